This design comes from an exercise in tuning for small area, a short achievable clock period and few clock cycles on the open sky130 flow, not from production work.
Function was checked by simulation only, so behaviour that the tests miss may differ from the original.
Order is by start time. A run may have started before the one above it ended, and the first run may already hold edits.
Some runs may be left out. An edit can pass the tests and still lose a function that they never use.

==> flow/design.v <==
module bkt_crc8 (
    input  wire [15:0] crc_in,
    input  wire [7:0]  data,
    output reg  [15:0] crc_out
);
    integer i;
    reg [15:0] c;
    always @* begin
        c = crc_in ^ {data, 8'h00};
        for (i = 0; i < 8; i = i + 1)
            c = c[15] ? ((c << 1) ^ 16'h1021) : (c << 1);
        crc_out = c;
    end
endmodule
module bkt_tape (
    input  wire        clk,
    input  wire        rst,            
    input  wire        cmd_valid,
    output wire        cmd_ready,
    input  wire [31:0] cmd_data,
    output reg         rsp_valid,
    output reg  [2:0]  rsp_code,
    output reg  [31:0] rsp_data,
    output reg         rsp_byte_valid,
    output reg  [1:0]  rsp_byte_seg,
    output reg  [7:0]  rsp_byte
);
    localparam [2:0] R_OK = 3'd0, R_ILLEGAL = 3'd1, R_BADARG = 3'd2,
                     R_SEQ = 3'd3, R_FATAL = 3'd4;
    localparam [3:0] PH_IDLE = 4'd0, PH_FIND_PILOT = 4'd1, PH_PILOT_FOUND = 4'd2,
                     PH_PILOT_FOUND2 = 4'd3, PH_HEADER_MARKER = 4'd4,
                     PH_READ_HEADER = 4'd5, PH_BODY_MARKER = 4'd6, PH_READ_DATA = 4'd7,
                     PH_CKSUM = 4'd8, PH_END_TRAILER = 4'd9, PH_DONE = 4'd10,
                     PH_FATAL = 4'd15;
    localparam [2:0] E_CALIBRATION = 3'd1, E_MARKER = 3'd2, E_BIT_TIMING = 3'd3,
                     E_PROTOCOL = 3'd4, E_TRUNCATED = 3'd5;
    localparam [2:0] MS_NONE = 3'd0, MS_LEAD = 3'd1, MS_MID = 3'd2, MS_FINAL = 3'd3,
                     MS_SYNC1 = 3'd4, MS_SYNC0 = 3'd5;
    localparam [15:0] P_FIC_STD   = 16'd4;
    localparam [15:0] P_MLEN_HDR  = 16'd2;
    localparam [15:0] P_MLEN_BODY = 16'd2;
    localparam [15:0] P_MLEN_END  = 16'd2;
    reg [3:0]  tp_phase;
    reg [2:0]  tp_err;
    reg [2:0]  tp_warn;
    reg [31:0] tp_pn;
    reg [63:0] tp_ps;
    reg [31:0] tp_l0h;
    reg [31:0] tp_cut;
    reg [7:0]  tp_acc;
    reg [2:0]  tp_bitcnt;
    reg        tp_syncph;
    reg [15:0] tp_rem;
    reg [2:0]  tp_msub;
    reg [15:0] tp_mcnt;
    reg [15:0] tp_mfic;
    reg        tp_mlenient;
    reg [4:0]  tp_hcnt;
    reg [16:0] tp_bcnt;
    reg [1:0]  tp_ccnt;
    reg [15:0] tp_start_addr;
    reg [15:0] tp_length;
    reg [15:0] tp_ckread;
    reg [15:0] tp_sum;
    reg [1:0]  tp_ckstat;
    reg [7:0]  hb0, hb1, hb2, hb3;    
    reg [15:0] crc;
    reg [15:0] sum;
    reg [15:0] cfg_fic_std, cfg_fic_end, cfg_mlen_hdr, cfg_mlen_body, cfg_mlen_end, cfg_dbg;
    reg        cfg_end_lenient;
    reg        busy;
    reg        dv_stage;         
    reg [5:0]  dv_cnt;
    reg [31:0] dv_rem;
    reg [31:0] dv_num;
    reg [31:0] dv_den;
    reg [31:0] dv_q;
    assign cmd_ready = !busy;
    wire        cmd_fire = cmd_valid && cmd_ready;
    wire [7:0]  opc  = cmd_data[31:24];
    wire [23:0] p    = cmd_data[23:0];
    wire [7:0]  b8   = cmd_data[7:0];
    wire [15:0] w16  = cmd_data[15:0];
    wire        rsv_n   = cmd_data[23:0] != 24'd0;
    wire        rsv_b8  = cmd_data[23:8] != 16'd0;
    wire        rsv_w16 = cmd_data[23:16] != 8'd0;
    wire [31:0] p200 = p * 8'd200;
    wire [31:0] p250 = p * 8'd250;
    wire [34:0] l0h7 = tp_l0h * 3'd7;
    wire        one_p      = {8'd0, p} > tp_cut;
    wire        zero_p     = !one_p;
    wire        guard_p    = {3'd0, p250} > l0h7;
    wire        long_ok    = {3'd0, p200} >= l0h7;
    wire [16:0] fic2m1     = {tp_mfic, 1'b0} - 17'd1;
    wire [48:0] lead_rhs   = fic2m1 * tp_l0h;
    wire        lead_ok    = {17'd0, p200} >= lead_rhs;
    wire [56:0] pl_lhs     = {tp_pn, 1'b0} * p;
    wire [66:0] pl_rhs     = tp_ps * 3'd7;
    wire        pilot_long = (tp_pn >= 32'd200) && ({10'd0, pl_lhs} > pl_rhs);
    wire        mk_viol = (tp_msub == MS_LEAD  && !lead_ok) ||
                          (tp_msub == MS_FINAL && !long_ok) ||
                          (tp_msub == MS_SYNC1 && !one_p)   ||
                          (tp_msub == MS_SYNC0 && !zero_p);
    wire [7:0]  acc_next = {tp_acc[6:0], one_p};
    wire [15:0] crc_byte_out, crc_mark_out;
    bkt_crc8 u_crc_byte (.crc_in(crc),      .data(b8), .crc_out(crc_byte_out));
    bkt_crc8 u_crc_mark (.crc_in(16'hCDB4), .data(b8), .crc_out(crc_mark_out));
    wire [16:0] add_b   = {1'b0, sum} + {9'd0, b8};
    wire [15:0] add_b_r = add_b[16] ? add_b[15:0] + 16'd1 : add_b[15:0];
    wire [16:0] add_w   = {1'b0, sum} + {1'b0, w16};
    wire [15:0] add_w_r = add_w[16] ? add_w[15:0] + 16'd1 : add_w[15:0];
    wire [16:0] tsum_b  = {1'b0, tp_sum} + {9'd0, acc_next};
    wire [15:0] tsum_r  = tsum_b[16] ? tsum_b[15:0] + 16'd1 : tsum_b[15:0];
    wire [70:0] ps100    = tp_ps * 7'd100;
    wire [32:0] dv_trial = {dv_rem, dv_num[31]};
    wire        dv_ge    = dv_trial >= {1'b0, dv_den};
    wire [32:0] dv_diff  = dv_trial - {1'b0, dv_den};
    wire [31:0] dv_rem_n = dv_ge ? dv_diff[31:0] : dv_trial[31:0];
    wire [31:0] dv_q_n   = {dv_q[30:0], dv_ge};
    wire [32:0] dv_2r    = {dv_rem_n, 1'b0};
    wire        dv_up    = (dv_2r > {1'b0, dv_den}) || (dv_2r == {1'b0, dv_den} && dv_q_n[0]);
    wire [31:0] dv_res   = dv_q_n + {31'd0, dv_up};
    wire [32:0] l0h2     = {dv_res, 1'b0};
    reg        rd_ok;
    reg [31:0] rd_val;
    always @* begin
        rd_ok  = 1'b1;
        rd_val = 32'd0;
        case (cmd_data[7:0])
            8'h10: rd_val = {28'd0, tp_phase};
            8'h11: rd_val = {29'd0, tp_err};
            8'h12: rd_val = {29'd0, tp_warn};
            8'h13: rd_val = tp_pn;
            8'h14: rd_val = tp_ps[31:0];
            8'h15: rd_val = tp_ps[63:32];
            8'h16: rd_val = tp_l0h;
            8'h17: rd_val = tp_cut;
            8'h18: rd_val = {24'd0, tp_acc};
            8'h19: rd_val = {29'd0, tp_bitcnt};
            8'h1A: rd_val = {31'd0, tp_syncph};
            8'h1B: rd_val = {16'd0, tp_rem};
            8'h1C: rd_val = {29'd0, tp_msub};
            8'h1D: rd_val = {16'd0, tp_mcnt};
            8'h1E: rd_val = {16'd0, tp_mfic};
            8'h1F: rd_val = {31'd0, tp_mlenient};
            8'h20: rd_val = {27'd0, tp_hcnt};
            8'h21: rd_val = {15'd0, tp_bcnt};
            8'h22: rd_val = {30'd0, tp_ccnt};
            8'h23: rd_val = {16'd0, tp_start_addr};
            8'h24: rd_val = {16'd0, tp_length};
            8'h25: rd_val = {16'd0, tp_ckread};
            8'h26: rd_val = {16'd0, tp_sum};
            8'h27: rd_val = {30'd0, tp_ckstat};
            8'h50: rd_val = {16'd0, crc};
            8'h58: rd_val = {16'd0, sum};
            8'h70: rd_val = {16'd0, cfg_fic_std};
            8'h71: rd_val = {16'd0, cfg_fic_end};
            8'h72: rd_val = {16'd0, cfg_mlen_hdr};
            8'h73: rd_val = {16'd0, cfg_mlen_body};
            8'h74: rd_val = {16'd0, cfg_mlen_end};
            8'h75: rd_val = {31'd0, cfg_end_lenient};
            8'h76: rd_val = {16'd0, cfg_dbg};
            default: rd_ok = 1'b0;
        endcase
    end
    task automatic tape_clear;
        begin
            tp_err <= 3'd0;  tp_warn <= 3'd0;  tp_pn <= 32'd0;  tp_ps <= 64'd0;
            tp_l0h <= 32'd0; tp_cut <= 32'd0;  tp_acc <= 8'd0;  tp_bitcnt <= 3'd0;
            tp_syncph <= 1'b0; tp_rem <= 16'd0; tp_msub <= MS_NONE; tp_mcnt <= 16'd0;
            tp_mfic <= 16'd0; tp_mlenient <= 1'b0; tp_hcnt <= 5'd0; tp_bcnt <= 17'd0;
            tp_ccnt <= 2'd0; tp_start_addr <= 16'd0; tp_length <= 16'd0;
            tp_ckread <= 16'd0; tp_sum <= 16'd0; tp_ckstat <= 2'd0;
        end
    endtask
    task automatic respond(input [2:0] code, input [31:0] data);
        begin
            rsp_valid <= 1'b1;
            rsp_code  <= code;
            rsp_data  <= data;
        end
    endtask
    task automatic fatal(input [2:0] kind);
        begin
            tp_phase <= PH_FATAL;
            tp_err   <= kind;
            respond(R_FATAL, {25'd0, kind, PH_FATAL});
        end
    endtask
    task automatic full_reset;
        begin
            tape_clear;
            tp_phase <= PH_IDLE;
            crc <= 16'hFFFF;
            sum <= 16'd0;
            cfg_fic_std <= P_FIC_STD;   cfg_fic_end <= 16'd9;
            cfg_mlen_hdr <= P_MLEN_HDR; cfg_mlen_body <= P_MLEN_BODY;
            cfg_mlen_end <= P_MLEN_END; cfg_end_lenient <= 1'b1; cfg_dbg <= 16'd0;
            busy <= 1'b0;
        end
    endtask
    reg [3:0] ph_n;
    always @(posedge clk) begin
        ph_n = tp_phase;
        rsp_valid      <= 1'b0;
        rsp_byte_valid <= 1'b0;
        if (rst) begin
            full_reset;
            rsp_code <= 3'd0;
            rsp_data <= 32'd0;
            rsp_byte_seg <= 2'd0;
            rsp_byte <= 8'd0;
        end else if (busy) begin
            dv_rem <= dv_rem_n;
            dv_num <= {dv_num[30:0], 1'b0};
            dv_q   <= dv_q_n;
            dv_cnt <= dv_cnt - 6'd1;
            if (dv_cnt == 6'd1) begin
                if (!dv_stage) begin
                    tp_l0h   <= dv_res;
                    dv_stage <= 1'b1;
                    dv_cnt   <= 6'd32;
                    dv_rem   <= {31'd0, l0h2[32]};
                    dv_num   <= l0h2[31:0];
                    dv_den   <= 32'd125;
                    dv_q     <= 32'd0;
                end else begin
                    tp_cut   <= dv_res;
                    tp_phase <= PH_PILOT_FOUND;
                    busy     <= 1'b0;
                    respond(R_OK, {25'd0, 3'd0, PH_PILOT_FOUND});
                end
            end
        end else if (cmd_fire) begin
            case (opc)
            8'h00:  
                if (rsv_n) respond(R_ILLEGAL, 32'd0);
                else       respond(R_OK, 32'd0);
            8'h01:  
                if (rsv_n) respond(R_ILLEGAL, 32'd0);
                else begin
                    full_reset;
                    respond(R_OK, 32'd0);
                end
            8'h02:  
                if (rsv_b8)      respond(R_ILLEGAL, 32'd0);
                else if (rd_ok)  respond(R_OK, rd_val);
                else             respond(R_BADARG, 32'd0);
            8'h03: begin  
                if (cmd_data[23:16] > 8'd6 ||
                    (cmd_data[23:16] <= 8'd1 && w16 == 16'd0) ||
                    (cmd_data[23:16] == 8'd5 && w16 > 16'd1))
                    respond(R_BADARG, 32'd0);
                else begin
                    case (cmd_data[18:16])
                        3'd0: cfg_fic_std     <= w16;
                        3'd1: cfg_fic_end     <= w16;
                        3'd2: cfg_mlen_hdr    <= w16;
                        3'd3: cfg_mlen_body   <= w16;
                        3'd4: cfg_mlen_end    <= w16;
                        3'd5: cfg_end_lenient <= w16[0];
                        default: cfg_dbg      <= w16;
                    endcase
                    respond(R_OK, 32'd0);
                end
            end
            8'h10:  
                if (rsv_n) respond(R_ILLEGAL, 32'd0);
                else begin
                    tape_clear;
                    tp_phase <= PH_FIND_PILOT;
                    respond(R_OK, {25'd0, 3'd0, PH_FIND_PILOT});
                end
            8'h11: begin  
                if (p == 24'd0)
                    respond(R_BADARG, 32'd0);
                else if (tp_phase == PH_IDLE || tp_phase == PH_FATAL)
                    respond(R_SEQ, 32'd0);
                else if (tp_phase == PH_DONE)
                    respond(R_OK, {25'd0, tp_err, tp_phase});
                else begin
                    case (tp_phase)
                    PH_FIND_PILOT: begin
                        if (pilot_long) begin
                            busy     <= 1'b1;
                            dv_stage <= 1'b0;
                            dv_cnt   <= 6'd32;
                            dv_rem   <= ps100[63:32];
                            dv_num   <= ps100[31:0];
                            dv_den   <= tp_pn;
                            dv_q     <= 32'd0;
                        end else if (tp_pn == 32'hFFFF_FFFF) begin
                            fatal(E_CALIBRATION);
                        end else begin
                            tp_ps <= tp_ps + {40'd0, p};
                            tp_pn <= tp_pn + 32'd1;
                            respond(R_OK, {25'd0, tp_err, ph_n});
                        end
                    end
                    PH_PILOT_FOUND: begin
                        if (!one_p) tp_warn[0] <= 1'b1;
                        tp_phase <= PH_PILOT_FOUND2;
                        respond(R_OK, {25'd0, tp_err, PH_PILOT_FOUND2});
                    end
                    PH_PILOT_FOUND2: begin
                        if (!zero_p) tp_warn[1] <= 1'b1;
                        tp_msub     <= MS_LEAD;
                        tp_mfic     <= cfg_fic_std;
                        tp_mcnt     <= cfg_mlen_hdr;
                        tp_mlenient <= 1'b0;
                        tp_phase    <= PH_HEADER_MARKER;
                        respond(R_OK, {25'd0, tp_err, PH_HEADER_MARKER});
                    end
                    PH_HEADER_MARKER, PH_BODY_MARKER, PH_END_TRAILER: begin
                        if (mk_viol && !tp_mlenient) begin
                            fatal(E_MARKER);
                        end else begin
                            if (mk_viol) tp_warn[2] <= 1'b1;
                            case (tp_msub)
                                MS_LEAD:  tp_msub <= (tp_mcnt != 16'd0) ? MS_MID : MS_FINAL;
                                MS_MID: begin
                                    tp_mcnt <= tp_mcnt - 16'd1;
                                    if (tp_mcnt == 16'd1) tp_msub <= MS_FINAL;
                                end
                                MS_FINAL: tp_msub <= MS_SYNC1;
                                MS_SYNC1: tp_msub <= MS_SYNC0;
                                default: begin
                                    tp_msub <= MS_NONE;
                                    if (tp_phase == PH_HEADER_MARKER) begin
                                        ph_n = PH_READ_HEADER;
                                        tp_rem <= 16'd20;
                                    end else if (tp_phase == PH_BODY_MARKER) begin
                                        if (tp_length == 16'd0) begin
                                            ph_n = PH_CKSUM;
                                            tp_rem <= 16'd2;
                                        end else begin
                                            ph_n = PH_READ_DATA;
                                            tp_rem <= tp_length;
                                        end
                                    end else begin
                                        ph_n = PH_DONE;
                                    end
                                    tp_acc <= 8'd0;  tp_bitcnt <= 3'd0;  tp_syncph <= 1'b0;
                                end
                            endcase
                            tp_phase <= ph_n;
                            respond(R_OK, {25'd0, tp_err, ph_n});
                        end
                    end
                    default: begin  
                        if (guard_p) begin
                            fatal(E_BIT_TIMING);
                        end else if (!tp_syncph) begin
                            tp_syncph <= 1'b1;
                            if (tp_bitcnt == 3'd7) begin
                                tp_acc    <= 8'd0;
                                tp_bitcnt <= 3'd0;
                                tp_rem    <= tp_rem - 16'd1;
                                rsp_byte_valid <= 1'b1;
                                rsp_byte       <= acc_next;
                                if (tp_phase == PH_READ_HEADER) begin
                                    rsp_byte_seg <= 2'd0;
                                    case (tp_hcnt)
                                        5'd0: hb0 <= acc_next;
                                        5'd1: hb1 <= acc_next;
                                        5'd2: hb2 <= acc_next;
                                        5'd3: hb3 <= acc_next;
                                        default: ;
                                    endcase
                                    tp_hcnt <= tp_hcnt + 5'd1;
                                end else if (tp_phase == PH_READ_DATA) begin
                                    rsp_byte_seg <= 2'd1;
                                    tp_bcnt <= tp_bcnt + 17'd1;
                                    tp_sum  <= tsum_r;
                                end else begin
                                    rsp_byte_seg <= 2'd2;
                                    if (tp_ccnt == 2'd0) tp_ckread[7:0]  <= acc_next;
                                    else                 tp_ckread[15:8] <= acc_next;
                                    tp_ccnt <= tp_ccnt + 2'd1;
                                end
                            end else begin
                                tp_acc    <= acc_next;
                                tp_bitcnt <= tp_bitcnt + 3'd1;
                            end
                            respond(R_OK, {25'd0, tp_err, ph_n});
                        end else if (!zero_p) begin
                            fatal(E_PROTOCOL);
                        end else begin
                            tp_syncph <= 1'b0;
                            if (tp_rem == 16'd0) begin
                                if (tp_phase == PH_READ_HEADER) begin
                                    tp_start_addr <= {hb1, hb0};
                                    tp_length     <= {hb3, hb2};
                                    ph_n = PH_BODY_MARKER;
                                    tp_msub     <= MS_LEAD;
                                    tp_mfic     <= cfg_fic_std;
                                    tp_mcnt     <= cfg_mlen_body;
                                    tp_mlenient <= 1'b0;
                                end else if (tp_phase == PH_READ_DATA) begin
                                    ph_n = PH_CKSUM;
                                    tp_rem <= 16'd2;
                                    tp_acc <= 8'd0;  tp_bitcnt <= 3'd0;
                                end else begin
                                    tp_ckstat   <= {tp_ckread == tp_sum, 1'b1};
                                    ph_n = PH_END_TRAILER;
                                    tp_msub     <= MS_LEAD;
                                    tp_mfic     <= cfg_fic_end;
                                    tp_mcnt     <= cfg_mlen_end;
                                    tp_mlenient <= cfg_end_lenient;
                                end
                                tp_phase <= ph_n;
                            end
                            respond(R_OK, {25'd0, tp_err, ph_n});
                        end
                    end
                    endcase
                end
            end
            8'h12:  
                if (rsv_n) respond(R_ILLEGAL, 32'd0);
                else if (tp_phase == PH_IDLE || tp_phase == PH_FATAL) respond(R_SEQ, 32'd0);
                else if (tp_phase == PH_DONE) respond(R_OK, {25'd0, tp_err, tp_phase});
                else if (tp_phase == PH_FIND_PILOT) fatal(E_CALIBRATION);
                else fatal(E_TRUNCATED);
            8'h30:  
                if (rsv_n) respond(R_ILLEGAL, 32'd0);
                else begin
                    crc <= 16'hFFFF;
                    respond(R_OK, 32'h0000FFFF);
                end
            8'h31:  
                if (rsv_b8) respond(R_ILLEGAL, 32'd0);
                else begin
                    crc <= crc_byte_out;
                    respond(R_OK, {16'd0, crc_byte_out});
                end
            8'h32:  
                if (rsv_b8) respond(R_ILLEGAL, 32'd0);
                else begin
                    crc <= crc_mark_out;
                    respond(R_OK, {16'd0, crc_mark_out});
                end
            8'h33:  
                if (rsv_w16) respond(R_ILLEGAL, 32'd0);
                else         respond(R_OK, {31'd0, crc == w16});
            8'h40:  
                if (rsv_n) respond(R_ILLEGAL, 32'd0);
                else begin
                    sum <= 16'd0;
                    respond(R_OK, 32'd0);
                end
            8'h41:  
                if (rsv_b8) respond(R_ILLEGAL, 32'd0);
                else begin
                    sum <= add_b_r;
                    respond(R_OK, {16'd0, add_b_r});
                end
            8'h42:  
                if (rsv_w16) respond(R_ILLEGAL, 32'd0);
                else begin
                    sum <= add_w_r;
                    respond(R_OK, {16'd0, add_w_r});
                end
            8'h43:  
                if (rsv_w16) respond(R_ILLEGAL, 32'd0);
                else         respond(R_OK, {31'd0, sum == w16});
            default:
                respond(R_ILLEGAL, 32'd0);
            endcase
        end
    end
endmodule
==> flow/run.sh <==
#!/bin/bash
# synth_recipe.tcl (not shown) runs the flow's synth.tcl, then flattens the netlist and writes it again
# the make line also repeats each setting of config.mk as NAME=value (left out here)
make -C /OpenROAD-flow-scripts/flow DESIGN_CONFIG=/design/flow/config.mk WORK_HOME=/design/flow/orfs CLKGATE_MAP_FILE= SYNTH_SCRIPT=/design/flow/synth_recipe.tcl finish
==> flow/config.mk <==
export PLATFORM = sky130hd
export DESIGN_NAME = bkt_tape
export DESIGN_NICKNAME = bkt_tape
export VERILOG_FILES = /design/flow/design.v
export SDC_FILE = /design/flow/constraint.sdc
export NUM_CORES = 4
export LEC_CHECK = 0
export CAP_MARGIN = 20
export CORE_MARGIN = 2
export CORE_UTILIZATION = 40
export PLACE_DENSITY = 0.6
export SLEW_MARGIN = 20
==> flow/constraint.sdc <==
create_clock -name core_clock -period 15.0 [get_ports {clk}]
set_input_delay 3.0000 -clock core_clock [delete_from_list [all_inputs] [get_ports {clk}]]
set_output_delay 3.0000 -clock core_clock [all_outputs]
set_load 0.01 [all_outputs]
==> impl_metrics.ini, run 1 <==
[floorplan]
die_w_um = 511.5
initial_core_util = 0.4017
coreArea_mm2 = 0.2565
die_h_um = 511.5
rows = 186
die_area_mm2 = 0.2616
io_pins = 83

[global_routing]
grt_pass1_wl_um = 591000
grt_pass1_vias = 88610
grt_max_degree = 144
grt_usage = 0.3010
grt_antenna_before_repair = 40
grt_overflow = 0

[cells_and_area]
layout_common_cells = inv_1, nand2_1, fa_1, ha_1, a21oi_1
nets = 14680
layout-drive-gt1-share = 0.04859
final_common_cell = inv_1
area_growth_pct = 7.716

[cts]
tritoncts = built
clk_path_buf_depth = 3
clock_latency_ns = 0.74
cts_hold_buf = 0
root_buffer = clkbuf_16
numCtsBuffers = 76
post_cts_buffers = 0
htreeDepth = 3
clock_sinks = 666
path_clk_slew_ns = 0.06

[route]
postRouteAntennaNets = 0
wl_per_cell_um = 25.32
dr.pass1.iters = 8
vias = 90580
drc = 0
wirelength_um = 397700
viasPerCell = 5.768
first_iter_violations = 9625

[critical_path]
r2r_start = tp_pn[1]$_SDFFE_PP0P_
crit_top_cell = fa_1
timing.rr.end = dv_den[14]$_SDFFCE_PP0P_
worstPathRequired_ns = 15.40
crit_arrival_ns = 14.48
worstRegToRegCells = 46
endpoint_kind = register
crit_start = cmd_data[4]
rrSetupSlack_ns = 2.24
startpoint_type = input pin
crit_path_end = dv_den[14]$_SDFFCE_PP0P_
cpPeakStageDelay_ns = 0.55
cp_slowest_cell = fa_1
critPathKind = in -> reg
critPathMaxFanout = 32

[synth]
yosys.area.top_type = fa_1
seq_area_frac_synth = 0.1455
synthArstFlopShare = 0
synth_area_leaders = fa_1, ha_1, dfxtp_1, inv_1, nand2_1
avgSynthCellArea_um2 = 8.324
synthCells = 12380
netlist.area_leader.share = 0.2658
synth_seq_cells = 666
syn-cell-area_mm2 = 0.1030
ys_types = 109
synth_ff_type = dfxtp_1
synth_edf_count = 165
yosys_warnings = 2
synth_nets = 14810

[timing]
tightest_slew_ns = 1.265
rsz0062_at_grt = false
period_needed_ns = 14.08
period_share = 0.9384
finalSetupViolCount = 0
setup_tns_ns = 0
hold_viol_final = 0
fmax_mhz = 71.05
drv_slew = 0
slew_headroom = 0.1539
finClkSkew_ns = 0.04066

[placed_design]
dp_hpwl_um = 315100
gp_congestion = 1.045
port_buffers = 82

[run_status]
status = finished clean

[hold_path]
hold_class = reg -> reg

[flow_run]
cap_violations = 0
-- worst min-delay path by stage --
stage	end	depth (start not counted)	startpoint	slack, ns
floorplan	tp_ckstat[0]$_SDFFE_PP0P_	2	tp_ckstat[0]$_SDFFE_PP0P_	0.43
global placement	tp_ckstat[0]$_SDFFE_PP0P_	2	tp_ckstat[0]$_SDFFE_PP0P_	0.44
detailed placement	cfg_dbg[11]$_SDFFE_PP0P_	2	cfg_dbg[11]$_SDFFE_PP0P_	0.44
CTS	cfg_dbg[11]$_SDFFE_PP0P_	2	cfg_dbg[11]$_SDFFE_PP0P_	0.45
global route	cfg_dbg[3]$_SDFFE_PP0P_	2	cfg_dbg[3]$_SDFFE_PP0P_	0.46
finish	cfg_dbg[11]$_SDFFE_PP0P_	2	cfg_dbg[11]$_SDFFE_PP0P_	0.45
-- per-stage QoR --
step                      instances  area (µm²)  setup WS, ns  hold slack, ns    util
after global routing          15690      110900       0.04700          0.4645  0.4325
final                         15710      111000        0.9247          0.4538  0.4327
after floorplan               12380      103000      0.004909          0.4258       -
after CTS                     15690      110900        0.8552          0.4517  0.4325
after global placement        15550      108300        0.3070          0.4386  0.4222
after detailed placement      15550      108300        0.1574          0.4437  0.4222
-- sequential cells by signal, indices dropped and copies added, names as in the netlist, 17 cells and up --
name / count
dv_rem: 32
dv_den: 32
tp_bcnt: 17
tp_ps: 64
dv_num: 31
tp_l0h: 32
tp_pn: 32
dv_q: 31
tp_cut: 32
rsp_data: 32
-- final cells by class --
cell class                      count  area, µm²
Tap cell                         3384       4234
Fill cell                       25860     145500
Sequential cell                   666      14990
Inverter                         1904       7147
Clock buffer                      105       2152
Timing Repair Buffer              375       2968
Multi-Input combinational cell   9224      78960
Antenna cell                       13      32.53
Clock inverter                     34      475.5
-- cell usage after synthesis (all sizes together), types with 41 or more instances --
| cell | n |
|---|---|
| nor4 | 48 |
| nor2 | 740 |
| dfxtp | 501 |
| ha | 1030 |
| a211oi | 56 |
| nand2 | 1775 |
| a21oi | 826 |
| nand2b | 79 |
| and3 | 98 |
| xor2 | 203 |
| a31oi | 55 |
| o211ai | 80 |
| fa | 1368 |
| o21bai | 64 |
| a22oi | 116 |
| a22o | 54 |
| nand4 | 165 |
| o21a | 55 |
| mux2i | 76 |
| nor2b | 82 |
| o22ai | 41 |
| buf | 61 |
| or3 | 65 |
| nand3 | 222 |
| edfxtp | 165 |
| a221oi | 53 |
| a31o | 41 |
| nor3 | 154 |
| and2 | 292 |
| clkbuf | 520 |
| o21ai | 430 |
| xnor2 | 326 |
| inv | 1893 |
| a21o | 217 |
-- logic make-up after synthesis --
family | Yosys count | synth area share
AND/OR/NAND/NOR | 3831 | 0.1693
buffers and inverters | 2485 | 0.09126
adder cells (fa/ha/maj) | 2398 | 0.3909
AO/OA/AOI/OAI | 2363 | 0.1477
flip-flops | 666 | 0.1455
XOR/XNOR | 529 | 0.04498
multiplexers | 103 | 0.01034
-- worst max-delay path: cells and delay by family --
| family | cells | cell delay [ns] |
|---|---|---|
| compound gates | 15 | 3.24 |
| fa+ha+maj | 9 | 4.27 |
| simple gates | 11 | 2.26 |
| xor+xnor | 1 | 0.09 |
| buf+inv | 8 | 1.53 |
-- what timing repair did --
item / CTS / global route
endpoints found under the hold margin: 0 / 0
gates resized for setup: 0 / 1
endpoints found under the setup margin: 0 / 51
-- per-layer routing --
layer  share of wire  up-vias  GRT usage
met2            0.42     4361     0.4470
met1            0.42    44890     0.4129
li1                -    40520          -
met4           0.052       12     0.1321
met5         0.00019        -  0.0005479
met3            0.11      798    0.07461
Testbench counts, summed over its fixed seeds: cycles 63,467.
Power of run 1 is not shown: the default activity estimate is doubtful for this run.
==> inputs of run 2 (changes only) <==
==> flow/design.v (replaced) <==
module bkt_crc8 (
    input  wire [15:0] crc_in,
    input  wire [7:0]  data,
    output reg  [15:0] crc_out
);
    integer i;
    reg [15:0] c;
    always @* begin
        c = crc_in ^ {data, 8'h00};
        for (i = 0; i < 8; i = i + 1)
            c = c[15] ? ((c << 1) ^ 16'h1021) : (c << 1);
        crc_out = c;
    end
endmodule
module bkt_tape (
    input  wire        clk,
    input  wire        rst,            
    input  wire        cmd_valid,
    output wire        cmd_ready,
    input  wire [31:0] cmd_data,
    output reg         rsp_valid,
    output reg  [2:0]  rsp_code,
    output reg  [31:0] rsp_data,
    output reg         rsp_byte_valid,
    output reg  [1:0]  rsp_byte_seg,
    output reg  [7:0]  rsp_byte
);
    localparam [2:0] R_OK = 3'd0, R_ILLEGAL = 3'd1, R_BADARG = 3'd2,
                     R_SEQ = 3'd3, R_FATAL = 3'd4;
    localparam [3:0] PH_IDLE = 4'd0, PH_FIND_PILOT = 4'd1, PH_PILOT_FOUND = 4'd2,
                     PH_PILOT_FOUND2 = 4'd3, PH_HEADER_MARKER = 4'd4,
                     PH_READ_HEADER = 4'd5, PH_BODY_MARKER = 4'd6, PH_READ_DATA = 4'd7,
                     PH_CKSUM = 4'd8, PH_END_TRAILER = 4'd9, PH_DONE = 4'd10,
                     PH_FATAL = 4'd15;
    localparam [2:0] E_CALIBRATION = 3'd1, E_MARKER = 3'd2, E_BIT_TIMING = 3'd3,
                     E_PROTOCOL = 3'd4, E_TRUNCATED = 3'd5;
    localparam [2:0] MS_NONE = 3'd0, MS_LEAD = 3'd1, MS_MID = 3'd2, MS_FINAL = 3'd3,
                     MS_SYNC1 = 3'd4, MS_SYNC0 = 3'd5;
    localparam [3:0] M_RUN = 4'd0, M_CHUNK = 4'd1, M_DIV = 4'd2, M_HA = 4'd3,
                     M_ACHK = 4'd4, M_F2 = 4'd5, M_F3 = 4'd6, M_HL = 4'd7,
                     M_XCHK = 4'd8, M_MP = 4'd9;
    reg [3:0]  tp_phase;
    reg [2:0]  tp_err;
    reg [2:0]  tp_warn;
    reg [31:0] tp_pn;
    reg [55:0] tp_ps;         
    reg [30:0] tp_l0h;        
    reg [24:0] tp_cut;        
    reg [7:0]  tp_acc;
    reg [2:0]  tp_bitcnt;
    reg        tp_syncph;
    reg [15:0] tp_rem;
    reg [2:0]  tp_msub;
    reg [15:0] tp_mcnt;
    reg [15:0] tp_mfic;
    reg        tp_mlenient;
    reg [4:0]  tp_hcnt;
    reg [15:0] tp_bcnt;       
    reg [1:0]  tp_ccnt;
    reg [15:0] tp_start_addr;
    reg [15:0] tp_length;
    reg [15:0] tp_ckread;
    reg [15:0] tp_sum;
    reg [1:0]  tp_ckstat;
    reg [15:0] crc;
    reg [15:0] sum;
    reg [15:0] cfg_fic_std, cfg_fic_end, cfg_mlen_hdr, cfg_mlen_body, cfg_mlen_end, cfg_dbg;
    reg        cfg_end_lenient;
    reg [3:0]  mode;
    reg [4:0]  cnt;
    reg        xmode;         
    reg        skipa;         
    reg        cand_done;     
    reg        cand_long;
    reg [32:0] rem;           
    reg [32:0] l7;            
    reg [7:0]  ccarry;        
    reg [6:0]  c125;          
    reg        dbit;          
    reg        tieflag;       
    reg        sticky;        
    reg        ir_v;
    reg [31:0] ir;
    reg        rdy;
    assign cmd_ready = rdy;
    wire [7:0]  opc  = ir[31:24];
    wire [23:0] p    = ir[23:0];
    wire [7:0]  b8   = ir[7:0];
    wire [15:0] w16  = ir[15:0];
    wire        rsv_n   = ir[23:0] != 24'd0;
    wire        rsv_b8  = ir[23:8] != 16'd0;
    wire        rsv_w16 = ir[23:16] != 8'd0;
    wire [31:0] p200 = {1'b0, p, 7'd0} + {2'b0, p, 6'd0} + {5'b0, p, 3'd0};
    wire [31:0] p250 = {p, 8'd0} - {6'b0, p, 2'd0} - {7'b0, p, 1'd0};
    wire        one_p   = {1'b0, p} > tp_cut;
    wire        zero_p  = !one_p;
    wire        guard_p = {1'b0, p250} > l7;
    wire        long_ok = {1'b0, p200} >= l7;
    wire        lead_ok = {1'b0, p200} >= rem;
    wire        pn_ge200 = tp_pn >= 32'd200;
    wire        pn_lt448 = tp_pn < 32'd448;
    wire [26:0] xc   = (tp_pn >= 32'd224) ? {1'b0, tp_ps[32:7]} : tp_ps[32:6];
    wire        cert = {3'd0, p} <= xc;
    wire        cand = pn_ge200 && !(pn_lt448 && cert);
    wire [23:0] pin  = cmd_data[23:0];
    wire [26:0] xp   = (tp_pn >= 32'd223) ? {1'b0, tp_ps[32:7]} : tp_ps[32:6];
    wire        pred = cmd_valid && rdy && cmd_data[31:24] == 8'h11 && tp_phase == PH_FIND_PILOT &&
                       tp_pn >= 32'd199 && (tp_pn >= 32'd447 || {3'd0, pin} > xp);
    wire        mk_viol = (tp_msub == MS_LEAD  && !lead_ok) ||
                          (tp_msub == MS_FINAL && !long_ok) ||
                          (tp_msub == MS_SYNC1 && !one_p)   ||
                          (tp_msub == MS_SYNC0 && !zero_p);
    wire [7:0]  acc_next = {tp_acc[6:0], one_p};
    wire [15:0] crc_byte_out, crc_mark_out;
    bkt_crc8 u_crc_byte (.crc_in(crc),      .data(b8), .crc_out(crc_byte_out));
    bkt_crc8 u_crc_mark (.crc_in(16'hCDB4), .data(b8), .crc_out(crc_mark_out));
    wire [15:0] add_v   = opc[0] ? {8'd0, b8} : w16;       
    wire [16:0] add_t   = {1'b0, sum} + {1'b0, add_v};
    wire [15:0] add_r   = add_t[15:0] + {15'd0, add_t[16]};
    wire [16:0] tsum_b  = {1'b0, tp_sum} + {9'd0, acc_next};
    wire [15:0] tsum_r  = tsum_b[15:0] + {15'd0, tsum_b[16]};
    wire        a_div   = (mode == M_DIV);
    wire        h_first;
    wire        h_bit;
    wire        h_cin;
    wire [33:0] sa_a    = h_first ? 34'd0 : {rem, a_div ? tp_l0h[30] : 1'b0};
    wire [33:0] sa_b    = a_div ? ~{1'b0, tp_pn, 1'b0} : (h_bit ? {3'd0, tp_l0h} : 34'd0);
    wire [34:0] sa_s    = {1'b0, sa_a} + {1'b0, sa_b} + {34'd0, a_div | h_cin};
    wire        dv_q    = sa_s[34];
    wire [32:0] dv_rem  = dv_q ? sa_s[32:0] : sa_a[32:0];
    wire        h_sat   = (!h_first && rem[32]) || sa_s[33] || sa_s[32];
    wire [32:0] h_acc   = {h_sat, sa_s[31:0]};
    wire [16:0] mk_k    = {tp_mfic, 1'b0} - 17'd1;
    assign h_first = (mode == M_HA && cnt == 5'd0) || (mode == M_F3) ||
                     (mode == M_MP && cnt == top_k);
    assign h_bit   = (mode == M_MP) ? mk_k[cnt] : 1'b1;
    assign h_cin   = (mode == M_HA && cnt == 5'd0);
    wire [15:0] new_fic = (tp_phase == PH_CKSUM) ? cfg_fic_end : cfg_fic_std;
    reg  [4:0]  top_k;
    reg  [4:0]  top_new;
    wire [16:0] new_k = {new_fic, 1'b0} - 17'd1;
    integer ti;
    always @* begin
        top_new = 5'd0;
        for (ti = 0; ti < 17; ti = ti + 1)
            if (new_k[ti]) top_new = ti[4:0];
    end
    reg         s125_in;
    wire [7:0]  s125_t  = {c125, s125_in};
    wire        s125_ge = s125_t >= 8'd125;
    wire [6:0]  s125_r  = s125_ge ? s125_t - 8'd125 : s125_t[6:0];
    wire [7:0]  ch      = (cnt[2:0] == 3'd7) ? 8'd0 : tp_ps[7:0];
    reg  [7:0]  pn_byte;
    always @* begin
        case (cnt[1:0])
            2'd0: pn_byte = tp_pn[7:0];
            2'd1: pn_byte = tp_pn[15:8];
            2'd2: pn_byte = tp_pn[23:16];
            default: pn_byte = tp_pn[31:24];
        endcase
        if (xmode || cnt[2]) pn_byte = 8'd0;
    end
    wire [15:0] ch_mul  = xmode ? ({5'd0, ch, 3'd0} - {8'd0, ch})
                                : ({1'b0, ch, 7'd0} + {2'b0, ch, 6'd0} + {5'd0, ch, 3'd0});
    wire [15:0] ch_t    = ch_mul + {8'd0, pn_byte} + {8'd0, ccarry};
    reg        rd_ok;
    reg [31:0] rd_val;
    always @* begin
        rd_ok  = 1'b1;
        rd_val = 32'd0;
        case (ir[7:0])
            8'h10: rd_val = {28'd0, tp_phase};
            8'h11: rd_val = {29'd0, tp_err};
            8'h12: rd_val = {29'd0, tp_warn};
            8'h13: rd_val = tp_pn;
            8'h14: rd_val = tp_ps[31:0];
            8'h15: rd_val = {8'd0, tp_ps[55:32]};
            8'h16: rd_val = {1'b0, tp_l0h};
            8'h17: rd_val = {7'd0, tp_cut};
            8'h18: rd_val = {24'd0, tp_acc};
            8'h19: rd_val = {29'd0, tp_bitcnt};
            8'h1A: rd_val = {31'd0, tp_syncph};
            8'h1B: rd_val = {16'd0, tp_rem};
            8'h1C: rd_val = {29'd0, tp_msub};
            8'h1D: rd_val = {16'd0, tp_mcnt};
            8'h1E: rd_val = {16'd0, tp_mfic};
            8'h1F: rd_val = {31'd0, tp_mlenient};
            8'h20: rd_val = {27'd0, tp_hcnt};
            8'h21: rd_val = {16'd0, tp_bcnt};
            8'h22: rd_val = {30'd0, tp_ccnt};
            8'h23: rd_val = {16'd0, tp_start_addr};
            8'h24: rd_val = {16'd0, tp_length};
            8'h25: rd_val = {16'd0, tp_ckread};
            8'h26: rd_val = {16'd0, tp_sum};
            8'h27: rd_val = {30'd0, tp_ckstat};
            8'h50: rd_val = {16'd0, crc};
            8'h58: rd_val = {16'd0, sum};
            8'h70: rd_val = {16'd0, cfg_fic_std};
            8'h71: rd_val = {16'd0, cfg_fic_end};
            8'h72: rd_val = {16'd0, cfg_mlen_hdr};
            8'h73: rd_val = {16'd0, cfg_mlen_body};
            8'h74: rd_val = {16'd0, cfg_mlen_end};
            8'h75: rd_val = {31'd0, cfg_end_lenient};
            8'h76: rd_val = {16'd0, cfg_dbg};
            default: rd_ok = 1'b0;
        endcase
    end
    task automatic tape_clear;
        begin
            tp_err <= 3'd0;  tp_warn <= 3'd0;  tp_pn <= 32'd0;  tp_ps <= 56'd0;
            tp_l0h <= 31'd0; tp_cut <= 25'd0;  tp_acc <= 8'd0;  tp_bitcnt <= 3'd0;
            tp_syncph <= 1'b0; tp_rem <= 16'd0; tp_msub <= MS_NONE; tp_mcnt <= 16'd0;
            tp_mfic <= 16'd0; tp_mlenient <= 1'b0; tp_hcnt <= 5'd0; tp_bcnt <= 16'd0;
            tp_ccnt <= 2'd0; tp_start_addr <= 16'd0; tp_length <= 16'd0;
            tp_ckread <= 16'd0; tp_sum <= 16'd0; tp_ckstat <= 2'd0;
            cand_done <= 1'b0;
        end
    endtask
    task automatic full_reset;
        begin
            tape_clear;
            tp_phase <= PH_IDLE;
            crc <= 16'hFFFF;
            sum <= 16'd0;
            cfg_fic_std <= 16'd4;  cfg_fic_end <= 16'd9;
            cfg_mlen_hdr <= 16'd2; cfg_mlen_body <= 16'd2;
            cfg_mlen_end <= 16'd2; cfg_end_lenient <= 1'b1; cfg_dbg <= 16'd0;
        end
    endtask
    reg [3:0]  ph_n;
    reg        rv;
    reg [2:0]  rc;
    reg [31:0] rdt;
    reg        consume;
    reg [3:0]  mode_n;
    reg        mk_start;
    always @(posedge clk) begin
        ph_n     = tp_phase;
        rv       = 1'b0;
        rc       = R_OK;
        rdt      = 32'd0;
        consume  = 1'b0;
        mode_n   = mode;
        mk_start = 1'b0;
        rsp_byte_valid <= 1'b0;
        rsp_byte       <= acc_next;
        rsp_byte_seg   <= (tp_phase == PH_READ_HEADER) ? 2'd0 :
                          (tp_phase == PH_READ_DATA) ? 2'd1 : 2'd2;
        if (rst) begin
            full_reset;
            mode_n = M_RUN;
        end else begin
            case (mode)
            M_RUN: if (ir_v) begin
                consume = 1'b1;
                case (opc)
                8'h00:  
                    begin rv = 1'b1; rc = rsv_n ? R_ILLEGAL : R_OK; end
                8'h01:  
                    if (rsv_n) begin rv = 1'b1; rc = R_ILLEGAL; end
                    else begin
                        full_reset;
                        rv = 1'b1;
                    end
                8'h02:  
                    if (rsv_b8)      begin rv = 1'b1; rc = R_ILLEGAL; end
                    else if (rd_ok)  begin rv = 1'b1; rdt = rd_val; end
                    else             begin rv = 1'b1; rc = R_BADARG; end
                8'h03: begin  
                    rv = 1'b1;
                    if (ir[23:16] > 8'd6 ||
                        (ir[23:16] <= 8'd1 && w16 == 16'd0) ||
                        (ir[23:16] == 8'd5 && w16 > 16'd1))
                        rc = R_BADARG;
                    else begin
                        case (ir[18:16])
                            3'd0: cfg_fic_std     <= w16;
                            3'd1: cfg_fic_end     <= w16;
                            3'd2: cfg_mlen_hdr    <= w16;
                            3'd3: cfg_mlen_body   <= w16;
                            3'd4: cfg_mlen_end    <= w16;
                            3'd5: cfg_end_lenient <= w16[0];
                            default: cfg_dbg      <= w16;
                        endcase
                    end
                end
                8'h10:  
                    if (rsv_n) begin rv = 1'b1; rc = R_ILLEGAL; end
                    else begin
                        tape_clear;
                        tp_phase <= PH_FIND_PILOT;
                        rv = 1'b1; rdt = {28'd0, PH_FIND_PILOT};
                    end
                8'h11: begin  
                    if (p == 24'd0) begin
                        rv = 1'b1; rc = R_BADARG;
                    end else if (tp_phase == PH_IDLE || tp_phase == PH_FATAL) begin
                        rv = 1'b1; rc = R_SEQ;
                    end else if (tp_phase == PH_DONE) begin
                        rv = 1'b1; rdt = {25'd0, tp_err, tp_phase};
                    end else begin
                        case (tp_phase)
                        PH_FIND_PILOT: begin
                            if (!cand_done && cand) begin
                                consume = 1'b0;
                                mode_n  = M_CHUNK;
                                cnt     <= 5'd0;
                                xmode   <= 1'b0;
                                skipa   <= 1'b0;
                                ccarry  <= 8'd0;
                                c125    <= 7'd0;
                            end else if (cand_done && cand_long) begin
                                cand_done <= 1'b0;
                                tp_phase  <= PH_PILOT_FOUND;
                                rv = 1'b1; rdt = {28'd0, PH_PILOT_FOUND};
                            end else if (tp_pn == 32'hFFFF_FFFF) begin
                                cand_done <= 1'b0;
                                tp_phase <= PH_FATAL;
                                tp_err   <= E_CALIBRATION;
                                rv = 1'b1; rc = R_FATAL; rdt = {25'd0, E_CALIBRATION, PH_FATAL};
                            end else begin
                                cand_done <= 1'b0;
                                tp_ps <= tp_ps + {32'd0, p};
                                tp_pn <= tp_pn + 32'd1;
                                rv = 1'b1; rdt = {25'd0, tp_err, ph_n};
                            end
                        end
                        PH_PILOT_FOUND: begin
                            if (!one_p) tp_warn[0] <= 1'b1;
                            tp_phase <= PH_PILOT_FOUND2;
                            rv = 1'b1; rdt = {25'd0, tp_err, PH_PILOT_FOUND2};
                        end
                        PH_PILOT_FOUND2: begin
                            if (!zero_p) tp_warn[1] <= 1'b1;
                            tp_msub     <= MS_LEAD;
                            tp_mfic     <= cfg_fic_std;
                            tp_mcnt     <= cfg_mlen_hdr;
                            tp_mlenient <= 1'b0;
                            tp_phase    <= PH_HEADER_MARKER;
                            mk_start = 1'b1;
                                                rv = 1'b1; rdt = {25'd0, tp_err, PH_HEADER_MARKER};
                        end
                        PH_HEADER_MARKER, PH_BODY_MARKER, PH_END_TRAILER: begin
                            if (mk_viol && !tp_mlenient) begin
                                tp_phase <= PH_FATAL;
                                tp_err   <= E_MARKER;
                                rv = 1'b1; rc = R_FATAL; rdt = {25'd0, E_MARKER, PH_FATAL};
                            end else begin
                                if (mk_viol) tp_warn[2] <= 1'b1;
                                case (tp_msub)
                                    MS_LEAD:  tp_msub <= (tp_mcnt != 16'd0) ? MS_MID : MS_FINAL;
                                    MS_MID: begin
                                        tp_mcnt <= tp_mcnt - 16'd1;
                                        if (tp_mcnt == 16'd1) tp_msub <= MS_FINAL;
                                    end
                                    MS_FINAL: tp_msub <= MS_SYNC1;
                                    MS_SYNC1: tp_msub <= MS_SYNC0;
                                    default: begin
                                        tp_msub <= MS_NONE;
                                        if (tp_phase == PH_HEADER_MARKER) begin
                                            ph_n = PH_READ_HEADER;
                                            tp_rem <= 16'd20;
                                        end else if (tp_phase == PH_BODY_MARKER) begin
                                            if (tp_length == 16'd0) begin
                                                ph_n = PH_CKSUM;
                                                tp_rem <= 16'd2;
                                            end else begin
                                                ph_n = PH_READ_DATA;
                                                tp_rem <= tp_length;
                                            end
                                        end else begin
                                            ph_n = PH_DONE;
                                        end
                                        tp_acc <= 8'd0;  tp_bitcnt <= 3'd0;  tp_syncph <= 1'b0;
                                    end
                                endcase
                                tp_phase <= ph_n;
                                rv = 1'b1; rdt = {25'd0, tp_err, ph_n};
                            end
                        end
                        default: begin  
                            if (guard_p) begin
                                tp_phase <= PH_FATAL;
                                tp_err   <= E_BIT_TIMING;
                                rv = 1'b1; rc = R_FATAL; rdt = {25'd0, E_BIT_TIMING, PH_FATAL};
                            end else if (!tp_syncph) begin
                                tp_syncph <= 1'b1;
                                if (tp_bitcnt == 3'd7) begin
                                    tp_acc    <= 8'd0;
                                    tp_bitcnt <= 3'd0;
                                    tp_rem    <= tp_rem - 16'd1;
                                    rsp_byte_valid <= 1'b1;
                                    if (tp_phase == PH_READ_HEADER) begin
                                        case (tp_hcnt)
                                            5'd0: rem[7:0]   <= acc_next;
                                            5'd1: rem[15:8]  <= acc_next;
                                            5'd2: rem[23:16] <= acc_next;
                                            5'd3: rem[31:24] <= acc_next;
                                            default: ;
                                        endcase
                                        tp_hcnt <= tp_hcnt + 5'd1;
                                    end else if (tp_phase == PH_READ_DATA) begin
                                        tp_bcnt <= tp_bcnt + 16'd1;
                                        tp_sum  <= tsum_r;
                                    end else begin
                                        if (tp_ccnt == 2'd0) tp_ckread[7:0]  <= acc_next;
                                        else                 tp_ckread[15:8] <= acc_next;
                                        tp_ccnt <= tp_ccnt + 2'd1;
                                    end
                                end else begin
                                    tp_acc    <= acc_next;
                                    tp_bitcnt <= tp_bitcnt + 3'd1;
                                end
                                rv = 1'b1; rdt = {25'd0, tp_err, ph_n};
                            end else if (!zero_p) begin
                                tp_phase <= PH_FATAL;
                                tp_err   <= E_PROTOCOL;
                                rv = 1'b1; rc = R_FATAL; rdt = {25'd0, E_PROTOCOL, PH_FATAL};
                            end else begin
                                tp_syncph <= 1'b0;
                                if (tp_rem == 16'd0) begin
                                    if (tp_phase == PH_READ_HEADER) begin
                                        tp_start_addr <= rem[15:0];
                                        tp_length     <= rem[31:16];
                                        ph_n = PH_BODY_MARKER;
                                        tp_msub     <= MS_LEAD;
                                        tp_mfic     <= cfg_fic_std;
                                        tp_mcnt     <= cfg_mlen_body;
                                        tp_mlenient <= 1'b0;
                                        mk_start = 1'b1;
                                                                    end else if (tp_phase == PH_READ_DATA) begin
                                        ph_n = PH_CKSUM;
                                        tp_rem <= 16'd2;
                                        tp_acc <= 8'd0;  tp_bitcnt <= 3'd0;
                                    end else begin
                                        tp_ckstat   <= {tp_ckread == tp_sum, 1'b1};
                                        ph_n = PH_END_TRAILER;
                                        tp_msub     <= MS_LEAD;
                                        tp_mfic     <= cfg_fic_end;
                                        tp_mcnt     <= cfg_mlen_end;
                                        tp_mlenient <= cfg_end_lenient;
                                        mk_start = 1'b1;
                                    end
                                    tp_phase <= ph_n;
                                end
                                rv = 1'b1; rdt = {25'd0, tp_err, ph_n};
                            end
                        end
                        endcase
                    end
                end
                8'h12:  
                    if (rsv_n) begin rv = 1'b1; rc = R_ILLEGAL; end
                    else if (tp_phase == PH_IDLE || tp_phase == PH_FATAL) begin rv = 1'b1; rc = R_SEQ; end
                    else if (tp_phase == PH_DONE) begin rv = 1'b1; rdt = {25'd0, tp_err, tp_phase}; end
                    else if (tp_phase == PH_FIND_PILOT) begin
                        tp_phase <= PH_FATAL;
                        tp_err   <= E_CALIBRATION;
                        rv = 1'b1; rc = R_FATAL; rdt = {25'd0, E_CALIBRATION, PH_FATAL};
                    end else begin
                        tp_phase <= PH_FATAL;
                        tp_err   <= E_TRUNCATED;
                        rv = 1'b1; rc = R_FATAL; rdt = {25'd0, E_TRUNCATED, PH_FATAL};
                    end
                8'h30:  
                    if (rsv_n) begin rv = 1'b1; rc = R_ILLEGAL; end
                    else begin
                        crc <= 16'hFFFF;
                        rv = 1'b1; rdt = 32'h0000FFFF;
                    end
                8'h31:  
                    if (rsv_b8) begin rv = 1'b1; rc = R_ILLEGAL; end
                    else begin
                        crc <= crc_byte_out;
                        rv = 1'b1; rdt = {16'd0, crc_byte_out};
                    end
                8'h32:  
                    if (rsv_b8) begin rv = 1'b1; rc = R_ILLEGAL; end
                    else begin
                        crc <= crc_mark_out;
                        rv = 1'b1; rdt = {16'd0, crc_mark_out};
                    end
                8'h33:  
                    if (rsv_w16) begin rv = 1'b1; rc = R_ILLEGAL; end
                    else         begin rv = 1'b1; rdt = {31'd0, crc == w16}; end
                8'h40:  
                    if (rsv_n) begin rv = 1'b1; rc = R_ILLEGAL; end
                    else begin
                        sum <= 16'd0;
                        rv = 1'b1;
                    end
                8'h41:  
                    if (rsv_b8) begin rv = 1'b1; rc = R_ILLEGAL; end
                    else begin
                        sum <= add_r;
                        rv = 1'b1; rdt = {16'd0, add_r};
                    end
                8'h42:  
                    if (rsv_w16) begin rv = 1'b1; rc = R_ILLEGAL; end
                    else begin
                        sum <= add_r;
                        rv = 1'b1; rdt = {16'd0, add_r};
                    end
                8'h43:  
                    if (rsv_w16) begin rv = 1'b1; rc = R_ILLEGAL; end
                    else         begin rv = 1'b1; rdt = {31'd0, sum == w16}; end
                default:
                    begin rv = 1'b1; rc = R_ILLEGAL; end
                endcase
                if (mk_start) begin
                    mode_n = M_MP;
                    cnt    <= top_new;
                    top_k  <= top_new;
                end
            end
            M_CHUNK: begin
                ccarry <= ch_t[15:8];
                {rem, tp_l0h} <= {ch_t[7:0], rem, tp_l0h[30:8]};
                if (cnt[2:0] != 3'd7) tp_ps <= {tp_ps[7:0], tp_ps[55:8]};
                cnt <= cnt + 5'd1;
                if (cnt[2:0] == 3'd7) begin
                    mode_n = M_DIV;
                    cnt    <= 5'd0;
                end
            end
            M_DIV: begin
                rem    <= dv_rem;
                tp_l0h <= {tp_l0h[29:0], dv_q};
                if (xmode) begin
                    tp_cut <= {tp_cut[23:0], dv_q};
                    sticky <= sticky | tp_cut[24];
                end else begin
                    dbit <= dv_q;
                    if (cnt != 5'd0) begin
                        c125   <= s125_r;
                        tp_cut <= {tp_cut[23:0], s125_ge};
                    end
                end
                cnt <= cnt + 5'd1;
                if (cnt == 5'd30) begin
                    tieflag <= (dv_rem == 33'd0);
                    cnt     <= 5'd0;
                    mode_n  = xmode ? M_XCHK : (skipa ? M_F2 : M_HA);
                end
            end
            M_HA: begin
                rem <= h_acc;
                cnt <= cnt + 5'd1;
                if (cnt == 5'd2) mode_n = M_ACHK;
            end
            M_ACHK: begin
                if (lead_ok) begin
                    mode_n = M_F2;               
                end else begin
                    mode_n = M_CHUNK;
                    xmode  <= 1'b1;
                    cnt    <= 5'd0;
                    ccarry <= 8'd0;
                    tp_cut <= 25'd0;
                    sticky <= 1'b0;
                end
            end
            M_XCHK: begin
                tp_cut <= 25'd0;
                tp_l0h <= 31'd0;
                if (one_p && !sticky) begin
                    mode_n = M_CHUNK;
                    xmode  <= 1'b0;
                    skipa  <= 1'b1;
                    cnt    <= 5'd0;
                    ccarry <= 8'd0;
                    c125   <= 7'd0;
                end else begin
                    mode_n = M_RUN;
                    cand_done <= 1'b1;
                    cand_long <= 1'b0;
                end
            end
            M_F2: begin
                tp_l0h[0] <= dbit & !tieflag;
                c125      <= s125_r;
                tp_cut    <= {tp_cut[23:0], s125_ge};
                mode_n = M_F3;
            end
            M_F3: begin
                tp_cut <= {tp_cut[23:0], s125_ge} + {24'd0, s125_r >= 7'd63};
                rem    <= h_acc;
                cnt    <= 5'd1;
                mode_n = M_HL;
            end
            M_HL: begin
                rem <= h_acc;
                cnt <= cnt + 5'd1;
                if (cnt == 5'd2) begin
                    l7 <= h_acc;
                    mode_n = M_RUN;
                    cand_done <= 1'b1;
                    cand_long <= 1'b1;
                end
            end
            M_MP: begin
                rem <= h_acc;
                cnt <= cnt - 5'd1;
                if (cnt == 5'd0) mode_n = M_RUN;
            end
            default: mode_n = M_RUN;
            endcase
        end
        mode <= mode_n;
        rsp_valid <= rv && !rst;
        rsp_code  <= rc;
        rsp_data  <= rdt;
        if (rst) begin
            ir_v <= 1'b0;
            rdy  <= 1'b1;
        end else begin
            if (cmd_valid && rdy) begin
                ir_v <= 1'b1;
                ir   <= cmd_data;
            end else if (consume) begin
                ir_v <= 1'b0;
            end
            rdy <= (mode_n == M_RUN) && !pred;
        end
    end
    always @* begin
        case (mode)
            M_F2:    s125_in = dbit & !tieflag;
            M_F3:    s125_in = 1'b0;
            default: s125_in = dbit;
        endcase
    end
endmodule
==> impl_metrics.ini, run 2 <==
[run_status]
status = finished clean

[critical_path]
worstPathRequired_ns = 15.51
endpoint_kind = register
rrSetupSlack_ns = 6.17
critPathKind = reg -> reg
cpPeakStageDelay_ns = 1.12
r2r_start = ir[0]$_DFFE_PP_
critPathMaxFanout = 15
crit_buf_inv = 4
crit_start = ir[0]$_DFFE_PP_
cp_slowest_cell = o311ai_0
startpoint_type = register
crit_arrival_ns = 9.34
cp_top_family = compound AO/OA/AOI/OAI gates

[synth]
syn-cell-area_mm2 = 0.04907
avgSynthCellArea_um2 = 8.057
synth_nets = 6578
synth.most_common_cell = nor2_1
synth_compound_area_frac = 0.2385
synthCells = 6091
synth_simple_gate_area_frac = 0.1985
yosys_warnings = 2
ys_types = 103
netlist_top_cells_count = nor2_1, nand2_1, dfxtp_1
synth_ff_type = dfxtp_1
netlist.area_leader.share = 0.1999
synthMuxAreaShare = 0.05260
synth_comb_area_leader = compound AO/OA/AOI/OAI gates
synth_seq_cells = 619
yosys.area.top_type = dfxtp_1
seq_area_frac_synth = 0.2788
synth_fa_ha_area_frac = 0.1240
synthXorXnorAreaFrac = 0.05800
synthArstFlopShare = 0
synth_edf_count = 129
synth_area_leaders = dfxtp_1, ha_1, edfxtp_1, nor2_1, mux2i_1

[timing]
period_needed_ns = 8.826
fmax_mhz = 113.3
setup_tns_ns = 0
finalSetupViolCount = 0
rsz0062_at_grt = false
finClkSkew_ns = 0.04945
tightest_slew_ns = 1.325
slew_headroom = 0.1053
period_share = 0.5884
hold_viol_final = 0
drv_slew = 0

[cells_and_area]
fillers = 12160
nets = 6527
area_growth_pct = 11.15
top_regs = tp_ps x56, l7 x33, rem x33
layout_common_cells = nor2_1, nand2_1, dfxtp_1, a21oi_1, ha_1
stdcell_area_mm2 = 0.05455
top_register = tp_ps
largest_reg_flops = 56
layout-drive-gt1-share = 0.06014
final_common_cell = nor2_1
fin_util = 0.4482

[cts]
root_buffer = clkbuf_16
clock_latency_ns = 0.73
clock_sinks = 619
post_cts_buffers = 0
numCtsBuffers = 80
htreeDepth = 3
clk_path_buf_depth = 3
cts_hold_buf = 0
cts_resized = 0
path_clk_slew_ns = 0.06
tritoncts = built

[route]
drc = 0
dr.pass1.iters = 14
vias = 51640
wl_per_cell_um = 31.96
wirelength_um = 247300
first_iter_violations = 8864
postRouteAntennaNets = 0
viasPerCell = 6.675

[hold_path]
hp-start = tp_start_addr[7]$_SDFFE_PP0P_
hold_class = reg -> reg

[global_routing]
grt_max_degree = 86
grt_usage = 0.3794
grt_pass1_wl_um = 347600
grt_pass1_vias = 46980
grt_antenna_before_repair = 22
grt_overflow = 0

[floorplan]
rows = 128
coreArea_mm2 = 0.1217
die_h_um = 354.3
die_area_mm2 = 0.1255
initial_core_util = 0.4032
die_w_um = 354.3
io_pins = 83

[flow_run]
cap_violations = 0

[placed_design]
gp_congestion = 1.079
port_buffers = 82
dpl_cell_area_mm2 = 0.05183
dp_hpwl_um = 186200
==> run 2: final cells by class <==
cell class              count  area, µm²  area share
well taps                1625       2033     0.03727
flip-flops and latches    619      13680      0.2508
clock buffers             105       2210     0.04051
multi-input cells        4840      33150      0.6077
diodes                      9      22.52   0.0004129
repair buffers            228       1962     0.03597
clock inverters            39      471.7    0.008647
inverters                 271       1017     0.01865
==> run 2: worst min-delay path, delay by kind of cell (launching register included) <==
| kind | cells | cell delay, ns |
|---|---|---|
| AND/OR/NAND/NOR | 1 | 0.06 |
| AO/OA/AOI/OAI | 1 | 0.05 |
| flip-flops | 1 | 0.32 |
==> run 2: worst paths after layout <==
kind | to | depth (start not counted)
setup / recovery | rsp_data[4]$_SDFF_PP0_ | 29
hold / removal | tp_start_addr[7]$_SDFFE_PP0P_ | 2
setup reg to reg | rsp_data[4]$_SDFF_PP0_ | 29
hold reg to reg | tp_start_addr[7]$_SDFFE_PP0P_ | 2
==> run 2: cell families after synthesis <==
family,after synthesis
AO/OA/AOI/OAI,1734
XOR/XNOR,325
adder cells (fa/ha/maj),452
buffers and inverters,632
flip-flops,619
multiplexers,255
AND/OR/NAND/NOR,2074
==> run 2: through the flow <==
step                      worst slack [ns]  hold slack, ns  instances
after floorplan                      8.307          0.3530       6091
final                                6.174          0.4695       7736
after global routing                 5.859          0.4875       7729
after detailed placement             6.444          0.4539       7583
after CTS                            6.390          0.4616       7727
after global placement               6.562          0.4482       7581
==> run 2: routing by layer <==
metal  track usage  vias up  share of wire
met5      0.008679        -         0.0013
met4        0.2250       26          0.069
met3        0.1128      781           0.13
met2        0.5359     3488           0.40
met1        0.5069    24920           0.40
li1              -    22420              -
Testbench counts for the RTL of run 2, summed over its fixed seeds: cycles 63,248.
Power of run 2 is not shown: the default activity estimate is doubtful for this run.
==> inputs of run 3 (changes only) <==
--- a/flow/design.v
+++ b/flow/design.v
@@ -38,7 +38,7 @@
                      MS_SYNC1 = 3'd4, MS_SYNC0 = 3'd5;
     localparam [3:0] M_RUN = 4'd0, M_CHUNK = 4'd1, M_DIV = 4'd2, M_HA = 4'd3,
                      M_ACHK = 4'd4, M_F2 = 4'd5, M_F3 = 4'd6, M_HL = 4'd7,
-                     M_XCHK = 4'd8, M_MP = 4'd9;
+                     M_XCHK = 4'd8, M_MP = 4'd9, M_REF = 4'd10, M_AW = 4'd11, M_XW = 4'd12;
     reg [3:0]  tp_phase;
     reg [2:0]  tp_err;
     reg [2:0]  tp_warn;
@@ -81,36 +81,79 @@
     reg        sticky;        
     reg        ir_v;
     reg [31:0] ir;
+    reg        ex_v;
+    reg [31:0] ex;
+    reg        pb_one, pb_guard, pb_long, pb_lead, pb_cert, pb_pz;
     reg        rdy;
     assign cmd_ready = rdy;
-    wire [7:0]  opc  = ir[31:24];
-    wire [23:0] p    = ir[23:0];
-    wire [7:0]  b8   = ir[7:0];
-    wire [15:0] w16  = ir[15:0];
-    wire        rsv_n   = ir[23:0] != 24'd0;
-    wire        rsv_b8  = ir[23:8] != 16'd0;
-    wire        rsv_w16 = ir[23:16] != 8'd0;
-    wire [31:0] p200 = {1'b0, p, 7'd0} + {2'b0, p, 6'd0} + {5'b0, p, 3'd0};
-    wire [31:0] p250 = {p, 8'd0} - {6'b0, p, 2'd0} - {7'b0, p, 1'd0};
-    wire        one_p   = {1'b0, p} > tp_cut;
-    wire        zero_p  = !one_p;
-    wire        guard_p = {1'b0, p250} > l7;
-    wire        long_ok = {1'b0, p200} >= l7;
-    wire        lead_ok = {1'b0, p200} >= rem;
-    wire        pn_ge200 = tp_pn >= 32'd200;
-    wire        pn_lt448 = tp_pn < 32'd448;
-    wire [26:0] xc   = (tp_pn >= 32'd224) ? {1'b0, tp_ps[32:7]} : tp_ps[32:6];
-    wire        cert = {3'd0, p} <= xc;
-    wire        cand = pn_ge200 && !(pn_lt448 && cert);
-    wire [23:0] pin  = cmd_data[23:0];
-    wire [26:0] xp   = (tp_pn >= 32'd223) ? {1'b0, tp_ps[32:7]} : tp_ps[32:6];
-    wire        pred = cmd_valid && rdy && cmd_data[31:24] == 8'h11 && tp_phase == PH_FIND_PILOT &&
-                       tp_pn >= 32'd199 && (tp_pn >= 32'd447 || {3'd0, pin} > xp);
+    function [31:0] inc32(input [31:0] x);
+        integer i, d;
+        reg [31:0] a, n;
+        begin
+            a = x;
+            for (d = 1; d < 32; d = d * 2) begin
+                n = a;
+                for (i = 0; i < 32; i = i + 1)
+                    if ((i / d) % 2 == 1) n[i] = a[i] & a[(i / d) * d - 1];
+                a = n;
+            end
+            inc32 = x ^ {a[30:0], 1'b1};
+        end
+    endfunction
+    function [15:0] inc16(input [15:0] x);
+        integer i; reg c;
+        begin
+            c = 1'b1;
+            for (i = 0; i < 16; i = i + 1) begin inc16[i] = x[i] ^ c; c = c & x[i]; end
+        end
+    endfunction
+    function [15:0] dec16(input [15:0] x);
+        integer i; reg b;
+        begin
+            b = 1'b1;
+            for (i = 0; i < 16; i = i + 1) begin dec16[i] = x[i] ^ b; b = b & !x[i]; end
+        end
+    endfunction
+    wire [7:0]  opc  = ex[31:24];
+    wire [23:0] p    = ex[23:0];
+    wire [7:0]  b8   = ex[7:0];
+    wire [15:0] w16  = ex[15:0];
+    wire        rsv_n   = !pb_pz;
+    wire        rsv_b8  = ex[23:8] != 16'd0;
+    wire        rsv_w16 = ex[23:16] != 8'd0;
+    reg         run;            
+    wire [23:0] p_t  = run ? ir[23:0] : ex[23:0];
+    wire [35:0] v_long  = {5'd0, p_t, 7'd0} + {6'd0, p_t, 6'd0} + {9'd0, p_t, 3'd0} - {3'd0, l7};
+    wire [35:0] v_lead  = {5'd0, p_t, 7'd0} + {6'd0, p_t, 6'd0} + {9'd0, p_t, 3'd0} - {3'd0, rem};
+    wire [35:0] v_guard = {4'd0, p_t, 8'd0} - {10'd0, p_t, 2'd0} - {11'd0, p_t, 1'd0} - {3'd0, l7} - 36'd1;
+    wire        t_one   = {1'b0, p_t} > tp_cut;
+    wire        t_guard = !v_guard[35];
+    wire        t_long  = !v_long[35];
+    wire        t_lead  = !v_lead[35];
+    wire        pn_hi    = |tp_pn[31:9];
+    wire [8:0]  pn_lo    = tp_pn[8:0];
+    wire        pn_ge199 = pn_hi || pn_lo >= 9'd199;
+    wire        pn_ge200 = pn_hi || pn_lo >= 9'd200;
+    wire        pn_ge223 = pn_hi || pn_lo >= 9'd223;
+    wire        pn_ge447 = pn_hi || pn_lo >= 9'd447;
+    wire        pn_ge448 = pn_hi || pn_lo >= 9'd448;
+    wire [26:0] xc   = pn_ge223 ? {1'b0, tp_ps[32:7]} : tp_ps[32:6];
+    wire        t_cert = {3'd0, p_t} <= xc;
+    wire        cand = pn_ge200 && !(!pn_ge448 && pb_cert);
+    wire        pred = ir[31:24] == 8'h11 && tp_phase == PH_FIND_PILOT &&
+                       pn_ge199 && (pn_ge447 || !t_cert);
+    wire        one_p   = pb_one;
+    wire        zero_p  = !pb_one;
+    wire        guard_p = pb_guard;
+    wire        long_ok = pb_long;
+    wire        lead_ok = pb_lead;
     wire        mk_viol = (tp_msub == MS_LEAD  && !lead_ok) ||
                           (tp_msub == MS_FINAL && !long_ok) ||
                           (tp_msub == MS_SYNC1 && !one_p)   ||
                           (tp_msub == MS_SYNC0 && !zero_p);
     wire [7:0]  acc_next = {tp_acc[6:0], one_p};
+    wire [24:0] ps_lo    = {1'b0, tp_ps[23:0]} + {1'b0, p};
+    wire [31:0] ps_hi_n  = ps_lo[24] ? inc32(tp_ps[55:24]) : tp_ps[55:24];
     wire [15:0] crc_byte_out, crc_mark_out;
     bkt_crc8 u_crc_byte (.crc_in(crc),      .data(b8), .crc_out(crc_byte_out));
     bkt_crc8 u_crc_mark (.crc_in(16'hCDB4), .data(b8), .crc_out(crc_mark_out));
@@ -133,7 +176,8 @@
     wire [16:0] mk_k    = {tp_mfic, 1'b0} - 17'd1;
     assign h_first = (mode == M_HA && cnt == 5'd0) || (mode == M_F3) ||
                      (mode == M_MP && cnt == top_k);
-    assign h_bit   = (mode == M_MP) ? mk_k[cnt] : 1'b1;
+    reg    hbit_r;              
+    assign h_bit   = (mode == M_MP) ? hbit_r : 1'b1;
     assign h_cin   = (mode == M_HA && cnt == 5'd0);
     wire [15:0] new_fic = (tp_phase == PH_CKSUM) ? cfg_fic_end : cfg_fic_std;
     reg  [4:0]  top_k;
@@ -145,66 +189,102 @@
         for (ti = 0; ti < 17; ti = ti + 1)
             if (new_k[ti]) top_new = ti[4:0];
     end
+    wire        rem_zero = rem == 33'd0;
+    wire        tie_f2   = skipa ? rem_zero : tieflag;
     reg         s125_in;
     wire [7:0]  s125_t  = {c125, s125_in};
     wire        s125_ge = s125_t >= 8'd125;
     wire [6:0]  s125_r  = s125_ge ? s125_t - 8'd125 : s125_t[6:0];
-    wire [7:0]  ch      = (cnt[2:0] == 3'd7) ? 8'd0 : tp_ps[7:0];
-    reg  [7:0]  pn_byte;
+    wire [3:0]  ch      = (cnt[3:1] == 3'b111) ? 4'd0 : tp_ps[3:0];
+    reg  [3:0]  pn_nib;
     always @* begin
-        case (cnt[1:0])
-            2'd0: pn_byte = tp_pn[7:0];
-            2'd1: pn_byte = tp_pn[15:8];
-            2'd2: pn_byte = tp_pn[23:16];
-            default: pn_byte = tp_pn[31:24];
+        case (cnt[2:0])
+            3'd0: pn_nib = tp_pn[3:0];
+            3'd1: pn_nib = tp_pn[7:4];
+            3'd2: pn_nib = tp_pn[11:8];
+            3'd3: pn_nib = tp_pn[15:12];
+            3'd4: pn_nib = tp_pn[19:16];
+            3'd5: pn_nib = tp_pn[23:20];
+            3'd6: pn_nib = tp_pn[27:24];
+            default: pn_nib = tp_pn[31:28];
         endcase
-        if (xmode || cnt[2]) pn_byte = 8'd0;
+        if (xmode || cnt[3]) pn_nib = 4'd0;
     end
-    wire [15:0] ch_mul  = xmode ? ({5'd0, ch, 3'd0} - {8'd0, ch})
+    wire [11:0] ch_mul  = xmode ? ({5'd0, ch, 3'd0} - {8'd0, ch})
                                 : ({1'b0, ch, 7'd0} + {2'b0, ch, 6'd0} + {5'd0, ch, 3'd0});
-    wire [15:0] ch_t    = ch_mul + {8'd0, pn_byte} + {8'd0, ccarry};
-    reg        rd_ok;
-    reg [31:0] rd_val;
-    always @* begin
-        rd_ok  = 1'b1;
-        rd_val = 32'd0;
-        case (ir[7:0])
-            8'h10: rd_val = {28'd0, tp_phase};
-            8'h11: rd_val = {29'd0, tp_err};
-            8'h12: rd_val = {29'd0, tp_warn};
-            8'h13: rd_val = tp_pn;
-            8'h14: rd_val = tp_ps[31:0];
-            8'h15: rd_val = {8'd0, tp_ps[55:32]};
-            8'h16: rd_val = {1'b0, tp_l0h};
-            8'h17: rd_val = {7'd0, tp_cut};
-            8'h18: rd_val = {24'd0, tp_acc};
-            8'h19: rd_val = {29'd0, tp_bitcnt};
-            8'h1A: rd_val = {31'd0, tp_syncph};
-            8'h1B: rd_val = {16'd0, tp_rem};
-            8'h1C: rd_val = {29'd0, tp_msub};
-            8'h1D: rd_val = {16'd0, tp_mcnt};
-            8'h1E: rd_val = {16'd0, tp_mfic};
-            8'h1F: rd_val = {31'd0, tp_mlenient};
-            8'h20: rd_val = {27'd0, tp_hcnt};
-            8'h21: rd_val = {16'd0, tp_bcnt};
-            8'h22: rd_val = {30'd0, tp_ccnt};
-            8'h23: rd_val = {16'd0, tp_start_addr};
-            8'h24: rd_val = {16'd0, tp_length};
-            8'h25: rd_val = {16'd0, tp_ckread};
-            8'h26: rd_val = {16'd0, tp_sum};
-            8'h27: rd_val = {30'd0, tp_ckstat};
-            8'h50: rd_val = {16'd0, crc};
-            8'h58: rd_val = {16'd0, sum};
-            8'h70: rd_val = {16'd0, cfg_fic_std};
-            8'h71: rd_val = {16'd0, cfg_fic_end};
-            8'h72: rd_val = {16'd0, cfg_mlen_hdr};
-            8'h73: rd_val = {16'd0, cfg_mlen_body};
-            8'h74: rd_val = {16'd0, cfg_mlen_end};
-            8'h75: rd_val = {31'd0, cfg_end_lenient};
-            8'h76: rd_val = {16'd0, cfg_dbg};
-            default: rd_ok = 1'b0;
-        endcase
-    end
+    wire [11:0] ch_t    = ch_mul + {8'd0, pn_nib} + {4'd0, ccarry};
+    wire [7:0]  ri = ex[7:0];
+    wire        rg1 = ri[7:5] == 3'b000 && ri[4];           
+    wire        rg2 = ri[7:3] == 5'b00100;                   
+    wire        rg7 = ri[7:3] == 5'b01110;                   
+    wire        rs_10 = rg1 && ri[3:0] == 4'h0;
+    wire        rs_11 = rg1 && ri[3:0] == 4'h1;
+    wire        rs_12 = rg1 && ri[3:0] == 4'h2;
+    wire        rs_13 = rg1 && ri[3:0] == 4'h3;
+    wire        rs_14 = rg1 && ri[3:0] == 4'h4;
+    wire        rs_15 = rg1 && ri[3:0] == 4'h5;
+    wire        rs_16 = rg1 && ri[3:0] == 4'h6;
+    wire        rs_17 = rg1 && ri[3:0] == 4'h7;
+    wire        rs_18 = rg1 && ri[3:0] == 4'h8;
+    wire        rs_19 = rg1 && ri[3:0] == 4'h9;
+    wire        rs_1A = rg1 && ri[3:0] == 4'hA;
+    wire        rs_1B = rg1 && ri[3:0] == 4'hB;
+    wire        rs_1C = rg1 && ri[3:0] == 4'hC;
+    wire        rs_1D = rg1 && ri[3:0] == 4'hD;
+    wire        rs_1E = rg1 && ri[3:0] == 4'hE;
+    wire        rs_1F = rg1 && ri[3:0] == 4'hF;
+    wire        rs_20 = rg2 && ri[2:0] == 3'd0;
+    wire        rs_21 = rg2 && ri[2:0] == 3'd1;
+    wire        rs_22 = rg2 && ri[2:0] == 3'd2;
+    wire        rs_23 = rg2 && ri[2:0] == 3'd3;
+    wire        rs_24 = rg2 && ri[2:0] == 3'd4;
+    wire        rs_25 = rg2 && ri[2:0] == 3'd5;
+    wire        rs_26 = rg2 && ri[2:0] == 3'd6;
+    wire        rs_27 = rg2 && ri[2:0] == 3'd7;
+    wire        rs_50 = ri == 8'h50;
+    wire        rs_58 = ri == 8'h58;
+    wire        rs_70 = rg7 && ri[2:0] == 3'd0;
+    wire        rs_71 = rg7 && ri[2:0] == 3'd1;
+    wire        rs_72 = rg7 && ri[2:0] == 3'd2;
+    wire        rs_73 = rg7 && ri[2:0] == 3'd3;
+    wire        rs_74 = rg7 && ri[2:0] == 3'd4;
+    wire        rs_75 = rg7 && ri[2:0] == 3'd5;
+    wire        rs_76 = rg7 && ri[2:0] == 3'd6;
+    wire        rd_ok = rs_10 | rs_11 | rs_12 | rs_13 | rs_14 | rs_15 | rs_16 | rs_17 | rs_18 | rs_19 | rs_1A | rs_1B | rs_1C | rs_1D | rs_1E | rs_1F | rs_20 | rs_21 | rs_22 | rs_23 | rs_24 | rs_25 | rs_26 | rs_27 | rs_50 | rs_58 | rs_70 | rs_71 | rs_72 | rs_73 | rs_74 | rs_75 | rs_76;
+    wire [31:0] rd_val =
+        ({32{rs_10}} & {28'd0, tp_phase}) |
+        ({32{rs_11}} & {29'd0, tp_err}) |
+        ({32{rs_12}} & {29'd0, tp_warn}) |
+        ({32{rs_13}} & tp_pn) |
+        ({32{rs_14}} & tp_ps[31:0]) |
+        ({32{rs_15}} & {8'd0, tp_ps[55:32]}) |
+        ({32{rs_16}} & {1'b0, tp_l0h}) |
+        ({32{rs_17}} & {7'd0, tp_cut}) |
+        ({32{rs_18}} & {24'd0, tp_acc}) |
+        ({32{rs_19}} & {29'd0, tp_bitcnt}) |
+        ({32{rs_1A}} & {31'd0, tp_syncph}) |
+        ({32{rs_1B}} & {16'd0, tp_rem}) |
+        ({32{rs_1C}} & {29'd0, tp_msub}) |
+        ({32{rs_1D}} & {16'd0, tp_mcnt}) |
+        ({32{rs_1E}} & {16'd0, tp_mfic}) |
+        ({32{rs_1F}} & {31'd0, tp_mlenient}) |
+        ({32{rs_20}} & {27'd0, tp_hcnt}) |
+        ({32{rs_21}} & {16'd0, tp_bcnt}) |
+        ({32{rs_22}} & {30'd0, tp_ccnt}) |
+        ({32{rs_23}} & {16'd0, tp_start_addr}) |
+        ({32{rs_24}} & {16'd0, tp_length}) |
+        ({32{rs_25}} & {16'd0, tp_ckread}) |
+        ({32{rs_26}} & {16'd0, tp_sum}) |
+        ({32{rs_27}} & {30'd0, tp_ckstat}) |
+        ({32{rs_50}} & {16'd0, crc}) |
+        ({32{rs_58}} & {16'd0, sum}) |
+        ({32{rs_70}} & {16'd0, cfg_fic_std}) |
+        ({32{rs_71}} & {16'd0, cfg_fic_end}) |
+        ({32{rs_72}} & {16'd0, cfg_mlen_hdr}) |
+        ({32{rs_73}} & {16'd0, cfg_mlen_body}) |
+        ({32{rs_74}} & {16'd0, cfg_mlen_end}) |
+        ({32{rs_75}} & {31'd0, cfg_end_lenient}) |
+        ({32{rs_76}} & {16'd0, cfg_dbg});
     task automatic tape_clear;
         begin
             tp_err <= 3'd0;  tp_warn <= 3'd0;  tp_pn <= 32'd0;  tp_ps <= 56'd0;
@@ -234,6 +314,7 @@
     reg        consume;
     reg [3:0]  mode_n;
     reg        mk_start;
+    reg        xfer;
     always @(posedge clk) begin
         ph_n     = tp_phase;
         rv       = 1'b0;
@@ -246,12 +327,9 @@
         rsp_byte       <= acc_next;
         rsp_byte_seg   <= (tp_phase == PH_READ_HEADER) ? 2'd0 :
                           (tp_phase == PH_READ_DATA) ? 2'd1 : 2'd2;
-        if (rst) begin
-            full_reset;
-            mode_n = M_RUN;
-        end else begin
+        begin
             case (mode)
-            M_RUN: if (ir_v) begin
+            M_RUN: if (ex_v) begin
                 consume = 1'b1;
                 case (opc)
                 8'h00:  
@@ -268,12 +346,12 @@
                     else             begin rv = 1'b1; rc = R_BADARG; end
                 8'h03: begin  
                     rv = 1'b1;
-                    if (ir[23:16] > 8'd6 ||
-                        (ir[23:16] <= 8'd1 && w16 == 16'd0) ||
-                        (ir[23:16] == 8'd5 && w16 > 16'd1))
+                    if (ex[23:16] > 8'd6 ||
+                        (ex[23:16] <= 8'd1 && w16 == 16'd0) ||
+                        (ex[23:16] == 8'd5 && w16 > 16'd1))
                         rc = R_BADARG;
                     else begin
-                        case (ir[18:16])
+                        case (ex[18:16])
                             3'd0: cfg_fic_std     <= w16;
                             3'd1: cfg_fic_end     <= w16;
                             3'd2: cfg_mlen_hdr    <= w16;
@@ -292,7 +370,7 @@
                         rv = 1'b1; rdt = {28'd0, PH_FIND_PILOT};
                     end
                 8'h11: begin  
-                    if (p == 24'd0) begin
+                    if (pb_pz) begin
                         rv = 1'b1; rc = R_BADARG;
                     end else if (tp_phase == PH_IDLE || tp_phase == PH_FATAL) begin
                         rv = 1'b1; rc = R_SEQ;
@@ -313,15 +391,15 @@
                                 cand_done <= 1'b0;
                                 tp_phase  <= PH_PILOT_FOUND;
                                 rv = 1'b1; rdt = {28'd0, PH_PILOT_FOUND};
-                            end else if (tp_pn == 32'hFFFF_FFFF) begin
+                            end else if (&tp_pn) begin
                                 cand_done <= 1'b0;
                                 tp_phase <= PH_FATAL;
                                 tp_err   <= E_CALIBRATION;
                                 rv = 1'b1; rc = R_FATAL; rdt = {25'd0, E_CALIBRATION, PH_FATAL};
                             end else begin
                                 cand_done <= 1'b0;
-                                tp_ps <= tp_ps + {32'd0, p};
-                                tp_pn <= tp_pn + 32'd1;
+                                tp_ps <= {ps_hi_n, ps_lo[23:0]};
+                                tp_pn <= inc32(tp_pn);
                                 rv = 1'b1; rdt = {25'd0, tp_err, ph_n};
                             end
                         end
@@ -350,7 +428,7 @@
                                 case (tp_msub)
                                     MS_LEAD:  tp_msub <= (tp_mcnt != 16'd0) ? MS_MID : MS_FINAL;
                                     MS_MID: begin
-                                        tp_mcnt <= tp_mcnt - 16'd1;
+                                        tp_mcnt <= dec16(tp_mcnt);
                                         if (tp_mcnt == 16'd1) tp_msub <= MS_FINAL;
                                     end
                                     MS_FINAL: tp_msub <= MS_SYNC1;
@@ -388,7 +466,7 @@
                                 if (tp_bitcnt == 3'd7) begin
                                     tp_acc    <= 8'd0;
                                     tp_bitcnt <= 3'd0;
-                                    tp_rem    <= tp_rem - 16'd1;
+                                    tp_rem    <= dec16(tp_rem);
                                     rsp_byte_valid <= 1'b1;
                                     if (tp_phase == PH_READ_HEADER) begin
                                         case (tp_hcnt)
@@ -400,7 +478,7 @@
                                         endcase
                                         tp_hcnt <= tp_hcnt + 5'd1;
                                     end else if (tp_phase == PH_READ_DATA) begin
-                                        tp_bcnt <= tp_bcnt + 16'd1;
+                                        tp_bcnt <= inc16(tp_bcnt);
                                         tp_sum  <= tsum_r;
                                     end else begin
                                         if (tp_ccnt == 2'd0) tp_ckread[7:0]  <= acc_next;
@@ -511,14 +589,15 @@
                     mode_n = M_MP;
                     cnt    <= top_new;
                     top_k  <= top_new;
+                    hbit_r <= 1'b1;
                 end
             end
             M_CHUNK: begin
-                ccarry <= ch_t[15:8];
-                {rem, tp_l0h} <= {ch_t[7:0], rem, tp_l0h[30:8]};
-                if (cnt[2:0] != 3'd7) tp_ps <= {tp_ps[7:0], tp_ps[55:8]};
+                ccarry <= ch_t[11:4];
+                {rem, tp_l0h} <= {ch_t[3:0], rem, tp_l0h[30:4]};
+                if (cnt[3:1] != 3'b111) tp_ps <= {tp_ps[3:0], tp_ps[55:4]};
                 cnt <= cnt + 5'd1;
-                if (cnt[2:0] == 3'd7) begin
+                if (cnt[3:0] == 4'd15) begin
                     mode_n = M_DIV;
                     cnt    <= 5'd0;
                 end
@@ -538,18 +617,20 @@
                 end
                 cnt <= cnt + 5'd1;
                 if (cnt == 5'd30) begin
-                    tieflag <= (dv_rem == 33'd0);
                     cnt     <= 5'd0;
-                    mode_n  = xmode ? M_XCHK : (skipa ? M_F2 : M_HA);
+                    mode_n  = xmode ? M_XW : (skipa ? M_F2 : M_HA);
                 end
             end
             M_HA: begin
+                if (cnt == 5'd0) tieflag <= rem_zero;
                 rem <= h_acc;
                 cnt <= cnt + 5'd1;
-                if (cnt == 5'd2) mode_n = M_ACHK;
+                if (cnt == 5'd2) mode_n = M_AW;
             end
+            M_AW: mode_n = M_ACHK;
+            M_XW: mode_n = M_XCHK;
             M_ACHK: begin
-                if (lead_ok) begin
+                if (pb_lead) begin
                     mode_n = M_F2;               
                 end else begin
                     mode_n = M_CHUNK;
@@ -563,7 +644,7 @@
             M_XCHK: begin
                 tp_cut <= 25'd0;
                 tp_l0h <= 31'd0;
-                if (one_p && !sticky) begin
+                if (pb_one && !sticky) begin
                     mode_n = M_CHUNK;
                     xmode  <= 1'b0;
                     skipa  <= 1'b1;
@@ -577,7 +658,7 @@
                 end
             end
             M_F2: begin
-                tp_l0h[0] <= dbit & !tieflag;
+                tp_l0h[0] <= dbit & !tie_f2;
                 c125      <= s125_r;
                 tp_cut    <= {tp_cut[23:0], s125_ge};
                 mode_n = M_F3;
@@ -601,31 +682,57 @@
             M_MP: begin
                 rem <= h_acc;
                 cnt <= cnt - 5'd1;
-                if (cnt == 5'd0) mode_n = M_RUN;
+                hbit_r <= mk_k[cnt - 5'd1];
+                if (cnt == 5'd0) mode_n = M_REF;
             end
+            M_REF: mode_n = M_RUN;
             default: mode_n = M_RUN;
             endcase
         end
+        if (rst) begin
+            full_reset;
+            mode_n = M_RUN;
+        end
         mode <= mode_n;
+        run  <= rst || mode_n == M_RUN;
+        if (!run) begin
+            pb_one   <= t_one;
+            pb_guard <= t_guard;
+            pb_long  <= t_long;
+            pb_lead  <= t_lead;
+        end
         rsp_valid <= rv && !rst;
         rsp_code  <= rc;
         rsp_data  <= rdt;
+        xfer = (mode == M_RUN) && ir_v && (!ex_v || consume);
+        if (cmd_valid && rdy) ir <= cmd_data;
+        if (xfer) begin
+            ex       <= ir;
+            pb_one   <= t_one;
+            pb_guard <= t_guard;
+            pb_long  <= t_long;
+            pb_lead  <= t_lead;
+            pb_cert  <= t_cert;
+            pb_pz    <= ir[23:0] == 24'd0;
+        end
         if (rst) begin
             ir_v <= 1'b0;
+            ex_v <= 1'b0;
             rdy  <= 1'b1;
         end else begin
             if (cmd_valid && rdy) begin
                 ir_v <= 1'b1;
-                ir   <= cmd_data;
-            end else if (consume) begin
+            end else if (xfer) begin
                 ir_v <= 1'b0;
             end
-            rdy <= (mode_n == M_RUN) && !pred;
+            if (xfer)         ex_v <= 1'b1;
+            else if (consume) ex_v <= 1'b0;
+            rdy <= (mode_n == M_RUN) && !(xfer && pred);
         end
     end
     always @* begin
         case (mode)
-            M_F2:    s125_in = dbit & !tieflag;
+            M_F2:    s125_in = dbit & !tie_f2;
             M_F3:    s125_in = 1'b0;
             default: s125_in = dbit;
         endcase
--- a/flow/config.mk
+++ b/flow/config.mk
@@ -7,6 +7,7 @@
 export LEC_CHECK = 0
 export CAP_MARGIN = 20
 export CORE_MARGIN = 2
-export CORE_UTILIZATION = 40
-export PLACE_DENSITY = 0.6
+export CORE_UTILIZATION = 55
+export PLACE_DENSITY = 0.65
+export SETUP_SLACK_MARGIN = 5
 export SLEW_MARGIN = 20
==> impl_metrics.ini, run 3 <==
[run_status]
status = failed layout checks
violations = antenna violations

[timing]
setup_tns_ns = 0
period_needed_ns = 6.783
rsz0062_at_grt = false
slew_headroom = 0.08989
setup_ws_ns = 8.217
hold_viol_final = 0
tightest_slew_ns = 1.351
finalSetupViolCount = 0
fmax_mhz = 147.4
drv_slew = 0
period_share = 0.4522
finClkSkew_ns = 0.03284

[synth]
synth.most_common_cell = nor2_1
synth_simple_gate_area_frac = 0.2014
synth_ff_type = dfxtp_1
synthXorXnorAreaFrac = 0.04882
synth_nets = 6504
synth_seq_cells = 660
syn-cell-area_mm2 = 0.04910
netlist.area_leader.share = 0.2006
synth_area_leaders = dfxtp_1, edfxtp_1, ha_1, nor2_1, a21oi_1
avgSynthCellArea_um2 = 8.145
yosys_warnings = 2
synthMuxAreaShare = 0.04724
synthArstFlopShare = 0
synthCells = 6028
netlist_top_cells_count = nor2_1, a21oi_1, dfxtp_1
synth_fa_ha_area_frac = 0.1208
ys_types = 110
seq_area_frac_synth = 0.3033
synth_compound_area_frac = 0.2250
synth_comb_area_leader = compound AO/OA/AOI/OAI gates
synth_edf_count = 168
yosys.area.top_type = dfxtp_1

[cells_and_area]
layout_common_cells = nor2_1, a21oi_1, dfxtp_1, nand2_1, ha_1
largest_reg_flops = 56
top_register = tp_ps
final_common_cell = nor2_1
layout-drive-gt1-share = 0.05675
top_regs = tp_ps x56, l7 x33, rem x33
nets = 6407
fillers = 8029
area_growth_pct = 9.133
fin_util = 0.6063

[cts]
cts_hold_buf = 0
clock_sinks = 660
cts_resized = 0
clk_path_buf_depth = 3
clock_latency_ns = 0.69
tritoncts = built
post_cts_buffers = 0
numCtsBuffers = 76
htreeDepth = 3
path_clk_slew_ns = 0.06
root_buffer = clkbuf_16

[global_routing]
grt_pass1_wl_um = 305100
grt_pass1_vias = 44810
grt_overflow = 0
grt_usage = 0.4530
grt_antenna_before_repair = 14
grt_max_degree = 114

[critical_path]
worstPathCellList = inv_1 -> ha_1 -> nand2_1 -> nor2_1 -> and4_1 -> nor3_2 -> buf_4 -> and2_1 -> ha_1 -> nor2b_1 -> o31a_1 -> o311ai_1 -> a31oi_1 -> a311oi_1 -> o211a_1 -> o31a_2 -> inv_2 -> nor2_1 -> a211oi_1 -> a311o_1
startpoint_type = register
endpoint_kind = register
critPathKind = reg -> reg
cp_slowest_cell = o31a_2
critPathMaxFanout = 41
worstPathRequired_ns = 15.42
crit_arrival_ns = 7.21
cpPeakStageDelay_ns = 0.77

[placed_design]
place_ws_ns = 8.256
port_buffers = 82
gp_congestion = 1.116
dp_hpwl_um = 160900

[route]
wl_per_cell_um = 29.88
drc = 0
vias = 49800
wirelength_um = 214300
dr.pass1.iters = 15
postRouteAntennaNets = 1
viasPerCell = 6.945
first_iter_violations = 8271

[floorplan]
die_area_mm2 = 0.09168
coreArea_mm2 = 0.08837
rows = 109
initial_core_util = 0.5556
io_pins = 83
die_w_um = 302.8
die_h_um = 302.8

[flow_run]
cap_violations = 0

[hold_path]
hold_class = reg -> reg
[run 3: cell types whose count changed in the layout (fill, tap and decap cells not counted), sizes merged, moves of 32 or more]
cell	change
a21oi	+89
a221oi	-52
a22o	-35
edfxtp	+39
mux2i	-34
nand2	-38
nand2b	+36
nor2b	+33
o21ai	-40
o221ai	+40
o22ai	-35
xor2	-32
[run 3: cells by family (layout without fill, tap and decap cells)]
group / after synthesis / in the layout
compound gates: 1671 / 1671
xor+xnor: 272 / 272
fa+ha+maj: 441 / 441
buf+inv: 678 / 641
flops: 660 / 660
mux: 228 / 228
other cells: 0 / 15
simple gates: 2078 / 2078
[run 3: worst paths after layout]
path / cells past startpoint / slack (ns) / to / start
min reg2reg: 0 / 0.45 / ex[25]$_DFFE_PP_ / ir[25]$_DFFE_PP_
max reg2reg: 20 / 8.22 / rem[32]$_DFFE_PN_ / cnt[0]$_DFFE_PP_
min: 0 / 0.45 / ex[25]$_DFFE_PP_ / ir[25]$_DFFE_PP_
max: 20 / 8.22 / rem[32]$_DFFE_PN_ / cnt[0]$_DFFE_PP_
[run 3: critical path: cells and delay by family (launching register included)]
| family | cells | cell delay, ns |
|---|---|---|
| buffers and inverters | 3 | 0.86 |
| AOI/OAI and AO/OA | 8 | 2.94 |
| adders and majority gates | 2 | 0.62 |
| DFF | 1 | 0.61 |
| and+or+nand+nor | 7 | 1.49 |
[run 3: stage by stage]
step                      cell area, µm²  hold slack [ns]  instances
after global placement             50900           0.4303       7016
after CTS                          53510           0.4509       7154
final                              53590           0.4500       7171
after global routing               53550           0.4640       7157
after floorplan                    49100           0.3529       6028
after detailed placement           50900           0.4424       7016
[run 3: per-layer routing]
| layer | up-vias | track usage | wire length (µm) |
|---|---|---|---|
| li1 | 21870 | - | - |
| met1 | 23610 | 0.6067 | 83390 |
| met2 | 3535 | 0.6238 | 84070 |
| met3 | 773 | 0.1658 | 31810 |
| met4 | 8 | 0.2582 | 14950 |
| met5 | - | 0.0005176 | 81 |
[run 3: area by class of cell]
type / instances / area, µm² / share of cell area
Multi-Input combinational cell: 4690 / 31720 / 0.5920
Sequential cell: 660 / 14890 / 0.2780
Clock buffer: 106 / 2241 / 0.04182
Timing Repair Buffer: 203 / 1739 / 0.03246
Tap cell: 1165 / 1458 / 0.02720
Inverter: 300 / 1126 / 0.02101
Clock inverter: 32 / 369.1 / 0.006888
Antenna cell: 15 / 37.54 / 0.0007005
Testbench counts for the RTL of run 3, summed over its fixed seeds: cycles 63,832.
Power of run 3 is not shown: the default activity estimate is doubtful for this run.
==> inputs of run 4 (changes only) <==
--- a/flow/design.v
+++ b/flow/design.v
@@ -123,8 +123,13 @@
     wire        rsv_w16 = ex[23:16] != 8'd0;
     reg         run;            
     wire [23:0] p_t  = run ? ir[23:0] : ex[23:0];
-    wire [35:0] v_long  = {5'd0, p_t, 7'd0} + {6'd0, p_t, 6'd0} + {9'd0, p_t, 3'd0} - {3'd0, l7};
-    wire [35:0] v_lead  = {5'd0, p_t, 7'd0} + {6'd0, p_t, 6'd0} + {9'd0, p_t, 3'd0} - {3'd0, rem};
+    wire [31:0] c2a = {1'b0, p_t, 7'd0};
+    wire [31:0] c2b = {2'd0, p_t, 6'd0};
+    wire [31:0] c2c = {5'd0, p_t, 3'd0};
+    wire [31:0] p200s = c2a ^ c2b ^ c2c;
+    wire [31:0] p200c = (c2a & c2b) | (c2a & c2c) | (c2b & c2c);
+    wire [35:0] v_long  = {4'd0, p200s} + {3'd0, p200c, 1'b0} - {3'd0, l7};
+    wire [35:0] v_lead  = {4'd0, p200s} + {3'd0, p200c, 1'b0} - {3'd0, rem};
     wire [35:0] v_guard = {4'd0, p_t, 8'd0} - {10'd0, p_t, 2'd0} - {11'd0, p_t, 1'd0} - {3'd0, l7} - 36'd1;
     wire        t_one   = {1'b0, p_t} > tp_cut;
     wire        t_guard = !v_guard[35];
@@ -162,10 +167,11 @@
     wire [15:0] add_r   = add_t[15:0] + {15'd0, add_t[16]};
     wire [16:0] tsum_b  = {1'b0, tp_sum} + {9'd0, acc_next};
     wire [15:0] tsum_r  = tsum_b[15:0] + {15'd0, tsum_b[16]};
-    wire        a_div   = (mode == M_DIV);
-    wire        h_first;
-    wire        h_bit;
-    wire        h_cin;
+    reg         sa_div_r, sa_zero_r, sa_cin_r, sa_bit_r;
+    wire        a_div   = sa_div_r;
+    wire        h_first = sa_zero_r;
+    wire        h_bit   = sa_bit_r;
+    wire        h_cin   = sa_cin_r;
     wire [33:0] sa_a    = h_first ? 34'd0 : {rem, a_div ? tp_l0h[30] : 1'b0};
     wire [33:0] sa_b    = a_div ? ~{1'b0, tp_pn, 1'b0} : (h_bit ? {3'd0, tp_l0h} : 34'd0);
     wire [34:0] sa_s    = {1'b0, sa_a} + {1'b0, sa_b} + {34'd0, a_div | h_cin};
@@ -174,13 +180,7 @@
     wire        h_sat   = (!h_first && rem[32]) || sa_s[33] || sa_s[32];
     wire [32:0] h_acc   = {h_sat, sa_s[31:0]};
     wire [16:0] mk_k    = {tp_mfic, 1'b0} - 17'd1;
-    assign h_first = (mode == M_HA && cnt == 5'd0) || (mode == M_F3) ||
-                     (mode == M_MP && cnt == top_k);
-    reg    hbit_r;              
-    assign h_bit   = (mode == M_MP) ? hbit_r : 1'b1;
-    assign h_cin   = (mode == M_HA && cnt == 5'd0);
     wire [15:0] new_fic = (tp_phase == PH_CKSUM) ? cfg_fic_end : cfg_fic_std;
-    reg  [4:0]  top_k;
     reg  [4:0]  top_new;
     wire [16:0] new_k = {new_fic, 1'b0} - 17'd1;
     integer ti;
@@ -313,6 +313,7 @@
     reg [31:0] rdt;
     reg        consume;
     reg [3:0]  mode_n;
+    reg [4:0]  cnt_n;
     reg        mk_start;
     reg        xfer;
     always @(posedge clk) begin
@@ -322,6 +323,7 @@
         rdt      = 32'd0;
         consume  = 1'b0;
         mode_n   = mode;
+        cnt_n    = cnt;
         mk_start = 1'b0;
         rsp_byte_valid <= 1'b0;
         rsp_byte       <= acc_next;
@@ -382,7 +384,7 @@
                             if (!cand_done && cand) begin
                                 consume = 1'b0;
                                 mode_n  = M_CHUNK;
-                                cnt     <= 5'd0;
+                                cnt_n     = 5'd0;
                                 xmode   <= 1'b0;
                                 skipa   <= 1'b0;
                                 ccarry  <= 8'd0;
@@ -587,19 +589,17 @@
                 endcase
                 if (mk_start) begin
                     mode_n = M_MP;
-                    cnt    <= top_new;
-                    top_k  <= top_new;
-                    hbit_r <= 1'b1;
+                    cnt_n    = top_new;
                 end
             end
             M_CHUNK: begin
                 ccarry <= ch_t[11:4];
                 {rem, tp_l0h} <= {ch_t[3:0], rem, tp_l0h[30:4]};
                 if (cnt[3:1] != 3'b111) tp_ps <= {tp_ps[3:0], tp_ps[55:4]};
-                cnt <= cnt + 5'd1;
+                cnt_n = cnt + 5'd1;
                 if (cnt[3:0] == 4'd15) begin
                     mode_n = M_DIV;
-                    cnt    <= 5'd0;
+                    cnt_n    = 5'd0;
                 end
             end
             M_DIV: begin
@@ -615,16 +615,16 @@
                         tp_cut <= {tp_cut[23:0], s125_ge};
                     end
                 end
-                cnt <= cnt + 5'd1;
+                cnt_n = cnt + 5'd1;
                 if (cnt == 5'd30) begin
-                    cnt     <= 5'd0;
+                    cnt_n     = 5'd0;
                     mode_n  = xmode ? M_XW : (skipa ? M_F2 : M_HA);
                 end
             end
             M_HA: begin
                 if (cnt == 5'd0) tieflag <= rem_zero;
                 rem <= h_acc;
-                cnt <= cnt + 5'd1;
+                cnt_n = cnt + 5'd1;
                 if (cnt == 5'd2) mode_n = M_AW;
             end
             M_AW: mode_n = M_ACHK;
@@ -635,7 +635,7 @@
                 end else begin
                     mode_n = M_CHUNK;
                     xmode  <= 1'b1;
-                    cnt    <= 5'd0;
+                    cnt_n    = 5'd0;
                     ccarry <= 8'd0;
                     tp_cut <= 25'd0;
                     sticky <= 1'b0;
@@ -648,7 +648,7 @@
                     mode_n = M_CHUNK;
                     xmode  <= 1'b0;
                     skipa  <= 1'b1;
-                    cnt    <= 5'd0;
+                    cnt_n    = 5'd0;
                     ccarry <= 8'd0;
                     c125   <= 7'd0;
                 end else begin
@@ -666,12 +666,12 @@
             M_F3: begin
                 tp_cut <= {tp_cut[23:0], s125_ge} + {24'd0, s125_r >= 7'd63};
                 rem    <= h_acc;
-                cnt    <= 5'd1;
+                cnt_n    = 5'd1;
                 mode_n = M_HL;
             end
             M_HL: begin
                 rem <= h_acc;
-                cnt <= cnt + 5'd1;
+                cnt_n = cnt + 5'd1;
                 if (cnt == 5'd2) begin
                     l7 <= h_acc;
                     mode_n = M_RUN;
@@ -681,8 +681,7 @@
             end
             M_MP: begin
                 rem <= h_acc;
-                cnt <= cnt - 5'd1;
-                hbit_r <= mk_k[cnt - 5'd1];
+                cnt_n = cnt - 5'd1;
                 if (cnt == 5'd0) mode_n = M_REF;
             end
             M_REF: mode_n = M_RUN;
@@ -694,6 +693,12 @@
             mode_n = M_RUN;
         end
         mode <= mode_n;
+        cnt  <= cnt_n;
+        sa_div_r  <= mode_n == M_DIV;
+        sa_zero_r <= (mode_n == M_HA && cnt_n == 5'd0) || mode_n == M_F3 ||
+                     (mode_n == M_MP && mode != M_MP);
+        sa_cin_r  <= mode_n == M_HA && cnt_n == 5'd0;
+        sa_bit_r  <= (mode_n == M_MP && mode == M_MP) ? mk_k[cnt - 5'd1] : 1'b1;
         run  <= rst || mode_n == M_RUN;
         if (!run) begin
             pb_one   <= t_one;
==> flow/flow/run.sh (new file) <==
#!/bin/bash
# Layout flow: the standard flow (standard.sh, unchanged synthesis, floorplan,
# placement, CTS, routing) with a larger setup-slack margin for its timing-repair
# steps, so that repair keeps shortening paths below the design's period. The
# constraints (constraint.sdc, period) are not touched.
set -e
sed -i '/SETUP_SLACK_MARGIN/d' config.mk
echo 'export SETUP_SLACK_MARGIN = 10' >> config.mk
bash standard.sh > standard.log 2>&1
==> flow/standard.sh (new file) <==
#!/bin/bash
# synth_recipe.tcl (not shown) runs the flow's synth.tcl, then flattens the netlist and writes it again
# the make line also repeats each setting of config.mk as NAME=value (left out here)
make -C /OpenROAD-flow-scripts/flow DESIGN_CONFIG=/design/flow/config.mk WORK_HOME=/design/flow/orfs CLKGATE_MAP_FILE= SYNTH_SCRIPT=/design/flow/synth_recipe.tcl "${@:-finish}"
--- a/flow/config.mk
+++ b/flow/config.mk
@@ -9,5 +9,5 @@
 export CORE_MARGIN = 2
 export CORE_UTILIZATION = 55
 export PLACE_DENSITY = 0.65
-export SETUP_SLACK_MARGIN = 5
 export SLEW_MARGIN = 20
+export SETUP_SLACK_MARGIN = 10
removed: flow/run.sh
==> impl_metrics.ini, run 4 <==
[timing]
hold_ws_ns = 0.4430
drv_slew = 0
hold_viol_final = 0
period_needed_ns = 5.293
fmax_mhz = 188.9
rsz0062_at_grt = true
finalSetupViolCount = 0
finClkSkew_ns = 0.03427
slew_headroom = 0.2034
tightest_slew_ns = 1.182
setup_tns_ns = 0
period_share = 0.3529

[route]
postRouteAntennaNets = 0
vias = 51130
first_iter_violations = 8509
viasPerCell = 7.035
dr.pass1.iters = 11
wl_per_cell_um = 30.88
wirelength_um = 224400
drc = 0

[hold_path]
hold_class = reg -> reg

[synth]
netlist.area_leader.share = 0.2047
synthArstFlopShare = 0
seq_area_frac_synth = 0.3010
avgSynthCellArea_um2 = 8.221
yosys.area.top_type = dfxtp_1
synth_nets = 6435
synth_edf_count = 157
synth_ff_type = dfxtp_1
synth.most_common_cell = nor2_1
netlist_top_cells_count = nor2_1, dfxtp_1, nand2_1
yosys_warnings = 2
synth_seq_cells = 658
ys_types = 106
synthCells = 5959
syn-cell-area_mm2 = 0.04899
synth_area_leaders = dfxtp_1, ha_1, edfxtp_1, nor2_1, mux2i_1

[cells_and_area]
layout-drive-gt1-share = 0.1076
top_regs = tp_ps x56, l7 x33, rem x33
layout_common_cells = nor2_1, dfxtp_1, nand2_1, a21oi_1, ha_1
final_common_cell = nor2_1
largest_reg_flops = 56
nets = 6503
area_growth_pct = 14.08
top_register = tp_ps

[critical_path]
endpoint_kind = register
crit_buf_inv = 3
startpoint_type = register
cp_slowest_cell = nor4_1
cpPeakStageDelay_ns = 0.50
cp_top_family = simple AND/OR/NAND/NOR gates
rrSetupSlack_ns = 9.71
worstPathRequired_ns = 15.61
crit_top_cell = ha_4
critPathMaxFanout = 4
critPathKind = reg -> reg
crit_arrival_ns = 5.90

[flow_run]
cap_violations = 0

[cts]
root_buffer = clkbuf_16
clk_path_buf_depth = 3
path_clk_slew_ns = 0.07
numCtsBuffers = 76
tritoncts = built
cts_hold_buf = 0
clock_latency_ns = 0.69
htreeDepth = 3
clock_sinks = 658

[global_routing]
grt_antenna_before_repair = 19
grt_overflow = 0
grt_pass1_wl_um = 314400
grt_usage = 0.4698
grt_pass1_vias = 45630
grt_max_degree = 83

[placed_design]
port_buffers = 82
dp_hpwl_um = 166200
gp_congestion = 1.110

[floorplan]
die_area_mm2 = 0.09147
io_pins = 83
die_w_um = 302.4
coreArea_mm2 = 0.08837
initial_core_util = 0.5543
die_h_um = 302.4
rows = 109

[run_status]
status = finished clean
-- run 4: changes by cell type after synthesis, moves of 16 or more --
cell,delta
a21oi_1,-63
a221o_1,+24
a221oi_1,+28
clkbuf_1,-32
mux2i_1,+36
nor3_1,-20
o21ai_1,-27
o21bai_1,+16
o221ai_1,-34
or3_1,+25
-- run 4: worst register-to-register path: cells and delay by family (launching register included) --
kind / cells / cell delay, ns
AO/OA/AOI/OAI: 7 / 1.21
flip-flops: 1 / 0.45
multiplexers: 1 / 0.10
adder cells (fa/ha/maj): 3 / 0.62
buffers and inverters: 3 / 0.48
AND/OR/NAND/NOR: 11 / 2.39
-- run 4: metal layers --
metal,wire (µm),up-vias,track usage
met2,88000,3829,0.6447
met4,16380,24,0.2886
met1,86030,24390,0.6360
met3,33880,845,0.1522
li1,-,22050,-
met5,157,-,0.001035
-- run 4: area by class of cell --
| cell class | instances | area [µm²] |
|---|---|---|
| clock buffer | 109 | 2212 |
| antenna | 15 | 37.54 |
| fill | 7654 | 32490 |
| clock inverter | 30 | 382.9 |
| timing repair buffer | 353 | 3079 |
| inverter | 295 | 1165 |
| multi-input combinational | 4643 | 32790 |
| sequential | 658 | 14760 |
| tap | 1165 | 1458 |
-- run 4: worst paths after layout --
check / start / end / cells past startpoint
setup reg to reg: rem[18]$_DFFE_PP_ / tp_cut[24]$_SDFFE_PP0P_ / 25
hold / removal: ir[31]$_DFFE_PP_ / ex[31]$_DFFE_PP_ / 0
hold reg to reg: ir[31]$_DFFE_PP_ / ex[31]$_DFFE_PP_ / 0
setup / recovery: rem[18]$_DFFE_PP_ / tp_cut[24]$_SDFFE_PP0P_ / 25
-- run 4: cell families (layout without fill, tap and decap cells) --
| logic type | count (synthesis) | in the layout | synth area share |
|---|---|---|---|
| AOI/OAI and AO/OA | 1638 | 1638 | 0.2261 |
| xor gates and xnor gates | 252 | 252 | 0.04533 |
| adders and majority gates | 441 | 441 | 0.1211 |
| buffers and inverters | 658 | 787 | 0.05208 |
| DFF | 658 | 658 | 0.3010 |
| muxes | 279 | 279 | 0.05836 |
| other | 0 | 15 | 0 |
| and+or+nand+nor | 2033 | 2033 | 0.1961 |
-- run 4: what timing repair did --
item                       4_1_cts  5_1_grt
pin swaps                       32       63
gates resized for setup        129      121
setup endpoints to repair      154      182
setup buffers                   89       62
gates cloned                     0        1
-- run 4: per-stage QoR --
stage | utilization | cells | setup slack, ns | cell area, µm²
after global placement | 0.5768 | 6962 | 8.348 | 50970
after global routing | 0.6320 | 7253 | 9.450 | 55850
after detailed placement | 0.5768 | 6962 | 8.298 | 50970
after CTS | 0.6202 | 7190 | 9.804 | 54810
after floorplan | - | 5959 | 9.972 | 49110
final | 0.6324 | 7268 | 9.707 | 55890
Testbench counts for the RTL of run 4, summed over its fixed seeds: cycles 63,832.
Power of run 4 is not shown: the default activity estimate is doubtful for this run.
==> inputs of run 5 (changes only) <==
--- a/flow/design.v
+++ b/flow/design.v
@@ -36,9 +36,14 @@
                      E_PROTOCOL = 3'd4, E_TRUNCATED = 3'd5;
     localparam [2:0] MS_NONE = 3'd0, MS_LEAD = 3'd1, MS_MID = 3'd2, MS_FINAL = 3'd3,
                      MS_SYNC1 = 3'd4, MS_SYNC0 = 3'd5;
+    localparam [3:0] C_NOP = 4'd0, C_RESET = 4'd1, C_RDREG = 4'd2, C_WRCFG = 4'd3,
+                     C_START = 4'd4, C_PULSE = 4'd5, C_END = 4'd6, C_CINIT = 4'd7,
+                     C_CBYTE = 4'd8, C_CMARK = 4'd9, C_CCHECK = 4'd10, C_AINIT = 4'd11,
+                     C_ABYTE = 4'd12, C_AWORD = 4'd13, C_ACHECK = 4'd14, C_ILL = 4'd15;
     localparam [3:0] M_RUN = 4'd0, M_CHUNK = 4'd1, M_DIV = 4'd2, M_HA = 4'd3,
                      M_ACHK = 4'd4, M_F2 = 4'd5, M_F3 = 4'd6, M_HL = 4'd7,
-                     M_XCHK = 4'd8, M_MP = 4'd9, M_REF = 4'd10, M_AW = 4'd11, M_XW = 4'd12;
+                     M_XCHK = 4'd8, M_MP = 4'd9, M_REF = 4'd10, M_AW = 4'd11, M_XW = 4'd12,
+                     M_T = 4'd13;
     reg [3:0]  tp_phase;
     reg [2:0]  tp_err;
     reg [2:0]  tp_warn;
@@ -79,10 +84,13 @@
     reg        dbit;          
     reg        tieflag;       
     reg        sticky;        
+    reg        cut_rnd;       
     reg        ir_v;
     reg [31:0] ir;
     reg        ex_v;
-    reg [31:0] ex;
+    reg [23:0] ex;            
+    reg [3:0]  ex_c;          
+    reg        ex_wbad;       
     reg        pb_one, pb_guard, pb_long, pb_lead, pb_cert, pb_pz;
     reg        rdy;
     assign cmd_ready = rdy;
@@ -114,13 +122,35 @@
             for (i = 0; i < 16; i = i + 1) begin dec16[i] = x[i] ^ b; b = b & !x[i]; end
         end
     endfunction
-    wire [7:0]  opc  = ex[31:24];
     wire [23:0] p    = ex[23:0];
     wire [7:0]  b8   = ex[7:0];
     wire [15:0] w16  = ex[15:0];
-    wire        rsv_n   = !pb_pz;
-    wire        rsv_b8  = ex[23:8] != 16'd0;
-    wire        rsv_w16 = ex[23:16] != 8'd0;
+    wire        i_rn   = ir[23:0] != 24'd0;
+    wire        i_rb8  = ir[23:8] != 16'd0;
+    wire        i_rw16 = ir[23:16] != 8'd0;
+    reg  [3:0]  i_code;
+    always @* begin
+        case (ir[31:24])
+            8'h00: i_code = i_rn   ? C_ILL : C_NOP;
+            8'h01: i_code = i_rn   ? C_ILL : C_RESET;
+            8'h02: i_code = i_rb8  ? C_ILL : C_RDREG;
+            8'h03: i_code = C_WRCFG;
+            8'h10: i_code = i_rn   ? C_ILL : C_START;
+            8'h11: i_code = C_PULSE;
+            8'h12: i_code = i_rn   ? C_ILL : C_END;
+            8'h30: i_code = i_rn   ? C_ILL : C_CINIT;
+            8'h31: i_code = i_rb8  ? C_ILL : C_CBYTE;
+            8'h32: i_code = i_rb8  ? C_ILL : C_CMARK;
+            8'h33: i_code = i_rw16 ? C_ILL : C_CCHECK;
+            8'h40: i_code = i_rn   ? C_ILL : C_AINIT;
+            8'h41: i_code = i_rb8  ? C_ILL : C_ABYTE;
+            8'h42: i_code = i_rw16 ? C_ILL : C_AWORD;
+            8'h43: i_code = i_rw16 ? C_ILL : C_ACHECK;
+            default: i_code = C_ILL;
+        endcase
+    end
+    wire        i_wbad = ir[23:16] > 8'd6 || (ir[23:16] <= 8'd1 && ir[15:0] == 16'd0) ||
+                         (ir[23:16] == 8'd5 && ir[15:0] > 16'd1);
     reg         run;            
     wire [23:0] p_t  = run ? ir[23:0] : ex[23:0];
     wire [31:0] c2a = {1'b0, p_t, 7'd0};
@@ -139,11 +169,9 @@
     wire [8:0]  pn_lo    = tp_pn[8:0];
     wire        pn_ge199 = pn_hi || pn_lo >= 9'd199;
     wire        pn_ge200 = pn_hi || pn_lo >= 9'd200;
-    wire        pn_ge223 = pn_hi || pn_lo >= 9'd223;
     wire        pn_ge447 = pn_hi || pn_lo >= 9'd447;
     wire        pn_ge448 = pn_hi || pn_lo >= 9'd448;
-    wire [26:0] xc   = pn_ge223 ? {1'b0, tp_ps[32:7]} : tp_ps[32:6];
-    wire        t_cert = {3'd0, p_t} <= xc;
+    wire        t_cert = {2'd0, p_t} <= tp_ps[32:7];
     wire        cand = pn_ge200 && !(!pn_ge448 && pb_cert);
     wire        pred = ir[31:24] == 8'h11 && tp_phase == PH_FIND_PILOT &&
                        pn_ge199 && (pn_ge447 || !t_cert);
@@ -159,10 +187,12 @@
     wire [7:0]  acc_next = {tp_acc[6:0], one_p};
     wire [24:0] ps_lo    = {1'b0, tp_ps[23:0]} + {1'b0, p};
     wire [31:0] ps_hi_n  = ps_lo[24] ? inc32(tp_ps[55:24]) : tp_ps[55:24];
+    wire [31:0] cut_inc_w = inc32({7'd0, tp_cut});
+    wire [24:0] cut_inc   = cut_inc_w[24:0];
     wire [15:0] crc_byte_out, crc_mark_out;
     bkt_crc8 u_crc_byte (.crc_in(crc),      .data(b8), .crc_out(crc_byte_out));
     bkt_crc8 u_crc_mark (.crc_in(16'hCDB4), .data(b8), .crc_out(crc_mark_out));
-    wire [15:0] add_v   = opc[0] ? {8'd0, b8} : w16;       
+    wire [15:0] add_v   = (ex_c == C_ABYTE) ? {8'd0, b8} : w16;
     wire [16:0] add_t   = {1'b0, sum} + {1'b0, add_v};
     wire [15:0] add_r   = add_t[15:0] + {15'd0, add_t[16]};
     wire [16:0] tsum_b  = {1'b0, tp_sum} + {9'd0, acc_next};
@@ -190,7 +220,7 @@
             if (new_k[ti]) top_new = ti[4:0];
     end
     wire        rem_zero = rem == 33'd0;
-    wire        tie_f2   = skipa ? rem_zero : tieflag;
+    wire        tie_f2   = tieflag;
     reg         s125_in;
     wire [7:0]  s125_t  = {c125, s125_in};
     wire        s125_ge = s125_t >= 8'd125;
@@ -333,24 +363,18 @@
             case (mode)
             M_RUN: if (ex_v) begin
                 consume = 1'b1;
-                case (opc)
-                8'h00:  
-                    begin rv = 1'b1; rc = rsv_n ? R_ILLEGAL : R_OK; end
-                8'h01:  
-                    if (rsv_n) begin rv = 1'b1; rc = R_ILLEGAL; end
-                    else begin
-                        full_reset;
-                        rv = 1'b1;
-                    end
-                8'h02:  
-                    if (rsv_b8)      begin rv = 1'b1; rc = R_ILLEGAL; end
-                    else if (rd_ok)  begin rv = 1'b1; rdt = rd_val; end
-                    else             begin rv = 1'b1; rc = R_BADARG; end
-                8'h03: begin  
+                case (ex_c)
+                C_NOP: begin rv = 1'b1; end
+                C_RESET: begin
+                    full_reset;
+                    rv = 1'b1;
+                end
+                C_RDREG:
+                    if (rd_ok) begin rv = 1'b1; rdt = rd_val; end
+                    else       begin rv = 1'b1; rc = R_BADARG; end
+                C_WRCFG: begin
                     rv = 1'b1;
-                    if (ex[23:16] > 8'd6 ||
-                        (ex[23:16] <= 8'd1 && w16 == 16'd0) ||
-                        (ex[23:16] == 8'd5 && w16 > 16'd1))
+                    if (ex_wbad)
                         rc = R_BADARG;
                     else begin
                         case (ex[18:16])
@@ -364,14 +388,12 @@
                         endcase
                     end
                 end
-                8'h10:  
-                    if (rsv_n) begin rv = 1'b1; rc = R_ILLEGAL; end
-                    else begin
-                        tape_clear;
-                        tp_phase <= PH_FIND_PILOT;
-                        rv = 1'b1; rdt = {28'd0, PH_FIND_PILOT};
-                    end
-                8'h11: begin  
+                C_START: begin
+                    tape_clear;
+                    tp_phase <= PH_FIND_PILOT;
+                    rv = 1'b1; rdt = {28'd0, PH_FIND_PILOT};
+                end
+                C_PULSE: begin
                     if (pb_pz) begin
                         rv = 1'b1; rc = R_BADARG;
                     end else if (tp_phase == PH_IDLE || tp_phase == PH_FATAL) begin
@@ -529,9 +551,8 @@
                         endcase
                     end
                 end
-                8'h12:  
-                    if (rsv_n) begin rv = 1'b1; rc = R_ILLEGAL; end
-                    else if (tp_phase == PH_IDLE || tp_phase == PH_FATAL) begin rv = 1'b1; rc = R_SEQ; end
+                C_END:
+                    if (tp_phase == PH_IDLE || tp_phase == PH_FATAL) begin rv = 1'b1; rc = R_SEQ; end
                     else if (tp_phase == PH_DONE) begin rv = 1'b1; rdt = {25'd0, tp_err, tp_phase}; end
                     else if (tp_phase == PH_FIND_PILOT) begin
                         tp_phase <= PH_FATAL;
@@ -542,48 +563,28 @@
                         tp_err   <= E_TRUNCATED;
                         rv = 1'b1; rc = R_FATAL; rdt = {25'd0, E_TRUNCATED, PH_FATAL};
                     end
-                8'h30:  
-                    if (rsv_n) begin rv = 1'b1; rc = R_ILLEGAL; end
-                    else begin
-                        crc <= 16'hFFFF;
-                        rv = 1'b1; rdt = 32'h0000FFFF;
-                    end
-                8'h31:  
-                    if (rsv_b8) begin rv = 1'b1; rc = R_ILLEGAL; end
-                    else begin
-                        crc <= crc_byte_out;
-                        rv = 1'b1; rdt = {16'd0, crc_byte_out};
-                    end
-                8'h32:  
-                    if (rsv_b8) begin rv = 1'b1; rc = R_ILLEGAL; end
-                    else begin
-                        crc <= crc_mark_out;
-                        rv = 1'b1; rdt = {16'd0, crc_mark_out};
-                    end
-                8'h33:  
-                    if (rsv_w16) begin rv = 1'b1; rc = R_ILLEGAL; end
-                    else         begin rv = 1'b1; rdt = {31'd0, crc == w16}; end
-                8'h40:  
-                    if (rsv_n) begin rv = 1'b1; rc = R_ILLEGAL; end
-                    else begin
-                        sum <= 16'd0;
-                        rv = 1'b1;
-                    end
-                8'h41:  
-                    if (rsv_b8) begin rv = 1'b1; rc = R_ILLEGAL; end
-                    else begin
-                        sum <= add_r;
-                        rv = 1'b1; rdt = {16'd0, add_r};
-                    end
-                8'h42:  
-                    if (rsv_w16) begin rv = 1'b1; rc = R_ILLEGAL; end
-                    else begin
-                        sum <= add_r;
-                        rv = 1'b1; rdt = {16'd0, add_r};
-                    end
-                8'h43:  
-                    if (rsv_w16) begin rv = 1'b1; rc = R_ILLEGAL; end
-                    else         begin rv = 1'b1; rdt = {31'd0, sum == w16}; end
+                C_CINIT: begin
+                    crc <= 16'hFFFF;
+                    rv = 1'b1; rdt = 32'h0000FFFF;
+                end
+                C_CBYTE: begin
+                    crc <= crc_byte_out;
+                    rv = 1'b1; rdt = {16'd0, crc_byte_out};
+                end
+                C_CMARK: begin
+                    crc <= crc_mark_out;
+                    rv = 1'b1; rdt = {16'd0, crc_mark_out};
+                end
+                C_CCHECK: begin rv = 1'b1; rdt = {31'd0, crc == w16}; end
+                C_AINIT: begin
+                    sum <= 16'd0;
+                    rv = 1'b1;
+                end
+                C_ABYTE, C_AWORD: begin
+                    sum <= add_r;
+                    rv = 1'b1; rdt = {16'd0, add_r};
+                end
+                C_ACHECK: begin rv = 1'b1; rdt = {31'd0, sum == w16}; end
                 default:
                     begin rv = 1'b1; rc = R_ILLEGAL; end
                 endcase
@@ -618,7 +619,7 @@
                 cnt_n = cnt + 5'd1;
                 if (cnt == 5'd30) begin
                     cnt_n     = 5'd0;
-                    mode_n  = xmode ? M_XW : (skipa ? M_F2 : M_HA);
+                    mode_n  = xmode ? M_XW : (skipa ? M_T : M_HA);
                 end
             end
             M_HA: begin
@@ -628,6 +629,10 @@
                 if (cnt == 5'd2) mode_n = M_AW;
             end
             M_AW: mode_n = M_ACHK;
+            M_T: begin
+                tieflag <= rem_zero;
+                mode_n = M_F2;
+            end
             M_XW: mode_n = M_XCHK;
             M_ACHK: begin
                 if (pb_lead) begin
@@ -664,7 +669,8 @@
                 mode_n = M_F3;
             end
             M_F3: begin
-                tp_cut <= {tp_cut[23:0], s125_ge} + {24'd0, s125_r >= 7'd63};
+                tp_cut <= {tp_cut[23:0], s125_ge};
+                cut_rnd <= s125_r >= 7'd63;
                 rem    <= h_acc;
                 cnt_n    = 5'd1;
                 mode_n = M_HL;
@@ -672,6 +678,7 @@
             M_HL: begin
                 rem <= h_acc;
                 cnt_n = cnt + 5'd1;
+                if (cnt == 5'd1 && cut_rnd) tp_cut <= cut_inc;
                 if (cnt == 5'd2) begin
                     l7 <= h_acc;
                     mode_n = M_RUN;
@@ -712,7 +719,9 @@
         xfer = (mode == M_RUN) && ir_v && (!ex_v || consume);
         if (cmd_valid && rdy) ir <= cmd_data;
         if (xfer) begin
-            ex       <= ir;
+            ex       <= ir[23:0];
+            ex_c     <= i_code;
+            ex_wbad  <= i_wbad;
             pb_one   <= t_one;
             pb_guard <= t_guard;
             pb_long  <= t_long;
--- a/flow/flow/run.sh
+++ b/flow/flow/run.sh
@@ -5,5 +5,5 @@
 # constraints (constraint.sdc, period) are not touched.
 set -e
 sed -i '/SETUP_SLACK_MARGIN/d' config.mk
-echo 'export SETUP_SLACK_MARGIN = 10' >> config.mk
+echo 'export SETUP_SLACK_MARGIN = 10.5' >> config.mk
 bash standard.sh > standard.log 2>&1
--- a/flow/config.mk
+++ b/flow/config.mk
@@ -10,4 +10,4 @@
 export CORE_UTILIZATION = 55
 export PLACE_DENSITY = 0.65
 export SLEW_MARGIN = 20
-export SETUP_SLACK_MARGIN = 10
+export SETUP_SLACK_MARGIN = 10.5
==> impl_metrics.ini, run 5 <==
[run_status]
status = finished clean

[hold_path]
hold_class = reg -> reg
holdPathStages = 2
hp-start = cfg_dbg[0]$_SDFFE_PP0P_
min_to = cfg_dbg[0]$_SDFFE_PP0P_

[route]
postRouteAntennaNets = 0
dr.pass1.iters = 13
first_iter_violations = 8103
drc = 0
vias = 49650
viasPerCell = 6.904
wirelength_um = 217300
wl_per_cell_um = 30.21

[timing]
finalSetupViolCount = 0
finClkSkew_ns = 0.04454
slew_headroom = 0.1590
period_share = 0.3580
fmax_mhz = 186.2
hold_viol_final = 0
setup_tns_ns = 0
rsz0062_at_grt = true
tightest_slew_ns = 1.251
period_needed_ns = 5.370
drv_slew = 0

[placed_design]
dp_hpwl_um = 162000
port_buffers = 82
gp_congestion = 1.137

[cells_and_area]
area_growth_pct = 12.70
layout_common_cells = nor2_1, nand2_1, a21oi_1, dfxtp_1, ha_1
final_common_cell = nor2_1
multi_input_area_mm2 = 0.03177
top_register = tp_ps
fillers = 7767
top_regs = tp_ps x56, l7 x33, rem x33
nets = 6443
largest_reg_flops = 56
layout.area.seq_mm2 = 0.01471
layout-drive-gt1-share = 0.09079

[critical_path]
cpPeakStageDelay_ns = 0.45
cp_slowest_cell = fa_1
critPathMaxFanout = 7
r2r_start = run$_DFF_P_
timing.rr.end = pb_lead$_DFFE_PP_
worstRegToRegCells = 26
crit_buf_inv = 3
worstSetupPathDepth = 26
rrSetupSlack_ns = 9.63
startpoint_type = register
cp_top_family = compound AO/OA/AOI/OAI gates
crit_top_cell = a21o_1
critPathKind = reg -> reg
endpoint_kind = register
crit_arrival_ns = 5.82
worstPathRequired_ns = 15.45

[global_routing]
grt_usage = 0.4673
grt_pass1_wl_um = 310300
grtUsageMet3 = 0.1474
gr-max-usage-layer = met2
grt_pass1_vias = 45030
met2_usage = 0.6719
grt_overflow = 0
use_met1 = 0.5798
grt_antenna_before_repair = 20
grt_max_degree = 127

[cts]
cts_hold_buf = 0
clk_path_buf_depth = 3
path_clk_slew_ns = 0.07
numCtsBuffers = 77
htreeDepth = 3
tritoncts = built
root_buffer = clkbuf_16
clock_latency_ns = 0.70
clock_sinks = 656

[synth]
seq_area_frac_synth = 0.3049
synth_edf_count = 155
synth_nets = 6450
yosys.area.top_type = dfxtp_1
synthCells = 5971
synth_seq_cells = 656
avgSynthCellArea_um2 = 8.066
synth.most_common_cell = nor2_1
yosys_warnings = 2
synth_area_leaders = dfxtp_1, ha_1, edfxtp_1, a21oi_1, nor2_1
syn-cell-area_mm2 = 0.04816
synth_ff_type = dfxtp_1
netlist_top_cells_count = nor2_1, nand2_1, a21oi_1
netlist.area_leader.share = 0.2082
synthArstFlopShare = 0
ys_types = 98

[floorplan]
die_w_um = 299.9
io_pins = 83
coreArea_mm2 = 0.08675
rows = 108
die_h_um = 299.9
initial_core_util = 0.5552
die_area_mm2 = 0.08995

[flow_run]
cap_violations = 0
run 5: what timing repair did:
| item | 4_1_cts | 5_1_grt |
|---|---|---|
| setup endpoints to repair | 328 | 135 |
| pin swaps | 32 | 35 |
| gates cloned | 3 | 3 |
| hold endpoints to repair | 0 | 0 |
| setup buffers | 42 | 34 |
| resized for setup | 156 | 90 |
run 5: cell families after synthesis:
group	Yosys count	share of synthesized area
AOI/OAI and AO/OA	1672	0.2295
xor gates and xnor gates	273	0.04964
adders and majority gates	445	0.1241
buffers and inverters	683	0.05409
DFF	656	0.3049
muxes	168	0.03590
and+or+nand+nor	2074	0.2019
run 5: worst min-delay path: stages, from the launching register on:
cell and delay, ns:
dfxtp_1 0.31, nand2b_1 0.06, a21oi_1 0.06
run 5: stage by stage:
stage                     hold WS (ns)  cells  utilization  setup slack, ns  area [µm²]
after floorplan                 0.4125   5971            -            9.585       48250
after global placement          0.4524   6957       0.5771            8.944       50070
after detailed placement        0.4544   6957       0.5772            8.793       50070
after CTS                       0.4674   7142       0.6169            9.742       53520
after global routing            0.4773   7182       0.6254            9.240       54260
final                           0.4745   7192       0.6257            9.630       54280
run 5: metal layers:
metal  share of wire  vias to the layer above
met4           0.096                       14
met3            0.13                      922
met2            0.41                     3467
li1                -                    21800
met5         0.00044                        -
met1            0.37                    23450
run 5: final cells by class:
type | instances | area share
Sequential cell | 656 | 0.2710
Tap cell | 1155 | 0.02662
Inverter | 317 | 0.02241
Timing Repair Buffer | 279 | 0.04578
Clock buffer | 107 | 0.04121
Clock inverter | 33 | 0.007146
Multi-Input combinational cell | 4633 | 0.5853
Antenna cell | 12 | 0.0005532
run 5: worst max path at each step:
stage | from | endpoint | slack (ns)
2_1_floorplan | ex[1]$_DFFE_PP_ | pb_lead$_DFFE_PP_ | 9.58
3_3_place_gp | run$_DFF_P_ | pb_lead$_DFFE_PP_ | 8.94
3_5_place_dp | run$_DFF_P_ | pb_guard$_DFFE_PP_ | 8.79
4_1_cts | run$_DFF_P_ | pb_lead$_DFFE_PP_ | 9.74
5_1_grt | run$_DFF_P_ | pb_lead$_DFFE_PP_ | 9.24
6_report | run$_DFF_P_ | pb_lead$_DFFE_PP_ | 9.63
Testbench counts for the RTL of run 5, summed over its fixed seeds: cycles 63,850.
Power of run 5 is not shown: the default activity estimate is doubtful for this run.
==> inputs of run 6 (changes only) <==
--- a/flow/flow/run.sh
+++ b/flow/flow/run.sh
@@ -5,5 +5,5 @@
 # constraints (constraint.sdc, period) are not touched.
 set -e
 sed -i '/SETUP_SLACK_MARGIN/d' config.mk
-echo 'export SETUP_SLACK_MARGIN = 10.5' >> config.mk
+echo 'export SETUP_SLACK_MARGIN = 10.0' >> config.mk
 bash standard.sh > standard.log 2>&1
--- a/flow/config.mk
+++ b/flow/config.mk
@@ -7,7 +7,7 @@
 export LEC_CHECK = 0
 export CAP_MARGIN = 20
 export CORE_MARGIN = 2
-export CORE_UTILIZATION = 55
-export PLACE_DENSITY = 0.65
+export CORE_UTILIZATION = 50
+export PLACE_DENSITY = 0.62
 export SLEW_MARGIN = 20
-export SETUP_SLACK_MARGIN = 10.5
+export SETUP_SLACK_MARGIN = 10.0
==> impl_metrics.ini, run 6 <==
[cells_and_area]
final_common_cell = nor2_1
layout-drive-gt1-share = 0.07999
largest_reg_flops = 56
nets = 6408
layout_common_cells = nor2_1, nand2_1, a21oi_1, dfxtp_1, ha_1
top_register = tp_ps
area_growth_pct = 11.80
top_regs = tp_ps x56, l7 x33, rem x33

[timing]
finalSetupViolCount = 0
finClkSkew_ns = 0.03186
setup_tns_ns = 0
drv_slew = 0
period_needed_ns = 5.448
slew_headroom = 0.1256
tightest_slew_ns = 1.304
fmax_mhz = 183.6
hold_viol_final = 0
period_share = 0.3632
rsz0062_at_grt = true

[cts]
htreeDepth = 3
tritoncts = built
root_buffer = clkbuf_16
numCtsBuffers = 78
clock_latency_ns = 0.67
clk_path_buf_depth = 3
clock_sinks = 656
cts_hold_buf = 0
path_clk_slew_ns = 0.06

[synth]
synthArstFlopShare = 0
synth_compound_area_frac = 0.2295
synth_seq_cells = 656
seq_area_frac_synth = 0.3049
synth_area_leaders = dfxtp_1, ha_1, edfxtp_1, a21oi_1, nor2_1
synth.most_common_cell = nor2_1
synth_ff_type = dfxtp_1
synth_comb_area_leader = compound AO/OA/AOI/OAI gates
synthCells = 5971
synth_nets = 6450
synth_edf_count = 155
avgSynthCellArea_um2 = 8.066
netlist.area_leader.share = 0.2082
ys_types = 98
synth_simple_gate_area_frac = 0.2019
synth_fa_ha_area_frac = 0.1241
yosys_warnings = 2
netlist_top_cells_count = nor2_1, nand2_1, a21oi_1
synthXorXnorAreaFrac = 0.04964
synthMuxAreaShare = 0.03590
syn-cell-area_mm2 = 0.04816
yosys.area.top_type = dfxtp_1

[route]
wl_per_cell_um = 30.03
dr.pass1.iters = 10
drc = 0
wirelength_um = 217900
postRouteAntennaNets = 0
viasPerCell = 6.699
vias = 48600
first_iter_violations = 7310

[floorplan]
die_w_um = 314.4
initial_core_util = 0.5054
coreArea_mm2 = 0.09529
die_area_mm2 = 0.09883
io_pins = 83
die_h_um = 314.4
rows = 113

[flow_run]
cap_violations = 0

[critical_path]
startpoint_type = register
crit_arrival_ns = 5.86
critPathMaxFanout = 7
worstPathRequired_ns = 15.41
critPathKind = reg -> reg
endpoint_kind = register

[global_routing]
grt_usage = 0.4296
grt_pass1_vias = 44860
grt_antenna_before_repair = 10
grt_pass1_wl_um = 311900
grt_overflow = 0
grt_max_degree = 188

[hold_path]
hold_class = reg -> reg

[placed_design]
dp_hpwl_um = 164300
port_buffers = 82
gp_congestion = 1.103

[run_status]
status = finished clean
run 6: cell counts after synthesis:
No cell type changed its count.
run 6: kinds of logic (layout without fill, tap and decap cells):
logic type      after synthesis  after routing
mux                         168            168
xor+xnor                    273            273
fa+ha+maj                   445            445
other cells                   0              2
simple gates               2074           2074
compound gates             1672           1672
flops                       656            656
buf+inv                     683            700
run 6: metrics by stage:
stage / hold slack (ns) / instances / setup WS [ns] / instance area (µm²) / util
finish: 0.4758 / 7255 / 9.552 / 53850 / 0.5651
global route: 0.4946 / 7253 / 9.299 / 53840 / 0.5650
CTS: 0.4717 / 7243 / 9.694 / 53610 / 0.5626
detailed placement: 0.4594 / 7061 / 8.600 / 50200 / 0.5268
global placement: 0.4488 / 7061 / 8.651 / 50190 / 0.5267
floorplan: 0.4125 / 5971 / 9.585 / 48250 / -
run 6: worst max-delay path, stage by stage (launching register included):
cell and delay (ns):
dfxtp_4 0.38, buf_12 0.16, mux2i_4 0.41, clkinvlp_4 0.26
fa_1 0.53, ha_1 0.31, a21o_1 0.20, a311oi_2 0.28
nor3_2 0.09, o31a_1 0.26, o21ai_1 0.13, nand2b_1 0.09
o41a_1 0.37, nand2_1 0.09, nand2_1 0.10, xor2_2 0.18
ha_1 0.30, a21o_1 0.16, a21o_1 0.15, a21oi_1 0.11
nor2b_1 0.06, o21ai_1 0.12, nand2b_1 0.08, a21oi_2 0.12
o32ai_1 0.08, a21o_1 0.18
run 6: routing by layer:
layer	GRT usage	up-vias	part of all wire
met3	0.1190	718	0.11
met5	0	-	0.00035
met4	0.3199	12	0.089
met1	0.5412	23250	0.38
met2	0.6265	2954	0.41
li1	-	21670	-
run 6: worst paths after layout:
kind / from / endpoint / slack (ns) / depth (start not counted)
hold / removal: cfg_dbg[8]$_SDFFE_PP0P_ / cfg_dbg[8]$_SDFFE_PP0P_ / 0.48 / 2
setup reg to reg: run$_DFF_P_ / pb_lead$_DFFE_PP_ / 9.55 / 25
setup / recovery: run$_DFF_P_ / pb_lead$_DFFE_PP_ / 9.55 / 25
hold reg to reg: cfg_dbg[8]$_SDFFE_PP0P_ / cfg_dbg[8]$_SDFFE_PP0P_ / 0.48 / 2
run 6: timing repair:
item                       in CTS  in global routing
cloned                          2                  0
setup endpoints to repair      79                 77
setup buffers                  41                 10
gates resized for setup        93                 37
pin swaps                      28                 17
run 6: layout make-up:
type | count | area [µm²]
multi-input cells | 4632 | 31560
well taps | 1265 | 1583
flip-flops and latches | 656 | 14700
clock inverters | 36 | 406.6
inverters | 317 | 1221
repair buffers | 244 | 2182
diodes | 2 | 5.005
fillers | 9005 | 41440
clock buffers | 103 | 2187
Power of run 6 is not shown: the default activity estimate is doubtful for this run.
==> inputs of run 7 (changes only) <==
--- a/flow/design.v
+++ b/flow/design.v
@@ -93,6 +93,7 @@
     reg        ex_wbad;       
     reg        pb_one, pb_guard, pb_long, pb_lead, pb_cert, pb_pz;
     reg        rdy;
+    reg        rst_r;
     assign cmd_ready = rdy;
     function [31:0] inc32(input [31:0] x);
         integer i, d;
@@ -109,17 +110,32 @@
         end
     endfunction
     function [15:0] inc16(input [15:0] x);
-        integer i; reg c;
+        reg [31:0] w;
         begin
-            c = 1'b1;
-            for (i = 0; i < 16; i = i + 1) begin inc16[i] = x[i] ^ c; c = c & x[i]; end
+            w = inc32({16'd0, x});
+            inc16 = w[15:0];
         end
     endfunction
     function [15:0] dec16(input [15:0] x);
-        integer i; reg b;
+        dec16 = ~inc16(~x);
+    endfunction
+    function [15:0] eac16(input [15:0] a, input [15:0] b);
+        integer i, d;
+        reg [15:0] g, q, gn, qn, c;
         begin
-            b = 1'b1;
-            for (i = 0; i < 16; i = i + 1) begin dec16[i] = x[i] ^ b; b = b & !x[i]; end
+            g = a & b;
+            q = a | b;
+            for (d = 1; d < 16; d = d * 2) begin
+                gn = g; qn = q;
+                for (i = 0; i < 16; i = i + 1)
+                    if ((i / d) % 2 == 1) begin
+                        gn[i] = g[i] | (q[i] & g[(i / d) * d - 1]);
+                        qn[i] = q[i] & q[(i / d) * d - 1];
+                    end
+                g = gn; q = qn;
+            end
+            c = {g[14:0] | (q[14:0] & {15{g[15]}}), g[15]};
+            eac16 = a ^ b ^ c;
         end
     endfunction
     wire [23:0] p    = ex[23:0];
@@ -153,18 +169,53 @@
                          (ir[23:16] == 8'd5 && ir[15:0] > 16'd1);
     reg         run;            
     wire [23:0] p_t  = run ? ir[23:0] : ex[23:0];
-    wire [31:0] c2a = {1'b0, p_t, 7'd0};
-    wire [31:0] c2b = {2'd0, p_t, 6'd0};
-    wire [31:0] c2c = {5'd0, p_t, 3'd0};
-    wire [31:0] p200s = c2a ^ c2b ^ c2c;
-    wire [31:0] p200c = (c2a & c2b) | (c2a & c2c) | (c2b & c2c);
-    wire [35:0] v_long  = {4'd0, p200s} + {3'd0, p200c, 1'b0} - {3'd0, l7};
-    wire [35:0] v_lead  = {4'd0, p200s} + {3'd0, p200c, 1'b0} - {3'd0, rem};
-    wire [35:0] v_guard = {4'd0, p_t, 8'd0} - {10'd0, p_t, 2'd0} - {11'd0, p_t, 1'd0} - {3'd0, l7} - 36'd1;
+    function [35:0] csa_s(input [35:0] a, input [35:0] b, input [35:0] c);
+        csa_s = a ^ b ^ c;
+    endfunction
+    function [35:0] csa_c(input [35:0] a, input [35:0] b, input [35:0] c);
+        csa_c = {((a & b) | (a & c) | (b & c)), 1'b0};
+    endfunction
+    function sign36(input [35:0] a, input [35:0] b, input cin);
+        integer i, lvl, n;
+        reg [35:0] g, q, g2, q2;
+        begin
+            g = a & b;
+            q = a | b;
+            g[0] = g[0] | (q[0] & cin);
+            g[35] = 1'b0; q[35] = 1'b0;
+            n = 35;
+            for (lvl = 0; lvl < 6; lvl = lvl + 1) begin
+                g2 = 36'd0; q2 = 36'd0;
+                for (i = 0; i < 18; i = i + 1) begin
+                    if (2 * i + 1 < n) begin
+                        g2[i] = g[2*i+1] | (q[2*i+1] & g[2*i]);
+                        q2[i] = q[2*i+1] & q[2*i];
+                    end else if (2 * i < n) begin
+                        g2[i] = g[2*i];
+                        q2[i] = q[2*i];
+                    end
+                end
+                g = g2; q = q2; n = (n + 1) / 2;
+            end
+            sign36 = a[35] ^ b[35] ^ g[0];
+        end
+    endfunction
+    wire [35:0] p200a = {5'd0, p_t, 7'd0};
+    wire [35:0] p200b = {6'd0, p_t, 6'd0};
+    wire [35:0] p200c = {9'd0, p_t, 3'd0};
+    wire [35:0] p200s = csa_s(p200a, p200b, p200c);
+    wire [35:0] p200k = csa_c(p200a, p200b, p200c);
+    wire [35:0] nl7   = ~{3'd0, l7};
+    wire [35:0] nrem  = ~{3'd0, rem};
+    wire        t_long  = !sign36(csa_s(p200s, p200k, nl7),  csa_c(p200s, p200k, nl7),  1'b1);
+    wire        t_lead  = !sign36(csa_s(p200s, p200k, nrem), csa_c(p200s, p200k, nrem), 1'b1);
+    wire [35:0] g_r1  = {4'd0, p_t, 8'd0} | 36'd2;
+    wire [35:0] g_r2  = ~{10'd0, p_t, 2'd0};
+    wire [35:0] g_r3  = ~{11'd0, p_t, 1'd0};
+    wire [35:0] g_s1  = csa_s(g_r1, g_r2, g_r3);
+    wire [35:0] g_c1  = csa_c(g_r1, g_r2, g_r3);
+    wire        t_guard = !sign36(csa_s(g_s1, g_c1, nl7), csa_c(g_s1, g_c1, nl7), 1'b0);
     wire        t_one   = {1'b0, p_t} > tp_cut;
-    wire        t_guard = !v_guard[35];
-    wire        t_long  = !v_long[35];
-    wire        t_lead  = !v_lead[35];
     wire        pn_hi    = |tp_pn[31:9];
     wire [8:0]  pn_lo    = tp_pn[8:0];
     wire        pn_ge199 = pn_hi || pn_lo >= 9'd199;
@@ -193,10 +244,8 @@
     bkt_crc8 u_crc_byte (.crc_in(crc),      .data(b8), .crc_out(crc_byte_out));
     bkt_crc8 u_crc_mark (.crc_in(16'hCDB4), .data(b8), .crc_out(crc_mark_out));
     wire [15:0] add_v   = (ex_c == C_ABYTE) ? {8'd0, b8} : w16;
-    wire [16:0] add_t   = {1'b0, sum} + {1'b0, add_v};
-    wire [15:0] add_r   = add_t[15:0] + {15'd0, add_t[16]};
-    wire [16:0] tsum_b  = {1'b0, tp_sum} + {9'd0, acc_next};
-    wire [15:0] tsum_r  = tsum_b[15:0] + {15'd0, tsum_b[16]};
+    wire [15:0] add_r   = eac16(sum, add_v);
+    wire [15:0] tsum_r  = eac16(tp_sum, {8'd0, acc_next});
     reg         sa_div_r, sa_zero_r, sa_cin_r, sa_bit_r;
     wire        a_div   = sa_div_r;
     wire        h_first = sa_zero_r;
@@ -226,20 +275,20 @@
     wire        s125_ge = s125_t >= 8'd125;
     wire [6:0]  s125_r  = s125_ge ? s125_t - 8'd125 : s125_t[6:0];
     wire [3:0]  ch      = (cnt[3:1] == 3'b111) ? 4'd0 : tp_ps[3:0];
-    reg  [3:0]  pn_nib;
-    always @* begin
-        case (cnt[2:0])
-            3'd0: pn_nib = tp_pn[3:0];
-            3'd1: pn_nib = tp_pn[7:4];
-            3'd2: pn_nib = tp_pn[11:8];
-            3'd3: pn_nib = tp_pn[15:12];
-            3'd4: pn_nib = tp_pn[19:16];
-            3'd5: pn_nib = tp_pn[23:20];
-            3'd6: pn_nib = tp_pn[27:24];
-            default: pn_nib = tp_pn[31:28];
+    reg  [3:0]  pn_nib_r;
+    function [3:0] nib8(input [31:0] x, input [2:0] k);
+        case (k)
+            3'd0: nib8 = x[3:0];
+            3'd1: nib8 = x[7:4];
+            3'd2: nib8 = x[11:8];
+            3'd3: nib8 = x[15:12];
+            3'd4: nib8 = x[19:16];
+            3'd5: nib8 = x[23:20];
+            3'd6: nib8 = x[27:24];
+            default: nib8 = x[31:28];
         endcase
-        if (xmode || cnt[3]) pn_nib = 4'd0;
-    end
+    endfunction
+    wire [3:0]  pn_nib = (xmode || cnt[3]) ? 4'd0 : pn_nib_r;
     wire [11:0] ch_mul  = xmode ? ({5'd0, ch, 3'd0} - {8'd0, ch})
                                 : ({1'b0, ch, 7'd0} + {2'b0, ch, 6'd0} + {5'd0, ch, 3'd0});
     wire [11:0] ch_t    = ch_mul + {8'd0, pn_nib} + {4'd0, ccarry};
@@ -360,8 +409,8 @@
         rsp_byte_seg   <= (tp_phase == PH_READ_HEADER) ? 2'd0 :
                           (tp_phase == PH_READ_DATA) ? 2'd1 : 2'd2;
         begin
-            case (mode)
-            M_RUN: if (ex_v) begin
+            if (run) begin
+              if (ex_v) begin
                 consume = 1'b1;
                 case (ex_c)
                 C_NOP: begin rv = 1'b1; end
@@ -592,7 +641,8 @@
                     mode_n = M_MP;
                     cnt_n    = top_new;
                 end
-            end
+              end
+            end else case (mode)
             M_CHUNK: begin
                 ccarry <= ch_t[11:4];
                 {rem, tp_l0h} <= {ch_t[3:0], rem, tp_l0h[30:4]};
@@ -695,12 +745,12 @@
             default: mode_n = M_RUN;
             endcase
         end
-        if (rst) begin
-            full_reset;
-            mode_n = M_RUN;
-        end
+        if (rst_r) full_reset;
+        if (rst) mode_n = M_RUN;
+        rst_r <= rst;
         mode <= mode_n;
         cnt  <= cnt_n;
+        pn_nib_r <= nib8(tp_pn, cnt_n[2:0]);
         sa_div_r  <= mode_n == M_DIV;
         sa_zero_r <= (mode_n == M_HA && cnt_n == 5'd0) || mode_n == M_F3 ||
                      (mode_n == M_MP && mode != M_MP);
@@ -716,7 +766,7 @@
         rsp_valid <= rv && !rst;
         rsp_code  <= rc;
         rsp_data  <= rdt;
-        xfer = (mode == M_RUN) && ir_v && (!ex_v || consume);
+        xfer = run && ir_v && (!ex_v || consume);
         if (cmd_valid && rdy) ir <= cmd_data;
         if (xfer) begin
             ex       <= ir[23:0];
@@ -732,7 +782,7 @@
         if (rst) begin
             ir_v <= 1'b0;
             ex_v <= 1'b0;
-            rdy  <= 1'b1;
+            rdy  <= 1'b0;
         end else begin
             if (cmd_valid && rdy) begin
                 ir_v <= 1'b1;
--- a/flow/flow/run.sh
+++ b/flow/flow/run.sh
@@ -5,5 +5,5 @@
 # constraints (constraint.sdc, period) are not touched.
 set -e
 sed -i '/SETUP_SLACK_MARGIN/d' config.mk
-echo 'export SETUP_SLACK_MARGIN = 10.0' >> config.mk
+echo 'export SETUP_SLACK_MARGIN = 10.5' >> config.mk
 bash standard.sh > standard.log 2>&1
--- a/flow/config.mk
+++ b/flow/config.mk
@@ -10,4 +10,4 @@
 export CORE_UTILIZATION = 50
 export PLACE_DENSITY = 0.62
 export SLEW_MARGIN = 20
-export SETUP_SLACK_MARGIN = 10.0
+export SETUP_SLACK_MARGIN = 10.5
==> impl_metrics.ini, run 7 <==
[cells_and_area]
fin_util = 0.5739
fillers = 8704
area_growth_pct = 13.42
largest_reg_flops = 56
top_register = tp_ps
layout.area.seq_mm2 = 0.01481
layout-drive-gt1-share = 0.09239
final_common_cell = nor2_1
multi_input_area_mm2 = 0.03054
stdcell_area_mm2 = 0.05365
top_regs = tp_ps x56, l7 x33, rem x33
nets = 6284
layout_common_cells = nor2_1, a21oi_1, dfxtp_1, nand2_1, inv_1

[timing]
finClkSkew_ns = 0.02816
hold_ws_ns = 0.4541
finalSetupViolCount = 0
drv_slew = 0
tightest_slew_ns = 1.207
setup_tns_ns = 0
slew_headroom = 0.1909
rsz0062_at_grt = true
period_share = 0.3018
period_needed_ns = 4.527
hold_viol_final = 0
fmax_mhz = 220.9

[floorplan]
initial_core_util = 0.5060
io_pins = 83
coreArea_mm2 = 0.09347
die_area_mm2 = 0.09707
rows = 112
die_h_um = 311.6
die_w_um = 311.6

[flow_run]
cap_violations = 0

[route]
wl_per_cell_um = 30.93
dr.pass1.iters = 8
wirelength_um = 222900
postRouteAntennaNets = 0
first_iter_violations = 7928
drc = 0
viasPerCell = 6.798
vias = 48990

[critical_path]
worstPathRequired_ns = 15.54
critPathKind = reg -> reg
critPathMaxFanout = 30
rrSetupSlack_ns = 10.47
timing.rr.end = rsp_data[2]$_SDFF_PN0_
r2r_start = ex[2]$_DFFE_PP_
startpoint_type = register
worstRegToRegCells = 13
crit_arrival_ns = 5.07
endpoint_kind = register

[synth]
avgSynthCellArea_um2 = 8.063
netlist_top_cells_count = nor2_1, a21oi_1, dfxtp_1
synth_seq_cells = 661
synth_ff_type = dfxtp_1
synthCells = 5866
netlist.area_leader.share = 0.2142
yosys.area.top_type = dfxtp_1
synth_edf_count = 155
synth.most_common_cell = nor2_1
synth_nets = 6272
yosys_warnings = 2
syn-cell-area_mm2 = 0.04730
synth_area_leaders = dfxtp_1, edfxtp_1, ha_1, nor2_1, a21oi_1
ys_types = 106
synthArstFlopShare = 0
seq_area_frac_synth = 0.3126

[cts]
clock_latency_ns = 0.69
clk_path_buf_depth = 3
htreeDepth = 3
tritoncts = built
clock_sinks = 661
root_buffer = clkbuf_16
cts_hold_buf = 0
numCtsBuffers = 78
path_clk_slew_ns = 0.06

[global_routing]
grt_max_degree = 187
grt_antenna_before_repair = 23
grt_overflow = 0
grt_usage = 0.4412
grt_pass1_wl_um = 313500
grt_pass1_vias = 43570

[run_status]
status = finished clean

[placed_design]
dpl_cell_area_mm2 = 0.04957
gp_congestion = 1.112
dp_hpwl_um = 166500
port_buffers = 82

[hold_path]
holdPathStages = 2
hold_class = reg -> reg
hp-start = tp_start_addr[11]$_SDFFE_PP0P_
min_to = tp_start_addr[11]$_SDFFE_PP0P_
[run 7: cell count changes after synthesis, moves of 54 or more]
cell     delta
a21o_1     -54
a22oi_1   +115
fa_1       +63
ha_1      -136
nand2_1    -62
nor2_1    +103
nor3_1     +59
[run 7: routing by layer]
layer | vias up | wire length (µm) | global-route usage
met3 | 699 | 31390 | 0.1520
met4 | 18 | 14460 | 0.2409
met2 | 3382 | 89040 | 0.6130
met1 | 23650 | 87900 | 0.5958
met5 | - | 129 | 0
li1 | 21250 | - | -
[run 7: worst max path at each step]
| stage | from | to | slack [ns] | cells past startpoint |
|---|---|---|---|---|
| 6_report | ex[2]$_DFFE_PP_ | rsp_data[2]$_SDFF_PN0_ | 10.47 | 13 |
| 5_1_grt | ex_c[0]$_DFFE_PP_ | rsp_data[12]$_SDFF_PN0_ | 10.38 | 15 |
| 4_1_cts | run$_DFF_P_ | pb_lead$_DFFE_PP_ | 10.40 | 19 |
| 3_5_place_dp | run$_DFF_P_ | pb_lead$_DFFE_PP_ | 9.03 | 18 |
| 3_3_place_gp | run$_DFF_P_ | pb_lead$_DFFE_PP_ | 9.16 | 18 |
| 2_1_floorplan | run$_DFF_P_ | pb_long$_DFFE_PP_ | 10.49 | 20 |
[run 7: cell type report]
type                       count  area share
clock buffer                 113     0.04382
antenna                       11   0.0005131
clock inverter                31    0.007370
multi-input combinational   4490      0.5694
timing repair buffer         284     0.04714
tap                         1254     0.02925
inverter                     363     0.02654
sequential                   661      0.2760
[run 7: critical path: stages, from the launching register on]
cell and delay, ns:
edfxtp_1 0.35, buf_4 0.25, inv_1 0.22, nor2_1 0.17
nand3_2 0.31, nor2_2 0.05, buf_4 0.29, a22o_1 0.36
a221oi_1 0.60, nand4_1 0.36, nor3_1 0.52, nor2_1 0.10
a2111oi_1 0.62, a21oi_1 0.15
[run 7: stage by stage]
step                worst slack, ns  instances
finish                        10.47       7207
global route                  10.38       7197
CTS                           10.40       7141
detailed placement            9.033       6970
global placement              9.162       6970
floorplan                     10.49       5866
[run 7: repair_timing]
item,CTS,global route
setup buffers,24,52
gates resized for setup,121,95
cloned,3,2
pin swaps,7,34
endpoints found under the setup margin,151,109
[run 7: cell families (layout without fill, tap and decap cells)]
logic type / Yosys count / count (layout) / synth area share
DFF: 661 / 661 / 0.3126
and+or+nand+nor: 2085 / 2085 / 0.2052
xor gates and xnor gates: 247 / 247 / 0.04574
AOI/OAI and AO/OA: 1648 / 1648 / 0.2306
other: 0 / 11 / 0
muxes: 114 / 114 / 0.02550
buffers and inverters: 715 / 791 / 0.05817
adders and majority gates: 396 / 396 / 0.1222
Testbench counts for the RTL of run 7, summed over its fixed seeds: cycles 63,850.
Power of run 7 is not shown: the default activity estimate is doubtful for this run.
==> inputs of run 8 (changes only) <==
--- a/flow/flow/run.sh
+++ b/flow/flow/run.sh
@@ -5,5 +5,5 @@
 # constraints (constraint.sdc, period) are not touched.
 set -e
 sed -i '/SETUP_SLACK_MARGIN/d' config.mk
-echo 'export SETUP_SLACK_MARGIN = 10.5' >> config.mk
+echo 'export SETUP_SLACK_MARGIN = 11.0' >> config.mk
 bash standard.sh > standard.log 2>&1
--- a/flow/config.mk
+++ b/flow/config.mk
@@ -10,4 +10,4 @@
 export CORE_UTILIZATION = 50
 export PLACE_DENSITY = 0.62
 export SLEW_MARGIN = 20
-export SETUP_SLACK_MARGIN = 10.5
+export SETUP_SLACK_MARGIN = 11.0
==> impl_metrics.ini, run 8 <==
[critical_path]
rrSetupSlack_ns = 10.65
critPathKind = reg -> reg
crit_arrival_ns = 4.79
worstPathCellList = buf_12 -> buf_16 -> mux2_4 -> inv_2 -> ha_1 -> fa_1 -> maj3_2 -> maj3_2 -> maj3_2 -> maj3_2 -> maj3_1 -> a21oi_2 -> maj3_2 -> o21ai_1 -> a211o_1
cp_slowest_cell = fa_1
cpPeakStageDelay_ns = 0.41
critPathMaxFanout = 6
worstPathRequired_ns = 15.44
endpoint_kind = register
startpoint_type = register
crit_top_cell = maj3_2

[timing]
slew_headroom = 0.1514
drv_slew = 0
period_needed_ns = 4.351
finClkSkew_ns = 0.02339
period_share = 0.2901
hold_viol_final = 0
rsz0062_at_grt = true
tightest_slew_ns = 1.268
fmax_mhz = 229.8
setup_tns_ns = 0
finalSetupViolCount = 0

[synth]
yosys_warnings = 2
synth.most_common_cell = nor2_1
synth_edf_count = 155
synthXorXnorAreaFrac = 0.04574
synthCells = 5866
avgSynthCellArea_um2 = 8.063
synthArstFlopShare = 0
netlist_top_cells_count = nor2_1, a21oi_1, dfxtp_1
synth_comb_area_leader = compound AO/OA/AOI/OAI gates
synth_seq_cells = 661
synth_fa_ha_area_frac = 0.1222
synth_ff_type = dfxtp_1
synth_nets = 6272
seq_area_frac_synth = 0.3126
synth_area_leaders = dfxtp_1, edfxtp_1, ha_1, nor2_1, a21oi_1
ys_types = 106
syn-cell-area_mm2 = 0.04730
synth_simple_gate_area_frac = 0.2052
yosys.area.top_type = dfxtp_1
synth_compound_area_frac = 0.2306
netlist.area_leader.share = 0.2142
synthMuxAreaShare = 0.02550

[global_routing]
grt_antenna_before_repair = 22
grt_max_degree = 98
grt_usage = 0.4485
grt_overflow = 0
grt_pass1_wl_um = 319100
grt_pass1_vias = 44690

[floorplan]
die_w_um = 311.6
initial_core_util = 0.5060
die_area_mm2 = 0.09707
io_pins = 83
coreArea_mm2 = 0.09347
die_h_um = 311.6
rows = 112

[placed_design]
dp_hpwl_um = 167000
port_buffers = 82
gp_congestion = 1.120

[cells_and_area]
layout_common_cells = nor2_1, a21oi_1, nand2_1, dfxtp_1, inv_1
largest_reg_flops = 56
top_register = tp_ps
nets = 6355
layout-drive-gt1-share = 0.1334
top_regs = tp_ps x56, l7 x33, rem x33
final_common_cell = nor2_1
area_growth_pct = 16.12

[route]
first_iter_violations = 7539
wl_per_cell_um = 31.15
postRouteAntennaNets = 0
dr.pass1.iters = 8
viasPerCell = 6.788
drc = 0
wirelength_um = 226700
vias = 49390

[flow_run]
cap_violations = 0

[cts]
htreeDepth = 3
numCtsBuffers = 79
clk_path_buf_depth = 3
tritoncts = built
root_buffer = clkbuf_16
clock_latency_ns = 0.70
clock_sinks = 661
path_clk_slew_ns = 0.06
cts_hold_buf = 0

[hold_path]
hold_class = reg -> reg

[run_status]
status = finished clean
## run 8: cell families (layout without fill, tap and decap cells)
| group | Yosys count | after routing |
|---|---|---|
| buffers and inverters | 715 | 860 |
| multiplexers | 114 | 114 |
| AO/OA/AOI/OAI | 1648 | 1649 |
| other | 0 | 9 |
| flip-flops | 661 | 661 |
| AND/OR/NAND/NOR | 2085 | 2086 |
| XOR/XNOR | 247 | 247 |
| adder cells (fa/ha/maj) | 396 | 396 |
## run 8: cell type report
cell class / instances / area [µm²]
clock buffers: 107 / 2307
fillers: 8604 / 38550
inverters: 363 / 1426
flip-flops and latches: 661 / 14860
well taps: 1254 / 1569
repair buffers: 352 / 3234
multi-input cells: 4492 / 31090
diodes: 9 / 22.52
clock inverters: 38 / 407.9
## run 8: worst paths after layout
kind                                  startpoint                        endpoint  cells past startpoint
setup / recovery                     run$_DFF_P_              pb_guard$_DFFE_PP_                     15
hold / removal    tp_start_addr[11]$_SDFFE_PP0P_  tp_start_addr[11]$_SDFFE_PP0P_                      2
setup reg to reg                     run$_DFF_P_              pb_guard$_DFFE_PP_                     15
hold reg to reg   tp_start_addr[11]$_SDFFE_PP0P_  tp_start_addr[11]$_SDFFE_PP0P_                      2
## run 8: critical path, delay by kind of cell (launching register included)
family | cells | cell delay, ns
flip-flops | 1 | 0.36
AO/OA/AOI/OAI | 3 | 0.51
multiplexers | 1 | 0.35
adder cells (fa/ha/maj) | 8 | 2.46
buffers and inverters | 3 | 0.41
## run 8: per-layer routing
| metal | track usage | part of all wire | wire [µm] | up-vias |
|---|---|---|---|---|
| met4 | 0.2486 | 0.066 | 14980 | 26 |
| met1 | 0.5882 | 0.39 | 87430 | 23730 |
| li1 | - | - | - | 21340 |
| met2 | 0.6229 | 0.40 | 90390 | 3516 |
| met3 | 0.1801 | 0.15 | 33700 | 783 |
| met5 | 0 | 0.00072 | 164 | - |
## run 8: what timing repair did
item	in CTS	in global routing
gates resized for setup	383	153
pin swaps	67	45
setup buffers	95	45
endpoints found under the setup margin	260	251
cloned	8	2
## run 8: metrics by stage
stage	cell area [µm²]	hold WS (ns)	util	instances	worst slack, ns
3_3_place_gp	49710	0.4397	0.5318	6972	9.609
4_1_cts	53890	0.4514	0.5765	7220	10.70
5_1_grt	54900	0.4695	0.5874	7268	10.48
2_1_floorplan	47730	0.4260	-	5866	10.64
6_report	54920	0.4534	0.5876	7276	10.65
3_5_place_dp	49710	0.4433	0.5319	6972	9.454
Power of run 8 is not shown: the default activity estimate is doubtful for this run.
==> inputs of run 9 (changes only) <==
--- a/flow/design.v
+++ b/flow/design.v
@@ -750,7 +750,7 @@
         rst_r <= rst;
         mode <= mode_n;
         cnt  <= cnt_n;
-        pn_nib_r <= nib8(tp_pn, cnt_n[2:0]);
+        pn_nib_r <= nib8(tp_pn, (mode == M_CHUNK) ? cnt[2:0] + 3'd1 : 3'd0);
         sa_div_r  <= mode_n == M_DIV;
         sa_zero_r <= (mode_n == M_HA && cnt_n == 5'd0) || mode_n == M_F3 ||
                      (mode_n == M_MP && mode != M_MP);
==> impl_metrics.ini, run 9 <==
[run_status]
status = finished clean

[critical_path]
rrSetupSlack_ns = 10.55
worstPathRequired_ns = 15.51
critPathKind = reg -> reg
worstPathCellList = buf_12 -> buf_6 -> nand2_1 -> a21boi_4 -> inv_4 -> fa_1 -> inv_1 -> fa_1 -> nor2b_1 -> maj3_2 -> nor4bb_4 -> o311a_1 -> o21ai_2 -> maj3_2 -> a21oi_4 -> o21bai_1 -> a41oi_1 -> o21ai_1 -> a211oi_2
cpPeakStageDelay_ns = 0.53
timing.rr.end = pb_long$_DFFE_PP_
startpoint_type = register
crit_arrival_ns = 4.96
endpoint_kind = register
critPathMaxFanout = 7
worstSetupPathDepth = 19
crit_start = run$_DFF_P_
crit_buf_inv = 4
worstRegToRegCells = 19
crit_path_end = pb_long$_DFFE_PP_
r2r_start = run$_DFF_P_
cp_top_family = adder cells
cp_slowest_cell = fa_1

[route]
wirelength_um = 235500
wl_per_cell_um = 32.62
first_iter_violations = 8928
dr.pass1.iters = 9
vias = 49720
postRouteAntennaNets = 0
drc = 0
viasPerCell = 6.888

[timing]
tightest_slew_ns = 1.232
fmax_mhz = 224.8
rsz0062_at_grt = true
setup_tns_ns = 0
hold_ws_ns = 0.4657
drv_slew = 0
slew_headroom = 0.1700
hold_viol_final = 0
period_needed_ns = 4.448
finalSetupViolCount = 0
period_share = 0.2965
finClkSkew_ns = 0.02920

[synth]
syn-cell-area_mm2 = 0.04729
synth_edf_count = 155
ys_types = 95
seq_area_frac_synth = 0.3127
synth_area_leaders = dfxtp_1, edfxtp_1, ha_1, nor2_1, fa_1
netlist_top_cells_count = nor2_1, nand2_1, dfxtp_1
synthCells = 5795
avgSynthCellArea_um2 = 8.160
netlist.area_leader.share = 0.2142
yosys.area.top_type = dfxtp_1
synth_nets = 6201
synth_seq_cells = 661
synthArstFlopShare = 0
synth.most_common_cell = nor2_1
synth_ff_type = dfxtp_1
yosys_warnings = 2

[global_routing]
grt_antenna_before_repair = 13
grt_max_degree = 88
grt_overflow = 0
grt_pass1_wl_um = 330100
grt_usage = 0.4674
grt_pass1_vias = 44590

[floorplan]
io_pins = 83
rows = 112
initial_core_util = 0.5059
die_w_um = 311.5
die_h_um = 311.5
coreArea_mm2 = 0.09347
die_area_mm2 = 0.09705

[placed_design]
gp_congestion = 1.088
port_buffers = 82
dp_hpwl_um = 173900

[cells_and_area]
nets = 6300
layout-drive-gt1-share = 0.1344
final_common_cell = nor2_1
fin_util = 0.5888
top_register = tp_ps
layout_common_cells = nor2_1, nand2_1, dfxtp_1, a21oi_1, inv_1
area_growth_pct = 16.38
fillers = 8480
top_regs = tp_ps x56, l7 x33, rem x33
largest_reg_flops = 56

[flow_run]
cap_violations = 0

[cts]
clock_latency_ns = 0.68
clk_path_buf_depth = 3
numCtsBuffers = 77
clock_sinks = 661
path_clk_slew_ns = 0.07
tritoncts = built
cts_hold_buf = 0
htreeDepth = 3
root_buffer = clkbuf_16

[hold_path]
hold_class = reg -> reg
run 9: timing repair:
action | CTS | global route
gates cloned | 7 | 1
pin swaps | 35 | 48
setup buffers | 122 | 47
setup endpoints to repair | 486 | 262
resized for setup | 387 | 177
run 9: cells by family (layout without fill, tap and decap cells):
group | after synthesis | in the layout | share of synthesized area
other cells | 0 | 7 | 0
simple gates | 1980 | 1981 | 0.1940
compound gates | 1606 | 1608 | 0.2281
flops | 661 | 661 | 0.3127
fa+ha+maj | 392 | 392 | 0.1213
mux | 194 | 194 | 0.04202
buf+inv | 732 | 892 | 0.05917
xor+xnor | 230 | 230 | 0.04276
run 9: stage by stage:
stage / instance area (µm²) / worst slack (ns) / cells
after floorplan: 47620 / 10.60 / 5795
final: 55030 / 10.55 / 7219
after global placement: 49540 / 9.282 / 6892
after global routing: 55010 / 10.36 / 7212
after detailed placement: 49550 / 9.178 / 6892
after CTS: 53900 / 10.53 / 7164
run 9: worst min-delay path by stage:
stage | cells after the start | start | endpoint
4_1_cts | 2 | tp_start_addr[13]$_SDFFE_PP0P_ | tp_start_addr[13]$_SDFFE_PP0P_
3_5_place_dp | 2 | tp_warn[2]$_SDFFE_PP0P_ | tp_warn[2]$_SDFFE_PP0P_
2_1_floorplan | 0 | tp_acc[6]$_SDFFE_PP0P_ | rsp_byte[7]$_DFF_P_
6_report | 2 | tp_warn[2]$_SDFFE_PP0P_ | tp_warn[2]$_SDFFE_PP0P_
3_3_place_gp | 2 | tp_start_addr[13]$_SDFFE_PP0P_ | tp_start_addr[13]$_SDFFE_PP0P_
5_1_grt | 2 | tp_start_addr[14]$_SDFFE_PP0P_ | tp_start_addr[14]$_SDFFE_PP0P_
run 9: area by class of cell:
cell class | count | area [µm²] | share of cell area
sequential | 661 | 14870 | 0.2702
antenna | 7 | 17.52 | 0.0003183
tap | 1254 | 1569 | 0.02851
timing repair buffer | 366 | 3239 | 0.05886
inverter | 382 | 1531 | 0.02783
timing repair inverter | 1 | 16.27 | 0.0002956
clock inverter | 35 | 386.6 | 0.007025
multi-input combinational | 4405 | 31130 | 0.5657
clock buffer | 108 | 2271 | 0.04127
run 9: worst register-to-register path, stage by stage, from the launching register on:
cell	delay [ns]
dfxtp_4	0.34
buf_12	0.16
buf_6	0.17
nand2_1	0.11
a21boi_4	0.23
inv_4	0.08
fa_1	0.53
inv_1	0.06
fa_1	0.48
nor2b_1	0.15
maj3_2	0.32
nor4bb_4	0.29
o311a_1	0.22
o21ai_2	0.07
maj3_2	0.33
a21oi_4	0.18
o21bai_1	0.10
a41oi_1	0.19
o21ai_1	0.09
a211oi_2	0.18
run 9: per-layer routing:
layer	routed length (µm)	global-route usage	up-vias
li1	-	-	21250
met1	91020	0.6357	23710
met2	90750	0.6298	3903
met3	37650	0.1778	846
met4	15920	0.2582	14
met5	151	0	-
Testbench counts for the RTL of run 9, summed over its fixed seeds: cycles 63,850.
Power of run 9 is not shown: the default activity estimate is doubtful for this run.

[port drivers added, routing unchanged]
How much do the figures lean on ideal ports? The routed layouts below were timed once more, with nothing changed but the port constraints.
Step 1 sets driving cells, clkbuf_16 on the clock port and buf_2 on the other inputs (assumed; they add their load-dependent delay and slew).
Step 2 times the ports against the registers' clock, not the clock port: input delays grow and output delays shrink by t, the midpoint of the rising clock arrivals with the driver on.
a / b / c = ideal ports / drivers / drivers and shift; a / b = the first two.
| run | shift t [ns] | setup WS [ns] | worst register clock-pin slew, ns | worst data-port slew with drivers (ns) | pins driven straight from the clock port |
|---|---|---|---|---|---|
| run 1 | 0.809 | 0.925 / 0.983 / 0.174 | 0.07 / 0.07 | 0.20 | 1 |
| run 2 | 0.782 | 6.174 / 6.174 / 6.174 | 0.07 / 0.07 | 0.05 | 1 |
| run 3 | 0.740 | 8.217 / 8.217 / 8.217 | 0.07 / 0.07 | 0.12 | 1 |
| run 4 | 0.746 | 9.707 / 9.707 / 9.208 | 0.07 / 0.07 | 0.05 | 1 |
| run 5 | 0.754 | 9.630 / 9.630 / 9.630 | 0.07 / 0.07 | 0.06 | 1 |
| run 6 | 0.730 | 9.552 / 9.552 / 9.552 | 0.07 / 0.07 | 0.05 | 1 |
| run 7 | 0.745 | 10.473 / 10.473 / 9.949 | 0.07 / 0.07 | 0.06 | 1 |
| run 8 | 0.754 | 10.649 / 10.649 / 10.522 | 0.07 / 0.07 | 0.05 | 1 |
| run 9 | 0.746 | 10.552 / 10.552 / 10.318 | 0.08 / 0.08 | 0.04 | 1 |
For run 1, which loses most, drivers alone change the setup slack by +0.058 ns; drivers and shift together by -0.751 ns.
